Source: an optimization exercise on an open RTL-to-GDS flow (aim: small area). Production flows keep margins and buffers that such runs may drop.
Where RTL was checked, it was by simulation tests only, not by an equivalence proof against the original.
The runs stand in the order in which they began. Some may have run side by side, so a run need not build on the results above it, and the first need not be the original design.
The series may have gaps, and a smaller design here may also do less where the tests do not look.
The RTL of runs 3 to 5 was laid out without a check of its function.
Power and IR drop assume default switching activity.

==> flow/design.v <==
module qcore (
  input              clk,
  input              RESET,       
  input      [15:0]  CMD,
  input      [31:0]  DIN,
  input              CMD_VALID,
  output             READY,
  output reg [31:0]  DOUT,
  output             FAULT,
  output     [3:0]   ERRCODE,
  output reg [15:0]  ERRCMD,
  output     [127:0] MOUT
);
  function [15:0] sat16(input [17:0] x);
    if (!x[17] && x[16:15] != 2'b00)     sat16 = 16'h7FFF;
    else if (x[17] && x[16:15] != 2'b11) sat16 = 16'h8000;
    else                                 sat16 = x[15:0];
  endfunction
  function [31:0] gate_entry(input [2:0] g, input r, input c);
    case (g)
      3'd0: gate_entry = (r != c) ? 32'h7FFF0000 : 32'h00000000;
      3'd1: gate_entry = (r != c) ? 32'h00000000 : (r ? 32'h80000000 : 32'h7FFF0000);
      3'd2: gate_entry = (r & c) ? 32'hA57E0000 : 32'h5A820000;
      3'd5: gate_entry = (r == c) ? 32'h00000000 : (r ? 32'h00007FFF : 32'h00008000);
      3'd6: gate_entry = (r == c) ? 32'h40004000 : 32'h4000C000;
      3'd7: gate_entry = (r == c) ? 32'h4000C000 : 32'h40004000;
      default: gate_entry = 32'h00000000;
    endcase
  endfunction
  reg [32*18-1:0] ring;
  reg [4:0]       ph;
  wire [31:0]     head = ring[31:0];
  reg [15*8-1:0]  scr;
  reg [2:0]       sph;
  wire [14:0]     sc0 = scr[14:0];
  reg [31:0] B0, B1;
  reg [17:0] ACC;
  reg [15:0] R;
  reg        sticky, ssv;
  reg [2:0]  ecode;
  assign ERRCODE = {1'b0, ecode};
  assign FAULT   = |ecode;
  reg        busy;
  assign READY = ~busy;
  reg [4:0]  u;
  reg [3:0]  p;
  reg [4:0]  cnt;
  reg [14:0] mz0, mz1, mz2, mz3, mo0, mo1, mo2, mo3;
  assign MOUT = {1'b0, mz3, 1'b0, mo3, 1'b0, mz2, 1'b0, mo2,
                 1'b0, mz1, 1'b0, mo1, 1'b0, mz0, 1'b0, mo0};
  wire [3:0] opc = CMD[15:12];
  wire [3:0] f2  = CMD[11:8];
  wire [3:0] f1  = CMD[7:4];
  wire [3:0] f0  = CMD[3:0];
  wire gok = (f2 == 4'd0) || (f2 == 4'd1) || (f2 == 4'd2) ||
             (f2 == 4'd5) || (f2 == 4'd6) || (f2 == 4'd7);
  reg [2:0] dec;
  always @* begin
    dec = 3'd0;
    if (opc == 4'hF)
      dec = 3'd1;
    else if (((opc == 4'h0 || opc == 4'h1 || opc == 4'h4 || opc == 4'h8 || opc == 4'h9 ||
               opc == 4'hA || opc == 4'hB || opc == 4'hC || opc == 4'hD) && CMD[11:0] != 12'd0) ||
             (opc == 4'h2 && f1 != 4'd0) ||
             ((opc == 4'h5 || opc == 4'h6 || opc == 4'h7) && CMD[11:4] != 8'd0) ||
             (opc == 4'hE && (f1 != 4'd0 || f0[3:2] != 2'd0)))
      dec = 3'd2;
    else if ((opc == 4'h2 || opc == 4'h3 || opc == 4'hE) && !gok)
      dec = 3'd3;
    else if (((opc == 4'h2 || opc == 4'h3 || opc == 4'h5) && f0[3:2] != 2'd0) ||
             (opc == 4'h3 && f1[3:2] != 2'd0))
      dec = 3'd4;
    else if (opc == 4'h3 && f1 == f0)
      dec = 3'd5;
  end
  wire accept = !busy && CMD_VALID && !FAULT && !RESET;
  wire [3:0] c_opc = ERRCMD[15:12];
  wire [2:0] gs    = ERRCMD[10:8];
  wire [1:0] cq    = ERRCMD[5:4];
  wire [3:0] c_f0  = ERRCMD[3:0];
  wire [1:0] tq    = ERRCMD[1:0];
  reg [3:0] i0;
  always @* begin
    case (tq)
      2'd0: i0 = {p[2:0], 1'b0};
      2'd1: i0 = {p[2:1], 1'b0, p[0]};
      2'd2: i0 = {p[2], 1'b0, p[1:0]};
      default: i0 = {1'b0, p[2:0]};
    endcase
  end
  wire [3:0] i1   = i0 | (4'd1 << tq);
  wire       skip = c_opc[0] && !i0[cq];    
  localparam XA = 3'd0, XB = 3'd1, XC = 3'd2, XD = 3'd3, XR = 3'd4, XS = 3'd5, XK = 3'd6;
  localparam TX = 2'd0, THF = 2'd1, T2X = 2'd2, TZ = 2'd3;
  localparam AACC = 2'd0, AZ = 2'd1, AM1 = 2'd2, AP1 = 2'd3;
  localparam C0 = 3'd0, C1 = 3'd1, CX0 = 3'd2, CNX0 = 3'd3, CNS = 3'd4;
  localparam TKP = 3'd0, TKF = 3'd1, TKN = 3'd2, TKNN = 3'd3, TKMF = 3'd4;
  localparam K1 = 2'd0, KMUL = 2'd1, KPASS = 2'd2, KZERO = 2'd3;
  localparam YC = 2'd0, YD = 2'd1, YK = 2'd2;
  reg [2:0] xsel; reg [1:0] tsel; reg inv; reg [1:0] asel; reg [2:0] csel; reg [2:0] tk;
  reg wph, wsph; reg [4:0] wval;
  reg [1:0] kind; reg [1:0] ysel;
  reg d_acc, d_r, d_dre, d_dim, d_wre, d_wim, d_wfull, d_b1h, d_b0s, d_mout, d_ssv;
  reg done, endunit, first;
  wire [4:0] s0w = {1'b0, i0};
  wire [4:0] s1w = {1'b0, i1};
  wire       lastp = (p[2:0] == 3'd7);
  always @* begin
    xsel = XA; tsel = TZ; inv = 1'b0; asel = AZ; csel = C0; tk = TKP;
    wph = 1'b0; wsph = 1'b0; wval = 5'd0;
    kind = K1; ysel = YC;
    d_acc = 0; d_r = 0; d_dre = 0; d_dim = 0; d_wre = 0; d_wim = 0; d_wfull = 0;
    d_b1h = 0; d_b0s = 0; d_mout = 0; d_ssv = 0;
    done = 1'b0; endunit = 1'b0; first = 1'b0;
    case (c_opc)
      4'h1: begin kind = KZERO; done = 1'b1; end                            
      4'h7, 4'h8, 4'h9: begin                                                
        wph = 1'b1; d_wfull = 1'b1; done = 1'b1;
        wval = (c_opc == 4'h7) ? {1'b0, c_f0} : (c_opc == 4'h8 ? 5'd16 : 5'd17);
      end
      4'h6: case (u)                                                         
        5'd0: begin wph = 1'b1; wval = {1'b0, c_f0}; d_b1h = 1'b1; end
        5'd1: begin xsel = XC; tsel = TX; d_dre = 1'b1; end
        default: begin xsel = XD; tsel = TX; d_dim = 1'b1; done = 1'b1; end
      endcase
      4'h5: case (u)                                                         
        5'd0: begin wsph = 1'b1; wval = {3'b000, c_f0[1:0]}; xsel = XS; tsel = TX; d_dre = 1'b1; end
        default: begin wsph = 1'b1; wval = {3'b001, c_f0[1:0]}; xsel = XS; tsel = TX; d_dim = 1'b1; done = 1'b1; end
      endcase
      4'hE: case (u)                                                         
        5'd0: begin xsel = XK; tsel = TX; d_dre = 1'b1; end
        default: begin xsel = XK; tsel = TX; d_dim = 1'b1; done = 1'b1; end
      endcase
      4'hA: case (u)                                                         
        5'd0: begin wph = 1'b1; wval = 5'd16; d_b1h = 1'b1; end
        5'd1: begin wph = 1'b1; wval = 5'd17; d_b1h = 1'b1; d_b0s = 1'b1; end
        5'd2: begin xsel = XA; tsel = TX; d_acc = 1'b1; end
        5'd3: begin xsel = XC; tsel = TX; asel = AACC; d_dre = 1'b1; end
        5'd4: begin xsel = XB; tsel = TX; d_acc = 1'b1; end
        default: begin xsel = XD; tsel = TX; asel = AACC; d_dim = 1'b1; done = 1'b1; end
      endcase
      4'hB: case (u)                                                         
        5'd0: begin wph = 1'b1; wval = 5'd16; d_b1h = 1'b1; end
        5'd1: begin wph = 1'b1; wval = 5'd17; d_b1h = 1'b1; d_b0s = 1'b1; end
        5'd2: begin kind = KMUL; xsel = XB; ysel = YD; end
        5'd3: begin asel = AACC; d_r = 1'b1; end
        5'd4: begin kind = KMUL; xsel = XA; ysel = YC; end
        5'd5: begin xsel = XR; tsel = TX; inv = 1'b1; csel = C1; asel = AACC; d_dre = 1'b1; end
        5'd6: begin kind = KMUL; xsel = XB; ysel = YC; end
        5'd7: begin asel = AACC; d_r = 1'b1; end
        5'd8: begin kind = KMUL; xsel = XA; ysel = YD; end
        default: begin xsel = XR; tsel = TX; asel = AACC; d_dim = 1'b1; done = 1'b1; end
      endcase
      4'hC: case (u)                                                         
        5'd0: begin wph = 1'b1; wval = 5'd16; d_b1h = 1'b1; end
        5'd1: begin xsel = XC; tsel = TX; d_dre = 1'b1; end
        default: begin xsel = XD; tsel = TX; inv = 1'b1; csel = C1; d_dim = 1'b1; done = 1'b1; end
      endcase
      4'hD: case (u)                                                         
        5'd0: begin wph = 1'b1; wval = 5'd16; d_b1h = 1'b1; end
        5'd1: begin kind = KMUL; xsel = XC; ysel = YC; end
        5'd2: begin asel = AACC; d_r = 1'b1; end
        5'd3: begin kind = KMUL; xsel = XD; ysel = YD; end
        5'd4: begin xsel = XR; tsel = TX; asel = AACC; d_dre = 1'b1; end
        default: begin d_dim = 1'b1; done = 1'b1; end
      endcase
      4'h4: case (u)                                                         
        5'd0: begin wph = 1'b1; wval = {1'b0, p}; d_b1h = 1'b1; end
        5'd1: begin kind = KMUL; xsel = XC; ysel = YC; end
        5'd2: begin kind = KPASS; xsel = XS; first = (p == 4'd0); end
        5'd3: begin kind = KMUL; xsel = XD; ysel = YD; end
        5'd4: begin kind = KPASS; xsel = XS; endunit = (p != 4'd15); end
        default: begin wsph = 1'b1; wval = 5'd0; d_mout = 1'b1; done = 1'b1; end
      endcase
      4'h2, 4'h3: begin                                                      
        if (u == 5'd0) begin
          if (skip) begin done = lastp; endunit = !lastp; end
          else begin wph = 1'b1; wval = s0w; d_b1h = 1'b1; end
        end else if (u == 5'd1) begin
          wph = 1'b1; wval = s1w; d_b1h = 1'b1; d_b0s = 1'b1;
        end else begin
          case (gs)
            3'd0, 3'd1, 3'd5: begin                                          
              wph = 1'b1; wval = u[0] ? s1w : s0w; d_wre = !u[2]; d_wim = u[2];
              tsel = TX;
              case ({gs[2], gs[0], u[1:0]})
                4'b0010: begin tk = TKF; xsel = XC; end
                4'b0011: begin tk = TKF; xsel = XA; end
                4'b0000: begin tk = TKF; xsel = XD; end
                4'b0001: begin tk = TKF; xsel = XB; end
                4'b0110: begin tk = TKF; xsel = XA; end
                4'b0111: begin tk = TKN; xsel = XC; end
                4'b0100: begin tk = TKF; xsel = XB; end
                4'b0101: begin tk = TKN; xsel = XD; end
                4'b1110: begin tk = TKNN; xsel = XD; end
                4'b1111: begin tk = TKMF; xsel = XB; end
                4'b1100: begin tk = TKN;  xsel = XC; end
                default: begin tk = TKF;  xsel = XA; end
              endcase
              done = (u == 5'd5) && lastp; endunit = (u == 5'd5) && !lastp;
            end
            3'd2: case (u)                                                   
              5'd2: begin kind = KMUL; xsel = XC; ysel = YK; end
              5'd3: begin asel = AACC; d_r = 1'b1; d_ssv = 1'b1; end
              5'd4: begin kind = KMUL; xsel = XA; ysel = YK; end
              5'd5: begin wph = 1'b1; wval = s0w; xsel = XR; tsel = TX; asel = AACC; d_wre = 1'b1; end
              5'd6: begin wph = 1'b1; wval = s1w; xsel = XR; tsel = TX; inv = 1'b1; csel = CNS; asel = AACC; d_wre = 1'b1; end
              5'd7: begin kind = KMUL; xsel = XD; ysel = YK; end
              5'd8: begin asel = AACC; d_r = 1'b1; d_ssv = 1'b1; end
              5'd9: begin kind = KMUL; xsel = XB; ysel = YK; end
              5'd10: begin wph = 1'b1; wval = s0w; xsel = XR; tsel = TX; asel = AACC; d_wim = 1'b1; end
              default: begin wph = 1'b1; wval = s1w; xsel = XR; tsel = TX; inv = 1'b1; csel = CNS; asel = AACC; d_wim = 1'b1;
                             done = lastp; endunit = !lastp; end
            endcase
            default: begin                                                   
              tsel = THF;
              case (u[1:0])
                2'd2: begin xsel = XA; d_acc = 1'b1; end
                2'd3: begin xsel = XB; asel = AACC; d_acc = 1'b1; end
                2'd0: begin xsel = XC; asel = AACC; d_acc = 1'b1; end
                default: begin xsel = XD; asel = AACC; wph = 1'b1; end
              endcase
              case (u)
                5'd3:  begin inv = 1'b1; csel = C1; end
                5'd5:  begin csel = CX0; wval = gs[0] ? s1w : s0w; d_wre = 1'b1; end
                5'd7:  begin csel = CX0; end
                5'd9:  begin inv = 1'b1; csel = C1; wval = gs[0] ? s0w : s1w; d_wre = 1'b1; end
                5'd12: begin inv = 1'b1; csel = CNX0; end
                5'd13: begin wval = gs[0] ? s1w : s0w; d_wim = 1'b1; end
                5'd14: begin inv = 1'b1; csel = CNX0; end
                5'd17: begin wval = gs[0] ? s0w : s1w; d_wim = 1'b1; done = lastp; endunit = !lastp; end
                default: ;
              endcase
            end
          endcase
        end
      end
      default: done = 1'b1;                                                  
    endcase
  end
  wire [31:0] kg = gate_entry(gs, c_f0[1], c_f0[0]);
  reg  [15:0] X;
  always @* begin
    case (xsel)
      XA: X = B0[31:16];
      XB: X = B0[15:0];
      XC: X = B1[31:16];
      XD: X = B1[15:0];
      XR: X = R;
      XS: X = {1'b0, sc0};
      default: X = u[0] ? kg[15:0] : kg[31:16];
    endcase
  end
  wire x_gt0 = !X[15] && (X != 16'd0);
  wire x_eq8 = (X == 16'h8000);
  reg  [15:0] Yw;
  always @* begin
    case (ysel)
      YC: Yw = B1[31:16];
      YD: Yw = B1[15:0];
      default: Yw = 16'h5A82;
    endcase
  end
  wire [2:0] kstep = cnt[2:0];
  wire [16:0] yx = {Yw, 1'b0};
  wire [2:0] trip = yx[{kstep, 1'b0} +: 3];
  wire b_neg  = trip[2] && !(trip[1] && trip[0]);
  wire b_zero = (trip == 3'b000) || (trip == 3'b111);
  wire b_two  = (trip == 3'b011) || (trip == 3'b100);
  reg [1:0] tsel_e, asel_e; reg inv_e, cin_e;
  always @* begin
    tsel_e = tsel; asel_e = asel; inv_e = inv;
    case (csel)
      C1:   cin_e = 1'b1;
      CX0:  cin_e = X[0];
      CNX0: cin_e = !X[0];
      CNS:  cin_e = !ssv;
      default: cin_e = 1'b0;
    endcase
    if (kind == KMUL) begin
      tsel_e = b_zero ? TZ : (b_two ? T2X : TX);
      inv_e  = b_neg; cin_e = b_neg;
      asel_e = (kstep == 3'd0) ? AZ : AACC;
    end else if (kind == KPASS) begin
      tsel_e = first ? TZ : TX;
      asel_e = (p[sph[1:0]] == sph[2]) ? AACC : AZ;
      inv_e = 1'b0; cin_e = 1'b0;
    end else begin
      case (tk)
        TKF:  begin asel_e = x_gt0 ? AM1 : AZ; inv_e = 1'b0; cin_e = x_eq8; end
        TKN:  begin asel_e = AZ; inv_e = 1'b1; cin_e = 1'b1; end
        TKNN: begin asel_e = AZ; inv_e = 1'b0; cin_e = x_eq8; end
        TKMF: begin asel_e = x_gt0 ? AP1 : (x_eq8 ? AM1 : AZ); inv_e = 1'b1; cin_e = 1'b1; end
        default: ;
      endcase
    end
  end
  reg [17:0] T;
  always @* begin
    case (tsel_e)
      TX:  T = {{2{X[15]}}, X};
      THF: T = {{3{X[15]}}, X[15:1]};
      T2X: T = {X[15], X, 1'b0};
      default: T = 18'd0;
    endcase
  end
  reg [17:0] Aop;
  always @* begin
    case (asel_e)
      AACC: Aop = ACC;
      AM1:  Aop = 18'h3FFFF;
      AP1:  Aop = 18'd1;
      default: Aop = 18'd0;
    endcase
  end
  wire [17:0] Bop  = inv_e ? ~T : T;
  wire [17:0] sum  = Aop + Bop + {17'd0, cin_e};
  wire [15:0] wsum = sat16(sum);
  wire [17:0] sum2 = {{2{sum[17]}}, sum[17:2]};
  wire [15:0] msat = sat16({sum[17], sum[17:1]});
  wire cond  = (!wph || ph == wval) && (!wsph || sph == wval[2:0]);
  wire fire  = busy && cond;
  wire kend  = (kind == KZERO) ? (cnt == 5'd17) : (cnt[2:0] == 3'd7);
  wire multi = (kind != K1);
  wire sdone = fire && (!multi || kend);
  wire zw = fire && (kind == KZERO) && !ph[4];
  wire [15:0] t_re = (fire && d_wfull) ? B1[31:16] :
                     (fire && d_wre)   ? wsum :
                     zw                ? {1'b0, {15{ph[3:0] == 4'd0}}} : head[31:16];
  wire [15:0] t_im = (fire && d_wfull) ? B1[15:0] :
                     (fire && d_wim)   ? wsum :
                     zw                ? 16'd0 : head[15:0];
  wire [14:0] sc7 = (fire && kind == KPASS) ? wsum[14:0] : sc0;
  always @(posedge clk) begin
    ring <= {t_re, t_im, ring[32*18-1:32]};
    scr  <= {sc7, scr[15*8-1:15]};
    if (RESET) begin
      ph  <= 5'd0;
      sph <= 3'd0;
    end else begin
      ph  <= (ph == 5'd17) ? 5'd0 : ph + 5'd1;
      sph <= sph + 3'd1;
    end
  end
  always @(posedge clk) begin
    if (RESET) begin
      busy   <= 1'b0;
      ecode  <= 3'd0;
      ERRCMD <= 16'd0;
    end else if (!busy) begin
      if (CMD_VALID && !FAULT) begin
        ERRCMD <= CMD;
        if (dec != 3'd0) ecode <= dec;
        else begin
          busy <= 1'b1;
          u    <= 5'd0;
          p    <= 4'd0;
          cnt  <= 5'd0;
        end
      end
    end else if (fire) begin
      if (multi && !kend)
        cnt <= cnt + 5'd1;
      else begin
        cnt <= 5'd0;
        if (done) begin
          busy   <= 1'b0;
          ERRCMD <= 16'd0;
        end else if (endunit) begin
          u <= 5'd0;
          p <= p + 4'd1;
        end else
          u <= u + 5'd1;
      end
    end
  end
  always @(posedge clk) begin
    if (accept) B1 <= DIN;
    else if (fire && d_b1h) B1 <= head;
    if (fire && d_b0s) B0 <= B1;
    if (fire && kind == KMUL) begin
      ACC    <= (kstep == 3'd7) ? {{2{msat[15]}}, msat} : sum2;
      sticky <= ((kstep == 3'd0) ? 1'b0 : sticky) | ((kstep == 3'd7) ? sum[0] : (sum[1] | sum[0]));
    end else if (fire && d_acc)
      ACC <= sum;
    if (fire && d_ssv) ssv <= sticky;
    if (fire && d_r)   R <= wsum;
    if (fire && d_dre) DOUT[31:16] <= wsum;
    if (fire && d_dim) DOUT[15:0]  <= wsum;
    if (fire && d_mout) begin
      mz0 <= scr[15*0 +: 15]; mz1 <= scr[15*1 +: 15]; mz2 <= scr[15*2 +: 15]; mz3 <= scr[15*3 +: 15];
      mo0 <= scr[15*4 +: 15]; mo1 <= scr[15*5 +: 15]; mo2 <= scr[15*6 +: 15]; mo3 <= scr[15*7 +: 15];
    end
  end
endmodule
==> flow/run.sh <==
#!/bin/bash
# synth_recipe.tcl (not shown) runs the flow's synth.tcl, then flattens the netlist and writes it again
# the make line also repeats each setting of config.mk as NAME=value (left out here)
make -C /OpenROAD-flow-scripts/flow DESIGN_CONFIG=/design/flow/config.mk WORK_HOME=/design/flow/orfs CLKGATE_MAP_FILE= SYNTH_SCRIPT=/design/flow/synth_recipe.tcl finish
==> flow/config.mk <==
export PLATFORM = sky130hd
export DESIGN_NAME = qcore
export DESIGN_NICKNAME = qcore
export VERILOG_FILES = /design/flow/design.v
export SDC_FILE = /design/flow/constraint.sdc
export NUM_CORES = 4
export LEC_CHECK = 0
export CAP_MARGIN = 20
export CORE_MARGIN = 2
export CORE_UTILIZATION = 40
export SETUP_SLACK_MARGIN = 0.5
export SLEW_MARGIN = 20
==> flow/constraint.sdc <==
create_clock -name core_clock -period 19.0 [get_ports {clk}]
set_input_delay 3.8000 -clock core_clock [delete_from_list [all_inputs] [get_ports {clk}]]
set_output_delay 3.8000 -clock core_clock [all_outputs]
set_load 0.01 [all_outputs]
==> results.txt, run 1 <==
status=no timing/DRC/antenna violations; Slew Viols, Final=0; first-pass GRT wire length=~130,000 um; syn_area_per_cell=approximately 13 sq um; mean routed wirelength per cell=22.7 um; largest net degree at the start of global routing=72; async set or reset register ratio after synthesis=0%; Synth area leaders=dfxtp_1 46%, edfxtp_1 25%, a21oi_1 2.4%; VDD IR-drop max=0.0000980 V; Mapped Area=0.0317 sq mm; via count=19,500; GP Congestion=0.946; remaining routing DRC violations=0; Initial DRT Pass Iterations=5; final hold vios=0; cell taking the most area after synthesis=dfxtp_1; vias per cell=about 5.2; Final Setup Violations=0; reg2reg setup slack=7.65 ns; fin crit share=between 50% and 60%; Crit-path slowest cell=nor2_1; Remaining Overflow, GRT=0; initial core utilization=40.3%; postcts setup bufs=0; clk_skew=0.0442 ns; Post-synth EDFFs=266; CTS tree=done; CP most frequent cell=o21ai_0; worst hold path class=register to register; post-route ant nets=0; H-Tree Depth=3; WHS=0.306 ns; die span in x=286 um; leak pwr=about 0.014 uW; max_cap viols=0; Inserted Clock Buffers=95; layout net count=~2,700; DRT Wirelength=between 80,000 and 90,000 um; Post-Syn Instances=2,420; Worst-path clk slew=0.06 ns; core area=about 0.079 sq mm; Iter 0 DRT Violations=1,693; Total Neg Setup Slack=0 ns; CTS Sinks=1,001; Slew @ Worst Pin=1.13 ns; Non-Filler Instances=3,783; clk root buf=clkbuf_16; top_reg_cell synth=dfxtp_1; post_cts resized=0; Worst Setup End Kind=register; clk latency of the worst-skew pair=0.67 ns; vias in the first global route=around 19,000; placed cells=roughly 3,600; startpoint types=register; share of cells above drive strength 1=11.2%; Buffers on Ports=223; Die Y-Extent=between 200 and 300 um; kind of critical path=register to register; register area share after synthesis=71.6%; fmax=0.0881 GHz; Max-slew headroom=23.8%; RSZ-0062 raised after global routing=no; Yosys reg bits=1,001; worst path required time=19.36 ns; Clock Path Buffers=3; power per cell area=119 mW/mm^2; antenna violations before repair=4; Critical Path Max Stage Delay=1.00 ns; Crit Path Max Fanout=29; Area Growth Syn to Fin=21.0%; # rows=103; synth warn=1; post-DP HPWL=slightly above 60,000 um; post-route cell area=0.0384 sq mm; Synth cell types=97; GRT Total Usage=20.7%; dpl cell area=0.0350 sq mm; Period minus WS final=about 11 ns; # hold bufs at CTS=0; Synth top area share=46.4%; DIE AREA=between 0.08 and 0.09 sq mm; crit path DAT=11.71 ns; Top-Level Pins=approximately 230
-- report_power, final --
group | total [uW] | switching [uW] | internal [uW]
Clock | 1920 | 811 | 1110
Sequential | 2300 | 33.9 | 2270
Combinational | 353 | 235 | 118
Total | 4570 | 1080 | 3490
-- cells by family (layout without fill, tap and decap cells) --
logic type                 after synthesis  in the layout  synth area share [%]
DFF                                   1001           1001                  71.6
AOI/OAI and AO/OA                      517            517                  10.8
and+or+nand+nor                        507            507                  7.98
buffers and inverters                  197            501                  2.64
muxes                                   86             86                  3.27
xor gates and xnor gates                66             66                  1.85
adders and majority gates               45             45                  1.82
other                                    1             10                0.0118
-- cells in the mapped netlist (all sizes together) (34+ instances only) --
cell type and count:
clkbuf 82, mux2 45, a21oi 150, inv 65
edfxtp 266, nand2 141, nor3 43, ha 43
xor2 34, nor2 116, buf 49, nand3 70
dfxtp 735, o21ai 124
-- cell usage in the layout (no fill, tap or decap), types with 34 or more instances in the layout --
master	count
nor2_1	112
dfxtp_1	735
clkbuf_16	105
edfxtp_1	266
nand3_1	70
nor3_1	40
clkdlybuf4s50_1	223
nand2_1	140
mux2_2	44
a21oi_1	144
o21ai_0	100
inv_1	65
xor2_1	34
ha_1	43
buf_4	35
-- area by class of cell --
cell class	instances	area, sq um
clock inverter	37	435
sequential	1001	22700
timing repair buffer	258	2490
tap	1050	1310
fill	6824	40400
clock buffer	140	2870
multi-input combinational	1230	8290
inverter	66	248
antenna	1	2.50
-- routing by layer --
| metal | global-route usage [%] | vias to the layer above | share of wire, % |
|---|---|---|---|
| met5 | 0 | - | 0 |
| met4 | 5.35 | 0 | 2.0 |
| met3 | 4.00 | 111 | 6.3 |
| met2 | 31.7 | 683 | 44 |
| met1 | 30.0 | 9648 | 47 |
| li1 | - | 9088 | - |
-- per-stage QoR --
stage	worst slack, ns	util (%)	total power [uW]
after global placement	7.95	44.5	2690
final	7.65	48.7	4570
after CTS	7.64	48.7	4610
after global routing	6.86	48.7	4730
after detailed placement	7.71	44.5	2690
after floorplan	3.21	-	2550
-- critical path: cells and delay by family (launching register included) --
family | cells | cell delay, ns
adders and majority gates | 3 | 1.36
muxes | 1 | 0.36
and+or+nand+nor | 10 | 3.34
xor gates and xnor gates | 1 | 0.39
AOI/OAI and AO/OA | 16 | 4.43
buffers and inverters | 2 | 0.20
DFF | 1 | 0.92
-- worst paths after layout --
| kind | start | to | depth (start not counted) |
|---|---|---|---|
| worst max-delay path | u[0]$_DFFE_PP_ | DOUT[5]$_DFFE_PP_ | 33 |
| worst min-delay path | ring[365]$_DFF_P_ | ring[333]$_DFF_P_ | 0 |
| worst max register to register | u[0]$_DFFE_PP_ | DOUT[5]$_DFFE_PP_ | 33 |
| worst min register to register | ring[365]$_DFF_P_ | ring[333]$_DFF_P_ | 0 |
-- state kept, by name, indices dropped and copies added, names as in the netlist, 4 cells and up, named ones only --
signal	count
mz1	15
mo0	15
mo3	15
R	16
mz2	15
mz0	15
B0	32
p	4
cnt	5
ph	5
u	5
ring	576
B1	32
DOUT	32
ERRCMD	16
mo1	15
scr	120
mo2	15
mz3	15
ACC	18
==> run 2: changes to the inputs <==
==> flow/flow/run.sh (new file) <==
#!/bin/bash
set -euo pipefail
export BUFFER_PORTS_ARGS="-buffer_cell sky130_fd_sc_hd__buf_1"
bash ./standard.sh > standard_flow.log 2>&1
==> flow/standard.sh (new file) <==
#!/bin/bash
# synth_recipe.tcl (not shown) runs the flow's synth.tcl, then flattens the netlist and writes it again
# the make line also repeats each setting of config.mk as NAME=value (left out here)
make -C /OpenROAD-flow-scripts/flow DESIGN_CONFIG=/design/flow/config.mk WORK_HOME=/design/flow/orfs CLKGATE_MAP_FILE= SYNTH_SCRIPT=/design/flow/synth_recipe.tcl "${@:-finish}"
--- a/flow/config.mk
+++ b/flow/config.mk
@@ -7,6 +7,7 @@
 export LEC_CHECK = 0
 export CAP_MARGIN = 20
 export CORE_MARGIN = 2
-export CORE_UTILIZATION = 40
+export CORE_UTILIZATION = 60
+export CTS_BUF_LIST = sky130_fd_sc_hd__clkbuf_4
 export SETUP_SLACK_MARGIN = 0.5
 export SLEW_MARGIN = 20
removed: flow/run.sh
==> results.txt, run 2 <==
most frequent cells in the layout=735 x dfxtp_1, 342 x clkbuf_4, 266 x edfxtp_1; largest net degree at the start of global routing=71 (-1.4%); Worst R2R End=ring[547]$_DFF_P_; Critical R2R Launch=u[0]$_DFFE_PP_; vias in the first global route=20,300 (+5.7%); Worst-path clk slew=0.07 ns (about the same); Inserted Clock Buffers=218 (+130%); postcts setup bufs=0 (unchanged); Critical Path Max Stage Delay=0.95 ns (-0.05 ns); Clock Path Buffers=3 (unchanged); clk_skew=0.0673 ns (+0.0230 ns); DIE AREA=0.0547 sq mm (-33%); Area Growth Syn to Fin=13.9%; syn_area_per_cell=13.1 sq um (unchanged); Largest register FFs=576 (unchanged); Post-Syn Instances=2,420 (unchanged); layout net count=2,868 (+4.4%); antenna violations before repair=2 (-2); worst path required time=19.82 ns (+0.46 ns); clk root buf=clkbuf_4; worst hold path class=register to register; crit path DAT=12.38 ns (+0.67 ns); Synth cell types=97 (unchanged); CTS Sinks=1,001 (unchanged); Final Setup Violations=0 (unchanged); Period minus WS final=11.57 ns (+0.218 ns); reg2reg setup slack=7.43 ns (-0.22 ns); H-Tree Depth=4 (+1); mean routed wirelength per cell=22.1 um (-2.4%); Commonest cells post-synth=735 x dfxtp_1, 266 x edfxtp_1, 149 x a21oi_1, 140 x nand2_1, 114 x nor2_1; clk latency of the worst-skew pair=1.05 ns (+0.38 ns); Buffers on Ports=223 (unchanged); most common cell in the synthesized netlist=dfxtp_1; Post-synth EDFFs=266 (unchanged); vias per cell=5.69 (+10%); top_reg_cell synth=dfxtp_1; kind of critical path=register to register; cell taking the most area after synthesis=dfxtp_1; Buf/Inv on CP=2 (unchanged); via count=20,700 (+6.0%); Top-Level Pins=233 (unchanged); # hold bufs at CTS=0 (unchanged); leak pwr=0.0137 uW (-3.8%); fin crit share=60.9% (+1.1 points); commonest non-fill, non-tap cell in the layout=dfxtp_1; Worst Setup End Kind=register; power per cell area=119 mW/mm^2 (about the same); post-route ant nets=0 (unchanged); Total Neg Setup Slack=0 ns (unchanged); Synth top area share=46.4% (unchanged); fmax=0.0864 GHz (-1.9%); CP most frequent cell=o21ai_0; Yosys reg bits=1,001 (unchanged); Slew @ Worst Pin=1.04 ns (-0.0951 ns); Iter 0 DRT Violations=2,188 (+29%); register area share after synthesis=71.6% (unchanged); initial core utilization=60.4% (+20 points); die span in x=234 um (-18%); post_cts resized=0 (unchanged); CP Depth=34 (+3.0%); Crit Path Max Fanout=29 (unchanged); Die Y-Extent=234 um (-18%); R2R depth=34 (+3.0%); Remaining Overflow, GRT=0 (unchanged); startpoint types=register; Slew Viols, Final=0 (unchanged); biggest regs=ring: 576 flops, scr: 120 flops; CTS tree=done; Worst Hold Endpoint=ring[6]$_DFF_P_; remaining routing DRC violations=0 (unchanged); # rows=84 (-18%); CP delay by family, top=compound AO/OA/AOI/OAI gates; max_cap viols=0 (unchanged); final hold vios=0 (unchanged); post-DP HPWL=56,000 um (-9.3%); first-pass GRT wire length=120,000 um (-4.9%); worst hold stages=0 (unchanged); Initial DRT Pass Iterations=5 (unchanged); core area=0.0524 sq mm (-33%); RSZ-0062 raised after global routing=no; Largest Register=ring; async set or reset register ratio after synthesis=0% (unchanged); synth warn=1 (unchanged); Synth area leaders=dfxtp_1 46%, edfxtp_1 25%, a21oi_1 2.4%; Mapped Area=0.0317 sq mm (unchanged); Hold Startpoint=ring[38]$_DFF_P_; GP Congestion=0.998 (+5.5%); DRT Wirelength=80,500 um (-6.2%); status=no timing/DRC/antenna violations; Crit-path slowest cell=edfxtp_1; VDD IR-drop max=0.0000893 V (-8.9%); share of cells above drive strength 1=17.4% (+6.2 points); placed cells=3,239 (-10%); Non-Filler Instances=3,637 (-3.9%); Max-slew headroom=30.5% (+6.6 points); GRT Total Usage=29.6% (+8.9 points)
run 2: cell counts after synthesis:
No cell type changed its count.
run 2: logic make-up after synthesis:
group           synth area share, %
flops                          71.6
buf+inv                        2.64
other cells                  0.0118
simple gates                   7.98
fa+ha+maj                      1.82
compound gates                 10.8
mux                            3.27
xor+xnor                       1.85
run 2: layout make-up:
| cell class | count | area, sq um |
|---|---|---|
| Fill cell | 3631 | 16300 |
| Tap cell | 688 | 861 |
| Sequential cell | 1001 | 22700 |
| Multi-Input combinational cell | 1230 | 8290 |
| Inverter | 66 | 248 |
| Antenna cell | 3 | 7.51 |
| Clock inverter | 52 | 359 |
| Clock buffer | 342 | 2570 |
| Timing Repair Buffer | 255 | 1080 |
run 2: worst reg2reg max path: cells and delay by family (launching register included):
| kind | cells | cell delay, ns |
|---|---|---|
| XOR/XNOR | 1 | 0.40 |
| multiplexers | 1 | 0.36 |
| buffers and inverters | 2 | 0.34 |
| flip-flops | 1 | 0.95 |
| AND/OR/NAND/NOR | 10 | 2.97 |
| adder cells (fa/ha/maj) | 3 | 1.49 |
| AO/OA/AOI/OAI | 17 | 4.88 |
run 2: worst max path at each step:
stage	from	to	slack, ns
after detailed placement	u[0]$_DFFE_PP_	DOUT[13]$_DFFE_PP_	7.81
final	u[0]$_DFFE_PP_	ring[547]$_DFF_P_	7.43
after floorplan	u[1]$_DFFE_PP_	mo0[0]$_DFFE_PP_	3.21
after global placement	u[0]$_DFFE_PP_	DOUT[18]$_DFFE_PP_	8.05
after CTS	u[0]$_DFFE_PP_	R[13]$_DFFE_PP_	7.72
after global routing	u[0]$_DFFE_PP_	ACC[12]$_DFFE_PP_	6.74
run 2: stage by stage:
step | utilization [%] | worst slack [ns] | total power (uW) | hold slack, ns | cell area [sq um]
final | 68.9 | 7.43 | 4300 | 0.289 | 36100
after global routing | 68.9 | 6.74 | 4480 | 0.295 | 36100
after CTS | 68.8 | 7.72 | 4340 | 0.283 | 36100
after detailed placement | 63.2 | 7.81 | 2690 | 0.312 | 33200
after global placement | 63.2 | 8.05 | 2690 | 0.310 | 33200
after floorplan | - | 3.21 | 2550 | 0.310 | 31700
run 2: power by group:
part           internal (uW)  switching [uW]  leakage (uW)
sequential              2260            36.7       0.00819
clock                    855             793       0.00174
combinational            104             249       0.00378
total                   3220            1080        0.0137
run 2: per-layer routing:
metal	global-route usage, %	share of wire, %	vias to the layer above
met2	46.0	47	959
met4	11.0	2.6	0
met1	40.6	43	10100
li1	-	-	9495
met5	0	0	-
met3	7.04	7.7	152
==> run 3: changes to the inputs <==
--- a/flow/design.v
+++ b/flow/design.v
@@ -44,7 +44,7 @@
   assign READY = ~busy;
   reg [4:0]  u;
   reg [3:0]  p;
-  reg [4:0]  cnt;
+  reg [2:0]  cnt;
   reg [14:0] mz0, mz1, mz2, mz3, mo0, mo1, mo2, mo3;
   assign MOUT = {1'b0, mz3, 1'b0, mo3, 1'b0, mz2, 1'b0, mo2,
                  1'b0, mz1, 1'b0, mo1, 1'b0, mz0, 1'b0, mo0};
@@ -95,12 +95,12 @@
   localparam AACC = 2'd0, AZ = 2'd1, AM1 = 2'd2, AP1 = 2'd3;
   localparam C0 = 3'd0, C1 = 3'd1, CX0 = 3'd2, CNX0 = 3'd3, CNS = 3'd4;
   localparam TKP = 3'd0, TKF = 3'd1, TKN = 3'd2, TKNN = 3'd3, TKMF = 3'd4;
-  localparam K1 = 2'd0, KMUL = 2'd1, KPASS = 2'd2, KZERO = 2'd3;
+  localparam K1 = 2'd0, KMUL = 2'd1, KPASS = 2'd2;
   localparam YC = 2'd0, YD = 2'd1, YK = 2'd2;
   reg [2:0] xsel; reg [1:0] tsel; reg inv; reg [1:0] asel; reg [2:0] csel; reg [2:0] tk;
   reg wph, wsph; reg [4:0] wval;
   reg [1:0] kind; reg [1:0] ysel;
-  reg d_acc, d_r, d_dre, d_dim, d_wre, d_wim, d_wfull, d_b1h, d_b0s, d_mout, d_ssv;
+  reg d_acc, d_r, d_dre, d_dim, d_wre, d_wim, d_b1h, d_b0s, d_mout, d_ssv;
   reg done, endunit, first;
   wire [4:0] s0w = {1'b0, i0};
   wire [4:0] s1w = {1'b0, i1};
@@ -109,13 +109,16 @@
     xsel = XA; tsel = TZ; inv = 1'b0; asel = AZ; csel = C0; tk = TKP;
     wph = 1'b0; wsph = 1'b0; wval = 5'd0;
     kind = K1; ysel = YC;
-    d_acc = 0; d_r = 0; d_dre = 0; d_dim = 0; d_wre = 0; d_wim = 0; d_wfull = 0;
+    d_acc = 0; d_r = 0; d_dre = 0; d_dim = 0; d_wre = 0; d_wim = 0;
     d_b1h = 0; d_b0s = 0; d_mout = 0; d_ssv = 0;
     done = 1'b0; endunit = 1'b0; first = 1'b0;
     case (c_opc)
-      4'h1: begin kind = KZERO; done = 1'b1; end                            
+      4'h1: case (u)                                                         
+        5'd0: begin wph = 1'b1; wval = {1'b0, p}; d_wre = 1'b1; d_wim = 1'b1; endunit = (p != 4'd15); end
+        default: begin wph = 1'b1; wval = 5'd0; xsel = XK; tsel = T2X; d_wre = 1'b1; done = 1'b1; end
+      endcase
       4'h7, 4'h8, 4'h9: begin                                                
-        wph = 1'b1; d_wfull = 1'b1; done = 1'b1;
+        wph = 1'b1; xsel = u[0] ? XD : XC; tsel = TX; d_wre = !u[0]; d_wim = u[0]; done = u[0];
         wval = (c_opc == 4'h7) ? {1'b0, c_f0} : (c_opc == 4'h8 ? 5'd16 : 5'd17);
       end
       4'h6: case (u)                                                         
@@ -238,7 +241,7 @@
       default: done = 1'b1;                                                  
     endcase
   end
-  wire [31:0] kg = gate_entry(gs, c_f0[1], c_f0[0]);
+  wire [31:0] kg = gate_entry(c_opc[2] ? gs : 3'd6, c_f0[1], c_f0[0]);    
   reg  [15:0] X;
   always @* begin
     case (xsel)
@@ -261,7 +264,7 @@
       default: Yw = 16'h5A82;
     endcase
   end
-  wire [2:0] kstep = cnt[2:0];
+  wire [2:0] kstep = cnt;
   wire [16:0] yx = {Yw, 1'b0};
   wire [2:0] trip = yx[{kstep, 1'b0} +: 3];
   wire b_neg  = trip[2] && !(trip[1] && trip[0]);
@@ -320,16 +323,11 @@
   wire [15:0] msat = sat16({sum[17], sum[17:1]});
   wire cond  = (!wph || ph == wval) && (!wsph || sph == wval[2:0]);
   wire fire  = busy && cond;
-  wire kend  = (kind == KZERO) ? (cnt == 5'd17) : (cnt[2:0] == 3'd7);
+  wire kend  = (cnt == 3'd7);
   wire multi = (kind != K1);
   wire sdone = fire && (!multi || kend);
-  wire zw = fire && (kind == KZERO) && !ph[4];
-  wire [15:0] t_re = (fire && d_wfull) ? B1[31:16] :
-                     (fire && d_wre)   ? wsum :
-                     zw                ? {1'b0, {15{ph[3:0] == 4'd0}}} : head[31:16];
-  wire [15:0] t_im = (fire && d_wfull) ? B1[15:0] :
-                     (fire && d_wim)   ? wsum :
-                     zw                ? 16'd0 : head[15:0];
+  wire [15:0] t_re = (fire && d_wre) ? wsum : head[31:16];
+  wire [15:0] t_im = (fire && d_wim) ? wsum : head[15:0];
   wire [14:0] sc7 = (fire && kind == KPASS) ? wsum[14:0] : sc0;
   always @(posedge clk) begin
     ring <= {t_re, t_im, ring[32*18-1:32]};
@@ -355,14 +353,14 @@
           busy <= 1'b1;
           u    <= 5'd0;
           p    <= 4'd0;
-          cnt  <= 5'd0;
+          cnt  <= 3'd0;
         end
       end
     end else if (fire) begin
       if (multi && !kend)
-        cnt <= cnt + 5'd1;
+        cnt <= cnt + 3'd1;
       else begin
-        cnt <= 5'd0;
+        cnt <= 3'd0;
         if (done) begin
           busy   <= 1'b0;
           ERRCMD <= 16'd0;
==> flow/flow/run.sh (replaced) <==
#!/bin/bash
set -euo pipefail
export BUFFER_PORTS_ARGS="-buffer_cell sky130_fd_sc_hd__buf_1"
export CTS_ARGS="-sink_clustering_enable -repair_clock_nets -buf_list sky130_fd_sc_hd__clkbuf_4 -sink_clustering_size 10 -sink_clustering_max_diameter 50 -dont_use_dummy_load"
bash ./standard.sh > standard_flow.log 2>&1
--- a/flow/config.mk
+++ b/flow/config.mk
@@ -8,6 +8,5 @@
 export CAP_MARGIN = 20
 export CORE_MARGIN = 2
 export CORE_UTILIZATION = 60
-export CTS_BUF_LIST = sky130_fd_sc_hd__clkbuf_4
 export SETUP_SLACK_MARGIN = 0.5
 export SLEW_MARGIN = 20
==> results.txt, run 3 <==
syn_area_per_cell=13.0 sq um (-1.0%); Yosys reg bits=999 (-0.20%); layout net count=2,819 (-1.7%); RSZ-0062 raised after global routing=no; largest net degree at the start of global routing=90 (+27%); final hold vios=0 (unchanged); postcts setup bufs=0 (unchanged); status=no timing/DRC/antenna violations; power per cell area=106 mW/mm^2 (-11%); Slew Viols, Final=0 (unchanged); core area=0.0527 sq mm (+0.40%); M1 wire length=35,200 um (+1.3%); initial core utilization=60.7% (+0.26 points); switch share=26.3% (+1.3 points); Period minus WS final=11.45 ns (-0.123 ns); startpoint types=register; share of cells above drive strength 1=10.2% (-7.2 points); Largest register FFs=576 (unchanged); Initial DRT Pass Iterations=6 (+1); vias in the first global route=19,400 (-4.2%); via count=20,300 (-1.8%); # rows=84 (unchanged); Post-synth EDFFs=264 (-0.75%); clk root buf=clkbuf_4; antenna violations before repair=5 (+3); clk_skew=0.0872 ns (+0.0199 ns); Hold Startpoint=ring[167]$_DFF_P_; Final Setup Violations=0 (unchanged); CTS tree=done; Die Y-Extent=235 um (+0.40%); CTS Sinks=999 (-0.20%); Inserted Clock Buffers=114 (-48%); Critical R2R Launch=u[0]$_DFFE_PP_; cell taking the most area after synthesis=dfxtp_1; first-pass GRT wire length=123,000 um (+2.3%); Crit Path Max Fanout=24 (-17%); worst hold stages=0 (unchanged); Clock Power Share=24.0% (-14 points); Total Neg Setup Slack=0 ns (unchanged); mean routed wirelength per cell=24.1 um (+8.9%); wire length on met2=36,600 um (-2.3%); Worst Setup End Kind=register; synth warn=1 (unchanged); Area Growth Syn to Fin=7.31%; Slew @ Worst Pin=1.08 ns (+0.0445 ns); Synth top area share=46.0% (-0.38 points); Largest Register=ring; DIE AREA=0.0551 sq mm (+0.81%); fin crit share=60.2% (-0.65 points); vias per cell=5.95 (+4.6%); crit path DAT=11.97 ns (-0.41 ns); Buffers on Ports=223 (unchanged); post-route ant nets=0 (unchanged); Synth cell types=115 (+19%); WHS=0.261 ns (-0.0286 ns); Commonest cells post-synth=735 x dfxtp_1, 264 x edfxtp_1, 182 x nor2_1, 152 x nand2_1, 147 x a21oi_1; max_cap viols=0 (unchanged); Max-slew headroom=27.4% (-3.0 points); GP Congestion=0.983 (-1.5%); H-Tree Depth=3 (-1); worst setup path startpoint=u[0]$_DFFE_PP_; top_reg_cell synth=dfxtp_1; Post-Syn Instances=2,465 (+1.9%); worst path required time=19.52 ns (-0.30 ns); P_int=2670 uW (-17%); post-DP HPWL=60,300 um (+7.5%); VDD IR-drop max=0.0000816 V (-8.6%); sequential share of power=62.5% (+9.0 points); Iter 0 DRT Violations=2,294 (+4.8%); GRT Total Usage=29.5% (about the same); register area share after synthesis=70.8% (-0.77 points); # hold bufs at CTS=0 (unchanged); biggest regs=ring: 576 flops, scr: 120 flops; fillcell total=3,873 (+6.7%); commonest non-fill, non-tap cell in the layout=dfxtp_1; net switching power=956 uW (-11%); DR top layer=met5; R2R depth=29 (-15%); CP most frequent cell=nand2_1; Clock Path Buffers=3 (unchanged); kind of critical path=register to register; reg2reg setup slack=7.55 ns (+0.12 ns); Worst R2R End=DOUT[30]$_DFFE_PP_; DRT Wirelength=82,300 um (+2.2%); Pwr Total=3630 uW (-16%); Critical Path Max Stage Delay=0.91 ns (-0.04 ns); worst hold path class=register to register; leak pwr=0.0125 uW (-8.6%); post_cts resized=0 (unchanged); combinational share of power=13.5% (+5.3 points); Crit-path slowest cell=edfxtp_1; Mapped Area=0.0320 sq mm (+0.82%); DR WL met3=7500 um (+21%); Top-Level Pins=233 (unchanged); async set or reset register ratio after synthesis=0% (unchanged); Remaining Overflow, GRT=0 (unchanged); clk latency of the worst-skew pair=0.91 ns (-0.14 ns); most common cell in the synthesized netlist=dfxtp_1; Synth area leaders=dfxtp_1 46%, edfxtp_1 25%, a21oi_1 2.3%; pre-CTS setup slack=7.99 ns (+0.180 ns); remaining routing DRC violations=0 (unchanged); Worst-path clk slew=0.10 ns (+0.03 ns); fmax=0.0874 GHz (+1.1%); final setup margin=7.55 ns (+0.123 ns); die span in x=235 um (+0.40%); most frequent cells in the layout=735 x dfxtp_1, 264 x edfxtp_1, 223 x buf_1; end point of the critical path=DOUT[30]$_DFFE_PP_
==> run 3: cell types whose count changed after synthesis, sizes merged, moves of 11 or more <==
| cell | previous run | this run |
|---|---|---|
| clkbuf | 82 | 60 |
| a22oi | 23 | 9 |
| o31ai | 10 | 21 |
| xor2 | 34 | 18 |
| buf | 49 | 60 |
| o22ai | 11 | 25 |
| nor2 | 116 | 185 |
| nor3 | 43 | 57 |
| o21a | 22 | 10 |
| nand3 | 70 | 82 |
| nor2b | 12 | 23 |
| inv | 65 | 53 |
| nand2 | 141 | 153 |
| o21ai | 124 | 90 |
==> run 3: cell families after synthesis <==
logic type | count (synthesis) | share of synthesized area, %
and+or+nand+nor | 630 | 9.68
DFF | 999 | 70.8
muxes | 81 | 2.92
xor gates and xnor gates | 60 | 1.69
AOI/OAI and AO/OA | 475 | 10.5
adders and majority gates | 44 | 1.75
other | 1 | 0.0117
buffers and inverters | 175 | 2.61
==> run 3: per-layer routing <==
layer	track usage, %	vias to the layer above
li1	-	9254
met1	42.2	9875
met2	44.3	1020
met3	6.32	174
met4	11.9	4
met5	0	-
==> run 3: worst max-delay path: cells and delay by family (launching register included) <==
family	cells	cell delay [ns]
DFF	1	0.91
and+or+nand+nor	10	2.95
AOI/OAI and AO/OA	12	4.12
xor gates and xnor gates	1	0.39
buffers and inverters	2	0.83
muxes	2	0.77
adders and majority gates	2	1.04
==> run 3: cell type report <==
type                    count  area (sq um)  share of cell area, %
diodes                      2          5.00                 0.0146
multi-input cells        1299          8600                   25.1
clock buffers             114           856                   2.50
inverters                  55           206                  0.602
flip-flops and latches    999         22600                   66.0
repair buffers            257          1130                   3.30
well taps                 688           861                   2.51
==> run 3: worst min-delay path by stage <==
stage	endpoint
CTS	ring[135]$_DFF_P_
finish	ring[135]$_DFF_P_
floorplan	ring[0]$_DFF_P_
detailed placement	ring[220]$_DFF_P_
global route	ring[135]$_DFF_P_
global placement	ring[50]$_DFF_P_
==> run 3: through the flow <==
stage	instance area, sq um	cells	util, %
6_report	34300	3414	65.1
4_1_cts	34200	3410	65.0
2_1_floorplan	32000	2473	-
3_5_place_dp	33400	3296	63.4
3_3_place_gp	33400	3295	63.4
5_1_grt	34300	3414	65.1
==> run 3: power by group through the flow <==
stage	Clock (uW)	Sequential [uW]	Combinational [uW]
final	873	2270	488
after global routing	978	2270	520
after floorplan	0	2300	337
after CTS	900	2270	471
after global placement	0	2310	461
after detailed placement	0	2320	469
==> run 4: changes to the inputs <==
--- a/flow/design.v
+++ b/flow/design.v
@@ -265,7 +265,8 @@
     endcase
   end
   wire [2:0] kstep = cnt;
-  wire [16:0] yx = {Yw, 1'b0};
+  wire        yfix = x_eq8 && (Yw == 16'h8000);
+  wire [16:0] yx = {Yw[15:1], Yw[0] | yfix, 1'b0};
   wire [2:0] trip = yx[{kstep, 1'b0} +: 3];
   wire b_neg  = trip[2] && !(trip[1] && trip[0]);
   wire b_zero = (trip == 3'b000) || (trip == 3'b111);
@@ -317,10 +318,19 @@
     endcase
   end
   wire [17:0] Bop  = inv_e ? ~T : T;
-  wire [17:0] sum  = Aop + Bop + {17'd0, cin_e};
+  wire [18:0] cy;
+  wire [17:0] sum;
+  assign cy[0] = cin_e;
+  genvar gi;
+  generate
+    for (gi = 0; gi < 18; gi = gi + 1) begin : g_add
+      assign sum[gi]  = Aop[gi] ^ Bop[gi] ^ cy[gi];
+      assign cy[gi+1] = (Aop[gi] & Bop[gi]) | (cy[gi] & (Aop[gi] ^ Bop[gi]));
+    end
+  endgenerate
   wire [15:0] wsum = sat16(sum);
   wire [17:0] sum2 = {{2{sum[17]}}, sum[17:2]};
-  wire [15:0] msat = sat16({sum[17], sum[17:1]});
+  wire [17:0] sum1 = {sum[17], sum[17:1]};
   wire cond  = (!wph || ph == wval) && (!wsph || sph == wval[2:0]);
   wire fire  = busy && cond;
   wire kend  = (cnt == 3'd7);
@@ -377,7 +387,7 @@
     else if (fire && d_b1h) B1 <= head;
     if (fire && d_b0s) B0 <= B1;
     if (fire && kind == KMUL) begin
-      ACC    <= (kstep == 3'd7) ? {{2{msat[15]}}, msat} : sum2;
+      ACC    <= (kstep == 3'd7) ? sum1 : sum2;
       sticky <= ((kstep == 3'd0) ? 1'b0 : sticky) | ((kstep == 3'd7) ? sum[0] : (sum[1] | sum[0]));
     end else if (fire && d_acc)
       ACC <= sum;
==> flow/flow/run.sh (replaced) <==
#!/bin/bash
# The standard layout (standard.sh) with three changes to how the layout is made:
#  - ABC maps the logic with an area-oriented script (flow/abc_area.script, selected by
#    ABC_AREA=1) instead of one that buffers and upsizes; registers are untouched;
#  - the port buffers are the smallest buffer cell;
#  - the clock tree uses clkbuf_4 leaf clusters and no dummy loads.
set -euo pipefail
rm -rf ./scripts_local
cp -r "$FLOW_HOME/scripts" ./scripts_local
cp ./flow/abc_area.script ./scripts_local/abc_area.script
export SCRIPTS_DIR="$PWD/scripts_local"
export BUFFER_PORTS_ARGS="-buffer_cell sky130_fd_sc_hd__buf_1"
export CTS_ARGS="-sink_clustering_enable -repair_clock_nets -buf_list sky130_fd_sc_hd__clkbuf_4 -sink_clustering_size 8 -sink_clustering_max_diameter 40 -dont_use_dummy_load"
bash ./standard.sh > standard_flow.log 2>&1
==> flow/flow/abc_area.script (new file) <==
strash
dch -f
map -a
mfs2
strash
dch -f
map -a
topo
--- a/flow/config.mk
+++ b/flow/config.mk
@@ -5,6 +5,7 @@
 export SDC_FILE = /design/flow/constraint.sdc
 export NUM_CORES = 4
 export LEC_CHECK = 0
+export ABC_AREA = 1
 export CAP_MARGIN = 20
 export CORE_MARGIN = 2
 export CORE_UTILIZATION = 60
==> results.txt, run 4 <==
status=no timing/DRC/antenna violations; final hold vios=0 (unchanged); fmax=0.0587 GHz (-33%); Adder-Cell Fraction of Synth Area=2.20% (+0.44 points); worst hold stages=0 (unchanged); Commonest cells post-synth=735 x dfxtp_1, 264 x edfxtp_1, 228 x clkinv_1, 226 x nor2_1; worst path required time=19.65 ns (+0.13 ns); # hold bufs at CTS=0 (unchanged); die span in x=224 um (-4.4%); largest family of logic cells by synthesized area=compound AO/OA/AOI/OAI gates; Worst Setup End Kind=register; first-pass GRT wire length=110,000 um (-11%); Inserted Clock Buffers=148 (+30%); synth warn=1 (unchanged); clk_skew=0.0802 ns (-0.00694 ns); compound-cell area share of the yosys netlist=8.36% (-2.1 points); Synth area leaders=dfxtp_1 50%, edfxtp_1 27%, clkinv_1 2.9%; worst setup path startpoint=u[0]$_DFFE_PP_; leak pwr=0.0120 uW (-4.4%); Top-Level Pins=233 (unchanged); Worst R2R End=R[3]$_DFFE_PP_; Remaining Overflow, GRT=0 (unchanged); post-route ant nets=0 (unchanged); fin crit share=89.7% (+29 points); initial core utilization=60.9% (+0.22 points); DRT Wirelength=73,900 um (-10%); post-DP HPWL=53,700 um (-11%); Post-synth EDFFs=264 (unchanged); Yosys reg bits=999 (unchanged); Largest Register=ring; Synth cell types=46 (-60%); Final Setup Violations=0 (unchanged); cell taking the most area after synthesis=dfxtp_1; Critical Path Max Stage Delay=0.55 ns (-0.36 ns); clk latency of the worst-skew pair=0.97 ns (+0.06 ns); Clock Path Buffers=3 (unchanged); largest net degree at the start of global routing=90 (unchanged); clk root buf=clkbuf_4; commonest non-fill, non-tap cell in the layout=dfxtp_1; kind of critical path=register to register; power per cell area=118 mW/mm^2 (+12%); Period minus WS final=17.04 ns (+5.60 ns); Worst Hold Endpoint=ring[450]$_DFF_P_; Crit Path Max Fanout=16 (-33%); XOR/XNOR Fraction of Synth Area=0.691% (-1.0 points); Iter 0 DRT Violations=1,759 (-23%); register area share after synthesis=77.7% (+6.8 points); Hold Startpoint=ring[482]$_DFF_P_; vias in the first global route=18,000 (-7.4%); Worst-path clk slew=0.09 ns (about the same); WHS=0.258 ns (-0.00256 ns); Crit-path slowest cell=edfxtp_1; GP Congestion=0.982 (about the same); Mapped Area=0.0291 sq mm (-8.8%); reg2reg setup slack=1.96 ns (-5.60 ns); worst hold path class=register to register; Largest register FFs=576 (unchanged); Synth top area share=50.5% (+4.4 points); CTS tree=done; Non-Filler Instances=3,224 (-5.6%); Total Neg Setup Slack=0 ns (unchanged); crit path DAT=17.69 ns (+5.72 ns); vias per cell=5.62 (-5.6%); startpoint types=register; DIE AREA=0.0504 sq mm (-8.7%); remaining routing DRC violations=0 (unchanged); Area Growth Syn to Fin=10.3%; biggest regs=ring: 576 flops, scr: 120 flops; antenna violations before repair=5 (unchanged); GRT Total Usage=29.8% (+0.27 points); Buffers on Ports=223 (unchanged); VDD IR-drop max=0.0000953 V (+17%); most common cell in the synthesized netlist=dfxtp_1; Critical R2R Launch=u[0]$_DFFE_PP_; post_cts resized=0 (unchanged); multiplexer share of the synthesized area=1.27% (-1.7 points); CTS Sinks=999 (unchanged); placed cells=3,071 (-6.8%); share of cells above drive strength 1=8.68% (-1.5 points); Slew Viols, Final=0 (unchanged); layout net count=2,699 (-4.3%); async set or reset register ratio after synthesis=0% (unchanged); H-Tree Depth=4 (+1); Post-Syn Instances=2,210 (-10%); Slew @ Worst Pin=1.14 ns (+0.0540 ns); postcts setup bufs=0 (unchanged); Initial DRT Pass Iterations=6 (unchanged); top_reg_cell synth=dfxtp_1; Die Y-Extent=224 um (-4.4%); Max-slew headroom=23.3% (-4.1 points); most frequent cells in the layout=735 x dfxtp_1, 264 x edfxtp_1, 228 x clkinv_1; syn_area_per_cell=13.2 sq um (+1.7%); RSZ-0062 raised after global routing=no; # rows=80 (-4.8%); max_cap viols=0 (unchanged); via count=18,100 (-11%); Simple-Gate Fraction of Synth Area=6.61% (-3.1 points); core area=0.0478 sq mm (-9.1%); mean routed wirelength per cell=22.9 um (-5.0%); R2R depth=66 (+130%)
[run 4: cell types whose count changed after synthesis, moves of 22 or more]
cell      change
a22oi_1      +39
and3_1       -22
clkbuf_1     -59
clkinv_1    +226
inv_1        -52
mux2i_1      -29
nand3_1      -41
nor2_1       +44
nor2b_1      -23
nor3_1       -26
o21ai_0      +22
xnor2_1      -26
[run 4: layer usage]
metal	track usage, %	wire length, um	up-vias
li1	-	-	8337
met1	41.0	31700	8759
met2	46.7	34100	881
met3	7.51	6130	137
met4	9.96	1960	0
met5	0	0	-
[run 4: stage by stage]
| stage | setup WS, ns | instance area (sq um) | power, uW | utilization (%) |
|---|---|---|---|---|
| after floorplan | 4.61 | 29200 | 2640 | - |
| after global placement | 1.95 | 31000 | 2820 | 64.7 |
| after detailed placement | 1.74 | 31000 | 2850 | 64.8 |
| after CTS | 1.70 | 32100 | 3820 | 67.1 |
| after global routing | 0.766 | 32100 | 3950 | 67.2 |
| final | 1.96 | 32100 | 3800 | 67.2 |
[run 4: report_power, final]
part           switching, uW  internal, uW  leakage (uW)  total (uW)
registers               27.1          2270       0.00856        2300
logic                    384           139       0.00274         524
clock network            622           358      0.000681         980
[run 4: worst max-delay path: cells and delay by family, from the launching register on]
family / cells / cell delay [ns]
flip-flops: 1 / 0.55
buffers and inverters: 20 / 3.48
XOR/XNOR: 2 / 0.40
adder cells (fa/ha/maj): 19 / 6.56
AND/OR/NAND/NOR: 18 / 3.63
AO/OA/AOI/OAI: 7 / 2.05
[run 4: logic make-up after synthesis]
| kind of cell | Yosys count |
|---|---|
| mux | 33 |
| fa+ha+maj | 41 |
| other cells | 1 |
| flops | 999 |
| xor+xnor | 23 |
| buf+inv | 238 |
| simple gates | 469 |
| compound gates | 406 |
[run 4: final cells by class]
cell class	count	area, sq um
diodes	4	10.0
well taps	615	769
repair buffers	249	1060
fillers	3298	15700
clock buffers	148	1110
flip-flops and latches	999	22600
inverters	228	856
multi-input cells	981	5700
[run 4: worst max path at each step]
stage | endpoint | slack (ns) | cells after the start
floorplan | DOUT[17]$_DFFE_PP_ | 4.61 | 61
global placement | DOUT[19]$_DFFE_PP_ | 1.95 | 64
detailed placement | DOUT[19]$_DFFE_PP_ | 1.74 | 66
CTS | R[3]$_DFFE_PP_ | 1.70 | 66
global route | DOUT[1]$_DFFE_PP_ | 0.77 | 66
finish | R[3]$_DFFE_PP_ | 1.96 | 66
==> run 5: changes to the inputs <==
--- a/flow/flow/run.sh
+++ b/flow/flow/run.sh
@@ -10,5 +10,5 @@
 cp ./flow/abc_area.script ./scripts_local/abc_area.script
 export SCRIPTS_DIR="$PWD/scripts_local"
 export BUFFER_PORTS_ARGS="-buffer_cell sky130_fd_sc_hd__buf_1"
-export CTS_ARGS="-sink_clustering_enable -repair_clock_nets -buf_list sky130_fd_sc_hd__clkbuf_4 -sink_clustering_size 8 -sink_clustering_max_diameter 40 -dont_use_dummy_load"
+export CTS_ARGS="-sink_clustering_enable -repair_clock_nets -buf_list sky130_fd_sc_hd__clkbuf_4 -sink_clustering_size 6 -sink_clustering_max_diameter 30 -dont_use_dummy_load"
 bash ./standard.sh > standard_flow.log 2>&1
==> results.txt, run 5 <==
WHS=0.280 ns (+0.0217 ns); synth warn=1 (unchanged); remaining routing DRC violations=0 (unchanged); via count=18,500 (+1.9%); startpoint types=register; most common cell in the synthesized netlist=dfxtp_1; placed cells=3,071 (unchanged); DRT Wirelength=76,400 um (+3.3%); Total Neg Setup Slack=0 ns (unchanged); dpl cell area=0.0310 sq mm (unchanged); syn_area_per_cell=13.2 sq um (unchanged); sequential share of power=58.0% (-2.4 points); Buffers on Ports=223 (unchanged); Crit Path Max Fanout=16 (unchanged); Critical Path Max Stage Delay=0.58 ns (+0.03 ns); Top-Level Pins=233 (unchanged); status=no timing/DRC/antenna violations; worst hold path class=register to register; Crit-path slowest cell=a21oi_1; Synth cell types=46 (unchanged); Synth area leaders=dfxtp_1 50%, edfxtp_1 27%, clkinv_1 2.9%; GRT Total Usage=30.7% (+0.90 points); async set or reset register ratio after synthesis=0% (unchanged); fmax=0.0579 GHz (-1.3%); Max-slew headroom=24.9% (+1.5 points); Reg area=0.0226 sq mm (unchanged); Final Setup Violations=0 (unchanged); kind of critical path=register to register; core area=0.0478 sq mm (unchanged); first-pass GRT wire length=113,000 um (+2.9%); vias per cell=5.65 (+0.49%); vias in the first global route=18,500 (+2.7%); Period minus WS final=17.26 ns (+0.220 ns); Post-synth EDFFs=264 (unchanged); mean routed wirelength per cell=23.4 um (+2.0%); initial core utilization=60.9% (unchanged); clk latency of the worst-skew pair=1.01 ns (+0.04 ns); register area share after synthesis=77.7% (unchanged); crit path DAT=17.92 ns (+0.23 ns); Non-Filler Instances=3,268 (+1.4%); clk_skew=0.0935 ns (+0.0133 ns); cell taking the most area after synthesis=dfxtp_1; commonest non-fill, non-tap cell in the layout=dfxtp_1; final hold vios=0 (unchanged); net switching power=1090 uW (+5.5%); Largest register FFs=576 (unchanged); Area Growth Syn to Fin=11.5%; multi-input logic area=0.00570 sq mm (unchanged); switch share=27.5% (+0.30 points); die span in x=224 um (unchanged); postcts setup bufs=0 (unchanged); RSZ-0062 raised after global routing=no; Clock Path Buffers=3 (unchanged); clk root buf=clkbuf_4; Synth top area share=50.5% (unchanged); VDD IR-drop max=0.000104 V (+9.4%); most frequent cells in the layout=735 x dfxtp_1, 264 x edfxtp_1, 228 x clkinv_1; power per cell area=122 mW/mm^2 (+3.3%); largest net degree at the start of global routing=90 (unchanged); Iter 0 DRT Violations=1,860 (+5.7%); Mapped Area=0.0291 sq mm (unchanged); Slew @ Worst Pin=1.11 ns (-0.0249 ns); Yosys reg bits=999 (unchanged); Commonest cells post-synth=735 x dfxtp_1, 264 x edfxtp_1, 228 x clkinv_1, 226 x nor2_1; CTS Sinks=999 (unchanged); Worst Setup End Kind=register; Remaining Overflow, GRT=0 (unchanged); Initial DRT Pass Iterations=6 (unchanged); worst path required time=19.66 ns (about the same); Post-Syn Instances=2,210 (unchanged); antenna violations before repair=5 (unchanged); CTS tree=done; combinational share of power=13.4% (-0.4 points); fillcell total=3,266 (-0.97%); Die Y-Extent=224 um (unchanged); P_int=2880 uW (+3.9%); top_reg_cell synth=dfxtp_1; Worst-path clk slew=0.07 ns (-0.02 ns); Inserted Clock Buffers=194 (+31%); H-Tree Depth=4 (unchanged); post-route cell area=0.0325 sq mm (+1.1%); DIE AREA=0.0504 sq mm (unchanged); biggest regs=ring: 576 flops, scr: 120 flops; layout net count=2,745 (+1.7%); Largest Register=ring; post-DP HPWL=53,700 um (unchanged); leak pwr=0.0122 uW (+1.8%); post-route ant nets=0 (unchanged); fin crit share=90.9% (+1.2 points); # rows=80 (unchanged); Clock Power Share=28.6% (+2.8 points); share of cells above drive strength 1=10.3% (+1.6 points); final core utilization=67.9% (+0.71 points); Slew Viols, Final=0 (unchanged); max_cap viols=0 (unchanged); GP Congestion=0.982 (unchanged)
## run 5: cell count changes in the layout (fill, tap and decap cells not counted), sizes merged
cell | previous run | this run
clkbuf | 148 | 194
diode | 4 | 2
## run 5: power by group through the flow
stage                     registers, uW  logic [uW]  clock network [uW]
after global placement             2340         480                   0
after detailed placement           2350         501                   0
after global routing               2300         565                1250
after floorplan                    2330         308                   0
after CTS                          2300         513                1160
final                              2300         531                1140
## run 5: repair_timing
item                                    4_1_cts  5_1_grt
endpoints found under the setup margin        0       25
resized for setup                             0        2
hold buffers                                  0        0
## run 5: stage by stage
step                      setup slack, ns  power (uW)
after global routing                0.673        4110
final                                1.74        3970
after CTS                            1.54        3980
after detailed placement             1.74        2850
after global placement               1.95        2820
after floorplan                      4.61        2640
## run 5: worst max-delay path, delay by kind of cell (launching register included)
kind                       cells  cell delay [ns]
adders and majority gates     19             6.66
and+or+nand+nor               18             3.67
buffers and inverters         20             3.53
AOI/OAI and AO/OA              7             2.13
DFF                            1             0.55
xor gates and xnor gates       2             0.39
## run 5: path summary, 6_finish.rpt
path                startpoint  cells past startpoint           endpoint  slack [ns]
max             u[0]$_DFFE_PP_                     66     R[3]$_DFFE_PP_        1.74
min          ring[194]$_DFF_P_                      0  ring[162]$_DFF_P_        0.28
max reg2reg     u[0]$_DFFE_PP_                     66     R[3]$_DFFE_PP_        1.74
min reg2reg  ring[194]$_DFF_P_                      0  ring[162]$_DFF_P_        0.28
## run 5: cell families after synthesis
family / count (synthesis) / share of synthesized area [%]
fa+ha+maj: 41 / 2.20
compound gates: 406 / 8.36
simple gates: 469 / 6.61
mux: 33 / 1.27
other cells: 1 / 0.0129
buf+inv: 238 / 3.18
xor+xnor: 23 / 0.691
flops: 999 / 77.7
## run 5: final cells by class
class	count	share of cell area [%]
Tap cell	615	2.37
Sequential cell	999	69.7
Inverter	228	2.63
Antenna cell	2	0.0154
Timing Repair Buffer	249	3.27
Clock buffer	194	4.48
Multi-Input combinational cell	981	17.5
## run 5: metal layers
layer	global-route usage [%]	vias up	part of all wire [%]
li1	-	8431	-
met4	10.6	0	2.8
met1	41.7	8873	43
met5	0	-	0
met2	48.7	973	47
met3	7.63	175	7.8
==> run 6: changes to the inputs <==
--- a/flow/design.v
+++ b/flow/design.v
@@ -79,17 +79,9 @@
   wire [1:0] cq    = ERRCMD[5:4];
   wire [3:0] c_f0  = ERRCMD[3:0];
   wire [1:0] tq    = ERRCMD[1:0];
-  reg [3:0] i0;
-  always @* begin
-    case (tq)
-      2'd0: i0 = {p[2:0], 1'b0};
-      2'd1: i0 = {p[2:1], 1'b0, p[0]};
-      2'd2: i0 = {p[2], 1'b0, p[1:0]};
-      default: i0 = {1'b0, p[2:0]};
-    endcase
-  end
-  wire [3:0] i1   = i0 | (4'd1 << tq);
-  wire       skip = c_opc[0] && !i0[cq];    
+  wire [3:0] i0 = p;
+  wire [3:0] i1 = p | (4'd1 << tq);
+  wire       skip = p[tq] || (c_opc[0] && !p[cq]);
   localparam XA = 3'd0, XB = 3'd1, XC = 3'd2, XD = 3'd3, XR = 3'd4, XS = 3'd5, XK = 3'd6;
   localparam TX = 2'd0, THF = 2'd1, T2X = 2'd2, TZ = 2'd3;
   localparam AACC = 2'd0, AZ = 2'd1, AM1 = 2'd2, AP1 = 2'd3;
@@ -104,7 +96,7 @@
   reg done, endunit, first;
   wire [4:0] s0w = {1'b0, i0};
   wire [4:0] s1w = {1'b0, i1};
-  wire       lastp = (p[2:0] == 3'd7);
+  wire       lastp = (p == 4'd15);
   always @* begin
     xsel = XA; tsel = TZ; inv = 1'b0; asel = AZ; csel = C0; tk = TKP;
     wph = 1'b0; wsph = 1'b0; wval = 5'd0;
@@ -119,7 +111,7 @@
       endcase
       4'h7, 4'h8, 4'h9: begin                                                
         wph = 1'b1; xsel = u[0] ? XD : XC; tsel = TX; d_wre = !u[0]; d_wim = u[0]; done = u[0];
-        wval = (c_opc == 4'h7) ? {1'b0, c_f0} : (c_opc == 4'h8 ? 5'd16 : 5'd17);
+        wval = c_opc[3] ? {4'b1000, c_opc[0]} : {1'b0, c_f0};    
       end
       4'h6: case (u)                                                         
         5'd0: begin wph = 1'b1; wval = {1'b0, c_f0}; d_b1h = 1'b1; end
@@ -143,8 +135,7 @@
         default: begin xsel = XD; tsel = TX; asel = AACC; d_dim = 1'b1; done = 1'b1; end
       endcase
       4'hB: case (u)                                                         
-        5'd0: begin wph = 1'b1; wval = 5'd16; d_b1h = 1'b1; end
-        5'd1: begin wph = 1'b1; wval = 5'd17; d_b1h = 1'b1; d_b0s = 1'b1; end
+        5'd0, 5'd1: begin wph = 1'b1; wval = {4'b1000, u[0]}; d_b1h = 1'b1; d_b0s = u[0]; end
         5'd2: begin kind = KMUL; xsel = XB; ysel = YD; end
         5'd3: begin asel = AACC; d_r = 1'b1; end
         5'd4: begin kind = KMUL; xsel = XA; ysel = YC; end
@@ -184,21 +175,21 @@
         end else begin
           case (gs)
             3'd0, 3'd1, 3'd5: begin                                          
-              wph = 1'b1; wval = u[0] ? s1w : s0w; d_wre = !u[2]; d_wim = u[2];
+              wph = 1'b1; d_wre = !u[2]; d_wim = u[2];
               tsel = TX;
               case ({gs[2], gs[0], u[1:0]})
-                4'b0010: begin tk = TKF; xsel = XC; end
-                4'b0011: begin tk = TKF; xsel = XA; end
-                4'b0000: begin tk = TKF; xsel = XD; end
-                4'b0001: begin tk = TKF; xsel = XB; end
-                4'b0110: begin tk = TKF; xsel = XA; end
-                4'b0111: begin tk = TKN; xsel = XC; end
-                4'b0100: begin tk = TKF; xsel = XB; end
-                4'b0101: begin tk = TKN; xsel = XD; end
-                4'b1110: begin tk = TKNN; xsel = XD; end
-                4'b1111: begin tk = TKMF; xsel = XB; end
-                4'b1100: begin tk = TKN;  xsel = XC; end
-                default: begin tk = TKF;  xsel = XA; end
+                4'b0010: begin tk = TKF; xsel = XC; wval = s0w; end
+                4'b0011: begin tk = TKF; xsel = XA; wval = s1w; end
+                4'b0000: begin tk = TKF; xsel = XD; wval = s0w; end
+                4'b0001: begin tk = TKF; xsel = XB; wval = s1w; end
+                4'b0110: begin tk = TKF; xsel = XA; wval = s0w; end
+                4'b0111: begin tk = TKN; xsel = XC; wval = s1w; end
+                4'b0100: begin tk = TKF; xsel = XB; wval = s0w; end
+                4'b0101: begin tk = TKN; xsel = XD; wval = s1w; end
+                4'b1110: begin tk = TKNN; xsel = XD; wval = s0w; end
+                4'b1111: begin tk = TKMF; xsel = XB; wval = s1w; end
+                4'b1100: begin tk = TKN;  xsel = XC; wval = s0w; end
+                default: begin tk = TKF;  xsel = XA; wval = s1w; end
               endcase
               done = (u == 5'd5) && lastp; endunit = (u == 5'd5) && !lastp;
             end
--- a/flow/flow/run.sh
+++ b/flow/flow/run.sh
@@ -10,5 +10,5 @@
 cp ./flow/abc_area.script ./scripts_local/abc_area.script
 export SCRIPTS_DIR="$PWD/scripts_local"
 export BUFFER_PORTS_ARGS="-buffer_cell sky130_fd_sc_hd__buf_1"
-export CTS_ARGS="-sink_clustering_enable -repair_clock_nets -buf_list sky130_fd_sc_hd__clkbuf_4 -sink_clustering_size 6 -sink_clustering_max_diameter 30 -dont_use_dummy_load"
+export CTS_ARGS="-sink_clustering_enable -repair_clock_nets -buf_list sky130_fd_sc_hd__clkbuf_4 -sink_clustering_size 8 -sink_clustering_max_diameter 40 -dont_use_dummy_load"
 bash ./standard.sh > standard_flow.log 2>&1
==> flow/flow/abc_area.script (replaced) <==
strash
dc2
dch -f
map -a
mfs2
strash
dc2
dch -f
amap
topo
==> results.txt, run 6 <==
status=no timing/DRC/antenna violations; post-route ant nets=0 (unchanged); clk root buf=clkbuf_4; H-Tree Depth=4 (unchanged); async set or reset register ratio after synthesis=0% (unchanged); Clock Power Share=25.9% (-2.7 points); largest net degree at the start of global routing=89 (-1.1%); final hold vios=0 (unchanged); Total Neg Setup Slack=0 ns (unchanged); Crit-path slowest cell=o21ai_0; sequential share of power=60.0% (+2.0 points); leak pwr=0.0115 uW (-5.4%); Synth area leaders=dfxtp_1 51%, edfxtp_1 28%, nor2_1 2.5%; max_cap viols=0 (unchanged); syn_area_per_cell=13.6 sq um (+3.4%); mean routed wirelength per cell=22.8 um (-2.4%); most frequent cells in the layout=724 x dfxtp_1, 264 x edfxtp_1, 223 x buf_1; postcts setup bufs=0 (unchanged); Post-synth EDFFs=264 (unchanged); initial core utilization=61.1% (+0.19 points); Slew @ Worst Pin=1.10 ns (-0.0111 ns); CTS tree=done; Buffers on Ports=223 (unchanged); Slew Viols, Final=0 (unchanged); Pwr Total=3720 uW (-6.2%); DRT Wirelength=70,900 um (-7.2%); GRT Total Usage=29.2% (-1.6 points); Top-Level Pins=233 (unchanged); VDD IR-drop max=0.000106 V (+1.5%); switch share=26.7% (-0.76 points); R2R depth=60 (-9.1%); post-DP HPWL=51,700 um (-3.7%); clk latency of the worst-skew pair=1.00 ns (about the same); Buf/Inv on CP=15 (-25%); CP most frequent cell=fa_1; vias in the first global route=17,600 (-4.7%); multi-input logic area=0.00560 sq mm (-1.8%); Worst-path clk slew=0.08 ns (about the same); CP delay by family, top=adder cells; biggest regs=ring: 576 flops, scr: 120 flops; # hold bufs at CTS=0 (unchanged); post_cts resized=0 (unchanged); commonest non-fill, non-tap cell in the layout=dfxtp_1; Largest register FFs=576 (unchanged); Iter 0 DRT Violations=1,803 (-3.1%); register area share after synthesis=78.5% (+0.80 points); fillcell total=3,262 (-0.12%); # rows=79 (-1.3%); Commonest cells post-synth=724 x dfxtp_1, 264 x edfxtp_1, 191 x nor2_1, 166 x clkinv_1, 124 x nand2_1; P_int=2730 uW (-5.2%); power per cell area=118 mW/mm^2 (-3.6%); combinational share of power=14.1% (+0.7 points); clk_skew=0.0949 ns (+0.00147 ns); RSZ-0062 raised after global routing=no; Die Y-Extent=222 um (-0.98%); synth warn=1 (unchanged); vias per cell=5.73 (+1.5%); Inserted Clock Buffers=147 (-24%); share of cells above drive strength 1=7.94% (-2.3 points); Final Setup Violations=0 (unchanged); die span in x=222 um (-0.98%); Clock Path Buffers=3 (unchanged); Yosys reg bits=988 (-1.1%); DIE AREA=0.0494 sq mm (-1.9%); top_reg_cell synth=dfxtp_1; Post-Syn Instances=2,095 (-5.2%); Critical Path Max Stage Delay=0.63 ns (+0.05 ns); Largest Register=ring; first-pass GRT wire length=106,000 um (-5.7%); Worst Setup End Kind=register; CTS Sinks=988 (-1.1%); net switching power=995 uW (-8.8%); cell taking the most area after synthesis=dfxtp_1; Synth cell types=52 (+13%); remaining routing DRC violations=0 (unchanged); Mapped Area=0.0286 sq mm (-2.0%); CP Depth=60 (-9.1%); crit path DAT=17.87 ns (-0.05 ns); GP Congestion=0.962 (-2.1%); worst hold stages=0 (unchanged); Area Growth Syn to Fin=10.6%; core area=0.0468 sq mm (-2.3%); antenna violations before repair=8 (+3); worst hold path class=register to register; Synth top area share=50.7% (+0.25 points); Crit Path Max Fanout=16 (unchanged); fin crit share=89.4% (-1.5 points); startpoint types=register; worst path required time=19.89 ns (+0.23 ns); most common cell in the synthesized netlist=dfxtp_1; layout net count=2,588 (-5.7%); Initial DRT Pass Iterations=7 (+1); via count=17,800 (-3.5%); Period minus WS final=16.98 ns (-0.280 ns); fmax=0.0589 GHz (+1.7%); Max-slew headroom=26.1% (+1.3 points); Remaining Overflow, GRT=0 (unchanged); kind of critical path=register to register; Reg area=0.0224 sq mm (-0.97%)
-- run 6: final timing paths --
kind	from	end	slack [ns]
max	u[0]$_SDFFCE_PP0P_	ring[572]$_DFF_P_	2.02
min	ring[215]$_DFF_P_	ring[183]$_DFF_P_	0.29
max reg2reg	u[0]$_SDFFCE_PP0P_	ring[572]$_DFF_P_	2.02
min reg2reg	ring[215]$_DFF_P_	ring[183]$_DFF_P_	0.29
-- run 6: routing by layer --
| metal | wire [um] | vias up | GRT usage (%) |
|---|---|---|---|
| met5 | 0 | - | 0 |
| met4 | 2660 | 0 | 13.0 |
| met3 | 6830 | 188 | 9.11 |
| met2 | 31200 | 954 | 43.1 |
| met1 | 30100 | 8466 | 39.8 |
| li1 | - | 8201 | - |
-- run 6: area by class of cell --
cell class                 instances  share of cell area (%)
antenna                            5                  0.0396
clock buffer                     147                    3.49
inverter                         166                    1.97
multi-input combinational        939                    17.7
sequential                       988                    71.0
tap                              607                    2.40
timing repair buffer             255                    3.42
-- run 6: power by group through the flow --
stage	combinational [uW]	sequential, uW	clock (uW)
after floorplan	324	2280	0
after global placement	487	2280	0
after detailed placement	504	2280	0
after CTS	509	2230	995
after global routing	566	2230	1080
final	524	2230	965
-- run 6: metrics by stage --
stage	setup WS, ns	instances	util (%)	hold WS (ns)	cell area, sq um
floorplan	4.09	2103	-	0.310	28600
global placement	2.82	2955	65.1	0.309	30500
detailed placement	2.29	2955	65.2	0.312	30500
CTS	2.38	3102	67.5	0.284	31600
global route	0.997	3107	67.6	0.281	31600
finish	2.02	3107	67.6	0.287	31600
-- run 6: worst register-to-register path, delay by kind of cell (launching register included) --
kind	cells	cell delay, ns
flops	1	0.50
simple gates	13	2.66
buf+inv	15	3.25
fa+ha+maj	19	6.50
compound gates	13	4.05
-- run 6: cells by family after synthesis --
| kind of cell | share of synthesized area, % |
|---|---|
| AO/OA/AOI/OAI | 9.86 |
| adder cells (fa/ha/maj) | 2.20 |
| buffers and inverters | 2.43 |
| flip-flops | 78.5 |
| other | 0.0131 |
| AND/OR/NAND/NOR | 7.02 |
==> run 7: changes to the inputs <==
--- a/flow/design.v
+++ b/flow/design.v
@@ -35,7 +35,6 @@
   wire [14:0]     sc0 = scr[14:0];
   reg [31:0] B0, B1;
   reg [17:0] ACC;
-  reg [15:0] R;
   reg        sticky, ssv;
   reg [2:0]  ecode;
   assign ERRCODE = {1'b0, ecode};
@@ -82,7 +81,7 @@
   wire [3:0] i0 = p;
   wire [3:0] i1 = p | (4'd1 << tq);
   wire       skip = p[tq] || (c_opc[0] && !p[cq]);
-  localparam XA = 3'd0, XB = 3'd1, XC = 3'd2, XD = 3'd3, XR = 3'd4, XS = 3'd5, XK = 3'd6;
+  localparam XA = 3'd0, XB = 3'd1, XC = 3'd2, XD = 3'd3, XDR = 3'd4, XS = 3'd5, XK = 3'd6;
   localparam TX = 2'd0, THF = 2'd1, T2X = 2'd2, TZ = 2'd3;
   localparam AACC = 2'd0, AZ = 2'd1, AM1 = 2'd2, AP1 = 2'd3;
   localparam C0 = 3'd0, C1 = 3'd1, CX0 = 3'd2, CNX0 = 3'd3, CNS = 3'd4;
@@ -92,7 +91,7 @@
   reg [2:0] xsel; reg [1:0] tsel; reg inv; reg [1:0] asel; reg [2:0] csel; reg [2:0] tk;
   reg wph, wsph; reg [4:0] wval;
   reg [1:0] kind; reg [1:0] ysel;
-  reg d_acc, d_r, d_dre, d_dim, d_wre, d_wim, d_b1h, d_b0s, d_mout, d_ssv;
+  reg d_acc, d_c, d_d, d_dre, d_dim, d_wre, d_wim, d_b1h, d_b0s, d_mout, d_ssv;
   reg done, endunit, first;
   wire [4:0] s0w = {1'b0, i0};
   wire [4:0] s1w = {1'b0, i1};
@@ -101,7 +100,7 @@
     xsel = XA; tsel = TZ; inv = 1'b0; asel = AZ; csel = C0; tk = TKP;
     wph = 1'b0; wsph = 1'b0; wval = 5'd0;
     kind = K1; ysel = YC;
-    d_acc = 0; d_r = 0; d_dre = 0; d_dim = 0; d_wre = 0; d_wim = 0;
+    d_acc = 0; d_c = 0; d_d = 0; d_dre = 0; d_dim = 0; d_wre = 0; d_wim = 0;
     d_b1h = 0; d_b0s = 0; d_mout = 0; d_ssv = 0;
     done = 1'b0; endunit = 1'b0; first = 1'b0;
     case (c_opc)
@@ -136,14 +135,14 @@
       endcase
       4'hB: case (u)                                                         
         5'd0, 5'd1: begin wph = 1'b1; wval = {4'b1000, u[0]}; d_b1h = 1'b1; d_b0s = u[0]; end
-        5'd2: begin kind = KMUL; xsel = XB; ysel = YD; end
-        5'd3: begin asel = AACC; d_r = 1'b1; end
-        5'd4: begin kind = KMUL; xsel = XA; ysel = YC; end
-        5'd5: begin xsel = XR; tsel = TX; inv = 1'b1; csel = C1; asel = AACC; d_dre = 1'b1; end
-        5'd6: begin kind = KMUL; xsel = XB; ysel = YC; end
-        5'd7: begin asel = AACC; d_r = 1'b1; end
-        5'd8: begin kind = KMUL; xsel = XA; ysel = YD; end
-        default: begin xsel = XR; tsel = TX; asel = AACC; d_dim = 1'b1; done = 1'b1; end
+        5'd2: begin kind = KMUL; xsel = XA; ysel = YD; end
+        5'd3: begin asel = AACC; d_dre = 1'b1; end
+        5'd4: begin kind = KMUL; xsel = XB; ysel = YC; end
+        5'd5: begin xsel = XDR; tsel = TX; asel = AACC; d_dim = 1'b1; end
+        5'd6: begin kind = KMUL; xsel = XB; ysel = YD; end
+        5'd7: begin asel = AACC; d_dre = 1'b1; end
+        5'd8: begin kind = KMUL; xsel = XA; ysel = YC; end
+        default: begin xsel = XDR; tsel = TX; inv = 1'b1; csel = C1; asel = AACC; d_dre = 1'b1; done = 1'b1; end
       endcase
       4'hC: case (u)                                                         
         5'd0: begin wph = 1'b1; wval = 5'd16; d_b1h = 1'b1; end
@@ -153,9 +152,9 @@
       4'hD: case (u)                                                         
         5'd0: begin wph = 1'b1; wval = 5'd16; d_b1h = 1'b1; end
         5'd1: begin kind = KMUL; xsel = XC; ysel = YC; end
-        5'd2: begin asel = AACC; d_r = 1'b1; end
+        5'd2: begin asel = AACC; d_dre = 1'b1; end
         5'd3: begin kind = KMUL; xsel = XD; ysel = YD; end
-        5'd4: begin xsel = XR; tsel = TX; asel = AACC; d_dre = 1'b1; end
+        5'd4: begin xsel = XDR; tsel = TX; asel = AACC; d_dre = 1'b1; end
         default: begin d_dim = 1'b1; done = 1'b1; end
       endcase
       4'h4: case (u)                                                         
@@ -195,15 +194,15 @@
             end
             3'd2: case (u)                                                   
               5'd2: begin kind = KMUL; xsel = XC; ysel = YK; end
-              5'd3: begin asel = AACC; d_r = 1'b1; d_ssv = 1'b1; end
+              5'd3: begin asel = AACC; d_c = 1'b1; d_ssv = 1'b1; end
               5'd4: begin kind = KMUL; xsel = XA; ysel = YK; end
-              5'd5: begin wph = 1'b1; wval = s0w; xsel = XR; tsel = TX; asel = AACC; d_wre = 1'b1; end
-              5'd6: begin wph = 1'b1; wval = s1w; xsel = XR; tsel = TX; inv = 1'b1; csel = CNS; asel = AACC; d_wre = 1'b1; end
+              5'd5: begin wph = 1'b1; wval = s0w; xsel = XC; tsel = TX; asel = AACC; d_wre = 1'b1; end
+              5'd6: begin wph = 1'b1; wval = s1w; xsel = XC; tsel = TX; inv = 1'b1; csel = CNS; asel = AACC; d_wre = 1'b1; end
               5'd7: begin kind = KMUL; xsel = XD; ysel = YK; end
-              5'd8: begin asel = AACC; d_r = 1'b1; d_ssv = 1'b1; end
+              5'd8: begin asel = AACC; d_d = 1'b1; d_ssv = 1'b1; end
               5'd9: begin kind = KMUL; xsel = XB; ysel = YK; end
-              5'd10: begin wph = 1'b1; wval = s0w; xsel = XR; tsel = TX; asel = AACC; d_wim = 1'b1; end
-              default: begin wph = 1'b1; wval = s1w; xsel = XR; tsel = TX; inv = 1'b1; csel = CNS; asel = AACC; d_wim = 1'b1;
+              5'd10: begin wph = 1'b1; wval = s0w; xsel = XD; tsel = TX; asel = AACC; d_wim = 1'b1; end
+              default: begin wph = 1'b1; wval = s1w; xsel = XD; tsel = TX; inv = 1'b1; csel = CNS; asel = AACC; d_wim = 1'b1;
                              done = lastp; endunit = !lastp; end
             endcase
             default: begin                                                   
@@ -240,7 +239,7 @@
       XB: X = B0[15:0];
       XC: X = B1[31:16];
       XD: X = B1[15:0];
-      XR: X = R;
+      XDR: X = DOUT[31:16];
       XS: X = {1'b0, sc0};
       default: X = u[0] ? kg[15:0] : kg[31:16];
     endcase
@@ -376,6 +375,10 @@
   always @(posedge clk) begin
     if (accept) B1 <= DIN;
     else if (fire && d_b1h) B1 <= head;
+    else begin
+      if (fire && d_c) B1[31:16] <= wsum;
+      if (fire && d_d) B1[15:0]  <= wsum;
+    end
     if (fire && d_b0s) B0 <= B1;
     if (fire && kind == KMUL) begin
       ACC    <= (kstep == 3'd7) ? sum1 : sum2;
@@ -383,7 +386,6 @@
     end else if (fire && d_acc)
       ACC <= sum;
     if (fire && d_ssv) ssv <= sticky;
-    if (fire && d_r)   R <= wsum;
     if (fire && d_dre) DOUT[31:16] <= wsum;
     if (fire && d_dim) DOUT[15:0]  <= wsum;
     if (fire && d_mout) begin
--- a/flow/flow/run.sh
+++ b/flow/flow/run.sh
@@ -10,5 +10,5 @@
 cp ./flow/abc_area.script ./scripts_local/abc_area.script
 export SCRIPTS_DIR="$PWD/scripts_local"
 export BUFFER_PORTS_ARGS="-buffer_cell sky130_fd_sc_hd__buf_1"
-export CTS_ARGS="-sink_clustering_enable -repair_clock_nets -buf_list sky130_fd_sc_hd__clkbuf_4 -sink_clustering_size 8 -sink_clustering_max_diameter 40 -dont_use_dummy_load"
+export CTS_ARGS="-sink_clustering_enable -repair_clock_nets -buf_list sky130_fd_sc_hd__clkbuf_4 -sink_clustering_size 12 -sink_clustering_max_diameter 30 -dont_use_dummy_load"
 bash ./standard.sh > standard_flow.log 2>&1
==> flow/flow/abc_area.script (replaced) <==
strash
dc2
dch -f
map -a
mfs2
strash
dc2
dch -f
map -a
mfs2
strash
dc2
dch -f
amap
topo
--- a/flow/config.mk
+++ b/flow/config.mk
@@ -6,8 +6,8 @@
 export NUM_CORES = 4
 export LEC_CHECK = 0
 export ABC_AREA = 1
-export CAP_MARGIN = 20
+export CAP_MARGIN = 0
 export CORE_MARGIN = 2
 export CORE_UTILIZATION = 60
 export SETUP_SLACK_MARGIN = 0.5
-export SLEW_MARGIN = 20
+export SLEW_MARGIN = 0
==> results.txt, run 7 <==
Slew @ Worst Pin=1.24 ns (+0.135 ns); most common cell in the synthesized netlist=dfxtp_1; Post-synth EDFFs=248 (-6.1%); die span in x=221 um (-0.49%); most frequent cells in the layout=724 x dfxtp_1, 248 x edfxtp_1, 248 x nor2_1; Yosys reg bits=972 (-1.6%); Final Setup Violations=0 (unchanged); post-DP HPWL=54,200 um (+4.8%); Area Growth Syn to Fin=9.93%; Iter 0 DRT Violations=2,068 (+15%); clk root buf=clkbuf_4; syn_area_per_cell=13.4 sq um (-1.5%); Initial DRT Pass Iterations=7 (unchanged); register area share after synthesis=77.6% (-0.91 points); Buf/Inv on CP=15 (unchanged); layout net count=2,569 (-0.73%); core area=0.0466 sq mm (-0.42%); Total Neg Setup Slack=0 ns (unchanged); Period minus WS final=17.34 ns (+0.360 ns); Mapped Area=0.0283 sq mm (-0.99%); Crit-path slowest cell=o311ai_2; CP most frequent cell=fa_1; largest net degree at the start of global routing=82 (-7.9%); crit path DAT=18.07 ns (+0.20 ns); DRT Wirelength=73,600 um (+3.8%); cell taking the most area after synthesis=dfxtp_1; vias in the first global route=18,100 (+2.5%); Largest Register=ring; startpoint types=register; H-Tree Depth=3 (-1); fmax=0.0577 GHz (-2.1%); Worst Setup End Kind=register; Synth top area share=51.2% (+0.51 points); RSZ-0062 raised after global routing=no; Crit Path Max Fanout=14 (-2); Critical Path Max Stage Delay=0.63 ns (about the same); antenna violations before repair=6 (-2); fillcell total=3,291 (+0.89%); final hold vios=0 (unchanged); top_reg_cell synth=dfxtp_1; Commonest cells post-synth=724 x dfxtp_1, 251 x nor2_1, 248 x edfxtp_1, 191 x clkinv_1, 93 x o21ai_0; remaining routing DRC violations=0 (unchanged); CTS Sinks=972 (-1.6%); VDD IR-drop max=0.0000880 V (-17%); CP Depth=62 (+3.3%); Clock Path Buffers=3 (unchanged); final setup margin=1.66 ns (-0.360 ns); DIE AREA=0.0489 sq mm (-0.97%); first-pass GRT wire length=110,000 um (+3.7%); GP Congestion=1.05 (+9.6%); Worst-path clk slew=0.11 ns (+0.03 ns); worst hold stages=0 (unchanged); initial core utilization=60.8% (-0.35 points); CP delay by family, top=adder cells; Largest register FFs=576 (unchanged); # rows=79 (unchanged); R2R depth=62 (+3.3%); Die Y-Extent=221 um (-0.49%); mean routed wirelength per cell=23.8 um (+4.5%); leak pwr=0.0114 uW (-1.1%); commonest non-fill, non-tap cell in the layout=dfxtp_1; Synth area leaders=dfxtp_1 51%, edfxtp_1 26%, nor2_1 3.3%; Buffers on Ports=223 (unchanged); max_cap viols=0 (unchanged); async set or reset register ratio after synthesis=0% (unchanged); post-route ant nets=0 (unchanged); status=no timing/DRC/antenna violations; share of cells above drive strength 1=6.94% (-0.99 points); Slew Viols, Final=0 (unchanged); via count=18,100 (+1.9%); clk_skew=0.123 ns (+0.0281 ns); power per cell area=118 mW/mm^2 (-0.14%); CTS tree=done; vias per cell=5.88 (+2.5%); pre-CTS setup slack=0.793 ns (-1.50 ns); worst hold path class=register to register; Synth cell types=52 (unchanged); Inserted Clock Buffers=118 (-20%); synth warn=1 (unchanged); kind of critical path=register to register; biggest regs=ring: 576 flops, scr: 120 flops; Max-slew headroom=17.1% (-9.0 points); GRT Total Usage=30.1% (+0.90 points); clk latency of the worst-skew pair=0.93 ns (-0.07 ns); Post-Syn Instances=2,105 (+0.48%); fin crit share=91.3% (+1.9 points); Top-Level Pins=233 (unchanged); worst path required time=19.73 ns (-0.16 ns); Remaining Overflow, GRT=0 (unchanged)
==> run 7: worst paths after layout <==
path                            from                end  slack, ns
setup / recovery  u[0]$_SDFFCE_PP0P_   B1[29]$_DFFE_PP_       1.66
hold / removal     ring[243]$_DFF_P_  ring[211]$_DFF_P_       0.22
setup reg to reg  u[0]$_SDFFCE_PP0P_   B1[29]$_DFFE_PP_       1.66
hold reg to reg    ring[243]$_DFF_P_  ring[211]$_DFF_P_       0.22
==> run 7: stage by stage <==
step / std cells / power [uW] / instance area [sq um] / hold slack, ns / utilization, %
after CTS: 3084 / 3660 / 31000 / 0.235 / 66.7
final: 3087 / 3660 / 31100 / 0.217 / 66.8
after global routing: 3087 / 3810 / 31100 / 0.200 / 66.8
after detailed placement: 2966 / 2820 / 30200 / 0.312 / 64.8
after floorplan: 2113 / 2620 / 28300 / 0.310 / -
after global placement: 2966 / 2790 / 30200 / 0.309 / 64.8
==> run 7: layout make-up <==
type / count / area, sq um / share of cell area, %
flip-flops and latches: 972 / 21900 / 70.6
clock buffers: 118 / 886 / 2.85
multi-input cells: 940 / 5700 / 18.3
repair buffers: 256 / 1080 / 3.49
diodes: 3 / 7.51 / 0.0241
inverters: 191 / 721 / 2.32
well taps: 607 / 759 / 2.44
==> run 7: cells by family after synthesis <==
family | count (synthesis) | share of synthesized area [%]
simple gates | 456 | 6.88
other cells | 1 | 0.0133
fa+ha+maj | 39 | 2.18
compound gates | 436 | 10.6
buf+inv | 201 | 2.79
flops | 972 | 77.6
==> run 7: per-layer routing <==
layer,part of all wire (%),GRT usage [%]
met5,0.035,0
met4,4.3,13.4
met3,9.6,8.37
met2,44,44.3
met1,42,41.9
==> run 7: power by group <==
group	internal [uW]	total (uW)	switching [uW]
logic	188	566	379
clock network	283	859	576
registers	2200	2230	30.9
total	2670	3660	986
==> run 7: what timing repair did <==
item / in CTS / in global routing
hold buffers: 0 / 0
gates resized for setup: 0 / 11
setup buffers: 0 / 0
endpoints found under the hold margin: 0 / 0
setup endpoints to repair: 0 / 110
==> run 8: changes to the inputs <==
--- a/flow/flow/run.sh
+++ b/flow/flow/run.sh
@@ -10,5 +10,5 @@
 cp ./flow/abc_area.script ./scripts_local/abc_area.script
 export SCRIPTS_DIR="$PWD/scripts_local"
 export BUFFER_PORTS_ARGS="-buffer_cell sky130_fd_sc_hd__buf_1"
-export CTS_ARGS="-sink_clustering_enable -repair_clock_nets -buf_list sky130_fd_sc_hd__clkbuf_4 -sink_clustering_size 12 -sink_clustering_max_diameter 30 -dont_use_dummy_load"
+export CTS_ARGS="-sink_clustering_enable -repair_clock_nets -buf_list sky130_fd_sc_hd__clkbuf_4 -sink_clustering_size 10 -sink_clustering_max_diameter 35 -dont_use_dummy_load"
 bash ./standard.sh > standard_flow.log 2>&1
==> results.txt, run 8 <==
status=no timing/DRC/antenna violations; vias per cell=5.88 (unchanged); largest net degree at the start of global routing=82 (unchanged); Commonest cells post-synth=724 x dfxtp_1, 251 x nor2_1, 248 x edfxtp_1, 191 x clkinv_1, 93 x o21ai_0; cell taking the most area after synthesis=dfxtp_1; register area share after synthesis=77.6% (unchanged); leak pwr=0.0114 uW (unchanged); Largest register FFs=576 (unchanged); Remaining Overflow, GRT=0 (unchanged); crit path DAT=18.04 ns (-0.03 ns); Mapped Area=0.0283 sq mm (unchanged); dpl cell area=0.0302 sq mm (unchanged); Worst Setup End Kind=register; most frequent cells in the layout=724 x dfxtp_1, 248 x edfxtp_1, 248 x nor2_1; end point of the critical path=B1[29]$_DFFE_PP_; Clock Path Buffers=3 (unchanged); Inserted Clock Buffers=118 (unchanged); # rows=79 (unchanged); Slew Viols, Final=0 (unchanged); CTS Sinks=972 (unchanged); Yosys reg bits=972 (unchanged); most common cell in the synthesized netlist=dfxtp_1; RSZ-0062 raised after global routing=no; remaining routing DRC violations=0 (unchanged); H-Tree Depth=3 (unchanged); Total Neg Setup Slack=0 ns (unchanged); DRT Wirelength=74,400 um (+1.1%); Die Y-Extent=221 um (unchanged); Largest Register=ring; biggest regs=ring: 576 flops, scr: 120 flops; Synth area leaders=dfxtp_1 51%, edfxtp_1 26%, nor2_1 3.3%; via count=18,100 (unchanged); GRT Total Usage=30.4% (+0.32 points); reg2reg setup slack=1.66 ns (about the same); commonest non-fill, non-tap cell in the layout=dfxtp_1; Initial DRT Pass Iterations=7 (unchanged); kind of critical path=register to register; die span in x=221 um (unchanged); GP Congestion=1.05 (unchanged); worst path required time=19.71 ns (-0.02 ns); synth warn=1 (unchanged); layout net count=2,569 (unchanged); clk_skew=0.120 ns (-0.00345 ns); antenna violations before repair=6 (unchanged); post-DP HPWL=54,200 um (unchanged); post-route ant nets=0 (unchanged); Crit-path slowest cell=o21ai_0; first-pass GRT wire length=111,000 um (+0.98%); Buffers on Ports=223 (unchanged); Synth cell types=52 (unchanged); WHS=0.276 ns (+0.0594 ns); Worst-path clk slew=0.10 ns (about the same); fmax=0.0577 GHz (about the same); DIE AREA=0.0489 sq mm (unchanged); Top-Level Pins=233 (unchanged); final hold vios=0 (unchanged); Area Growth Syn to Fin=9.93% (unchanged); pre-CTS setup slack=0.793 ns (unchanged); share of cells above drive strength 1=6.94% (unchanged); Iter 0 DRT Violations=2,149 (+3.9%); core area=0.0466 sq mm (unchanged); initial core utilization=60.8% (unchanged); Synth top area share=51.2% (unchanged); Critical Path Max Stage Delay=0.60 ns (-0.03 ns); R2R depth=64 (+3.2%); Critical R2R Launch=u[0]$_SDFFCE_PP0P_; mean routed wirelength per cell=24.1 um (+1.1%); worst setup path startpoint=u[0]$_SDFFCE_PP0P_; Period minus WS final=17.34 ns (-0.00668 ns); async set or reset register ratio after synthesis=0% (unchanged); max_cap viols=0 (unchanged); CTS tree=done; top_reg_cell synth=dfxtp_1; Post-synth EDFFs=248 (unchanged); power per cell area=118 mW/mm^2 (+0.21%); Slew @ Worst Pin=1.24 ns (-0.000139 ns); Crit Path Max Fanout=14 (unchanged); clk latency of the worst-skew pair=0.90 ns (-0.03 ns); post-route cell area=0.0311 sq mm (unchanged); Final Setup Violations=0 (unchanged); worst hold path class=register to register; fin crit share=91.2% (about the same); Pwr Total=3660 uW (+0.21%); Post-Syn Instances=2,105 (unchanged); syn_area_per_cell=13.4 sq um (unchanged); final setup margin=1.66 ns (+0.00668 ns); startpoint types=register; VDD IR-drop max=0.000109 V (+24%); # hold bufs at CTS=0 (unchanged); CP most frequent cell=fa_1; vias in the first global route=18,200 (+0.95%); Max-slew headroom=17.1% (about the same); Worst R2R End=B1[29]$_DFFE_PP_; clk root buf=clkbuf_4
## run 8: cell counts after synthesis
Identical to the previous run, type by type.
## run 8: worst min path at each step
stage / to / depth (start not counted) / from
6_report: ring[238]$_DFF_P_ / 0 / ring[270]$_DFF_P_
5_1_grt: ring[366]$_DFF_P_ / 0 / ring[398]$_DFF_P_
4_1_cts: ring[280]$_DFF_P_ / 0 / ring[312]$_DFF_P_
3_5_place_dp: ring[412]$_DFF_P_ / 0 / ring[444]$_DFF_P_
3_3_place_gp: ring[272]$_DFF_P_ / 0 / ring[304]$_DFF_P_
2_1_floorplan: ring[0]$_DFF_P_ / 0 / ring[32]$_DFF_P_
## run 8: cells by family after synthesis
logic type	after synthesis	synth area share [%]
AO/OA/AOI/OAI	436	10.6
adder cells (fa/ha/maj)	39	2.18
buffers and inverters	201	2.79
flip-flops	972	77.6
other	1	0.0133
AND/OR/NAND/NOR	456	6.88
## run 8: report_power, final
group,internal (uW),switching (uW),leakage [uW]
combinational,188,382,0.00250
sequential,2200,30.9,0.00836
clock,283,581,0.000543
total,2670,994,0.0114
## run 8: layout make-up
class | instances | area (sq um)
Antenna cell | 3 | 7.51
Clock buffer | 118 | 886
Fill cell | 3287 | 15500
Inverter | 191 | 721
Multi-Input combinational cell | 940 | 5700
Sequential cell | 972 | 21900
Tap cell | 607 | 759
Timing Repair Buffer | 256 | 1080
## run 8: layer usage
layer / GRT usage, % / vias to the layer above / wire length [um]
li1: - / 8173 / -
met2: 45.5 / 1054 / 32700
met1: 42.2 / 8683 / 31300
met5: 0 / - / 27
met4: 14.2 / 4 / 3090
met3: 7.40 / 225 / 7280
## run 8: repair_timing
item,in CTS,in global routing
gates resized for setup,0,11
setup buffers,0,0
endpoints found under the setup margin,0,110
## run 8: critical path: cells and delay by family (launching register included)
kind	cells	cell delay, ns
and+or+nand+nor	18	3.57
buffers and inverters	15	3.34
AOI/OAI and AO/OA	14	3.63
DFF	1	0.49
adders and majority gates	17	6.12
## run 8: stage by stage
step | util [%] | std cells
after CTS | 66.7 | 3084
after global placement | 64.8 | 2966
after detailed placement | 64.8 | 2966
final | 66.8 | 3087
after global routing | 66.8 | 3085
after floorplan | - | 2113
==> run 9: changes to the inputs <==
--- a/flow/flow/run.sh
+++ b/flow/flow/run.sh
@@ -10,5 +10,5 @@
 cp ./flow/abc_area.script ./scripts_local/abc_area.script
 export SCRIPTS_DIR="$PWD/scripts_local"
 export BUFFER_PORTS_ARGS="-buffer_cell sky130_fd_sc_hd__buf_1"
-export CTS_ARGS="-sink_clustering_enable -repair_clock_nets -buf_list sky130_fd_sc_hd__clkbuf_4 -sink_clustering_size 10 -sink_clustering_max_diameter 35 -dont_use_dummy_load"
+export CTS_ARGS="-sink_clustering_enable -repair_clock_nets -buf_list sky130_fd_sc_hd__clkbuf_4 -sink_clustering_size 8 -sink_clustering_max_diameter 40 -dont_use_dummy_load"
 bash ./standard.sh > standard_flow.log 2>&1
==> results.txt, run 9 <==
status=no timing/DRC/antenna violations; vias per cell=5.89 (+0.19%); Hold Startpoint=ring[53]$_DFF_P_; Top-Level Pins=233 (unchanged); Mapped Area=0.0283 sq mm (unchanged); CTS tree=done; dpl cell area=0.0302 sq mm (unchanged); most common cell in the synthesized netlist=dfxtp_1; worst path required time=19.81 ns (+0.10 ns); # hold bufs at CTS=0 (unchanged); max_cap viols=0 (unchanged); Worst-path clk slew=0.08 ns (-0.02 ns); Clock Path Buffers=3 (unchanged); mean routed wirelength per cell=23.8 um (-1.1%); pre-CTS setup slack=0.793 ns (unchanged); Critical Path Max Stage Delay=0.61 ns (about the same); worst hold stages=0 (unchanged); Area Growth Syn to Fin=10.6%; DIE AREA=0.0489 sq mm (unchanged); Synth cell types=52 (unchanged); Die Y-Extent=221 um (unchanged); share of cells above drive strength 1=7.84% (+0.89 points); RSZ-0062 raised after global routing=no; register area share after synthesis=77.6% (unchanged); Post-synth EDFFs=248 (unchanged); # rows=79 (unchanged); Synth area leaders=dfxtp_1 51%, edfxtp_1 26%, nor2_1 3.3%; DR WL met3=7210 um (-0.87%); synth warn=1 (unchanged); antenna violations before repair=6 (unchanged); power per cell area=120 mW/mm^2 (+1.5%); worst hold path class=register to register; kind of critical path=register to register; final hold vios=0 (unchanged); post_cts resized=0 (unchanged); Total Neg Setup Slack=0 ns (unchanged); core area=0.0466 sq mm (unchanged); Crit-path slowest cell=o21ai_0; postcts setup bufs=0 (unchanged); initial core utilization=60.8% (unchanged); die span in x=221 um (unchanged); leak pwr=0.0115 uW (+0.97%); wire length on met2=32,400 um (-0.74%); crit path DAT=18.19 ns (+0.15 ns); Buffers on Ports=223 (unchanged); GRT Total Usage=30.5% (+0.12 points); reg2reg setup slack=1.62 ns (-0.04 ns); Iter 0 DRT Violations=2,322 (+8.1%); vias in the first global route=18,300 (+0.55%); Synth top area share=51.2% (unchanged); M1 wire length=31,500 um (+0.73%); Final Setup Violations=0 (unchanged); Slew @ Worst Pin=1.23 ns (-0.00694 ns); clk_skew=0.106 ns (-0.0132 ns); Buf/Inv on CP=15 (unchanged); final setup margin=1.62 ns (-0.0431 ns); post-route cell area=0.0313 sq mm (+0.59%); biggest regs=ring: 576 flops, scr: 120 flops; CTS Sinks=972 (unchanged); clk root buf=clkbuf_4; fmax=0.0575 GHz (-0.25%); remaining routing DRC violations=0 (unchanged); Crit Path Max Fanout=14 (unchanged); DRT Wirelength=74,200 um (-0.29%); fin crit share=91.5% (+0.23 points); GP Congestion=1.05 (unchanged); VDD IR-drop max=0.000104 V (-4.9%); post-DP HPWL=54,200 um (unchanged); commonest non-fill, non-tap cell in the layout=dfxtp_1; async set or reset register ratio after synthesis=0% (unchanged); CP delay by family, top=adder cells; DR top layer=met5; Remaining Overflow, GRT=0 (unchanged); Max-slew headroom=17.6% (+0.47 points); startpoint types=register; post-route ant nets=0 (unchanged); Yosys reg bits=972 (unchanged); R2R depth=64 (unchanged); largest net degree at the start of global routing=82 (unchanged); top_reg_cell synth=dfxtp_1; CP most frequent cell=fa_1; Slew Viols, Final=0 (unchanged); Largest register FFs=576 (unchanged); Period minus WS final=17.38 ns (+0.0431 ns); layout net count=2,593 (+0.93%); clk latency of the worst-skew pair=1.00 ns (+0.10 ns); Worst Setup End Kind=register; cell taking the most area after synthesis=dfxtp_1; Commonest cells post-synth=724 x dfxtp_1, 251 x nor2_1, 248 x edfxtp_1, 191 x clkinv_1, 93 x o21ai_0; first-pass GRT wire length=111,000 um (-0.14%); Worst Hold Endpoint=ring[21]$_DFF_P_; H-Tree Depth=4 (+1); syn_area_per_cell=13.4 sq um (unchanged); Critical R2R Launch=u[0]$_SDFFCE_PP0P_; most frequent cells in the layout=724 x dfxtp_1, 248 x edfxtp_1, 248 x nor2_1; Largest Register=ring; via count=18,300 (+1.0%); Worst R2R End=B1[29]$_DFFE_PP_; Post-Syn Instances=2,105 (unchanged); Initial DRT Pass Iterations=12 (+5); Inserted Clock Buffers=142 (+20%)
[run 9: cell count changes in the layout (fill, tap and decap cells not counted), sizes merged]
| cell | delta |
|---|---|
| diode | +1 |
| clkbuf | +24 |
[run 9: power breakdown]
| part | total, uW | switching, uW | internal [uW] |
|---|---|---|---|
| clock network | 944 | 600 | 344 |
| registers | 2230 | 30.8 | 2200 |
| logic | 568 | 381 | 188 |
| total | 3740 | 1010 | 2730 |
[run 9: routing by layer]
| metal | vias to the layer above | global-route usage [%] |
|---|---|---|
| met5 | - | 0 |
| met4 | 2 | 14.5 |
| met3 | 237 | 8.80 |
| met2 | 1052 | 44.7 |
| met1 | 8785 | 42.2 |
| li1 | 8245 | - |
[run 9: area by class of cell]
cell class	instances	area [sq um]
fillers	3252	15300
inverters	191	721
well taps	607	759
repair buffers	256	1080
multi-input cells	940	5700
clock buffers	142	1070
diodes	4	10.0
flip-flops and latches	972	21900
[run 9: how the worst max path moves through the flow]
stage	start	end	slack, ns	cells after the start
finish	u[0]$_SDFFCE_PP0P_	B1[29]$_DFFE_PP_	1.62	64
global route	u[0]$_SDFFCE_PP0P_	B1[29]$_DFFE_PP_	0.50	64
CTS	u[0]$_SDFFCE_PP0P_	B1[29]$_DFFE_PP_	0.67	57
detailed placement	u[0]$_SDFFCE_PP0P_	B1[29]$_DFFE_PP_	0.79	57
global placement	u[0]$_SDFFCE_PP0P_	B1[19]$_DFFE_PP_	1.64	57
floorplan	u[0]$_SDFFCE_PP0P_	B1[19]$_DFFE_PP_	4.32	54
[run 9: logic make-up (layout without fill, tap and decap cells)]
logic type                 Yosys count  in the layout  share of synthesized area, %
AOI/OAI and AO/OA                  436            436                          10.6
adders and majority gates           39             39                          2.18
buffers and inverters              201            589                          2.79
DFF                                972            972                          77.6
other                                1             13                        0.0133
and+or+nand+nor                    456            456                          6.88
[run 9: worst reg2reg max path, delay by kind of cell, from the launching register on]
kind	cells	cell delay, ns
adders and majority gates	17	6.13
and+or+nand+nor	18	3.59
AOI/OAI and AO/OA	14	3.68
buffers and inverters	15	3.36
DFF	1	0.49
[run 9: through the flow]
step | std cells | total power, uW | hold slack [ns] | utilization, %
3_5_place_dp | 2966 | 2820 | 0.312 | 64.8
2_1_floorplan | 2113 | 2620 | 0.310 | -
5_1_grt | 3109 | 3900 | 0.290 | 67.2
4_1_cts | 3108 | 3750 | 0.298 | 67.1
3_3_place_gp | 2966 | 2790 | 0.309 | 64.8
6_report | 3112 | 3740 | 0.280 | 67.2
==> run 10: changes to the inputs <==
--- a/flow/flow/run.sh
+++ b/flow/flow/run.sh
@@ -10,5 +10,5 @@
 cp ./flow/abc_area.script ./scripts_local/abc_area.script
 export SCRIPTS_DIR="$PWD/scripts_local"
 export BUFFER_PORTS_ARGS="-buffer_cell sky130_fd_sc_hd__buf_1"
-export CTS_ARGS="-sink_clustering_enable -repair_clock_nets -buf_list sky130_fd_sc_hd__clkbuf_4 -sink_clustering_size 8 -sink_clustering_max_diameter 40 -dont_use_dummy_load"
+export CTS_ARGS="-sink_clustering_enable -repair_clock_nets -buf_list sky130_fd_sc_hd__clkbuf_4 -sink_clustering_size 10 -sink_clustering_max_diameter 35 -dont_use_dummy_load"
 bash ./standard.sh > standard_flow.log 2>&1
==> flow/flow/abc_area.script (replaced) <==
strash
&get -n
&deepsyn -T 60
&put
dch -f
amap
topo
==> results.txt, run 10 <==
Final Setup Violations=0 (unchanged); DIE AREA=0.0476 sq mm (-2.6%); crit path DAT=17.91 ns (-0.28 ns); Slew @ Worst Pin=1.13 ns (-0.102 ns); R2R depth=62 (-3.1%); share of cells above drive strength 1=6.78% (-1.1 points); DRT Wirelength=67,400 um (-9.1%); Mapped Area=0.0276 sq mm (-2.6%); H-Tree Depth=3 (-1); Post-Syn Instances=1,950 (-7.4%); Max-slew headroom=24.1% (+6.5 points); Worst Hold Endpoint=ring[193]$_DFF_P_; async set or reset register ratio after synthesis=0% (unchanged); via count=16,700 (-8.9%); VDD IR-drop max=0.0000934 V (-10%); first-pass GRT wire length=100,000 um (-10%); biggest regs=ring: 576 flops, scr: 120 flops; Worst R2R End=B1[19]$_DFFE_PP_; CTS Sinks=972 (unchanged); Synth cell types=55 (+5.8%); Hold Startpoint=ring[225]$_DFF_P_; clk root buf=clkbuf_4; status=no timing/DRC/antenna violations; postcts setup bufs=0 (unchanged); register area share after synthesis=79.6% (+2.1 points); Area Growth Syn to Fin=9.82%; post-DP HPWL=48,800 um (-9.8%); worst hold stages=0 (unchanged); Critical R2R Launch=u[0]$_SDFFCE_PP0P_; Synth area leaders=dfxtp_1 53%, edfxtp_1 27%, nor2_1 2.2%; Worst-path clk slew=0.11 ns (+0.03 ns); Post-synth EDFFs=248 (unchanged); top_reg_cell synth=dfxtp_1; largest net degree at the start of global routing=73 (-11%); initial core utilization=60.7% (about the same); fmax=0.0580 GHz (+0.87%); clk latency of the worst-skew pair=0.91 ns (-0.09 ns); mean routed wirelength per cell=23.1 um (-3.0%); Total Neg Setup Slack=0 ns (unchanged); Yosys reg bits=972 (unchanged); Buffers on Ports=223 (unchanged); vias in the first global route=16,300 (-11%); post-route cell area=0.0303 sq mm (-3.3%); kind of critical path=register to register; fin crit share=90.7% (-0.79 points); Crit-path slowest cell=or2_0; CP most frequent cell=fa_1; vias per cell=5.72 (-2.8%); most common cell in the synthesized netlist=dfxtp_1; post-route ant nets=0 (unchanged); worst path required time=19.68 ns (-0.13 ns); Period minus WS final=17.23 ns (-0.150 ns); Worst Setup End Kind=register; worst hold path class=register to register; Inserted Clock Buffers=120 (-15%); startpoint types=register; remaining routing DRC violations=0 (unchanged); Crit Path Max Fanout=16 (+2); clk_skew=0.0992 ns (-0.00714 ns); Iter 0 DRT Violations=1,599 (-31%); Top-Level Pins=233 (unchanged); antenna violations before repair=4 (-2); # rows=78 (-1.3%); GRT Total Usage=28.6% (-2.0 points); final setup margin=1.77 ns (+0.150 ns); syn_area_per_cell=14.1 sq um (+5.1%); Commonest cells post-synth=724 x dfxtp_1, 248 x edfxtp_1, 162 x nor2_1, 153 x clkinv_1, 119 x o21ai_0; synth warn=1 (unchanged); Clock Path Buffers=3 (unchanged); max_cap viols=0 (unchanged); layout net count=2,407 (-7.2%); Largest register FFs=576 (unchanged); die span in x=218 um (-1.3%); Critical Path Max Stage Delay=0.71 ns (+0.10 ns); core area=0.0454 sq mm (-2.5%); final hold vios=0 (unchanged); reg2reg setup slack=1.77 ns (+0.15 ns); Largest Register=ring; Slew Viols, Final=0 (unchanged); Initial DRT Pass Iterations=7 (-5); leak pwr=0.0110 uW (-4.7%); GP Congestion=0.988 (-6.3%); cell taking the most area after synthesis=dfxtp_1; dpl cell area=0.0293 sq mm (-2.8%); Remaining Overflow, GRT=0 (unchanged); most frequent cells in the layout=724 x dfxtp_1, 248 x edfxtp_1, 223 x buf_1; power per cell area=112 mW/mm^2 (-6.6%); Synth top area share=52.6% (+1.4 points); fillcell total=3,181 (-2.2%); Die Y-Extent=218 um (-1.3%); RSZ-0062 raised after global routing=no; CTS tree=done; pre-CTS setup slack=1.33 ns (+0.540 ns); commonest non-fill, non-tap cell in the layout=dfxtp_1
run 10: cell count changes in the layout (fill, tap and decap cells not counted), moves of 19 or more:
cell | previous run | this run
clkinv_1 | 190 | 153
o32a_1 | 32 | 2
nor3_1 | 36 | 17
nor2_1 | 248 | 158
a22oi_1 | 11 | 42
o22ai_1 | 69 | 46
clkbuf_4 | 142 | 120
o21ai_0 | 90 | 115
run 10: worst max path at each step:
stage / startpoint / to / slack (ns)
3_5_place_dp: u[0]$_SDFFCE_PP0P_ / B1[16]$_DFFE_PP_ / 1.33
6_report: u[0]$_SDFFCE_PP0P_ / B1[19]$_DFFE_PP_ / 1.77
5_1_grt: u[0]$_SDFFCE_PP0P_ / B1[16]$_DFFE_PP_ / 0.64
3_3_place_gp: u[0]$_SDFFCE_PP0P_ / B1[1]$_DFFE_PP_ / 2.09
2_1_floorplan: u[0]$_SDFFCE_PP0P_ / B1[14]$_DFFE_PP_ / 4.22
4_1_cts: u[0]$_SDFFCE_PP0P_ / B1[16]$_DFFE_PP_ / 1.28
run 10: area by class of cell:
cell class	instances	area [sq um]	area share (%)
inverters	153	574	1.90
multi-input cells	823	5070	16.7
clock buffers	120	901	2.98
well taps	600	751	2.48
diodes	2	5.00	0.0165
repair buffers	247	1020	3.36
flip-flops and latches	972	21900	72.5
run 10: per-layer routing:
metal	wire [um]	GRT usage, %
met5	0	0
met3	5040	5.39
met2	31000	44.4
met4	2220	11.4
met1	29200	40.0
run 10: cell families (layout without fill, tap and decap cells):
family,count (synthesis),after routing,share of synthesized area [%]
and+or+nand+nor,360,360,5.64
other,1,11,0.0136
AOI/OAI and AO/OA,415,415,10.1
DFF,972,972,79.6
buffers and inverters,163,520,2.34
adders and majority gates,39,39,2.23
run 10: report_power, final:
group / switching (uW) / internal (uW) / total, uW
clock network: 576 / 288 / 864
logic: 222 / 92.7 / 315
registers: 31.3 / 2170 / 2200
total: 830 / 2550 / 3380
run 10: critical path, delay by kind of cell, from the launching register on:
family                   cells  cell delay [ns]
AO/OA/AOI/OAI               17             4.71
adder cells (fa/ha/maj)     17             5.92
buffers and inverters       12             2.49
flip-flops                   1             0.53
AND/OR/NAND/NOR             16             3.40
run 10: what timing repair did:
item	4_1_cts	5_1_grt
endpoints found under the hold margin	0	0
hold buffers	0	0
endpoints found under the setup margin	0	98
resized for setup	0	8
run 10: per-stage QoR:
step,util [%],instances,hold WS (ns),total power [uW]
6_report,66.7,2917,0.283,3380
5_1_grt,66.7,2916,0.278,3510
4_1_cts,66.6,2915,0.286,3400
3_5_place_dp,64.6,2795,0.312,2550
3_3_place_gp,64.6,2795,0.310,2540
2_1_floorplan,-,1958,0.310,2430
==> run 11: changes to the inputs <==
--- a/flow/flow/run.sh
+++ b/flow/flow/run.sh
@@ -10,5 +10,5 @@
 cp ./flow/abc_area.script ./scripts_local/abc_area.script
 export SCRIPTS_DIR="$PWD/scripts_local"
 export BUFFER_PORTS_ARGS="-buffer_cell sky130_fd_sc_hd__buf_1"
-export CTS_ARGS="-sink_clustering_enable -repair_clock_nets -buf_list sky130_fd_sc_hd__clkbuf_4 -sink_clustering_size 10 -sink_clustering_max_diameter 35 -dont_use_dummy_load"
+export CTS_ARGS="-sink_clustering_enable -buf_list sky130_fd_sc_hd__clkbuf_4 -sink_clustering_size 10 -sink_clustering_max_diameter 35 -dont_use_dummy_load"
 bash ./standard.sh > standard_flow.log 2>&1
==> results.txt, run 11 <==
Worst Setup End Kind=register; worst hold stages=0 (unchanged); # rows=78 (unchanged); startpoint types=register; # hold bufs at CTS=0 (unchanged); remaining routing DRC violations=0 (unchanged); post_cts resized=0 (unchanged); clk_skew=0.129 ns (+0.0295 ns); clk root buf=clkbuf_4; Max-slew headroom=12.2% (-12 points); max_cap viols=0 (unchanged); Non-Filler Instances=2,869 (-1.6%); Post-synth EDFFs=248 (unchanged); register area share after synthesis=79.8% (+0.14 points); worst hold path class=register to register; RSZ-0062 raised after global routing=no; Synth area leaders=dfxtp_1 53%, edfxtp_1 27%, nor2_1 2.0%; synth warn=1 (unchanged); crit path DAT=18.01 ns (+0.10 ns); post-route ant nets=0 (unchanged); final core utilization=66.7% (about the same); H-Tree Depth=3 (unchanged); antenna violations before repair=3 (-1); Post-Syn Instances=1,900 (-2.6%); Synth top area share=52.7% (+0.091 points); post-route cell area=0.0302 sq mm (-0.23%); Slew Viols, Final=0 (unchanged); async set or reset register ratio after synthesis=0% (unchanged); fin crit share=91.4% (+0.69 points); Top-Level Pins=233 (unchanged); post-DP HPWL=46,500 um (-4.7%); Iter 0 DRT Violations=1,701 (+6.4%); GRT Total Usage=27.1% (-1.4 points); CTS tree=done; postcts setup bufs=0 (unchanged); Mapped Area=0.0275 sq mm (-0.17%); DRT Wirelength=64,100 um (-4.9%); kind of critical path=register to register; Remaining Overflow, GRT=0 (unchanged); Crit-path slowest cell=o21ai_0; vias per cell=5.72 (-0.11%); Clock Path Buffers=3 (unchanged); die span in x=218 um (about the same); DIE AREA=0.0476 sq mm (-0.17%); GP Congestion=0.971 (-1.8%); Synth cell types=50 (-9.1%); Commonest cells post-synth=724 x dfxtp_1, 248 x edfxtp_1, 149 x nor2_1, 127 x clkinv_1, 100 x o21ai_0; most frequent cells in the layout=724 x dfxtp_1, 248 x edfxtp_1, 223 x buf_1; Crit Path Max Fanout=15 (-1); Period minus WS final=17.36 ns (+0.131 ns); worst path required time=19.65 ns (-0.03 ns); final hold vios=0 (unchanged); power per cell area=114 mW/mm^2 (+1.7%); Worst-path clk slew=0.10 ns (about the same); fmax=0.0576 GHz (-0.76%); Largest Register=ring; Die Y-Extent=218 um (about the same); leak pwr=0.0110 uW (+0.48%); Reg area=0.0219 sq mm (unchanged); cell taking the most area after synthesis=dfxtp_1; commonest non-fill, non-tap cell in the layout=dfxtp_1; CTS Sinks=972 (unchanged); Yosys reg bits=972 (unchanged); Total Neg Setup Slack=0 ns (unchanged); first-pass GRT wire length=95,200 um (-4.8%); multi-input logic area=0.00508 sq mm (+0.25%); Final Setup Violations=0 (unchanged); initial core utilization=60.7% (about the same); dpl cell area=0.0293 sq mm (-0.19%); Slew @ Worst Pin=1.30 ns (+0.176 ns); CP most frequent cell=fa_1; Inserted Clock Buffers=121 (+0.83%); placed cells=2,746 (-1.8%); via count=16,400 (-1.8%); mean routed wirelength per cell=22.3 um (-3.3%); core area=0.0453 sq mm (-0.22%); top_reg_cell synth=dfxtp_1; syn_area_per_cell=14.5 sq um (+2.5%); VDD IR-drop max=0.0000921 V (-1.3%); biggest regs=ring: 576 flops, scr: 120 flops; Largest register FFs=576 (unchanged); layout net count=2,359 (-2.0%); fillcell total=3,185 (+0.13%); Initial DRT Pass Iterations=9 (+2); most common cell in the synthesized netlist=dfxtp_1; Critical Path Max Stage Delay=0.98 ns (+0.27 ns); clk latency of the worst-skew pair=0.90 ns (about the same); Buffers on Ports=223 (unchanged); R2R depth=60 (-3.2%); share of cells above drive strength 1=6.84% (+0.055 points); Area Growth Syn to Fin=9.75% (about the same); largest net degree at the start of global routing=84 (+15%); vias in the first global route=16,000 (-1.8%); status=no timing/DRC/antenna violations
[run 11: changes by cell type in the layout (fill, tap and decap cells not counted), sizes merged, moves of 10 or more]
cell / before / now
o22a: 12 / 48
a22oi: 42 / 11
a221o: 5 / 34
clkinv: 153 / 127
nand2: 104 / 82
o21ai: 119 / 100
o221ai: 23 / 8
o22ai: 46 / 31
nor2: 162 / 149
and3: 5 / 15
nor3: 22 / 32
nor4: 5 / 15
[run 11: layout make-up]
class | count | share of cell area (%)
Clock buffer | 121 | 3.01
Inverter | 127 | 1.58
Sequential cell | 972 | 72.7
Antenna cell | 2 | 0.0166
Multi-Input combinational cell | 799 | 16.8
Timing Repair Buffer | 248 | 3.39
Tap cell | 600 | 2.49
[run 11: where the power goes]
group	total, uW	switching, uW	internal (uW)
clock network	863	573	290
logic	362	244	118
registers	2200	35.2	2170
total	3430	852	2580
[run 11: cells by family (layout without fill, tap and decap cells)]
kind of cell	count (synthesis)	count (layout)	synth area share [%]
buffers and inverters	137	496	1.99
AOI/OAI and AO/OA	402	402	10.4
other	1	11	0.0136
DFF	972	972	79.8
and+or+nand+nor	349	349	5.62
adders and majority gates	39	39	2.24
[run 11: critical path: cells and delay by family, from the launching register on]
family | cells | cell delay, ns
buf+inv | 11 | 2.13
flops | 1 | 0.50
simple gates | 19 | 3.85
compound gates | 12 | 4.25
fa+ha+maj | 18 | 6.48
[run 11: through the flow]
stage,total power [uW],hold WS [ns],setup slack (ns)
after floorplan,2440,0.310,4.53
after global placement,2590,0.309,2.37
after detailed placement,2600,0.312,1.92
after CTS,3450,0.227,1.94
after global routing,3560,0.239,0.732
final,3430,0.273,1.64
[run 11: path summary, 6_finish.rpt]
path / startpoint / endpoint / slack [ns]
worst max-delay path: u[0]$_SDFFCE_PP0P_ / B1[13]$_DFFE_PP_ / 1.64
worst min-delay path: ring[332]$_DFF_P_ / ring[300]$_DFF_P_ / 0.27
worst max register to register: u[0]$_SDFFCE_PP0P_ / B1[13]$_DFFE_PP_ / 1.64
worst min register to register: ring[332]$_DFF_P_ / ring[300]$_DFF_P_ / 0.27
[run 11: routing by layer]
metal	routed length (um)	global-route usage, %
met1	27600	38.2
met3	5610	5.53
met2	28800	41.7
met5	0	0
met4	2070	10.7
==> run 12: changes to the inputs <==
==> flow/run.sh (new file) <==
#!/bin/bash
# synth_recipe.tcl (not shown) runs the flow's synth.tcl, then flattens the netlist and writes it again
# the make line also repeats each setting of config.mk as NAME=value (left out here)
make -C /OpenROAD-flow-scripts/flow DESIGN_CONFIG=/design/flow/config.mk WORK_HOME=/design/flow/orfs CLKGATE_MAP_FILE= SYNTH_SCRIPT=/design/flow/synth_recipe.tcl finish
--- a/flow/config.mk
+++ b/flow/config.mk
@@ -9,5 +9,8 @@
 export CAP_MARGIN = 0
 export CORE_MARGIN = 2
 export CORE_UTILIZATION = 60
+export CTS_BUF_LIST = sky130_fd_sc_hd__clkbuf_4
+export CTS_CLUSTER_DIAMETER = 35
+export CTS_CLUSTER_SIZE = 10
 export SETUP_SLACK_MARGIN = 0.5
 export SLEW_MARGIN = 0
removed: flow/flow/run.sh
removed: flow/flow/abc_area.script
removed: flow/standard.sh
==> results.txt, run 12 <==
fin crit share=77.8% (-14 points); worst path required time=19.86 ns (+0.21 ns); compound-cell area share of the yosys netlist=7.20% (-3.2 points); core area=0.0492 sq mm (+8.5%); GRT Total Usage=31.0% (+3.9 points); largest family of logic cells by synthesized area=simple AND/OR/NAND/NOR gates; startpoint types=register; antenna violations before repair=5 (+2); Buffers on Ports=223 (unchanged); mean routed wirelength per cell=22.0 um (-1.8%); async set or reset register ratio after synthesis=0% (unchanged); vias in the first global route=19,700 (+24%); clk_skew=0.0807 ns (-0.0480 ns); Mapped Area=0.0300 sq mm (+8.9%); status=no timing/DRC/antenna violations; Critical Path Max Stage Delay=0.76 ns (-0.22 ns); multiplexer share of the synthesized area=0.0752% (+0.075 points); kind of critical path=register to register; XOR/XNOR Fraction of Synth Area=0.936% (+0.94 points); Final Setup Violations=0 (unchanged); final hold vios=0 (unchanged); post-DP HPWL=55,500 um (+19%); leak pwr=0.0139 uW (+26%); post_cts resized=0 (unchanged); Commonest cells post-synth=724 x dfxtp_1, 342 x nand2_1, 248 x edfxtp_1, 231 x nor2_1, 172 x inv_1; met2 usage=48.1% (+6.4 points); syn_area_per_cell=11.7 sq um (-19%); # hold bufs at CTS=0 (unchanged); commonest non-fill, non-tap cell in the layout=dfxtp_1; Top-Level Pins=233 (unchanged); VDD IR-drop max=0.000150 V (+62%); share of cells above drive strength 1=10.2% (+3.3 points); register area share after synthesis=73.2% (-6.5 points); CP delay by family, top=adder cells; cell taking the most area after synthesis=dfxtp_1; Yosys reg bits=972 (unchanged); final setup margin=4.22 ns (+2.59 ns); Worst-path clk slew=0.11 ns (about the same); max_cap viols=0 (unchanged); DRT Wirelength=78,700 um (+23%); Adder-Cell Fraction of Synth Area=2.06% (-0.18 points); Total Neg Setup Slack=0 ns (unchanged); crit path DAT=15.64 ns (-2.37 ns); Initial DRT Pass Iterations=7 (-2); Post-Syn Instances=2,551 (+34%); Synth cell types=61 (+22%); Iter 0 DRT Violations=2,059 (+21%); met1 Track Usage GR=41.4% (+3.2 points); Post-synth EDFFs=248 (unchanged); Slew @ Worst Pin=1.30 ns (+0.000277 ns); CTS tree=done; Max-slew headroom=12.3% (+0.098 points); initial core utilization=60.9% (+0.21 points); Remaining Overflow, GRT=0 (unchanged); Crit Path Max Fanout=30 (+15); most common cell in the synthesized netlist=dfxtp_1; power per cell area=140 mW/mm^2 (+23%); Crit-path slowest cell=a21oi_2; Largest register FFs=576 (unchanged); pre-CTS setup slack=4.63 ns (+2.70 ns); DIE AREA=0.0517 sq mm (+8.8%); biggest regs=ring: 576 flops, scr: 120 flops; Clock Path Buffers=3 (unchanged); met3 usage=8.40% (+2.9 points); largest net degree at the start of global routing=81 (-3.6%); clk latency of the worst-skew pair=1.03 ns (+0.13 ns); RSZ-0062 raised after global routing=no; Synth top area share=48.4% (-4.3 points); worst hold path class=register to register; Die Y-Extent=227 um (+4.3%); Slew Viols, Final=0 (unchanged); first-pass GRT wire length=117,000 um (+23%); most frequent cells in the layout=724 x dfxtp_1, 342 x nand2_1, 248 x edfxtp_1; Simple-Gate Fraction of Synth Area=12.6% (+6.9 points); postcts setup bufs=0 (unchanged); Area Growth Syn to Fin=15.1%; post-route ant nets=0 (unchanged); # rows=81 (+3.8%); GP Congestion=1.02 (+5.5%); H-Tree Depth=4 (+1); Buf/Inv on CP=7 (-4); layout net count=2,937 (+25%); synth warn=1 (unchanged); CP most frequent cell=fa_1; Inserted Clock Buffers=131 (+8.3%); Largest Register=ring; Worst Setup End Kind=register; clk root buf=clkbuf_4; GRT Max-Usage Layer=met2; fmax=0.0677 GHz (+17%); remaining routing DRC violations=0 (unchanged); final core utilization=70.1% (+3.5 points); Period minus WS final=14.78 ns (-2.59 ns); CTS Sinks=972 (unchanged); die span in x=227 um (+4.3%); via count=20,100 (+22%); Synth area leaders=dfxtp_1 48%, edfxtp_1 25%, nand2_1 4.3%; vias per cell=5.59 (-2.2%); top_reg_cell synth=dfxtp_1
-- run 12: changes by cell type in the layout (fill, tap and decap cells not counted), moves of 28 or more --
cell             change
nand4_1             +33
inv_1              +172
a21oi_1             +76
clkbuf_4            +35
a221o_1             -34
buf_1              -223
nor2_1              +84
o21ai_1             +41
nand3_1            +119
xor2_1              +28
nand2_1            +260
o22a_1              -48
clkinv_1           -116
clkdlybuf4s50_1    +223
-- run 12: worst paths after layout --
| path | startpoint | end | slack [ns] | cells after the start |
|---|---|---|---|---|
| max | u[0]$_SDFFCE_PP0P_ | B1[17]$_DFFE_PP_ | 4.22 | 56 |
| min | ring[167]$_DFF_P_ | ring[135]$_DFF_P_ | 0.28 | 0 |
| max reg2reg | u[0]$_SDFFCE_PP0P_ | B1[17]$_DFFE_PP_ | 4.22 | 56 |
| min reg2reg | ring[167]$_DFF_P_ | ring[135]$_DFF_P_ | 0.28 | 0 |
-- run 12: power breakdown --
| group | total (uW) | leakage [uW] | switching [uW] | internal (uW) |
|---|---|---|---|---|
| Combinational | 1160 | 0.00482 | 852 | 313 |
| Sequential | 2440 | 0.00813 | 90.1 | 2350 |
| Clock | 1210 | 0.000971 | 699 | 513 |
| Total | 4820 | 0.0139 | 1640 | 3180 |
-- run 12: logic make-up after synthesis --
kind of cell | count (synthesis)
flops | 972
simple gates | 850
compound gates | 376
buf+inv | 279
fa+ha+maj | 39
xor+xnor | 32
mux | 2
other cells | 1
-- run 12: metrics by stage --
stage	instances	power, uW	cell area (sq um)	hold WS [ns]
CTS	3580	4810	34400	0.300
finish	3587	4820	34500	0.277
global route	3582	5020	34500	0.318
floorplan	2559	3220	30000	0.310
detailed placement	3378	3600	32800	0.312
global placement	3378	3550	32800	0.310
-- run 12: layer usage --
layer / vias up / routed length (um)
li1: 9163 / -
met1: 9524 / 32300
met2: 1154 / 35900
met3: 211 / 7740
met4: 2 / 2800
met5: - / 10
-- run 12: area by class of cell --
cell class                      instances  area (sq um)
Sequential cell                       972         21900
Fill cell                            3306         14700
Multi-Input combinational cell       1308          6920
Timing Repair Buffer                  241          2370
Clock buffer                          156          1170
Tap cell                              664           831
Inverter                              193           726
Clock inverter                         46           493
Antenna cell                            7          17.5
==> run 13: changes to the inputs <==
==> flow/flow/run.sh (new file) <==
#!/bin/bash
# The standard layout (standard.sh) with three changes to how the layout is made:
#  - ABC maps the logic with an area-oriented script (flow/abc_area.script, selected by
#    ABC_AREA=1) instead of one that buffers and upsizes; registers are untouched;
#  - the port buffers are the smallest buffer cell;
#  - the clock tree uses clkbuf_4 leaf clusters and no dummy loads.
set -euo pipefail
rm -rf ./scripts_local
cp -r "$FLOW_HOME/scripts" ./scripts_local
cp ./flow/abc_area.script ./scripts_local/abc_area.script
export SCRIPTS_DIR="$PWD/scripts_local"
export BUFFER_PORTS_ARGS="-buffer_cell sky130_fd_sc_hd__buf_1"
export CTS_ARGS="-sink_clustering_enable -repair_clock_nets -buf_list sky130_fd_sc_hd__clkbuf_4 -sink_clustering_size 10 -sink_clustering_max_diameter 50 -dont_use_dummy_load"
bash ./standard.sh > standard_flow.log 2>&1
==> flow/flow/abc_area.script (new file) <==
strash
&get -n
&deepsyn -T 60
&put
dch -f
amap
topo
==> flow/standard.sh (new file) <==
#!/bin/bash
# synth_recipe.tcl (not shown) runs the flow's synth.tcl, then flattens the netlist and writes it again
# the make line also repeats each setting of config.mk as NAME=value (left out here)
make -C /OpenROAD-flow-scripts/flow DESIGN_CONFIG=/design/flow/config.mk WORK_HOME=/design/flow/orfs CLKGATE_MAP_FILE= SYNTH_SCRIPT=/design/flow/synth_recipe.tcl "${@:-finish}"
--- a/flow/config.mk
+++ b/flow/config.mk
@@ -9,8 +9,5 @@
 export CAP_MARGIN = 0
 export CORE_MARGIN = 2
 export CORE_UTILIZATION = 60
-export CTS_BUF_LIST = sky130_fd_sc_hd__clkbuf_4
-export CTS_CLUSTER_DIAMETER = 35
-export CTS_CLUSTER_SIZE = 10
 export SETUP_SLACK_MARGIN = 0.5
 export SLEW_MARGIN = 0
removed: flow/run.sh
==> results.txt, run 13 <==
status=no timing/DRC/antenna violations; post-route ant nets=0 (unchanged); die span in x=218 um (-4.1%); placed cells=2,746 (-19%); core area=0.0453 sq mm (-7.9%); max_cap viols=0 (unchanged); Crit-path slowest cell=o21ai_0; worst path required time=19.65 ns (-0.21 ns); Non-Filler Instances=2,858 (-20%); worst hold path class=register to register; postcts setup bufs=0 (unchanged); # hold bufs at CTS=0 (unchanged); layout net count=2,348 (-20%); CP most frequent cell=fa_1; Synth cell types=50 (-18%); largest net degree at the start of global routing=84 (+3.7%); remaining routing DRC violations=0 (unchanged); top_reg_cell synth=dfxtp_1; Critical Path Max Stage Delay=0.93 ns (+0.17 ns); Die Y-Extent=218 um (-4.1%); switch share=25.1% (-9.0 points); Mapped Area=0.0275 sq mm (-8.2%); met3 usage=5.92% (-2.5 points); clk root buf=clkbuf_4; VDD IR-drop max=0.0000864 V (-42%); CTS tree=done; Clock Path Buffers=3 (unchanged); RSZ-0062 raised after global routing=no; Simple-Gate Fraction of Synth Area=5.62% (-6.9 points); antenna violations before repair=3 (-2); sequential share of power=64.7% (+14 points); Area Growth Syn to Fin=9.45%; Commonest cells post-synth=724 x dfxtp_1, 248 x edfxtp_1, 149 x nor2_1, 127 x clkinv_1, 100 x o21ai_0; vias per cell=5.74 (+2.7%); most frequent cells in the layout=724 x dfxtp_1, 248 x edfxtp_1, 223 x buf_1; Largest Register=ring; commonest non-fill, non-tap cell in the layout=dfxtp_1; combinational share of power=10.6% (-14 points); XOR/XNOR Fraction of Synth Area=0% (-0.94 points); GP Congestion=0.971 (-5.2%); Post-synth EDFFs=248 (unchanged); GRT Total Usage=27.3% (-3.6 points); Buffers on Ports=223 (unchanged); P_int=2550 uW (-20%); Adder-Cell Fraction of Synth Area=2.24% (+0.18 points); # rows=78 (-3.7%); Synth top area share=52.7% (+4.3 points); synth warn=1 (unchanged); share of cells above drive strength 1=6.38% (-3.8 points); Total Neg Setup Slack=0 ns (unchanged); Slew Viols, Final=0 (unchanged); compound-cell area share of the yosys netlist=10.4% (+3.2 points); Remaining Overflow, GRT=0 (unchanged); dpl cell area=0.0293 sq mm (-11%); startpoint types=register; CTS Sinks=972 (unchanged); post-route cell area=0.0301 sq mm (-13%); async set or reset register ratio after synthesis=0% (unchanged); Slew @ Worst Pin=1.30 ns (-0.00150 ns); CP delay by family, top=adder cells; Top-Level Pins=233 (unchanged); vias in the first global route=15,900 (-19%); final hold vios=0 (unchanged); fmax=0.0572 GHz (-15%); GRT Max-Usage Layer=met2; kind of critical path=register to register; Inserted Clock Buffers=110 (-16%); DIE AREA=0.0476 sq mm (-8.0%); initial core utilization=60.7% (-0.21 points); Synth area leaders=dfxtp_1 53%, edfxtp_1 27%, nor2_1 2.0%; final core utilization=66.5% (-3.6 points); syn_area_per_cell=14.5 sq um (+23%); met1 Track Usage GR=38.6% (-2.7 points); first-pass GRT wire length=95,900 um (-18%); register area share after synthesis=79.8% (+6.5 points); Iter 0 DRT Violations=1,879 (-8.7%); largest family of logic cells by synthesized area=compound AO/OA/AOI/OAI gates; clk latency of the worst-skew pair=0.90 ns (-0.13 ns); Yosys reg bits=972 (unchanged); Buf/Inv on CP=11 (+4); Worst Setup End Kind=register; net switching power=855 uW (-48%); Max-slew headroom=12.3% (-0.016 points); met2 usage=41.6% (-6.5 points); via count=16,400 (-18%); leak pwr=0.0110 uW (-21%); crit path DAT=18.13 ns (+2.49 ns); post-DP HPWL=46,500 um (-16%); Post-Syn Instances=1,900 (-26%); DRT Wirelength=64,400 um (-18%); Largest register FFs=576 (unchanged); mean routed wirelength per cell=22.5 um (+2.7%); fillcell total=3,186 (-3.6%); Crit Path Max Fanout=15 (-50%); multiplexer share of the synthesized area=0% (-0.075 points); power per cell area=113 mW/mm^2 (-19%); fin crit share=92.0% (+14 points); most common cell in the synthesized netlist=dfxtp_1; cell taking the most area after synthesis=dfxtp_1; H-Tree Depth=3 (-1); Period minus WS final=17.48 ns (+2.70 ns); Final Setup Violations=0 (unchanged); post_cts resized=0 (unchanged); Clock Power Share=24.7% (-0.4 points); Initial DRT Pass Iterations=7 (unchanged); Worst-path clk slew=0.10 ns (about the same); clk_skew=0.0734 ns (-0.00734 ns); biggest regs=ring: 576 flops, scr: 120 flops
run 13: per-stage QoR:
| stage | setup slack [ns] | power (uW) | hold WS [ns] |
|---|---|---|---|
| after CTS | 1.93 | 3420 | 0.298 |
| after floorplan | 4.53 | 2440 | 0.310 |
| final | 1.52 | 3410 | 0.298 |
| after global placement | 2.37 | 2590 | 0.309 |
| after detailed placement | 1.92 | 2600 | 0.312 |
| after global routing | 0.692 | 3530 | 0.297 |
run 13: area by class of cell:
type,instances,area [sq um],area share (%)
Sequential cell,972,21900,72.9
Multi-Input combinational cell,799,5080,16.9
Timing Repair Buffer,248,1020,3.40
Clock buffer,110,826,2.74
Tap cell,600,751,2.49
Inverter,127,477,1.58
Antenna cell,2,5.00,0.0166
run 13: power groups by stage:
stage	Sequential, uW	Combinational [uW]	Clock (uW)
after floorplan	2230	210	0
after global placement	2250	344	0
after detailed placement	2250	350	0
after CTS	2200	352	868
after global routing	2210	384	943
final	2200	362	841
run 13: metal layers:
layer	routed length (um)	part of all wire (%)
met2	28700	45
met3	5770	9.0
met5	0	0
met1	27800	43
met4	2130	3.3
run 13: worst paths after layout:
check	from	end	slack, ns	depth (start not counted)
setup / recovery	u[0]$_SDFFCE_PP0P_	B1[13]$_DFFE_PP_	1.52	60
hold / removal	ring[390]$_DFF_P_	ring[358]$_DFF_P_	0.30	0
setup reg to reg	u[0]$_SDFFCE_PP0P_	B1[13]$_DFFE_PP_	1.52	60
hold reg to reg	ring[390]$_DFF_P_	ring[358]$_DFF_P_	0.30	0
run 13: logic make-up after synthesis:
| logic type | count (synthesis) |
|---|---|
| buffers and inverters | 137 |
| AO/OA/AOI/OAI | 402 |
| AND/OR/NAND/NOR | 349 |
| flip-flops | 972 |
| other | 1 |
| adder cells (fa/ha/maj) | 39 |

==> afterwards: timing with drivers on the ports <==
The flow's constraints put no driver on any port. The routed layouts listed below were extracted and timed again, unchanged, in two steps. Step 1 (the two cells are an assumption about what drives the block):
set clk [get_ports {clk}]
set_driving_cell -lib_cell sky130_fd_sc_hd__clkbuf_16 $clk
set_driving_cell -lib_cell sky130_fd_sc_hd__buf_2 [delete_from_list [all_inputs] $clk]
Step 2 also shifts input and output timing later by t, the mid clock arrival at the registers, as if the neighbouring blocks saw the same clock. a / b / c = ideal ports / drivers / drivers and shift; a / b = the first two.
run | shift t [ns] | setup slack, ns | worst data-port slew with drivers (ns)
run 1 | 0.708 | 7.650 / 7.650 / 7.650 | 0.06
run 2 | 1.075 | 7.431 / 7.431 / 7.431 | 0.04
run 3 | 0.917 | 7.554 / 7.554 / 7.554 | 0.07
run 4 | 0.988 | 1.957 / 1.957 / 1.957 | 0.06
run 5 | 1.017 | 1.737 / 1.737 / 1.737 | 0.06
run 6 | 1.006 | 2.017 / 2.017 / 2.017 | 0.07
run 7 | 0.925 | 1.657 / 1.657 / 1.657 | 0.04
run 8 | 0.900 | 1.664 / 1.664 / 1.664 | 0.04
run 9 | 1.008 | 1.621 / 1.621 / 1.621 | 0.04
run 10 | 0.909 | 1.771 / 1.771 / 1.771 | 0.06
run 11 | 0.885 | 1.640 / 1.640 / 1.640 | 0.05
run 12 | 1.050 | 4.225 / 4.225 / 4.225 | 0.07
run 13 | 0.909 | 1.521 / 1.521 / 1.521 | 0.05
After both steps every run listed still meets setup and hold.
